Context: an optimization exercise on an open-source flow, tuned for small area, a short achievable clock period and few clock cycles per item. The choices shown serve that exercise and are no tape-out recipe. Function was checked by simulation only, so behaviour that the tests miss may differ from the original. Runs are listed by start time; runs that overlapped did not see each other's results, and the first one shown may already differ from the original design. Some runs may be left out. An edit can pass the tests and still lose a function that they never use. Power and IR drop assume default switching activity.

==> flow/design.v <==
module amb_render (
    input  wire        clk,
    input  wire        rst_n,
    input  wire        cmd_valid,
    output wire        cmd_ready,
    input  wire [3:0]  cmd_op,
    input  wire [31:0] cmd_data,
    output reg         resp_valid,
    output reg  [1:0]  resp_err,
    output reg  [31:0] resp_data
);
    localparam OP_NOP = 4'd0, OP_CREATE = 4'd1, OP_DESTROY = 4'd2, OP_RESET = 4'd3,
               OP_SAMPLE = 4'd4, OP_SET_PH1 = 4'd5, OP_SET_PH2 = 4'd6, OP_SET_MODPH = 4'd7,
               OP_SET_GAIN = 4'd8, OP_SET_CB = 4'd9, OP_SET_CS = 4'd10, OP_SET_DRV = 4'd11,
               OP_SET_OG = 4'd12, OP_SET_DET = 4'd13;
    localparam ERR_OK = 2'd0, ERR_ILL = 2'd1, ERR_STATE = 2'd2, ERR_ARG = 2'd3;
    localparam [4:0] U_NONE = 5'd0, U_SM = 5'd1, U_S0 = 5'd2, U_S1 = 5'd3, U_S2 = 5'd4,
                     U_S3 = 5'd5, U_CUT = 5'd6, U_PK = 5'd7, U_DC = 5'd8, U_Y1 = 5'd9,
                     U_Y2 = 5'd10, U_E0 = 5'd11, U_E1 = 5'd12, U_E2 = 5'd13, U_INC2 = 5'd14,
                     U_LPF = 5'd15, U_DRV = 5'd16, U_SC0 = 5'd17, U_SC1 = 5'd18,
                     U_G0 = 5'd19, U_G1 = 5'd20, U_D50 = 5'd21;
    localparam [2:0] CH_L = 3'd0, CH_C = 3'd1, CH_A = 3'd2, CH_B = 3'd3;
    localparam [2:0] P_CB = 3'd0, P_CS = 3'd1, P_DRV = 3'd2, P_OG = 3'd3, P_DET = 3'd4;
    localparam [5:0] LAST = 6'd35, TLAST = 6'd13;
    reg        life;
    reg [26:0] fs_q;
    reg [24:0] inc1;
    reg [16:0] inc_lfo;
    reg [17:0] ksm;
    reg [31:0] ph1, ph2, modph;
    reg signed [25:0] y;
    reg [31:0] pg;
    reg [31:0] cur_cb, tgt_cb, cur_cs, tgt_cs, cur_og, tgt_og;
    reg [26:0] cur_drv, tgt_drv;
    reg signed [20:0] cur_det, tgt_det;
    reg        cb_v;
    reg [3:0]  cb_op;
    reg [31:0] cb_d;
    assign cmd_ready = ~cb_v;
    reg        run;          
    reg [5:0]  step;
    reg        hv;           
    reg        tv;           
    reg [1:0]  dv;           
    reg        dv_create;
    reg        zrdy, zrdy2;
    reg        zsg;
    reg [24:0] zmg;
    reg [4:0]  op1, op2;
    reg [2:0]  arg1, arg2;
    function [7:0] head;
        input [5:0] s;
        case (s)
            6'd0:  head = {U_S0,  CH_L};
            6'd1:  head = {U_SM,  P_CS};
            6'd2:  head = {U_S1,  CH_L};
            6'd4:  head = {U_S2,  CH_L};
            6'd6:  head = {U_S3,  CH_L};
            6'd8:  head = {U_SM,  P_CB};
            6'd10: head = {U_CUT, 3'd0};
            6'd12: head = {U_PK,  3'd0};
            6'd14: head = {U_S0,  CH_C};
            6'd15: head = {U_SM,  P_DET};
            6'd16: head = {U_S1,  CH_C};
            6'd17: head = {U_S0,  CH_A};
            6'd18: head = {U_S2,  CH_C};
            6'd19: head = {U_S1,  CH_A};
            6'd20: head = {U_S3,  CH_C};
            6'd21: head = {U_S2,  CH_A};
            6'd22: head = {U_DC,  3'd0};
            6'd23: head = {U_S0,  CH_B};
            6'd24: head = {U_Y1,  3'd0};
            6'd25: head = {U_S3,  CH_A};
            6'd26: head = {U_Y2,  3'd0};
            6'd27: head = {U_S1,  CH_B};
            6'd28: head = {U_E0,  3'd0};
            6'd29: head = {U_S2,  CH_B};
            6'd30: head = {U_E1,  3'd0};
            6'd31: head = {U_S3,  CH_B};
            6'd32: head = {U_E2,  3'd0};
            6'd33: head = {U_SM,  P_DRV};
            6'd34: head = {U_INC2, 3'd0};
            6'd35: head = {U_SM,  P_OG};
            default: head = {U_NONE, 3'd0};
        endcase
    endfunction
    function [7:0] tail;
        input [5:0] s;
        case (s)
            6'd3:  tail = {U_LPF, 3'd0};
            6'd5:  tail = {U_DRV, 3'd0};
            6'd7:  tail = {U_SC0, 3'd0};
            6'd9:  tail = {U_SC1, 3'd0};
            6'd11: tail = {U_G0,  3'd0};
            6'd13: tail = {U_G1,  3'd0};
            default: tail = {U_NONE, 3'd0};
        endcase
    endfunction
    reg [30:0] x0, x1;           
    reg        sn0, sn1;         
    reg [30:0] u20;              
    reg [30:0] u21;              
    reg signed [31:0] t0;        
    reg signed [31:0] t1;        
    reg [24:0] lfo;              
    reg [24:0] cosv, v2;
    reg        lfo_n, cos_n, v2_n;
    reg signed [32:0] sdd;       
    reg        dneg;
    reg signed [32:0] scur;
    reg signed [26:0] fcc;       
    reg signed [2:0]  nexp;
    reg [29:0] inc1sh;           
    reg [29:0] fexp;             
    reg signed [32:0] r;         
    reg        big;
    reg [44:0] dr;
    reg [25:0] dq;
    reg [44:0] dd;
    reg [4:0]  dcnt;
    reg        dbusy;
    reg  signed [32:0] ma, mb;
    reg  [65:0] madd;
    wire [65:0] ms, mc;
    localparam NA = 17, NB = 18, ND = 15;
    localparam A_SDD = 0, A_X0 = 1, A_X1 = 2, A_C5 = 3, A_T0 = 4, A_T1 = 5, A_CS = 6,
               A_FCC = 7, A_B3 = 8, A_R = 9, A_INC = 10, A_DQ = 11, A_Y = 12, A_M = 13,
               A_OG = 14, A_FS = 15, A_COS = 16;
    localparam B_KSM = 0, B_X0 = 1, B_X1 = 2, B_U20 = 3, B_U21 = 4, B_T0 = 5, B_T1 = 6,
               B_LFO = 7, B_K = 8, B_KS = 9, B_3495 = 10, B_FEXP = 11, B_R = 12, B_DRV = 13,
               B_PG = 14, B_50 = 15, B_768 = 16, B_M = 17;
    localparam D_SM = 0, D_C3 = 1, D_C1 = 2, D_S3 = 3, D_CB = 4, D_R = 5, D_B2 = 6, D_B1 = 7,
               D_E2 = 8, D_PH2 = 9, D_Y = 10, D_SC0 = 11, D_SC1 = 12, D_FS = 13, D_DET = 14;
    reg [NA-1:0] sa;
    reg [NB-1:0] sb;
    reg [ND-1:0] sd;
    reg [3:0]    sn;             
    function [NA+NB+ND+4-1:0] opsel;
        input [7:0] o;
        reg [NA-1:0] fa;
        reg [NB-1:0] fb;
        reg [ND-1:0] fd;
        reg [3:0]    fn;
        begin
            fa = 0; fb = 0; fd = 0; fn = 0;
            case (o[7:3])
                U_SM:   begin fa[A_SDD] = 1; fb[B_KSM] = 1; fd[D_SM] = 1; end
                U_S0:   begin fa[o[0] ? A_X1 : A_X0] = 1; fb[o[0] ? B_X1 : B_X0] = 1; end
                U_S1:   begin fa[A_C5] = 1; fb[o[0] ? B_U21 : B_U20] = 1; fd[D_C3] = 1; end
                U_S2:   begin fa[o[0] ? A_T1 : A_T0] = 1; fb[o[0] ? B_U21 : B_U20] = 1; fd[D_C1] = 1; end
                U_S3:   begin fa[o[0] ? A_X1 : A_X0] = 1; fb[o[0] ? B_T1 : B_T0] = 1; fd[D_S3] = 1; end
                U_CUT:  begin fa[A_CS] = 1; fb[B_LFO] = 1; fd[D_CB] = 1; fn[1] = 1; end
                U_PK:   begin fa[A_FCC] = 1; fb[B_K] = 1; fd[D_FS] = 1; end
                U_DC:   begin fa[A_COS] = 1; fb[B_768] = 1; fd[D_DET] = 1; fn[0] = 1; end
                U_Y1:   begin fa[A_FCC] = 1; fb[B_KS] = 1; end
                U_Y2:   begin fa[A_FCC] = 1; fb[B_3495] = 1; fd[D_R] = 1; end
                U_E0:   begin fa[A_B3] = 1; fb[B_FEXP] = 1; fd[D_B2] = 1; end
                U_E1:   begin fa[A_R] = 1; fb[B_FEXP] = 1; fd[D_B1] = 1; end
                U_E2:   begin fa[A_R] = 1; fb[B_FEXP] = 1; fd[D_E2] = 1; end
                U_INC2: begin fa[A_INC] = 1; fb[B_R] = 1; fd[D_PH2] = 1; end
                U_LPF:  begin fa[A_DQ] = 1; fb[B_T1] = 1; fd[D_Y] = 1; end
                U_DRV:  begin fa[A_Y] = 1; fb[B_DRV] = 1; end
                U_SC0:  begin fa[A_M] = 1; fb[B_M] = 1; fd[D_SC0] = 1; fn[2] = 1; end
                U_SC1:  begin fa[A_M] = 1; fb[B_T0] = 1; fd[D_SC1] = 1; fn[3] = 1; end
                U_G0:   begin fa[A_OG] = 1; fb[B_T1] = 1; fn[3] = 1; end
                U_G1:   begin fa[A_R] = 1; fb[B_PG] = 1; end
                U_D50:  begin fa[A_FS] = 1; fb[B_50] = 1; end
                default: ;
            endcase
            opsel = {fa, fb, fd, fn};
        end
    endfunction
    always @(*) begin
        ma =      ({33{sa[A_SDD]}} & sdd)
                | ({33{sa[A_X0]}}  & {2'b0, x0})
                | ({33{sa[A_X1]}}  & {2'b0, x1})
                | ({33{sa[A_C5]}}  & 33'sd76016977)
                | ({33{sa[A_T0]}}  & {t0[31], t0})
                | ({33{sa[A_T1]}}  & {t1[31], t1})
                | ({33{sa[A_CS]}}  & {1'b0, cur_cs})
                | ({33{sa[A_FCC] & !clo & !chi}} & {{6{fcc[26]}}, fcc})
                | ({33{sa[A_FCC] & clo}} & 33'sd5120)
                | ({33{sa[A_FCC] & chi}} & {7'd0, fch})
                | ({33{sa[A_B3]}}  & 33'sd84960057)
                | ({33{sa[A_R]}}   & r)
                | ({33{sa[A_INC]}} & {3'd0, inc1sh})
                | ({33{sa[A_DQ]}}  & {9'd0, ~dq[23:0]})
                | ({33{sa[A_Y]}}   & {{7{y[25]}}, y})
                | ({33{sa[A_M]}}   & {{2{u20[30]}}, u20})
                | ({33{sa[A_OG]}}  & {1'b0, cur_og})
                | ({33{sa[A_FS]}}  & {6'd0, fs_q})
                | ({33{sa[A_COS]}} & {8'd0, cosv});
        mb =      ({33{sb[B_KSM]}} & {15'd0, ksm})
                | ({33{sb[B_X0]}}  & {2'b0, x0})
                | ({33{sb[B_X1]}}  & {2'b0, x1})
                | ({33{sb[B_U20]}} & {2'b0, u20})
                | ({33{sb[B_U21]}} & {2'b0, u21})
                | ({33{sb[B_T0]}}  & {t0[31], t0})
                | ({33{sb[B_T1]}}  & {t1[31], t1})
                | ({33{sb[B_LFO]}} & {8'd0, lfo})
                | ({33{sb[B_K]}}   & 33'sd411775)
                | ({33{sb[B_KS]}}  & (fcc[26] ? 33'sd544029185 : 33'sd544029204))
                | ({33{sb[B_3495]}} & 33'sd3495)
                | ({33{sb[B_FEXP]}} & {3'd0, fexp})
                | ({33{sb[B_R]}}   & r)
                | ({33{sb[B_DRV]}} & {6'd0, cur_drv})
                | ({33{sb[B_PG]}}  & {1'b0, pg})
                | ({33{sb[B_50]}}  & 33'sd50)
                | ({33{sb[B_768]}} & 33'sd768)
                | ({33{sb[B_M]}}   & {{2{u20[30]}}, u20});
        madd =    ({66{sd[D_SM]}}  & {{9{scur[32]}}, scur, dneg ? 24'h0 : 24'hFFFFFF})
                | ({66{sd[D_DET]}} & {{21{cur_det[20]}}, cur_det, 24'd0})
                | ({66{sd[D_C3]}}  & ($signed(-36'sd688904866) <<< 30))
                | ({66{sd[D_C1]}}  & (66'sd1686629713 <<< 30))
                | ({66{sd[D_S3]}}  & (66'd1 << 35))
                | ({66{sd[D_CB]}}  & {10'd0, cur_cb, 24'd0})
                | ({66{sd[D_R]}}   & {{33{r[32]}}, r})
                | ({66{sd[D_B2]}}  & (66'd241534262 << 30))
                | ({66{sd[D_B1]}}  & (66'd747247505 << 30))
                | ({66{sd[D_E2]}}  & (66'd1 << 60))
                | ({66{sd[D_PH2]}} & {1'b0, ph2, 33'd0})
                | ({66{sd[D_Y]}}   & {{16{y[25]}}, y, 24'd0})
                | ({66{sd[D_SC0]}} & ((66'd3 << 48) + 66'hFFFFFF))
                | ({66{sd[D_SC1]}} & 66'hFFFFFF)
                | ({66{sd[D_FS]}}  & {23'd0, fs_q, 16'd0});
    end
    wire mng = (sn[0] & cos_n) | (sn[1] & lfo_n) | sn[2] | (sn[3] & u20[30]);
    amb_mac mac (.a(ma), .b(mb), .add(madd), .ng(mng), .s(ms), .c(mc));
    reg [65:0] rs, rc;
    reg        sn2;
    always @(posedge clk) begin
        rs  <= ms;
        rc  <= mc;
        sn2 <= arg1[0] ? sn1 : sn0;
    end
    wire [65:0] p = rs + rc;
    wire [24:0] sin_m = p[60:36];
    wire signed [34:0] cut_v = p[58:24];
    wire [25:0] fs_half = fs_q[26:1];
    reg        clo, chi;
    reg [25:0] fch;              
    wire [26:0] h_v = p[51:25];
    wire [25:0] g_v = big ? 26'd16777216 : (h_v > 27'd16777216) ? 26'd16777216 : h_v[25:0];
    wire signed [41:0] zz = {r, fexp[8:0]};
    wire [24:0] z_neg = -zz[24:0];
    wire [24:0] z_mag = (zz > 42'sd16777216 || zz < -42'sd16777216) ? 25'd16777216 :
                        zz[41] ? z_neg : zz[24:0];
    wire signed [2:0] n_v = p[32:30];
    function [30:0] fold;
        input [31:0] ph;
        input        q1;        
        fold = q1 ? (31'h40000000 - {1'b0, ph[29:0]}) : {1'b0, ph[29:0]};
    endfunction
    function [31:0] fixtof32;
        input        sgn;
        input [24:0] mag;
        reg [4:0]  e;
        reg [22:0] frac;
        integer k;
        begin
            e = 5'd0;
            for (k = 0; k < 25; k = k + 1)
                if (mag[k]) e = k[4:0];
            frac = (mag << (5'd23 - e)) & 23'h7FFFFF;
            if (mag == 25'd0)
                fixtof32 = 32'h0;
            else if (e == 5'd24)
                fixtof32 = {sgn, 8'd127, 23'd0};
            else
                fixtof32 = {sgn, 8'd103 + {3'd0, e}, frac};
        end
    endfunction
    wire fs_ok = (cb_d >= 32'd2048000) && (cb_d <= 32'd98304000);
    wire pend_end = run && (step == LAST || (!hv && step == TLAST));
    wire start_smp = cb_v && (cb_op == OP_SAMPLE) && life && dv == 2'd0 &&
                     (!run || step == LAST);
    wire tv_n   = (run && step == LAST) ? hv : (pend_end ? 1'b0 : (run ? tv : 1'b0));
    wire hv_n   = (!run || step == LAST) ? start_smp : (pend_end ? 1'b0 : hv);
    wire run_n  = hv_n || tv_n;
    wire [5:0] step_n = (!run || pend_end) ? 6'd0 : step + 6'd1;
    wire free_other = !run && dv == 2'd0 && op2 != U_G1 && !zrdy && !zrdy2;
    reg        dvi;          
    wire [7:0] hop = head(step_n);
    wire [7:0] top = tail(step_n);
    wire [7:0] nop = (run_n && hv_n && hop[7:3] != U_NONE) ? hop :
                     (run_n && tv_n) ? top :
                     dvi ? {U_D50, 3'd0} : {U_NONE, 3'd0};
    reg  [4:0] smsel;
    wire [4:0] smsel_n = (step_n == 6'd0)  ? 5'b00010 :
                         (step_n == 6'd7)  ? 5'b00001 :
                         (step_n == 6'd14) ? 5'b10000 :
                         (step_n == 6'd32) ? 5'b00100 : 5'b01000;
    wire signed [32:0] sm_c = ({33{smsel[0]}} & {1'b0, cur_cb}) | ({33{smsel[1]}} & {1'b0, cur_cs}) |
                              ({33{smsel[2]}} & {6'd0, cur_drv}) | ({33{smsel[3]}} & {1'b0, cur_og}) |
                              ({33{smsel[4]}} & {{12{cur_det[20]}}, cur_det});
    wire signed [32:0] sm_t = ({33{smsel[0]}} & {1'b0, tgt_cb}) | ({33{smsel[1]}} & {1'b0, tgt_cs}) |
                              ({33{smsel[2]}} & {6'd0, tgt_drv}) | ({33{smsel[3]}} & {1'b0, tgt_og}) |
                              ({33{smsel[4]}} & {{12{tgt_det[20]}}, tgt_det});
    wire signed [32:0] sm_d = sm_t - sm_c;
    wire signed [25:0] v1s  = lfo_n ? -$signed({1'b0, lfo})  : $signed({1'b0, lfo});
    wire signed [25:0] v2s  = v2_n  ? -$signed({1'b0, v2})   : $signed({1'b0, v2});
    wire [45:0] dt = {dr, dq[25]};
    wire [46:0] ds = {1'b0, dt} - {2'b0, dd};
    wire        db = !ds[46];
    wire [26:0] cfs = cb_d[26:0];
    wire [26:0] fs_m1 = fs_q - 27'd1;
    wire [31:0] f0p = (run && step == 6'd16) ? ph1 : modph;
    wire [31:0] f1p = (step == 6'd13) ? {modph[31:30] + 2'd1, modph[29:0]} : ph2;
    reg rst_q;
    always @(posedge clk) rst_q <= rst_n;
    always @(posedge clk) begin
        resp_valid <= 1'b0;
        if (!rst_n) begin
            cb_v <= 1'b0;
            run <= 1'b0; step <= 6'd0; hv <= 1'b0; tv <= 1'b0; dv <= 2'd0; zrdy <= 1'b0;
            zrdy2 <= 1'b0;
            op1 <= U_NONE; op2 <= U_NONE; arg1 <= 3'd0; arg2 <= 3'd0; dvi <= 1'b0;
            dbusy <= 1'b0;
            life <= 1'b0;
        end else begin
            if (cmd_valid && !cb_v) begin
                cb_v <= 1'b1; cb_op <= cmd_op; cb_d <= cmd_data;
            end
            run  <= run_n;
            step <= run_n ? step_n : 6'd0;
            hv   <= hv_n;
            tv   <= tv_n;
            {op1, arg1} <= nop;
            {sa, sb, sd, sn} <= opsel(nop);
            dvi <= 1'b0;
            smsel <= smsel_n;
            fch   <= fs_half - 26'd1;
            op2  <= op1;
            arg2 <= arg1;
            if (start_smp) cb_v <= 1'b0;
            if (hv_n && step_n == 6'd0) begin
                x0 <= fold(f0p, f0p[30]);  sn0 <= f0p[31];
            end
            if (run && hv) begin
                if (step == 6'd0 || step == 6'd7 || step == 6'd14 || step == 6'd32 ||
                    step == 6'd34) begin
                    scur <= sm_c;
                    sdd  <= sm_d;
                    dneg <= sm_d[32];
                end
                if (step == 6'd16) begin
                    x0 <= fold(f0p, f0p[30]);  sn0 <= f0p[31];
                end
                if (step == 6'd13 || step == 6'd22) begin
                    x1 <= fold(f1p, f1p[30]);  sn1 <= f1p[31];
                end
                if (step == 6'd17) begin
                    ph1 <= ph1 + {7'd0, inc1}; modph <= modph + {15'd0, inc_lfo};
                end
            end
            if (run && tv) begin
                if (step == 6'd2)
                    t1 <= {{7{v1s[25]}}, v1s[25:1]} + {{7{v2s[25]}}, v2s[25:1]} - {{6{y[25]}}, y};
                if (step == 6'd8)
                    big <= ($signed(u20) >= 31'sd16777216) || ($signed(u20) <= -31'sd16777216);
            end
            if (dbusy) begin
                dr   <= db ? ds[44:0] : dt[44:0];
                dq   <= {dq[24:0], db};
                dcnt <= dcnt - 5'd1;
                if (dcnt == 5'd1) dbusy <= 1'b0;
            end
            case (op2)
                U_SM: case (arg2)
                    P_CB:  cur_cb  <= p[55:24];
                    P_CS:  cur_cs  <= p[55:24];
                    P_DRV: cur_drv <= p[50:24];
                    P_OG:  cur_og  <= p[55:24];
                    default: cur_det <= p[44:24];
                endcase
                U_S0: if (arg2[0]) u21 <= p[60:30]; else u20 <= p[60:30];
                U_S1, U_S2: if (arg2[0]) t1 <= p[61:30]; else t0 <= p[61:30];
                U_S3: case (arg2)
                    CH_L, CH_A: begin lfo <= sin_m; lfo_n <= sn2; end
                    CH_C:    begin cosv <= sin_m; cos_n <= sn2; end
                    default: begin v2 <= sin_m; v2_n <= sn2; end
                endcase
                U_CUT:  begin
                    fcc <= {1'b0, cut_v[25:0]};
                    clo <= cut_v < 35'sd5120;
                    chi <= cut_v >= $signed({9'd0, fs_half});
                end
                U_PK:   begin
                    dr <= {2'b0, fs_m1, 16'hFFFF};
                    dq <= {24'hFFFFFF, 2'b00};
                    dd <= p[44:0];
                    dcnt <= 5'd24; dbusy <= 1'b1;
                end
                U_DC:   begin fcc <= p[50:24]; clo <= 1'b0; chi <= 1'b0; end
                U_Y1:   r    <= p[63:31];
                U_Y2:   begin
                    nexp <= n_v; fexp <= p[29:0];
                    inc1sh <= {5'd0, inc1} << (n_v + 3'sd3);
                end
                U_E0, U_E1, U_E2: r <= p[62:30];
                U_INC2: ph2  <= p[64:33];
                U_LPF:  y    <= p[49:24];
                U_DRV:  u20  <= p[54:24];
                U_SC0:  t0   <= p[55:24];
                U_SC1:  t1   <= {6'd0, g_v};
                U_G0:   r    <= p[56:24];
                U_G1:   begin r <= p[65:33]; fexp <= p[53:24]; end
                U_D50:  begin
                    dr <= 45'd294730;
                    dq <= 26'd59854592;
                    dd <= {11'd0, p[33:0]};
                    dcnt <= 5'd26; dbusy <= 1'b1;
                end
                default: ;
            endcase
            zrdy <= (op2 == U_G1);
            zrdy2 <= zrdy;
            if (zrdy) begin
                zsg  <= zz[41];
                zmg  <= z_mag;
            end
            if (zrdy2) begin
                resp_valid <= 1'b1;
                resp_err   <= ERR_OK;
                resp_data  <= fixtof32(zsg, zmg);
            end
            case (dv)
                2'd1: if (!dbusy && !dvi && op1 != U_D50 && op2 != U_D50) begin
                    ksm <= dq[17:0];
                    dr <= {17'd0, 28'd1802240 + fs_q[26]};
                    dq <= fs_q[25:0];
                    dd <= {17'd0, fs_q, 1'b0};
                    dcnt <= 5'd26; dbusy <= 1'b1;
                    dv <= 2'd2;
                end
                2'd2: if (!dbusy) begin
                    inc1 <= dq[24:0];
                    dr <= {17'd0, 28'd4096 + fs_q[26]};
                    dq <= fs_q[25:0];
                    dd <= {17'd0, fs_q, 1'b0};
                    dcnt <= 5'd26; dbusy <= 1'b1;
                    dv <= 2'd3;
                end
                2'd3: if (!dbusy) begin
                    inc_lfo <= dq[16:0];
                    ph1 <= 32'd0; ph2 <= 32'd0; modph <= 32'd0; y <= 26'sd0;
                    if (dv_create) begin
                        life <= 1'b1;
                        pg <= 32'd16777216;
                        cur_cb  <= 32'd204800;   tgt_cb  <= 32'd204800;
                        cur_cs  <= 32'd153600;   tgt_cs  <= 32'd153600;
                        cur_drv <= 27'd25165824; tgt_drv <= 27'd25165824;
                        cur_og  <= 32'd8388608;  tgt_og  <= 32'd8388608;
                        cur_det <= 21'sd1792;    tgt_det <= 21'sd1792;
                    end
                    resp_valid <= 1'b1;
                    resp_err   <= ERR_OK;
                    resp_data  <= {31'd0, dv_create};
                    dv <= 2'd0;
                end
                default: ;
            endcase
            if (cb_v && !start_smp && free_other) begin
                cb_v <= 1'b0;
                resp_valid <= 1'b1;
                resp_err   <= ERR_OK;
                resp_data  <= 32'd0;
                case (cb_op)
                    OP_NOP: ;
                    OP_CREATE, OP_RESET: begin
                        if (life != (cb_op == OP_RESET)) resp_err <= ERR_STATE;
                        else if (!fs_ok) resp_err <= ERR_ARG;
                        else begin
                            resp_valid <= 1'b0;
                            dv_create <= (cb_op == OP_CREATE);
                            fs_q <= cfs;
                            dvi <= 1'b1;
                            dv <= 2'd1;
                        end
                    end
                    OP_DESTROY: begin
                        if (!life) resp_err <= ERR_STATE;
                        else life <= 1'b0;    
                    end
                    OP_SAMPLE: resp_err <= ERR_STATE;    
                    OP_SET_PH1, OP_SET_PH2, OP_SET_MODPH, OP_SET_GAIN, OP_SET_CB,
                    OP_SET_CS, OP_SET_DRV, OP_SET_OG, OP_SET_DET: begin
                        if (!life) resp_err <= ERR_STATE;
                        else case (cb_op)
                            OP_SET_PH1:   ph1    <= cb_d;
                            OP_SET_PH2:   ph2    <= cb_d;
                            OP_SET_MODPH: modph  <= cb_d;
                            OP_SET_GAIN:  pg     <= cb_d;
                            OP_SET_CB:    tgt_cb <= cb_d;
                            OP_SET_CS:    tgt_cs <= cb_d;
                            OP_SET_DRV:   tgt_drv <= (cb_d < 32'd1677722) ? 27'd1677722 :
                                                     (cb_d > 32'd83886080) ? 27'd83886080 : cb_d[26:0];
                            OP_SET_OG:    tgt_og <= cb_d;
                            default:      tgt_det <= ($signed(cb_d) < -32'sd614400) ? -21'sd614400 :
                                                     ($signed(cb_d) > 32'sd614400) ? 21'sd614400 :
                                                     cb_d[20:0];
                        endcase
                    end
                    default: resp_err <= ERR_ILL;
                endcase
            end
        end
        if (!rst_q) begin
            {sa, sb, sd, sn} <= opsel({U_NONE, 3'd0});
            smsel <= 5'd0;
            dcnt <= 5'd0;
            fs_q <= 27'd0; inc1 <= 25'd0; inc_lfo <= 17'd0; ksm <= 18'd0;
            ph1 <= 32'd0; ph2 <= 32'd0; modph <= 32'd0; y <= 26'sd0; pg <= 32'd0;
            cur_cb <= 32'd0; tgt_cb <= 32'd0; cur_cs <= 32'd0; tgt_cs <= 32'd0;
            cur_og <= 32'd0; tgt_og <= 32'd0; cur_drv <= 27'd0; tgt_drv <= 27'd0;
            cur_det <= 21'sd0; tgt_det <= 21'sd0;
            resp_err <= 2'd0; resp_data <= 32'd0;
            zsg <= 1'b0; zmg <= 25'd0;
            x0 <= 31'd0; x1 <= 31'd0; sn0 <= 1'b0; sn1 <= 1'b0; u20 <= 31'd0; u21 <= 31'd0;
            t0 <= 32'sd0; t1 <= 32'sd0; lfo <= 25'd0; cosv <= 25'd0; v2 <= 25'd0;
            lfo_n <= 1'b0; cos_n <= 1'b0; v2_n <= 1'b0; sdd <= 33'sd0; dneg <= 1'b0;
            scur <= 33'sd0; fcc <= 27'sd0; nexp <= 3'sd0; inc1sh <= 30'd0; fexp <= 30'd0;
            r <= 33'sd0; big <= 1'b0; clo <= 1'b0; chi <= 1'b0; fch <= 26'd0;
            dr <= 45'd0; dq <= 26'd0; dd <= 45'd0;
            dv_create <= 1'b0;
        end
    end
endmodule
module amb_mac (
    input  wire [32:0] a,
    input  wire [32:0] b,
    input  wire [65:0] add,
    input  wire        ng,         
    output wire [65:0] s,
    output wire [65:0] c
);
    wire [34:0] ax = {a[32], a, 1'b0};    
    wire [34:0] bx = {b[32], b, 1'b0};    
    wire one0 = bx[1] ^ bx[0];
    wire two0 = (bx[2] & ~bx[1] & ~bx[0]) | (~bx[2] & bx[1] & bx[0]);
    wire neg0 = bx[2] ^ ng;
    wire [33:0] pp0;
    assign pp0 = ({34{one0}} & ax[34:1] | {34{two0}} & ax[33:0]) ^ {34{neg0}};
    wire one1 = bx[3] ^ bx[2];
    wire two1 = (bx[4] & ~bx[3] & ~bx[2]) | (~bx[4] & bx[3] & bx[2]);
    wire neg1 = bx[4] ^ ng;
    wire [33:0] pp1;
    assign pp1 = ({34{one1}} & ax[34:1] | {34{two1}} & ax[33:0]) ^ {34{neg1}};
    wire one2 = bx[5] ^ bx[4];
    wire two2 = (bx[6] & ~bx[5] & ~bx[4]) | (~bx[6] & bx[5] & bx[4]);
    wire neg2 = bx[6] ^ ng;
    wire [33:0] pp2;
    assign pp2 = ({34{one2}} & ax[34:1] | {34{two2}} & ax[33:0]) ^ {34{neg2}};
    wire one3 = bx[7] ^ bx[6];
    wire two3 = (bx[8] & ~bx[7] & ~bx[6]) | (~bx[8] & bx[7] & bx[6]);
    wire neg3 = bx[8] ^ ng;
    wire [33:0] pp3;
    assign pp3 = ({34{one3}} & ax[34:1] | {34{two3}} & ax[33:0]) ^ {34{neg3}};
    wire one4 = bx[9] ^ bx[8];
    wire two4 = (bx[10] & ~bx[9] & ~bx[8]) | (~bx[10] & bx[9] & bx[8]);
    wire neg4 = bx[10] ^ ng;
    wire [33:0] pp4;
    assign pp4 = ({34{one4}} & ax[34:1] | {34{two4}} & ax[33:0]) ^ {34{neg4}};
    wire one5 = bx[11] ^ bx[10];
    wire two5 = (bx[12] & ~bx[11] & ~bx[10]) | (~bx[12] & bx[11] & bx[10]);
    wire neg5 = bx[12] ^ ng;
    wire [33:0] pp5;
    assign pp5 = ({34{one5}} & ax[34:1] | {34{two5}} & ax[33:0]) ^ {34{neg5}};
    wire one6 = bx[13] ^ bx[12];
    wire two6 = (bx[14] & ~bx[13] & ~bx[12]) | (~bx[14] & bx[13] & bx[12]);
    wire neg6 = bx[14] ^ ng;
    wire [33:0] pp6;
    assign pp6 = ({34{one6}} & ax[34:1] | {34{two6}} & ax[33:0]) ^ {34{neg6}};
    wire one7 = bx[15] ^ bx[14];
    wire two7 = (bx[16] & ~bx[15] & ~bx[14]) | (~bx[16] & bx[15] & bx[14]);
    wire neg7 = bx[16] ^ ng;
    wire [33:0] pp7;
    assign pp7 = ({34{one7}} & ax[34:1] | {34{two7}} & ax[33:0]) ^ {34{neg7}};
    wire one8 = bx[17] ^ bx[16];
    wire two8 = (bx[18] & ~bx[17] & ~bx[16]) | (~bx[18] & bx[17] & bx[16]);
    wire neg8 = bx[18] ^ ng;
    wire [33:0] pp8;
    assign pp8 = ({34{one8}} & ax[34:1] | {34{two8}} & ax[33:0]) ^ {34{neg8}};
    wire one9 = bx[19] ^ bx[18];
    wire two9 = (bx[20] & ~bx[19] & ~bx[18]) | (~bx[20] & bx[19] & bx[18]);
    wire neg9 = bx[20] ^ ng;
    wire [33:0] pp9;
    assign pp9 = ({34{one9}} & ax[34:1] | {34{two9}} & ax[33:0]) ^ {34{neg9}};
    wire one10 = bx[21] ^ bx[20];
    wire two10 = (bx[22] & ~bx[21] & ~bx[20]) | (~bx[22] & bx[21] & bx[20]);
    wire neg10 = bx[22] ^ ng;
    wire [33:0] pp10;
    assign pp10 = ({34{one10}} & ax[34:1] | {34{two10}} & ax[33:0]) ^ {34{neg10}};
    wire one11 = bx[23] ^ bx[22];
    wire two11 = (bx[24] & ~bx[23] & ~bx[22]) | (~bx[24] & bx[23] & bx[22]);
    wire neg11 = bx[24] ^ ng;
    wire [33:0] pp11;
    assign pp11 = ({34{one11}} & ax[34:1] | {34{two11}} & ax[33:0]) ^ {34{neg11}};
    wire one12 = bx[25] ^ bx[24];
    wire two12 = (bx[26] & ~bx[25] & ~bx[24]) | (~bx[26] & bx[25] & bx[24]);
    wire neg12 = bx[26] ^ ng;
    wire [33:0] pp12;
    assign pp12 = ({34{one12}} & ax[34:1] | {34{two12}} & ax[33:0]) ^ {34{neg12}};
    wire one13 = bx[27] ^ bx[26];
    wire two13 = (bx[28] & ~bx[27] & ~bx[26]) | (~bx[28] & bx[27] & bx[26]);
    wire neg13 = bx[28] ^ ng;
    wire [33:0] pp13;
    assign pp13 = ({34{one13}} & ax[34:1] | {34{two13}} & ax[33:0]) ^ {34{neg13}};
    wire one14 = bx[29] ^ bx[28];
    wire two14 = (bx[30] & ~bx[29] & ~bx[28]) | (~bx[30] & bx[29] & bx[28]);
    wire neg14 = bx[30] ^ ng;
    wire [33:0] pp14;
    assign pp14 = ({34{one14}} & ax[34:1] | {34{two14}} & ax[33:0]) ^ {34{neg14}};
    wire one15 = bx[31] ^ bx[30];
    wire two15 = (bx[32] & ~bx[31] & ~bx[30]) | (~bx[32] & bx[31] & bx[30]);
    wire neg15 = bx[32] ^ ng;
    wire [33:0] pp15;
    assign pp15 = ({34{one15}} & ax[34:1] | {34{two15}} & ax[33:0]) ^ {34{neg15}};
    wire one16 = bx[33] ^ bx[32];
    wire two16 = (bx[34] & ~bx[33] & ~bx[32]) | (~bx[34] & bx[33] & bx[32]);
    wire neg16 = bx[34] ^ ng;
    wire [33:0] pp16;
    assign pp16 = ({34{one16}} & ax[34:1] | {34{two16}} & ax[33:0]) ^ {34{neg16}};
    wire hs1 = pp0[22] ^ pp1[20];
    wire hc2 = pp0[22] & pp1[20];
    wire hs3 = pp0[23] ^ pp1[21];
    wire hc4 = pp0[23] & pp1[21];
    wire fs5 = pp0[24] ^ pp1[22] ^ pp2[20];
    wire fc6 = (pp0[24] & pp1[22]) | (pp0[24] & pp2[20]) | (pp1[22] & pp2[20]);
    wire hs7 = pp3[18] ^ pp4[16];
    wire hc8 = pp3[18] & pp4[16];
    wire fs9 = pp0[25] ^ pp1[23] ^ pp2[21];
    wire fc10 = (pp0[25] & pp1[23]) | (pp0[25] & pp2[21]) | (pp1[23] & pp2[21]);
    wire hs11 = pp3[19] ^ pp4[17];
    wire hc12 = pp3[19] & pp4[17];
    wire fs13 = pp0[26] ^ pp1[24] ^ pp2[22];
    wire fc14 = (pp0[26] & pp1[24]) | (pp0[26] & pp2[22]) | (pp1[24] & pp2[22]);
    wire fs15 = pp3[20] ^ pp4[18] ^ pp5[16];
    wire fc16 = (pp3[20] & pp4[18]) | (pp3[20] & pp5[16]) | (pp4[18] & pp5[16]);
    wire hs17 = pp6[14] ^ pp7[12];
    wire hc18 = pp6[14] & pp7[12];
    wire fs19 = pp0[27] ^ pp1[25] ^ pp2[23];
    wire fc20 = (pp0[27] & pp1[25]) | (pp0[27] & pp2[23]) | (pp1[25] & pp2[23]);
    wire fs21 = pp3[21] ^ pp4[19] ^ pp5[17];
    wire fc22 = (pp3[21] & pp4[19]) | (pp3[21] & pp5[17]) | (pp4[19] & pp5[17]);
    wire hs23 = pp6[15] ^ pp7[13];
    wire hc24 = pp6[15] & pp7[13];
    wire fs25 = pp0[28] ^ pp1[26] ^ pp2[24];
    wire fc26 = (pp0[28] & pp1[26]) | (pp0[28] & pp2[24]) | (pp1[26] & pp2[24]);
    wire fs27 = pp3[22] ^ pp4[20] ^ pp5[18];
    wire fc28 = (pp3[22] & pp4[20]) | (pp3[22] & pp5[18]) | (pp4[20] & pp5[18]);
    wire fs29 = pp6[16] ^ pp7[14] ^ pp8[12];
    wire fc30 = (pp6[16] & pp7[14]) | (pp6[16] & pp8[12]) | (pp7[14] & pp8[12]);
    wire hs31 = pp9[10] ^ pp10[8];
    wire hc32 = pp9[10] & pp10[8];
    wire fs33 = pp0[29] ^ pp1[27] ^ pp2[25];
    wire fc34 = (pp0[29] & pp1[27]) | (pp0[29] & pp2[25]) | (pp1[27] & pp2[25]);
    wire fs35 = pp3[23] ^ pp4[21] ^ pp5[19];
    wire fc36 = (pp3[23] & pp4[21]) | (pp3[23] & pp5[19]) | (pp4[21] & pp5[19]);
    wire fs37 = pp6[17] ^ pp7[15] ^ pp8[13];
    wire fc38 = (pp6[17] & pp7[15]) | (pp6[17] & pp8[13]) | (pp7[15] & pp8[13]);
    wire hs39 = pp9[11] ^ pp10[9];
    wire hc40 = pp9[11] & pp10[9];
    wire fs41 = pp0[30] ^ pp1[28] ^ pp2[26];
    wire fc42 = (pp0[30] & pp1[28]) | (pp0[30] & pp2[26]) | (pp1[28] & pp2[26]);
    wire fs43 = pp3[24] ^ pp4[22] ^ pp5[20];
    wire fc44 = (pp3[24] & pp4[22]) | (pp3[24] & pp5[20]) | (pp4[22] & pp5[20]);
    wire fs45 = pp6[18] ^ pp7[16] ^ pp8[14];
    wire fc46 = (pp6[18] & pp7[16]) | (pp6[18] & pp8[14]) | (pp7[16] & pp8[14]);
    wire fs47 = pp9[12] ^ pp10[10] ^ pp11[8];
    wire fc48 = (pp9[12] & pp10[10]) | (pp9[12] & pp11[8]) | (pp10[10] & pp11[8]);
    wire hs49 = pp12[6] ^ pp13[4];
    wire hc50 = pp12[6] & pp13[4];
    wire fs51 = pp0[31] ^ pp1[29] ^ pp2[27];
    wire fc52 = (pp0[31] & pp1[29]) | (pp0[31] & pp2[27]) | (pp1[29] & pp2[27]);
    wire fs53 = pp3[25] ^ pp4[23] ^ pp5[21];
    wire fc54 = (pp3[25] & pp4[23]) | (pp3[25] & pp5[21]) | (pp4[23] & pp5[21]);
    wire fs55 = pp6[19] ^ pp7[17] ^ pp8[15];
    wire fc56 = (pp6[19] & pp7[17]) | (pp6[19] & pp8[15]) | (pp7[17] & pp8[15]);
    wire fs57 = pp9[13] ^ pp10[11] ^ pp11[9];
    wire fc58 = (pp9[13] & pp10[11]) | (pp9[13] & pp11[9]) | (pp10[11] & pp11[9]);
    wire hs59 = pp12[7] ^ pp13[5];
    wire hc60 = pp12[7] & pp13[5];
    wire fs61 = pp0[32] ^ pp1[30] ^ pp2[28];
    wire fc62 = (pp0[32] & pp1[30]) | (pp0[32] & pp2[28]) | (pp1[30] & pp2[28]);
    wire fs63 = pp3[26] ^ pp4[24] ^ pp5[22];
    wire fc64 = (pp3[26] & pp4[24]) | (pp3[26] & pp5[22]) | (pp4[24] & pp5[22]);
    wire fs65 = pp6[20] ^ pp7[18] ^ pp8[16];
    wire fc66 = (pp6[20] & pp7[18]) | (pp6[20] & pp8[16]) | (pp7[18] & pp8[16]);
    wire fs67 = pp9[14] ^ pp10[12] ^ pp11[10];
    wire fc68 = (pp9[14] & pp10[12]) | (pp9[14] & pp11[10]) | (pp10[12] & pp11[10]);
    wire fs69 = pp12[8] ^ pp13[6] ^ pp14[4];
    wire fc70 = (pp12[8] & pp13[6]) | (pp12[8] & pp14[4]) | (pp13[6] & pp14[4]);
    wire hs71 = pp15[2] ^ pp16[0];
    wire hc72 = pp15[2] & pp16[0];
    wire fs73 = ~pp0[33] ^ pp1[31] ^ pp2[29];
    wire fc74 = (~pp0[33] & pp1[31]) | (~pp0[33] & pp2[29]) | (pp1[31] & pp2[29]);
    wire fs75 = pp3[27] ^ pp4[25] ^ pp5[23];
    wire fc76 = (pp3[27] & pp4[25]) | (pp3[27] & pp5[23]) | (pp4[25] & pp5[23]);
    wire fs77 = pp6[21] ^ pp7[19] ^ pp8[17];
    wire fc78 = (pp6[21] & pp7[19]) | (pp6[21] & pp8[17]) | (pp7[19] & pp8[17]);
    wire fs79 = pp9[15] ^ pp10[13] ^ pp11[11];
    wire fc80 = (pp9[15] & pp10[13]) | (pp9[15] & pp11[11]) | (pp10[13] & pp11[11]);
    wire fs81 = pp12[9] ^ pp13[7] ^ pp14[5];
    wire fc82 = (pp12[9] & pp13[7]) | (pp12[9] & pp14[5]) | (pp13[7] & pp14[5]);
    wire fs83 = pp15[3] ^ pp16[1] ^ add[33];
    wire fc84 = (pp15[3] & pp16[1]) | (pp15[3] & add[33]) | (pp16[1] & add[33]);
    wire fs85 = pp1[32] ^ pp2[30] ^ pp3[28];
    wire fc86 = (pp1[32] & pp2[30]) | (pp1[32] & pp3[28]) | (pp2[30] & pp3[28]);
    wire fs87 = pp4[26] ^ pp5[24] ^ pp6[22];
    wire fc88 = (pp4[26] & pp5[24]) | (pp4[26] & pp6[22]) | (pp5[24] & pp6[22]);
    wire fs89 = pp7[20] ^ pp8[18] ^ pp9[16];
    wire fc90 = (pp7[20] & pp8[18]) | (pp7[20] & pp9[16]) | (pp8[18] & pp9[16]);
    wire fs91 = pp10[14] ^ pp11[12] ^ pp12[10];
    wire fc92 = (pp10[14] & pp11[12]) | (pp10[14] & pp12[10]) | (pp11[12] & pp12[10]);
    wire fs93 = pp13[8] ^ pp14[6] ^ pp15[4];
    wire fc94 = (pp13[8] & pp14[6]) | (pp13[8] & pp15[4]) | (pp14[6] & pp15[4]);
    wire hs95 = pp16[2] ^ add[34];
    wire hc96 = pp16[2] & add[34];
    wire fs97 = ~pp1[33] ^ pp2[31] ^ pp3[29];
    wire fc98 = (~pp1[33] & pp2[31]) | (~pp1[33] & pp3[29]) | (pp2[31] & pp3[29]);
    wire fs99 = pp4[27] ^ pp5[25] ^ pp6[23];
    wire fc100 = (pp4[27] & pp5[25]) | (pp4[27] & pp6[23]) | (pp5[25] & pp6[23]);
    wire fs101 = pp7[21] ^ pp8[19] ^ pp9[17];
    wire fc102 = (pp7[21] & pp8[19]) | (pp7[21] & pp9[17]) | (pp8[19] & pp9[17]);
    wire fs103 = pp10[15] ^ pp11[13] ^ pp12[11];
    wire fc104 = (pp10[15] & pp11[13]) | (pp10[15] & pp12[11]) | (pp11[13] & pp12[11]);
    wire fs105 = pp13[9] ^ pp14[7] ^ pp15[5];
    wire fc106 = (pp13[9] & pp14[7]) | (pp13[9] & pp15[5]) | (pp14[7] & pp15[5]);
    wire fs107 = pp2[32] ^ pp3[30] ^ pp4[28];
    wire fc108 = (pp2[32] & pp3[30]) | (pp2[32] & pp4[28]) | (pp3[30] & pp4[28]);
    wire fs109 = pp5[26] ^ pp6[24] ^ pp7[22];
    wire fc110 = (pp5[26] & pp6[24]) | (pp5[26] & pp7[22]) | (pp6[24] & pp7[22]);
    wire fs111 = pp8[20] ^ pp9[18] ^ pp10[16];
    wire fc112 = (pp8[20] & pp9[18]) | (pp8[20] & pp10[16]) | (pp9[18] & pp10[16]);
    wire fs113 = pp11[14] ^ pp12[12] ^ pp13[10];
    wire fc114 = (pp11[14] & pp12[12]) | (pp11[14] & pp13[10]) | (pp12[12] & pp13[10]);
    wire hs115 = pp14[8] ^ pp15[6];
    wire hc116 = pp14[8] & pp15[6];
    wire fs117 = ~pp2[33] ^ pp3[31] ^ pp4[29];
    wire fc118 = (~pp2[33] & pp3[31]) | (~pp2[33] & pp4[29]) | (pp3[31] & pp4[29]);
    wire fs119 = pp5[27] ^ pp6[25] ^ pp7[23];
    wire fc120 = (pp5[27] & pp6[25]) | (pp5[27] & pp7[23]) | (pp6[25] & pp7[23]);
    wire fs121 = pp8[21] ^ pp9[19] ^ pp10[17];
    wire fc122 = (pp8[21] & pp9[19]) | (pp8[21] & pp10[17]) | (pp9[19] & pp10[17]);
    wire fs123 = pp11[15] ^ pp12[13] ^ pp13[11];
    wire fc124 = (pp11[15] & pp12[13]) | (pp11[15] & pp13[11]) | (pp12[13] & pp13[11]);
    wire fs125 = pp3[32] ^ pp4[30] ^ pp5[28];
    wire fc126 = (pp3[32] & pp4[30]) | (pp3[32] & pp5[28]) | (pp4[30] & pp5[28]);
    wire fs127 = pp6[26] ^ pp7[24] ^ pp8[22];
    wire fc128 = (pp6[26] & pp7[24]) | (pp6[26] & pp8[22]) | (pp7[24] & pp8[22]);
    wire fs129 = pp9[20] ^ pp10[18] ^ pp11[16];
    wire fc130 = (pp9[20] & pp10[18]) | (pp9[20] & pp11[16]) | (pp10[18] & pp11[16]);
    wire hs131 = pp12[14] ^ pp13[12];
    wire hc132 = pp12[14] & pp13[12];
    wire fs133 = ~pp3[33] ^ pp4[31] ^ pp5[29];
    wire fc134 = (~pp3[33] & pp4[31]) | (~pp3[33] & pp5[29]) | (pp4[31] & pp5[29]);
    wire fs135 = pp6[27] ^ pp7[25] ^ pp8[23];
    wire fc136 = (pp6[27] & pp7[25]) | (pp6[27] & pp8[23]) | (pp7[25] & pp8[23]);
    wire fs137 = pp9[21] ^ pp10[19] ^ pp11[17];
    wire fc138 = (pp9[21] & pp10[19]) | (pp9[21] & pp11[17]) | (pp10[19] & pp11[17]);
    wire fs139 = pp4[32] ^ pp5[30] ^ pp6[28];
    wire fc140 = (pp4[32] & pp5[30]) | (pp4[32] & pp6[28]) | (pp5[30] & pp6[28]);
    wire fs141 = pp7[26] ^ pp8[24] ^ pp9[22];
    wire fc142 = (pp7[26] & pp8[24]) | (pp7[26] & pp9[22]) | (pp8[24] & pp9[22]);
    wire hs143 = pp10[20] ^ pp11[18];
    wire hc144 = pp10[20] & pp11[18];
    wire fs145 = ~pp4[33] ^ pp5[31] ^ pp6[29];
    wire fc146 = (~pp4[33] & pp5[31]) | (~pp4[33] & pp6[29]) | (pp5[31] & pp6[29]);
    wire fs147 = pp7[27] ^ pp8[25] ^ pp9[23];
    wire fc148 = (pp7[27] & pp8[25]) | (pp7[27] & pp9[23]) | (pp8[25] & pp9[23]);
    wire fs149 = pp5[32] ^ pp6[30] ^ pp7[28];
    wire fc150 = (pp5[32] & pp6[30]) | (pp5[32] & pp7[28]) | (pp6[30] & pp7[28]);
    wire hs151 = pp8[26] ^ pp9[24];
    wire hc152 = pp8[26] & pp9[24];
    wire fs153 = ~pp5[33] ^ pp6[31] ^ pp7[29];
    wire fc154 = (~pp5[33] & pp6[31]) | (~pp5[33] & pp7[29]) | (pp6[31] & pp7[29]);
    wire hs155 = pp6[32] ^ pp7[30];
    wire hc156 = pp6[32] & pp7[30];
    wire hs157 = pp0[14] ^ pp1[12];
    wire hc158 = pp0[14] & pp1[12];
    wire hs159 = pp0[15] ^ pp1[13];
    wire hc160 = pp0[15] & pp1[13];
    wire fs161 = pp0[16] ^ pp1[14] ^ pp2[12];
    wire fc162 = (pp0[16] & pp1[14]) | (pp0[16] & pp2[12]) | (pp1[14] & pp2[12]);
    wire hs163 = pp3[10] ^ pp4[8];
    wire hc164 = pp3[10] & pp4[8];
    wire fs165 = pp0[17] ^ pp1[15] ^ pp2[13];
    wire fc166 = (pp0[17] & pp1[15]) | (pp0[17] & pp2[13]) | (pp1[15] & pp2[13]);
    wire hs167 = pp3[11] ^ pp4[9];
    wire hc168 = pp3[11] & pp4[9];
    wire fs169 = pp0[18] ^ pp1[16] ^ pp2[14];
    wire fc170 = (pp0[18] & pp1[16]) | (pp0[18] & pp2[14]) | (pp1[16] & pp2[14]);
    wire fs171 = pp3[12] ^ pp4[10] ^ pp5[8];
    wire fc172 = (pp3[12] & pp4[10]) | (pp3[12] & pp5[8]) | (pp4[10] & pp5[8]);
    wire hs173 = pp6[6] ^ pp7[4];
    wire hc174 = pp6[6] & pp7[4];
    wire fs175 = pp0[19] ^ pp1[17] ^ pp2[15];
    wire fc176 = (pp0[19] & pp1[17]) | (pp0[19] & pp2[15]) | (pp1[17] & pp2[15]);
    wire fs177 = pp3[13] ^ pp4[11] ^ pp5[9];
    wire fc178 = (pp3[13] & pp4[11]) | (pp3[13] & pp5[9]) | (pp4[11] & pp5[9]);
    wire hs179 = pp6[7] ^ pp7[5];
    wire hc180 = pp6[7] & pp7[5];
    wire fs181 = pp0[20] ^ pp1[18] ^ pp2[16];
    wire fc182 = (pp0[20] & pp1[18]) | (pp0[20] & pp2[16]) | (pp1[18] & pp2[16]);
    wire fs183 = pp3[14] ^ pp4[12] ^ pp5[10];
    wire fc184 = (pp3[14] & pp4[12]) | (pp3[14] & pp5[10]) | (pp4[12] & pp5[10]);
    wire fs185 = pp6[8] ^ pp7[6] ^ pp8[4];
    wire fc186 = (pp6[8] & pp7[6]) | (pp6[8] & pp8[4]) | (pp7[6] & pp8[4]);
    wire hs187 = pp9[2] ^ pp10[0];
    wire hc188 = pp9[2] & pp10[0];
    wire fs189 = pp0[21] ^ pp1[19] ^ pp2[17];
    wire fc190 = (pp0[21] & pp1[19]) | (pp0[21] & pp2[17]) | (pp1[19] & pp2[17]);
    wire fs191 = pp3[15] ^ pp4[13] ^ pp5[11];
    wire fc192 = (pp3[15] & pp4[13]) | (pp3[15] & pp5[11]) | (pp4[13] & pp5[11]);
    wire fs193 = pp6[9] ^ pp7[7] ^ pp8[5];
    wire fc194 = (pp6[9] & pp7[7]) | (pp6[9] & pp8[5]) | (pp7[7] & pp8[5]);
    wire hs195 = pp9[3] ^ pp10[1];
    wire hc196 = pp9[3] & pp10[1];
    wire fs197 = hs1 ^ pp2[18] ^ pp3[16];
    wire fc198 = (hs1 & pp2[18]) | (hs1 & pp3[16]) | (pp2[18] & pp3[16]);
    wire fs199 = pp4[14] ^ pp5[12] ^ pp6[10];
    wire fc200 = (pp4[14] & pp5[12]) | (pp4[14] & pp6[10]) | (pp5[12] & pp6[10]);
    wire fs201 = pp7[8] ^ pp8[6] ^ pp9[4];
    wire fc202 = (pp7[8] & pp8[6]) | (pp7[8] & pp9[4]) | (pp8[6] & pp9[4]);
    wire fs203 = pp10[2] ^ pp11[0] ^ neg11;
    wire fc204 = (pp10[2] & pp11[0]) | (pp10[2] & neg11) | (pp11[0] & neg11);
    wire fs205 = hc2 ^ hs3 ^ pp2[19];
    wire fc206 = (hc2 & hs3) | (hc2 & pp2[19]) | (hs3 & pp2[19]);
    wire fs207 = pp3[17] ^ pp4[15] ^ pp5[13];
    wire fc208 = (pp3[17] & pp4[15]) | (pp3[17] & pp5[13]) | (pp4[15] & pp5[13]);
    wire fs209 = pp6[11] ^ pp7[9] ^ pp8[7];
    wire fc210 = (pp6[11] & pp7[9]) | (pp6[11] & pp8[7]) | (pp7[9] & pp8[7]);
    wire fs211 = pp9[5] ^ pp10[3] ^ pp11[1];
    wire fc212 = (pp9[5] & pp10[3]) | (pp9[5] & pp11[1]) | (pp10[3] & pp11[1]);
    wire fs213 = hc4 ^ fs5 ^ hs7;
    wire fc214 = (hc4 & fs5) | (hc4 & hs7) | (fs5 & hs7);
    wire fs215 = pp5[14] ^ pp6[12] ^ pp7[10];
    wire fc216 = (pp5[14] & pp6[12]) | (pp5[14] & pp7[10]) | (pp6[12] & pp7[10]);
    wire fs217 = pp8[8] ^ pp9[6] ^ pp10[4];
    wire fc218 = (pp8[8] & pp9[6]) | (pp8[8] & pp10[4]) | (pp9[6] & pp10[4]);
    wire fs219 = pp11[2] ^ pp12[0] ^ neg12;
    wire fc220 = (pp11[2] & pp12[0]) | (pp11[2] & neg12) | (pp12[0] & neg12);
    wire fs221 = fc6 ^ hc8 ^ fs9;
    wire fc222 = (fc6 & hc8) | (fc6 & fs9) | (hc8 & fs9);
    wire fs223 = hs11 ^ pp5[15] ^ pp6[13];
    wire fc224 = (hs11 & pp5[15]) | (hs11 & pp6[13]) | (pp5[15] & pp6[13]);
    wire fs225 = pp7[11] ^ pp8[9] ^ pp9[7];
    wire fc226 = (pp7[11] & pp8[9]) | (pp7[11] & pp9[7]) | (pp8[9] & pp9[7]);
    wire fs227 = pp10[5] ^ pp11[3] ^ pp12[1];
    wire fc228 = (pp10[5] & pp11[3]) | (pp10[5] & pp12[1]) | (pp11[3] & pp12[1]);
    wire fs229 = fc10 ^ hc12 ^ fs13;
    wire fc230 = (fc10 & hc12) | (fc10 & fs13) | (hc12 & fs13);
    wire fs231 = fs15 ^ hs17 ^ pp8[10];
    wire fc232 = (fs15 & hs17) | (fs15 & pp8[10]) | (hs17 & pp8[10]);
    wire fs233 = pp9[8] ^ pp10[6] ^ pp11[4];
    wire fc234 = (pp9[8] & pp10[6]) | (pp9[8] & pp11[4]) | (pp10[6] & pp11[4]);
    wire fs235 = pp12[2] ^ pp13[0] ^ neg13;
    wire fc236 = (pp12[2] & pp13[0]) | (pp12[2] & neg13) | (pp13[0] & neg13);
    wire fs237 = fc14 ^ fc16 ^ hc18;
    wire fc238 = (fc14 & fc16) | (fc14 & hc18) | (fc16 & hc18);
    wire fs239 = fs19 ^ fs21 ^ hs23;
    wire fc240 = (fs19 & fs21) | (fs19 & hs23) | (fs21 & hs23);
    wire fs241 = pp8[11] ^ pp9[9] ^ pp10[7];
    wire fc242 = (pp8[11] & pp9[9]) | (pp8[11] & pp10[7]) | (pp9[9] & pp10[7]);
    wire fs243 = pp11[5] ^ pp12[3] ^ pp13[1];
    wire fc244 = (pp11[5] & pp12[3]) | (pp11[5] & pp13[1]) | (pp12[3] & pp13[1]);
    wire fs245 = fc20 ^ fc22 ^ hc24;
    wire fc246 = (fc20 & fc22) | (fc20 & hc24) | (fc22 & hc24);
    wire fs247 = fs25 ^ fs27 ^ fs29;
    wire fc248 = (fs25 & fs27) | (fs25 & fs29) | (fs27 & fs29);
    wire fs249 = hs31 ^ pp11[6] ^ pp12[4];
    wire fc250 = (hs31 & pp11[6]) | (hs31 & pp12[4]) | (pp11[6] & pp12[4]);
    wire fs251 = pp13[2] ^ pp14[0] ^ neg14;
    wire fc252 = (pp13[2] & pp14[0]) | (pp13[2] & neg14) | (pp14[0] & neg14);
    wire fs253 = fc26 ^ fc28 ^ fc30;
    wire fc254 = (fc26 & fc28) | (fc26 & fc30) | (fc28 & fc30);
    wire fs255 = hc32 ^ fs33 ^ fs35;
    wire fc256 = (hc32 & fs33) | (hc32 & fs35) | (fs33 & fs35);
    wire fs257 = fs37 ^ hs39 ^ pp11[7];
    wire fc258 = (fs37 & hs39) | (fs37 & pp11[7]) | (hs39 & pp11[7]);
    wire fs259 = pp12[5] ^ pp13[3] ^ pp14[1];
    wire fc260 = (pp12[5] & pp13[3]) | (pp12[5] & pp14[1]) | (pp13[3] & pp14[1]);
    wire fs261 = fc34 ^ fc36 ^ fc38;
    wire fc262 = (fc34 & fc36) | (fc34 & fc38) | (fc36 & fc38);
    wire fs263 = hc40 ^ fs41 ^ fs43;
    wire fc264 = (hc40 & fs41) | (hc40 & fs43) | (fs41 & fs43);
    wire fs265 = fs45 ^ fs47 ^ hs49;
    wire fc266 = (fs45 & fs47) | (fs45 & hs49) | (fs47 & hs49);
    wire fs267 = pp14[2] ^ pp15[0] ^ neg15;
    wire fc268 = (pp14[2] & pp15[0]) | (pp14[2] & neg15) | (pp15[0] & neg15);
    wire fs269 = fc42 ^ fc44 ^ fc46;
    wire fc270 = (fc42 & fc44) | (fc42 & fc46) | (fc44 & fc46);
    wire fs271 = fc48 ^ hc50 ^ fs51;
    wire fc272 = (fc48 & hc50) | (fc48 & fs51) | (hc50 & fs51);
    wire fs273 = fs53 ^ fs55 ^ fs57;
    wire fc274 = (fs53 & fs55) | (fs53 & fs57) | (fs55 & fs57);
    wire fs275 = hs59 ^ pp14[3] ^ pp15[1];
    wire fc276 = (hs59 & pp14[3]) | (hs59 & pp15[1]) | (pp14[3] & pp15[1]);
    wire fs277 = fc52 ^ fc54 ^ fc56;
    wire fc278 = (fc52 & fc54) | (fc52 & fc56) | (fc54 & fc56);
    wire fs279 = fc58 ^ hc60 ^ fs61;
    wire fc280 = (fc58 & hc60) | (fc58 & fs61) | (hc60 & fs61);
    wire fs281 = fs63 ^ fs65 ^ fs67;
    wire fc282 = (fs63 & fs65) | (fs63 & fs67) | (fs65 & fs67);
    wire fs283 = fs69 ^ hs71 ^ neg16;
    wire fc284 = (fs69 & hs71) | (fs69 & neg16) | (hs71 & neg16);
    wire fs285 = fc62 ^ fc64 ^ fc66;
    wire fc286 = (fc62 & fc64) | (fc62 & fc66) | (fc64 & fc66);
    wire fs287 = fc68 ^ fc70 ^ hc72;
    wire fc288 = (fc68 & fc70) | (fc68 & hc72) | (fc70 & hc72);
    wire fs289 = fs73 ^ fs75 ^ fs77;
    wire fc290 = (fs73 & fs75) | (fs73 & fs77) | (fs75 & fs77);
    wire fs291 = fs79 ^ fs81 ^ fs83;
    wire fc292 = (fs79 & fs81) | (fs79 & fs83) | (fs81 & fs83);
    wire fs293 = fc74 ^ fc76 ^ fc78;
    wire fc294 = (fc74 & fc76) | (fc74 & fc78) | (fc76 & fc78);
    wire fs295 = fc80 ^ fc82 ^ fc84;
    wire fc296 = (fc80 & fc82) | (fc80 & fc84) | (fc82 & fc84);
    wire fs297 = fs85 ^ fs87 ^ fs89;
    wire fc298 = (fs85 & fs87) | (fs85 & fs89) | (fs87 & fs89);
    wire fs299 = fs91 ^ fs93 ^ hs95;
    wire fc300 = (fs91 & fs93) | (fs91 & hs95) | (fs93 & hs95);
    wire fs301 = fc86 ^ fc88 ^ fc90;
    wire fc302 = (fc86 & fc88) | (fc86 & fc90) | (fc88 & fc90);
    wire fs303 = fc92 ^ fc94 ^ hc96;
    wire fc304 = (fc92 & fc94) | (fc92 & hc96) | (fc94 & hc96);
    wire fs305 = fs97 ^ fs99 ^ fs101;
    wire fc306 = (fs97 & fs99) | (fs97 & fs101) | (fs99 & fs101);
    wire fs307 = fs103 ^ fs105 ^ pp16[3];
    wire fc308 = (fs103 & fs105) | (fs103 & pp16[3]) | (fs105 & pp16[3]);
    wire fs309 = fc98 ^ fc100 ^ fc102;
    wire fc310 = (fc98 & fc100) | (fc98 & fc102) | (fc100 & fc102);
    wire fs311 = fc104 ^ fc106 ^ fs107;
    wire fc312 = (fc104 & fc106) | (fc104 & fs107) | (fc106 & fs107);
    wire fs313 = fs109 ^ fs111 ^ fs113;
    wire fc314 = (fs109 & fs111) | (fs109 & fs113) | (fs111 & fs113);
    wire fs315 = hs115 ^ pp16[4] ^ add[36];
    wire fc316 = (hs115 & pp16[4]) | (hs115 & add[36]) | (pp16[4] & add[36]);
    wire fs317 = fc108 ^ fc110 ^ fc112;
    wire fc318 = (fc108 & fc110) | (fc108 & fc112) | (fc110 & fc112);
    wire fs319 = fc114 ^ hc116 ^ fs117;
    wire fc320 = (fc114 & hc116) | (fc114 & fs117) | (hc116 & fs117);
    wire fs321 = fs119 ^ fs121 ^ fs123;
    wire fc322 = (fs119 & fs121) | (fs119 & fs123) | (fs121 & fs123);
    wire fs323 = pp14[9] ^ pp15[7] ^ pp16[5];
    wire fc324 = (pp14[9] & pp15[7]) | (pp14[9] & pp16[5]) | (pp15[7] & pp16[5]);
    wire fs325 = fc118 ^ fc120 ^ fc122;
    wire fc326 = (fc118 & fc120) | (fc118 & fc122) | (fc120 & fc122);
    wire fs327 = fc124 ^ fs125 ^ fs127;
    wire fc328 = (fc124 & fs125) | (fc124 & fs127) | (fs125 & fs127);
    wire fs329 = fs129 ^ hs131 ^ pp14[10];
    wire fc330 = (fs129 & hs131) | (fs129 & pp14[10]) | (hs131 & pp14[10]);
    wire fs331 = pp15[8] ^ pp16[6] ^ add[38];
    wire fc332 = (pp15[8] & pp16[6]) | (pp15[8] & add[38]) | (pp16[6] & add[38]);
    wire fs333 = fc126 ^ fc128 ^ fc130;
    wire fc334 = (fc126 & fc128) | (fc126 & fc130) | (fc128 & fc130);
    wire fs335 = hc132 ^ fs133 ^ fs135;
    wire fc336 = (hc132 & fs133) | (hc132 & fs135) | (fs133 & fs135);
    wire fs337 = fs137 ^ pp12[15] ^ pp13[13];
    wire fc338 = (fs137 & pp12[15]) | (fs137 & pp13[13]) | (pp12[15] & pp13[13]);
    wire fs339 = pp14[11] ^ pp15[9] ^ pp16[7];
    wire fc340 = (pp14[11] & pp15[9]) | (pp14[11] & pp16[7]) | (pp15[9] & pp16[7]);
    wire fs341 = fc134 ^ fc136 ^ fc138;
    wire fc342 = (fc134 & fc136) | (fc134 & fc138) | (fc136 & fc138);
    wire fs343 = fs139 ^ fs141 ^ hs143;
    wire fc344 = (fs139 & fs141) | (fs139 & hs143) | (fs141 & hs143);
    wire fs345 = pp12[16] ^ pp13[14] ^ pp14[12];
    wire fc346 = (pp12[16] & pp13[14]) | (pp12[16] & pp14[12]) | (pp13[14] & pp14[12]);
    wire fs347 = pp15[10] ^ pp16[8] ^ add[40];
    wire fc348 = (pp15[10] & pp16[8]) | (pp15[10] & add[40]) | (pp16[8] & add[40]);
    wire fs349 = fc140 ^ fc142 ^ hc144;
    wire fc350 = (fc140 & fc142) | (fc140 & hc144) | (fc142 & hc144);
    wire fs351 = fs145 ^ fs147 ^ pp10[21];
    wire fc352 = (fs145 & fs147) | (fs145 & pp10[21]) | (fs147 & pp10[21]);
    wire fs353 = pp11[19] ^ pp12[17] ^ pp13[15];
    wire fc354 = (pp11[19] & pp12[17]) | (pp11[19] & pp13[15]) | (pp12[17] & pp13[15]);
    wire fs355 = pp14[13] ^ pp15[11] ^ pp16[9];
    wire fc356 = (pp14[13] & pp15[11]) | (pp14[13] & pp16[9]) | (pp15[11] & pp16[9]);
    wire fs357 = fc146 ^ fc148 ^ fs149;
    wire fc358 = (fc146 & fc148) | (fc146 & fs149) | (fc148 & fs149);
    wire fs359 = hs151 ^ pp10[22] ^ pp11[20];
    wire fc360 = (hs151 & pp10[22]) | (hs151 & pp11[20]) | (pp10[22] & pp11[20]);
    wire fs361 = pp12[18] ^ pp13[16] ^ pp14[14];
    wire fc362 = (pp12[18] & pp13[16]) | (pp12[18] & pp14[14]) | (pp13[16] & pp14[14]);
    wire fs363 = pp15[12] ^ pp16[10] ^ add[42];
    wire fc364 = (pp15[12] & pp16[10]) | (pp15[12] & add[42]) | (pp16[10] & add[42]);
    wire fs365 = fc150 ^ hc152 ^ fs153;
    wire fc366 = (fc150 & hc152) | (fc150 & fs153) | (hc152 & fs153);
    wire fs367 = pp8[27] ^ pp9[25] ^ pp10[23];
    wire fc368 = (pp8[27] & pp9[25]) | (pp8[27] & pp10[23]) | (pp9[25] & pp10[23]);
    wire fs369 = pp11[21] ^ pp12[19] ^ pp13[17];
    wire fc370 = (pp11[21] & pp12[19]) | (pp11[21] & pp13[17]) | (pp12[19] & pp13[17]);
    wire fs371 = pp14[15] ^ pp15[13] ^ pp16[11];
    wire fc372 = (pp14[15] & pp15[13]) | (pp14[15] & pp16[11]) | (pp15[13] & pp16[11]);
    wire fs373 = fc154 ^ hs155 ^ pp8[28];
    wire fc374 = (fc154 & hs155) | (fc154 & pp8[28]) | (hs155 & pp8[28]);
    wire fs375 = pp9[26] ^ pp10[24] ^ pp11[22];
    wire fc376 = (pp9[26] & pp10[24]) | (pp9[26] & pp11[22]) | (pp10[24] & pp11[22]);
    wire fs377 = pp12[20] ^ pp13[18] ^ pp14[16];
    wire fc378 = (pp12[20] & pp13[18]) | (pp12[20] & pp14[16]) | (pp13[18] & pp14[16]);
    wire fs379 = pp15[14] ^ pp16[12] ^ add[44];
    wire fc380 = (pp15[14] & pp16[12]) | (pp15[14] & add[44]) | (pp16[12] & add[44]);
    wire fs381 = hc156 ^ ~pp6[33] ^ pp7[31];
    wire fc382 = (hc156 & ~pp6[33]) | (hc156 & pp7[31]) | (~pp6[33] & pp7[31]);
    wire fs383 = pp8[29] ^ pp9[27] ^ pp10[25];
    wire fc384 = (pp8[29] & pp9[27]) | (pp8[29] & pp10[25]) | (pp9[27] & pp10[25]);
    wire fs385 = pp11[23] ^ pp12[21] ^ pp13[19];
    wire fc386 = (pp11[23] & pp12[21]) | (pp11[23] & pp13[19]) | (pp12[21] & pp13[19]);
    wire fs387 = pp14[17] ^ pp15[15] ^ pp16[13];
    wire fc388 = (pp14[17] & pp15[15]) | (pp14[17] & pp16[13]) | (pp15[15] & pp16[13]);
    wire fs389 = pp7[32] ^ pp8[30] ^ pp9[28];
    wire fc390 = (pp7[32] & pp8[30]) | (pp7[32] & pp9[28]) | (pp8[30] & pp9[28]);
    wire fs391 = pp10[26] ^ pp11[24] ^ pp12[22];
    wire fc392 = (pp10[26] & pp11[24]) | (pp10[26] & pp12[22]) | (pp11[24] & pp12[22]);
    wire fs393 = pp13[20] ^ pp14[18] ^ pp15[16];
    wire fc394 = (pp13[20] & pp14[18]) | (pp13[20] & pp15[16]) | (pp14[18] & pp15[16]);
    wire hs395 = pp16[14] ^ add[46];
    wire hc396 = pp16[14] & add[46];
    wire fs397 = ~pp7[33] ^ pp8[31] ^ pp9[29];
    wire fc398 = (~pp7[33] & pp8[31]) | (~pp7[33] & pp9[29]) | (pp8[31] & pp9[29]);
    wire fs399 = pp10[27] ^ pp11[25] ^ pp12[23];
    wire fc400 = (pp10[27] & pp11[25]) | (pp10[27] & pp12[23]) | (pp11[25] & pp12[23]);
    wire fs401 = pp13[21] ^ pp14[19] ^ pp15[17];
    wire fc402 = (pp13[21] & pp14[19]) | (pp13[21] & pp15[17]) | (pp14[19] & pp15[17]);
    wire fs403 = pp8[32] ^ pp9[30] ^ pp10[28];
    wire fc404 = (pp8[32] & pp9[30]) | (pp8[32] & pp10[28]) | (pp9[30] & pp10[28]);
    wire fs405 = pp11[26] ^ pp12[24] ^ pp13[22];
    wire fc406 = (pp11[26] & pp12[24]) | (pp11[26] & pp13[22]) | (pp12[24] & pp13[22]);
    wire hs407 = pp14[20] ^ pp15[18];
    wire hc408 = pp14[20] & pp15[18];
    wire fs409 = ~pp8[33] ^ pp9[31] ^ pp10[29];
    wire fc410 = (~pp8[33] & pp9[31]) | (~pp8[33] & pp10[29]) | (pp9[31] & pp10[29]);
    wire fs411 = pp11[27] ^ pp12[25] ^ pp13[23];
    wire fc412 = (pp11[27] & pp12[25]) | (pp11[27] & pp13[23]) | (pp12[25] & pp13[23]);
    wire fs413 = pp9[32] ^ pp10[30] ^ pp11[28];
    wire fc414 = (pp9[32] & pp10[30]) | (pp9[32] & pp11[28]) | (pp10[30] & pp11[28]);
    wire hs415 = pp12[26] ^ pp13[24];
    wire hc416 = pp12[26] & pp13[24];
    wire fs417 = ~pp9[33] ^ pp10[31] ^ pp11[29];
    wire fc418 = (~pp9[33] & pp10[31]) | (~pp9[33] & pp11[29]) | (pp10[31] & pp11[29]);
    wire hs419 = pp10[32] ^ pp11[30];
    wire hc420 = pp10[32] & pp11[30];
    wire hs421 = pp0[8] ^ pp1[6];
    wire hc422 = pp0[8] & pp1[6];
    wire hs423 = pp0[9] ^ pp1[7];
    wire hc424 = pp0[9] & pp1[7];
    wire fs425 = pp0[10] ^ pp1[8] ^ pp2[6];
    wire fc426 = (pp0[10] & pp1[8]) | (pp0[10] & pp2[6]) | (pp1[8] & pp2[6]);
    wire hs427 = pp3[4] ^ pp4[2];
    wire hc428 = pp3[4] & pp4[2];
    wire fs429 = pp0[11] ^ pp1[9] ^ pp2[7];
    wire fc430 = (pp0[11] & pp1[9]) | (pp0[11] & pp2[7]) | (pp1[9] & pp2[7]);
    wire hs431 = pp3[5] ^ pp4[3];
    wire hc432 = pp3[5] & pp4[3];
    wire fs433 = pp0[12] ^ pp1[10] ^ pp2[8];
    wire fc434 = (pp0[12] & pp1[10]) | (pp0[12] & pp2[8]) | (pp1[10] & pp2[8]);
    wire fs435 = pp3[6] ^ pp4[4] ^ pp5[2];
    wire fc436 = (pp3[6] & pp4[4]) | (pp3[6] & pp5[2]) | (pp4[4] & pp5[2]);
    wire hs437 = pp6[0] ^ neg6;
    wire hc438 = pp6[0] & neg6;
    wire fs439 = pp0[13] ^ pp1[11] ^ pp2[9];
    wire fc440 = (pp0[13] & pp1[11]) | (pp0[13] & pp2[9]) | (pp1[11] & pp2[9]);
    wire fs441 = pp3[7] ^ pp4[5] ^ pp5[3];
    wire fc442 = (pp3[7] & pp4[5]) | (pp3[7] & pp5[3]) | (pp4[5] & pp5[3]);
    wire hs443 = pp6[1] ^ add[13];
    wire hc444 = pp6[1] & add[13];
    wire fs445 = hs157 ^ pp2[10] ^ pp3[8];
    wire fc446 = (hs157 & pp2[10]) | (hs157 & pp3[8]) | (pp2[10] & pp3[8]);
    wire fs447 = pp4[6] ^ pp5[4] ^ pp6[2];
    wire fc448 = (pp4[6] & pp5[4]) | (pp4[6] & pp6[2]) | (pp5[4] & pp6[2]);
    wire fs449 = pp7[0] ^ neg7 ^ add[14];
    wire fc450 = (pp7[0] & neg7) | (pp7[0] & add[14]) | (neg7 & add[14]);
    wire fs451 = hc158 ^ hs159 ^ pp2[11];
    wire fc452 = (hc158 & hs159) | (hc158 & pp2[11]) | (hs159 & pp2[11]);
    wire fs453 = pp3[9] ^ pp4[7] ^ pp5[5];
    wire fc454 = (pp3[9] & pp4[7]) | (pp3[9] & pp5[5]) | (pp4[7] & pp5[5]);
    wire fs455 = pp6[3] ^ pp7[1] ^ add[15];
    wire fc456 = (pp6[3] & pp7[1]) | (pp6[3] & add[15]) | (pp7[1] & add[15]);
    wire fs457 = hc160 ^ fs161 ^ hs163;
    wire fc458 = (hc160 & fs161) | (hc160 & hs163) | (fs161 & hs163);
    wire fs459 = pp5[6] ^ pp6[4] ^ pp7[2];
    wire fc460 = (pp5[6] & pp6[4]) | (pp5[6] & pp7[2]) | (pp6[4] & pp7[2]);
    wire fs461 = pp8[0] ^ neg8 ^ add[16];
    wire fc462 = (pp8[0] & neg8) | (pp8[0] & add[16]) | (neg8 & add[16]);
    wire fs463 = fc162 ^ hc164 ^ fs165;
    wire fc464 = (fc162 & hc164) | (fc162 & fs165) | (hc164 & fs165);
    wire fs465 = hs167 ^ pp5[7] ^ pp6[5];
    wire fc466 = (hs167 & pp5[7]) | (hs167 & pp6[5]) | (pp5[7] & pp6[5]);
    wire fs467 = pp7[3] ^ pp8[1] ^ add[17];
    wire fc468 = (pp7[3] & pp8[1]) | (pp7[3] & add[17]) | (pp8[1] & add[17]);
    wire fs469 = fc166 ^ hc168 ^ fs169;
    wire fc470 = (fc166 & hc168) | (fc166 & fs169) | (hc168 & fs169);
    wire fs471 = fs171 ^ hs173 ^ pp8[2];
    wire fc472 = (fs171 & hs173) | (fs171 & pp8[2]) | (hs173 & pp8[2]);
    wire fs473 = pp9[0] ^ neg9 ^ add[18];
    wire fc474 = (pp9[0] & neg9) | (pp9[0] & add[18]) | (neg9 & add[18]);
    wire fs475 = fc170 ^ fc172 ^ hc174;
    wire fc476 = (fc170 & fc172) | (fc170 & hc174) | (fc172 & hc174);
    wire fs477 = fs175 ^ fs177 ^ hs179;
    wire fc478 = (fs175 & fs177) | (fs175 & hs179) | (fs177 & hs179);
    wire fs479 = pp8[3] ^ pp9[1] ^ add[19];
    wire fc480 = (pp8[3] & pp9[1]) | (pp8[3] & add[19]) | (pp9[1] & add[19]);
    wire fs481 = fc176 ^ fc178 ^ hc180;
    wire fc482 = (fc176 & fc178) | (fc176 & hc180) | (fc178 & hc180);
    wire fs483 = fs181 ^ fs183 ^ fs185;
    wire fc484 = (fs181 & fs183) | (fs181 & fs185) | (fs183 & fs185);
    wire fs485 = hs187 ^ neg10 ^ add[20];
    wire fc486 = (hs187 & neg10) | (hs187 & add[20]) | (neg10 & add[20]);
    wire fs487 = fc182 ^ fc184 ^ fc186;
    wire fc488 = (fc182 & fc184) | (fc182 & fc186) | (fc184 & fc186);
    wire fs489 = hc188 ^ fs189 ^ fs191;
    wire fc490 = (hc188 & fs189) | (hc188 & fs191) | (fs189 & fs191);
    wire fs491 = fs193 ^ hs195 ^ add[21];
    wire fc492 = (fs193 & hs195) | (fs193 & add[21]) | (hs195 & add[21]);
    wire fs493 = fc190 ^ fc192 ^ fc194;
    wire fc494 = (fc190 & fc192) | (fc190 & fc194) | (fc192 & fc194);
    wire fs495 = hc196 ^ fs197 ^ fs199;
    wire fc496 = (hc196 & fs197) | (hc196 & fs199) | (fs197 & fs199);
    wire fs497 = fs201 ^ fs203 ^ add[22];
    wire fc498 = (fs201 & fs203) | (fs201 & add[22]) | (fs203 & add[22]);
    wire fs499 = fc198 ^ fc200 ^ fc202;
    wire fc500 = (fc198 & fc200) | (fc198 & fc202) | (fc200 & fc202);
    wire fs501 = fc204 ^ fs205 ^ fs207;
    wire fc502 = (fc204 & fs205) | (fc204 & fs207) | (fs205 & fs207);
    wire fs503 = fs209 ^ fs211 ^ add[23];
    wire fc504 = (fs209 & fs211) | (fs209 & add[23]) | (fs211 & add[23]);
    wire fs505 = fc206 ^ fc208 ^ fc210;
    wire fc506 = (fc206 & fc208) | (fc206 & fc210) | (fc208 & fc210);
    wire fs507 = fc212 ^ fs213 ^ fs215;
    wire fc508 = (fc212 & fs213) | (fc212 & fs215) | (fs213 & fs215);
    wire fs509 = fs217 ^ fs219 ^ add[24];
    wire fc510 = (fs217 & fs219) | (fs217 & add[24]) | (fs219 & add[24]);
    wire fs511 = fc214 ^ fc216 ^ fc218;
    wire fc512 = (fc214 & fc216) | (fc214 & fc218) | (fc216 & fc218);
    wire fs513 = fc220 ^ fs221 ^ fs223;
    wire fc514 = (fc220 & fs221) | (fc220 & fs223) | (fs221 & fs223);
    wire fs515 = fs225 ^ fs227 ^ add[25];
    wire fc516 = (fs225 & fs227) | (fs225 & add[25]) | (fs227 & add[25]);
    wire fs517 = fc222 ^ fc224 ^ fc226;
    wire fc518 = (fc222 & fc224) | (fc222 & fc226) | (fc224 & fc226);
    wire fs519 = fc228 ^ fs229 ^ fs231;
    wire fc520 = (fc228 & fs229) | (fc228 & fs231) | (fs229 & fs231);
    wire fs521 = fs233 ^ fs235 ^ add[26];
    wire fc522 = (fs233 & fs235) | (fs233 & add[26]) | (fs235 & add[26]);
    wire fs523 = fc230 ^ fc232 ^ fc234;
    wire fc524 = (fc230 & fc232) | (fc230 & fc234) | (fc232 & fc234);
    wire fs525 = fc236 ^ fs237 ^ fs239;
    wire fc526 = (fc236 & fs237) | (fc236 & fs239) | (fs237 & fs239);
    wire fs527 = fs241 ^ fs243 ^ add[27];
    wire fc528 = (fs241 & fs243) | (fs241 & add[27]) | (fs243 & add[27]);
    wire fs529 = fc238 ^ fc240 ^ fc242;
    wire fc530 = (fc238 & fc240) | (fc238 & fc242) | (fc240 & fc242);
    wire fs531 = fc244 ^ fs245 ^ fs247;
    wire fc532 = (fc244 & fs245) | (fc244 & fs247) | (fs245 & fs247);
    wire fs533 = fs249 ^ fs251 ^ add[28];
    wire fc534 = (fs249 & fs251) | (fs249 & add[28]) | (fs251 & add[28]);
    wire fs535 = fc246 ^ fc248 ^ fc250;
    wire fc536 = (fc246 & fc248) | (fc246 & fc250) | (fc248 & fc250);
    wire fs537 = fc252 ^ fs253 ^ fs255;
    wire fc538 = (fc252 & fs253) | (fc252 & fs255) | (fs253 & fs255);
    wire fs539 = fs257 ^ fs259 ^ add[29];
    wire fc540 = (fs257 & fs259) | (fs257 & add[29]) | (fs259 & add[29]);
    wire fs541 = fc254 ^ fc256 ^ fc258;
    wire fc542 = (fc254 & fc256) | (fc254 & fc258) | (fc256 & fc258);
    wire fs543 = fc260 ^ fs261 ^ fs263;
    wire fc544 = (fc260 & fs261) | (fc260 & fs263) | (fs261 & fs263);
    wire fs545 = fs265 ^ fs267 ^ add[30];
    wire fc546 = (fs265 & fs267) | (fs265 & add[30]) | (fs267 & add[30]);
    wire fs547 = fc262 ^ fc264 ^ fc266;
    wire fc548 = (fc262 & fc264) | (fc262 & fc266) | (fc264 & fc266);
    wire fs549 = fc268 ^ fs269 ^ fs271;
    wire fc550 = (fc268 & fs269) | (fc268 & fs271) | (fs269 & fs271);
    wire fs551 = fs273 ^ fs275 ^ add[31];
    wire fc552 = (fs273 & fs275) | (fs273 & add[31]) | (fs275 & add[31]);
    wire fs553 = fc270 ^ fc272 ^ fc274;
    wire fc554 = (fc270 & fc272) | (fc270 & fc274) | (fc272 & fc274);
    wire fs555 = fc276 ^ fs277 ^ fs279;
    wire fc556 = (fc276 & fs277) | (fc276 & fs279) | (fs277 & fs279);
    wire fs557 = fs281 ^ fs283 ^ add[32];
    wire fc558 = (fs281 & fs283) | (fs281 & add[32]) | (fs283 & add[32]);
    wire fs559 = fc278 ^ fc280 ^ fc282;
    wire fc560 = (fc278 & fc280) | (fc278 & fc282) | (fc280 & fc282);
    wire fs561 = fc284 ^ fs285 ^ fs287;
    wire fc562 = (fc284 & fs285) | (fc284 & fs287) | (fs285 & fs287);
    wire fs563 = fs289 ^ fs291 ^ 1'b1;
    wire fc564 = (fs289 & fs291) | (fs289 & 1'b1) | (fs291 & 1'b1);
    wire fs565 = fc286 ^ fc288 ^ fc290;
    wire fc566 = (fc286 & fc288) | (fc286 & fc290) | (fc288 & fc290);
    wire fs567 = fc292 ^ fs293 ^ fs295;
    wire fc568 = (fc292 & fs293) | (fc292 & fs295) | (fs293 & fs295);
    wire fs569 = fs297 ^ fs299 ^ 1'b1;
    wire fc570 = (fs297 & fs299) | (fs297 & 1'b1) | (fs299 & 1'b1);
    wire fs571 = fc294 ^ fc296 ^ fc298;
    wire fc572 = (fc294 & fc296) | (fc294 & fc298) | (fc296 & fc298);
    wire fs573 = fc300 ^ fs301 ^ fs303;
    wire fc574 = (fc300 & fs301) | (fc300 & fs303) | (fs301 & fs303);
    wire fs575 = fs305 ^ fs307 ^ add[35];
    wire fc576 = (fs305 & fs307) | (fs305 & add[35]) | (fs307 & add[35]);
    wire fs577 = fc302 ^ fc304 ^ fc306;
    wire fc578 = (fc302 & fc304) | (fc302 & fc306) | (fc304 & fc306);
    wire fs579 = fc308 ^ fs309 ^ fs311;
    wire fc580 = (fc308 & fs309) | (fc308 & fs311) | (fs309 & fs311);
    wire fs581 = fs313 ^ fs315 ^ 1'b1;
    wire fc582 = (fs313 & fs315) | (fs313 & 1'b1) | (fs315 & 1'b1);
    wire fs583 = fc310 ^ fc312 ^ fc314;
    wire fc584 = (fc310 & fc312) | (fc310 & fc314) | (fc312 & fc314);
    wire fs585 = fc316 ^ fs317 ^ fs319;
    wire fc586 = (fc316 & fs317) | (fc316 & fs319) | (fs317 & fs319);
    wire fs587 = fs321 ^ fs323 ^ add[37];
    wire fc588 = (fs321 & fs323) | (fs321 & add[37]) | (fs323 & add[37]);
    wire fs589 = fc318 ^ fc320 ^ fc322;
    wire fc590 = (fc318 & fc320) | (fc318 & fc322) | (fc320 & fc322);
    wire fs591 = fc324 ^ fs325 ^ fs327;
    wire fc592 = (fc324 & fs325) | (fc324 & fs327) | (fs325 & fs327);
    wire fs593 = fs329 ^ fs331 ^ 1'b1;
    wire fc594 = (fs329 & fs331) | (fs329 & 1'b1) | (fs331 & 1'b1);
    wire fs595 = fc326 ^ fc328 ^ fc330;
    wire fc596 = (fc326 & fc328) | (fc326 & fc330) | (fc328 & fc330);
    wire fs597 = fc332 ^ fs333 ^ fs335;
    wire fc598 = (fc332 & fs333) | (fc332 & fs335) | (fs333 & fs335);
    wire fs599 = fs337 ^ fs339 ^ add[39];
    wire fc600 = (fs337 & fs339) | (fs337 & add[39]) | (fs339 & add[39]);
    wire fs601 = fc334 ^ fc336 ^ fc338;
    wire fc602 = (fc334 & fc336) | (fc334 & fc338) | (fc336 & fc338);
    wire fs603 = fc340 ^ fs341 ^ fs343;
    wire fc604 = (fc340 & fs341) | (fc340 & fs343) | (fs341 & fs343);
    wire fs605 = fs345 ^ fs347 ^ 1'b1;
    wire fc606 = (fs345 & fs347) | (fs345 & 1'b1) | (fs347 & 1'b1);
    wire fs607 = fc342 ^ fc344 ^ fc346;
    wire fc608 = (fc342 & fc344) | (fc342 & fc346) | (fc344 & fc346);
    wire fs609 = fc348 ^ fs349 ^ fs351;
    wire fc610 = (fc348 & fs349) | (fc348 & fs351) | (fs349 & fs351);
    wire fs611 = fs353 ^ fs355 ^ add[41];
    wire fc612 = (fs353 & fs355) | (fs353 & add[41]) | (fs355 & add[41]);
    wire fs613 = fc350 ^ fc352 ^ fc354;
    wire fc614 = (fc350 & fc352) | (fc350 & fc354) | (fc352 & fc354);
    wire fs615 = fc356 ^ fs357 ^ fs359;
    wire fc616 = (fc356 & fs357) | (fc356 & fs359) | (fs357 & fs359);
    wire fs617 = fs361 ^ fs363 ^ 1'b1;
    wire fc618 = (fs361 & fs363) | (fs361 & 1'b1) | (fs363 & 1'b1);
    wire fs619 = fc358 ^ fc360 ^ fc362;
    wire fc620 = (fc358 & fc360) | (fc358 & fc362) | (fc360 & fc362);
    wire fs621 = fc364 ^ fs365 ^ fs367;
    wire fc622 = (fc364 & fs365) | (fc364 & fs367) | (fs365 & fs367);
    wire fs623 = fs369 ^ fs371 ^ add[43];
    wire fc624 = (fs369 & fs371) | (fs369 & add[43]) | (fs371 & add[43]);
    wire fs625 = fc366 ^ fc368 ^ fc370;
    wire fc626 = (fc366 & fc368) | (fc366 & fc370) | (fc368 & fc370);
    wire fs627 = fc372 ^ fs373 ^ fs375;
    wire fc628 = (fc372 & fs373) | (fc372 & fs375) | (fs373 & fs375);
    wire fs629 = fs377 ^ fs379 ^ 1'b1;
    wire fc630 = (fs377 & fs379) | (fs377 & 1'b1) | (fs379 & 1'b1);
    wire fs631 = fc374 ^ fc376 ^ fc378;
    wire fc632 = (fc374 & fc376) | (fc374 & fc378) | (fc376 & fc378);
    wire fs633 = fc380 ^ fs381 ^ fs383;
    wire fc634 = (fc380 & fs381) | (fc380 & fs383) | (fs381 & fs383);
    wire fs635 = fs385 ^ fs387 ^ add[45];
    wire fc636 = (fs385 & fs387) | (fs385 & add[45]) | (fs387 & add[45]);
    wire fs637 = fc382 ^ fc384 ^ fc386;
    wire fc638 = (fc382 & fc384) | (fc382 & fc386) | (fc384 & fc386);
    wire fs639 = fc388 ^ fs389 ^ fs391;
    wire fc640 = (fc388 & fs389) | (fc388 & fs391) | (fs389 & fs391);
    wire fs641 = fs393 ^ hs395 ^ 1'b1;
    wire fc642 = (fs393 & hs395) | (fs393 & 1'b1) | (hs395 & 1'b1);
    wire fs643 = fc390 ^ fc392 ^ fc394;
    wire fc644 = (fc390 & fc392) | (fc390 & fc394) | (fc392 & fc394);
    wire fs645 = hc396 ^ fs397 ^ fs399;
    wire fc646 = (hc396 & fs397) | (hc396 & fs399) | (fs397 & fs399);
    wire fs647 = fs401 ^ pp16[15] ^ add[47];
    wire fc648 = (fs401 & pp16[15]) | (fs401 & add[47]) | (pp16[15] & add[47]);
    wire fs649 = fc398 ^ fc400 ^ fc402;
    wire fc650 = (fc398 & fc400) | (fc398 & fc402) | (fc400 & fc402);
    wire fs651 = fs403 ^ fs405 ^ hs407;
    wire fc652 = (fs403 & fs405) | (fs403 & hs407) | (fs405 & hs407);
    wire fs653 = pp16[16] ^ add[48] ^ 1'b1;
    wire fc654 = (pp16[16] & add[48]) | (pp16[16] & 1'b1) | (add[48] & 1'b1);
    wire fs655 = fc404 ^ fc406 ^ hc408;
    wire fc656 = (fc404 & fc406) | (fc404 & hc408) | (fc406 & hc408);
    wire fs657 = fs409 ^ fs411 ^ pp14[21];
    wire fc658 = (fs409 & fs411) | (fs409 & pp14[21]) | (fs411 & pp14[21]);
    wire fs659 = pp15[19] ^ pp16[17] ^ add[49];
    wire fc660 = (pp15[19] & pp16[17]) | (pp15[19] & add[49]) | (pp16[17] & add[49]);
    wire fs661 = fc410 ^ fc412 ^ fs413;
    wire fc662 = (fc410 & fc412) | (fc410 & fs413) | (fc412 & fs413);
    wire fs663 = hs415 ^ pp14[22] ^ pp15[20];
    wire fc664 = (hs415 & pp14[22]) | (hs415 & pp15[20]) | (pp14[22] & pp15[20]);
    wire fs665 = pp16[18] ^ add[50] ^ 1'b1;
    wire fc666 = (pp16[18] & add[50]) | (pp16[18] & 1'b1) | (add[50] & 1'b1);
    wire fs667 = fc414 ^ hc416 ^ fs417;
    wire fc668 = (fc414 & hc416) | (fc414 & fs417) | (hc416 & fs417);
    wire fs669 = pp12[27] ^ pp13[25] ^ pp14[23];
    wire fc670 = (pp12[27] & pp13[25]) | (pp12[27] & pp14[23]) | (pp13[25] & pp14[23]);
    wire fs671 = pp15[21] ^ pp16[19] ^ add[51];
    wire fc672 = (pp15[21] & pp16[19]) | (pp15[21] & add[51]) | (pp16[19] & add[51]);
    wire fs673 = fc418 ^ hs419 ^ pp12[28];
    wire fc674 = (fc418 & hs419) | (fc418 & pp12[28]) | (hs419 & pp12[28]);
    wire fs675 = pp13[26] ^ pp14[24] ^ pp15[22];
    wire fc676 = (pp13[26] & pp14[24]) | (pp13[26] & pp15[22]) | (pp14[24] & pp15[22]);
    wire fs677 = pp16[20] ^ add[52] ^ 1'b1;
    wire fc678 = (pp16[20] & add[52]) | (pp16[20] & 1'b1) | (add[52] & 1'b1);
    wire fs679 = hc420 ^ ~pp10[33] ^ pp11[31];
    wire fc680 = (hc420 & ~pp10[33]) | (hc420 & pp11[31]) | (~pp10[33] & pp11[31]);
    wire fs681 = pp12[29] ^ pp13[27] ^ pp14[25];
    wire fc682 = (pp12[29] & pp13[27]) | (pp12[29] & pp14[25]) | (pp13[27] & pp14[25]);
    wire fs683 = pp15[23] ^ pp16[21] ^ add[53];
    wire fc684 = (pp15[23] & pp16[21]) | (pp15[23] & add[53]) | (pp16[21] & add[53]);
    wire fs685 = pp11[32] ^ pp12[30] ^ pp13[28];
    wire fc686 = (pp11[32] & pp12[30]) | (pp11[32] & pp13[28]) | (pp12[30] & pp13[28]);
    wire fs687 = pp14[26] ^ pp15[24] ^ pp16[22];
    wire fc688 = (pp14[26] & pp15[24]) | (pp14[26] & pp16[22]) | (pp15[24] & pp16[22]);
    wire hs689 = add[54] ^ 1'b1;
    wire hc690 = add[54] & 1'b1;
    wire fs691 = ~pp11[33] ^ pp12[31] ^ pp13[29];
    wire fc692 = (~pp11[33] & pp12[31]) | (~pp11[33] & pp13[29]) | (pp12[31] & pp13[29]);
    wire fs693 = pp14[27] ^ pp15[25] ^ pp16[23];
    wire fc694 = (pp14[27] & pp15[25]) | (pp14[27] & pp16[23]) | (pp15[25] & pp16[23]);
    wire fs695 = pp12[32] ^ pp13[30] ^ pp14[28];
    wire fc696 = (pp12[32] & pp13[30]) | (pp12[32] & pp14[28]) | (pp13[30] & pp14[28]);
    wire hs697 = pp15[26] ^ pp16[24];
    wire hc698 = pp15[26] & pp16[24];
    wire fs699 = ~pp12[33] ^ pp13[31] ^ pp14[29];
    wire fc700 = (~pp12[33] & pp13[31]) | (~pp12[33] & pp14[29]) | (pp13[31] & pp14[29]);
    wire hs701 = pp13[32] ^ pp14[30];
    wire hc702 = pp13[32] & pp14[30];
    wire hs703 = pp0[4] ^ pp1[2];
    wire hc704 = pp0[4] & pp1[2];
    wire hs705 = pp0[5] ^ pp1[3];
    wire hc706 = pp0[5] & pp1[3];
    wire fs707 = pp0[6] ^ pp1[4] ^ pp2[2];
    wire fc708 = (pp0[6] & pp1[4]) | (pp0[6] & pp2[2]) | (pp1[4] & pp2[2]);
    wire hs709 = pp3[0] ^ neg3;
    wire hc710 = pp3[0] & neg3;
    wire fs711 = pp0[7] ^ pp1[5] ^ pp2[3];
    wire fc712 = (pp0[7] & pp1[5]) | (pp0[7] & pp2[3]) | (pp1[5] & pp2[3]);
    wire hs713 = pp3[1] ^ add[7];
    wire hc714 = pp3[1] & add[7];
    wire fs715 = hs421 ^ pp2[4] ^ pp3[2];
    wire fc716 = (hs421 & pp2[4]) | (hs421 & pp3[2]) | (pp2[4] & pp3[2]);
    wire fs717 = pp4[0] ^ neg4 ^ add[8];
    wire fc718 = (pp4[0] & neg4) | (pp4[0] & add[8]) | (neg4 & add[8]);
    wire fs719 = hc422 ^ hs423 ^ pp2[5];
    wire fc720 = (hc422 & hs423) | (hc422 & pp2[5]) | (hs423 & pp2[5]);
    wire fs721 = pp3[3] ^ pp4[1] ^ add[9];
    wire fc722 = (pp3[3] & pp4[1]) | (pp3[3] & add[9]) | (pp4[1] & add[9]);
    wire fs723 = hc424 ^ fs425 ^ hs427;
    wire fc724 = (hc424 & fs425) | (hc424 & hs427) | (fs425 & hs427);
    wire fs725 = pp5[0] ^ neg5 ^ add[10];
    wire fc726 = (pp5[0] & neg5) | (pp5[0] & add[10]) | (neg5 & add[10]);
    wire fs727 = fc426 ^ hc428 ^ fs429;
    wire fc728 = (fc426 & hc428) | (fc426 & fs429) | (hc428 & fs429);
    wire fs729 = hs431 ^ pp5[1] ^ add[11];
    wire fc730 = (hs431 & pp5[1]) | (hs431 & add[11]) | (pp5[1] & add[11]);
    wire fs731 = fc430 ^ hc432 ^ fs433;
    wire fc732 = (fc430 & hc432) | (fc430 & fs433) | (hc432 & fs433);
    wire fs733 = fs435 ^ hs437 ^ add[12];
    wire fc734 = (fs435 & hs437) | (fs435 & add[12]) | (hs437 & add[12]);
    wire fs735 = fc434 ^ fc436 ^ hc438;
    wire fc736 = (fc434 & fc436) | (fc434 & hc438) | (fc436 & hc438);
    wire fs737 = fs439 ^ fs441 ^ hs443;
    wire fc738 = (fs439 & fs441) | (fs439 & hs443) | (fs441 & hs443);
    wire fs739 = fc440 ^ fc442 ^ hc444;
    wire fc740 = (fc440 & fc442) | (fc440 & hc444) | (fc442 & hc444);
    wire fs741 = fs445 ^ fs447 ^ fs449;
    wire fc742 = (fs445 & fs447) | (fs445 & fs449) | (fs447 & fs449);
    wire fs743 = fc446 ^ fc448 ^ fc450;
    wire fc744 = (fc446 & fc448) | (fc446 & fc450) | (fc448 & fc450);
    wire fs745 = fs451 ^ fs453 ^ fs455;
    wire fc746 = (fs451 & fs453) | (fs451 & fs455) | (fs453 & fs455);
    wire fs747 = fc452 ^ fc454 ^ fc456;
    wire fc748 = (fc452 & fc454) | (fc452 & fc456) | (fc454 & fc456);
    wire fs749 = fs457 ^ fs459 ^ fs461;
    wire fc750 = (fs457 & fs459) | (fs457 & fs461) | (fs459 & fs461);
    wire fs751 = fc458 ^ fc460 ^ fc462;
    wire fc752 = (fc458 & fc460) | (fc458 & fc462) | (fc460 & fc462);
    wire fs753 = fs463 ^ fs465 ^ fs467;
    wire fc754 = (fs463 & fs465) | (fs463 & fs467) | (fs465 & fs467);
    wire fs755 = fc464 ^ fc466 ^ fc468;
    wire fc756 = (fc464 & fc466) | (fc464 & fc468) | (fc466 & fc468);
    wire fs757 = fs469 ^ fs471 ^ fs473;
    wire fc758 = (fs469 & fs471) | (fs469 & fs473) | (fs471 & fs473);
    wire fs759 = fc470 ^ fc472 ^ fc474;
    wire fc760 = (fc470 & fc472) | (fc470 & fc474) | (fc472 & fc474);
    wire fs761 = fs475 ^ fs477 ^ fs479;
    wire fc762 = (fs475 & fs477) | (fs475 & fs479) | (fs477 & fs479);
    wire fs763 = fc476 ^ fc478 ^ fc480;
    wire fc764 = (fc476 & fc478) | (fc476 & fc480) | (fc478 & fc480);
    wire fs765 = fs481 ^ fs483 ^ fs485;
    wire fc766 = (fs481 & fs483) | (fs481 & fs485) | (fs483 & fs485);
    wire fs767 = fc482 ^ fc484 ^ fc486;
    wire fc768 = (fc482 & fc484) | (fc482 & fc486) | (fc484 & fc486);
    wire fs769 = fs487 ^ fs489 ^ fs491;
    wire fc770 = (fs487 & fs489) | (fs487 & fs491) | (fs489 & fs491);
    wire fs771 = fc488 ^ fc490 ^ fc492;
    wire fc772 = (fc488 & fc490) | (fc488 & fc492) | (fc490 & fc492);
    wire fs773 = fs493 ^ fs495 ^ fs497;
    wire fc774 = (fs493 & fs495) | (fs493 & fs497) | (fs495 & fs497);
    wire fs775 = fc494 ^ fc496 ^ fc498;
    wire fc776 = (fc494 & fc496) | (fc494 & fc498) | (fc496 & fc498);
    wire fs777 = fs499 ^ fs501 ^ fs503;
    wire fc778 = (fs499 & fs501) | (fs499 & fs503) | (fs501 & fs503);
    wire fs779 = fc500 ^ fc502 ^ fc504;
    wire fc780 = (fc500 & fc502) | (fc500 & fc504) | (fc502 & fc504);
    wire fs781 = fs505 ^ fs507 ^ fs509;
    wire fc782 = (fs505 & fs507) | (fs505 & fs509) | (fs507 & fs509);
    wire fs783 = fc506 ^ fc508 ^ fc510;
    wire fc784 = (fc506 & fc508) | (fc506 & fc510) | (fc508 & fc510);
    wire fs785 = fs511 ^ fs513 ^ fs515;
    wire fc786 = (fs511 & fs513) | (fs511 & fs515) | (fs513 & fs515);
    wire fs787 = fc512 ^ fc514 ^ fc516;
    wire fc788 = (fc512 & fc514) | (fc512 & fc516) | (fc514 & fc516);
    wire fs789 = fs517 ^ fs519 ^ fs521;
    wire fc790 = (fs517 & fs519) | (fs517 & fs521) | (fs519 & fs521);
    wire fs791 = fc518 ^ fc520 ^ fc522;
    wire fc792 = (fc518 & fc520) | (fc518 & fc522) | (fc520 & fc522);
    wire fs793 = fs523 ^ fs525 ^ fs527;
    wire fc794 = (fs523 & fs525) | (fs523 & fs527) | (fs525 & fs527);
    wire fs795 = fc524 ^ fc526 ^ fc528;
    wire fc796 = (fc524 & fc526) | (fc524 & fc528) | (fc526 & fc528);
    wire fs797 = fs529 ^ fs531 ^ fs533;
    wire fc798 = (fs529 & fs531) | (fs529 & fs533) | (fs531 & fs533);
    wire fs799 = fc530 ^ fc532 ^ fc534;
    wire fc800 = (fc530 & fc532) | (fc530 & fc534) | (fc532 & fc534);
    wire fs801 = fs535 ^ fs537 ^ fs539;
    wire fc802 = (fs535 & fs537) | (fs535 & fs539) | (fs537 & fs539);
    wire fs803 = fc536 ^ fc538 ^ fc540;
    wire fc804 = (fc536 & fc538) | (fc536 & fc540) | (fc538 & fc540);
    wire fs805 = fs541 ^ fs543 ^ fs545;
    wire fc806 = (fs541 & fs543) | (fs541 & fs545) | (fs543 & fs545);
    wire fs807 = fc542 ^ fc544 ^ fc546;
    wire fc808 = (fc542 & fc544) | (fc542 & fc546) | (fc544 & fc546);
    wire fs809 = fs547 ^ fs549 ^ fs551;
    wire fc810 = (fs547 & fs549) | (fs547 & fs551) | (fs549 & fs551);
    wire fs811 = fc548 ^ fc550 ^ fc552;
    wire fc812 = (fc548 & fc550) | (fc548 & fc552) | (fc550 & fc552);
    wire fs813 = fs553 ^ fs555 ^ fs557;
    wire fc814 = (fs553 & fs555) | (fs553 & fs557) | (fs555 & fs557);
    wire fs815 = fc554 ^ fc556 ^ fc558;
    wire fc816 = (fc554 & fc556) | (fc554 & fc558) | (fc556 & fc558);
    wire fs817 = fs559 ^ fs561 ^ fs563;
    wire fc818 = (fs559 & fs561) | (fs559 & fs563) | (fs561 & fs563);
    wire fs819 = fc560 ^ fc562 ^ fc564;
    wire fc820 = (fc560 & fc562) | (fc560 & fc564) | (fc562 & fc564);
    wire fs821 = fs565 ^ fs567 ^ fs569;
    wire fc822 = (fs565 & fs567) | (fs565 & fs569) | (fs567 & fs569);
    wire fs823 = fc566 ^ fc568 ^ fc570;
    wire fc824 = (fc566 & fc568) | (fc566 & fc570) | (fc568 & fc570);
    wire fs825 = fs571 ^ fs573 ^ fs575;
    wire fc826 = (fs571 & fs573) | (fs571 & fs575) | (fs573 & fs575);
    wire fs827 = fc572 ^ fc574 ^ fc576;
    wire fc828 = (fc572 & fc574) | (fc572 & fc576) | (fc574 & fc576);
    wire fs829 = fs577 ^ fs579 ^ fs581;
    wire fc830 = (fs577 & fs579) | (fs577 & fs581) | (fs579 & fs581);
    wire fs831 = fc578 ^ fc580 ^ fc582;
    wire fc832 = (fc578 & fc580) | (fc578 & fc582) | (fc580 & fc582);
    wire fs833 = fs583 ^ fs585 ^ fs587;
    wire fc834 = (fs583 & fs585) | (fs583 & fs587) | (fs585 & fs587);
    wire fs835 = fc584 ^ fc586 ^ fc588;
    wire fc836 = (fc584 & fc586) | (fc584 & fc588) | (fc586 & fc588);
    wire fs837 = fs589 ^ fs591 ^ fs593;
    wire fc838 = (fs589 & fs591) | (fs589 & fs593) | (fs591 & fs593);
    wire fs839 = fc590 ^ fc592 ^ fc594;
    wire fc840 = (fc590 & fc592) | (fc590 & fc594) | (fc592 & fc594);
    wire fs841 = fs595 ^ fs597 ^ fs599;
    wire fc842 = (fs595 & fs597) | (fs595 & fs599) | (fs597 & fs599);
    wire fs843 = fc596 ^ fc598 ^ fc600;
    wire fc844 = (fc596 & fc598) | (fc596 & fc600) | (fc598 & fc600);
    wire fs845 = fs601 ^ fs603 ^ fs605;
    wire fc846 = (fs601 & fs603) | (fs601 & fs605) | (fs603 & fs605);
    wire fs847 = fc602 ^ fc604 ^ fc606;
    wire fc848 = (fc602 & fc604) | (fc602 & fc606) | (fc604 & fc606);
    wire fs849 = fs607 ^ fs609 ^ fs611;
    wire fc850 = (fs607 & fs609) | (fs607 & fs611) | (fs609 & fs611);
    wire fs851 = fc608 ^ fc610 ^ fc612;
    wire fc852 = (fc608 & fc610) | (fc608 & fc612) | (fc610 & fc612);
    wire fs853 = fs613 ^ fs615 ^ fs617;
    wire fc854 = (fs613 & fs615) | (fs613 & fs617) | (fs615 & fs617);
    wire fs855 = fc614 ^ fc616 ^ fc618;
    wire fc856 = (fc614 & fc616) | (fc614 & fc618) | (fc616 & fc618);
    wire fs857 = fs619 ^ fs621 ^ fs623;
    wire fc858 = (fs619 & fs621) | (fs619 & fs623) | (fs621 & fs623);
    wire fs859 = fc620 ^ fc622 ^ fc624;
    wire fc860 = (fc620 & fc622) | (fc620 & fc624) | (fc622 & fc624);
    wire fs861 = fs625 ^ fs627 ^ fs629;
    wire fc862 = (fs625 & fs627) | (fs625 & fs629) | (fs627 & fs629);
    wire fs863 = fc626 ^ fc628 ^ fc630;
    wire fc864 = (fc626 & fc628) | (fc626 & fc630) | (fc628 & fc630);
    wire fs865 = fs631 ^ fs633 ^ fs635;
    wire fc866 = (fs631 & fs633) | (fs631 & fs635) | (fs633 & fs635);
    wire fs867 = fc632 ^ fc634 ^ fc636;
    wire fc868 = (fc632 & fc634) | (fc632 & fc636) | (fc634 & fc636);
    wire fs869 = fs637 ^ fs639 ^ fs641;
    wire fc870 = (fs637 & fs639) | (fs637 & fs641) | (fs639 & fs641);
    wire fs871 = fc638 ^ fc640 ^ fc642;
    wire fc872 = (fc638 & fc640) | (fc638 & fc642) | (fc640 & fc642);
    wire fs873 = fs643 ^ fs645 ^ fs647;
    wire fc874 = (fs643 & fs645) | (fs643 & fs647) | (fs645 & fs647);
    wire fs875 = fc644 ^ fc646 ^ fc648;
    wire fc876 = (fc644 & fc646) | (fc644 & fc648) | (fc646 & fc648);
    wire fs877 = fs649 ^ fs651 ^ fs653;
    wire fc878 = (fs649 & fs651) | (fs649 & fs653) | (fs651 & fs653);
    wire fs879 = fc650 ^ fc652 ^ fc654;
    wire fc880 = (fc650 & fc652) | (fc650 & fc654) | (fc652 & fc654);
    wire fs881 = fs655 ^ fs657 ^ fs659;
    wire fc882 = (fs655 & fs657) | (fs655 & fs659) | (fs657 & fs659);
    wire fs883 = fc656 ^ fc658 ^ fc660;
    wire fc884 = (fc656 & fc658) | (fc656 & fc660) | (fc658 & fc660);
    wire fs885 = fs661 ^ fs663 ^ fs665;
    wire fc886 = (fs661 & fs663) | (fs661 & fs665) | (fs663 & fs665);
    wire fs887 = fc662 ^ fc664 ^ fc666;
    wire fc888 = (fc662 & fc664) | (fc662 & fc666) | (fc664 & fc666);
    wire fs889 = fs667 ^ fs669 ^ fs671;
    wire fc890 = (fs667 & fs669) | (fs667 & fs671) | (fs669 & fs671);
    wire fs891 = fc668 ^ fc670 ^ fc672;
    wire fc892 = (fc668 & fc670) | (fc668 & fc672) | (fc670 & fc672);
    wire fs893 = fs673 ^ fs675 ^ fs677;
    wire fc894 = (fs673 & fs675) | (fs673 & fs677) | (fs675 & fs677);
    wire fs895 = fc674 ^ fc676 ^ fc678;
    wire fc896 = (fc674 & fc676) | (fc674 & fc678) | (fc676 & fc678);
    wire fs897 = fs679 ^ fs681 ^ fs683;
    wire fc898 = (fs679 & fs681) | (fs679 & fs683) | (fs681 & fs683);
    wire fs899 = fc680 ^ fc682 ^ fc684;
    wire fc900 = (fc680 & fc682) | (fc680 & fc684) | (fc682 & fc684);
    wire fs901 = fs685 ^ fs687 ^ hs689;
    wire fc902 = (fs685 & fs687) | (fs685 & hs689) | (fs687 & hs689);
    wire fs903 = fc686 ^ fc688 ^ hc690;
    wire fc904 = (fc686 & fc688) | (fc686 & hc690) | (fc688 & hc690);
    wire fs905 = fs691 ^ fs693 ^ add[55];
    wire fc906 = (fs691 & fs693) | (fs691 & add[55]) | (fs693 & add[55]);
    wire fs907 = fc692 ^ fc694 ^ fs695;
    wire fc908 = (fc692 & fc694) | (fc692 & fs695) | (fc694 & fs695);
    wire fs909 = hs697 ^ add[56] ^ 1'b1;
    wire fc910 = (hs697 & add[56]) | (hs697 & 1'b1) | (add[56] & 1'b1);
    wire fs911 = fc696 ^ hc698 ^ fs699;
    wire fc912 = (fc696 & hc698) | (fc696 & fs699) | (hc698 & fs699);
    wire fs913 = pp15[27] ^ pp16[25] ^ add[57];
    wire fc914 = (pp15[27] & pp16[25]) | (pp15[27] & add[57]) | (pp16[25] & add[57]);
    wire fs915 = fc700 ^ hs701 ^ pp15[28];
    wire fc916 = (fc700 & hs701) | (fc700 & pp15[28]) | (hs701 & pp15[28]);
    wire fs917 = pp16[26] ^ add[58] ^ 1'b1;
    wire fc918 = (pp16[26] & add[58]) | (pp16[26] & 1'b1) | (add[58] & 1'b1);
    wire fs919 = hc702 ^ ~pp13[33] ^ pp14[31];
    wire fc920 = (hc702 & ~pp13[33]) | (hc702 & pp14[31]) | (~pp13[33] & pp14[31]);
    wire fs921 = pp15[29] ^ pp16[27] ^ add[59];
    wire fc922 = (pp15[29] & pp16[27]) | (pp15[29] & add[59]) | (pp16[27] & add[59]);
    wire fs923 = pp14[32] ^ pp15[30] ^ pp16[28];
    wire fc924 = (pp14[32] & pp15[30]) | (pp14[32] & pp16[28]) | (pp15[30] & pp16[28]);
    wire hs925 = add[60] ^ 1'b1;
    wire hc926 = add[60] & 1'b1;
    wire fs927 = ~pp14[33] ^ pp15[31] ^ pp16[29];
    wire fc928 = (~pp14[33] & pp15[31]) | (~pp14[33] & pp16[29]) | (pp15[31] & pp16[29]);
    wire hs929 = pp15[32] ^ pp16[30];
    wire hc930 = pp15[32] & pp16[30];
    wire hs931 = pp0[2] ^ pp1[0];
    wire hc932 = pp0[2] & pp1[0];
    wire hs933 = pp0[3] ^ pp1[1];
    wire hc934 = pp0[3] & pp1[1];
    wire fs935 = hs703 ^ pp2[0] ^ neg2;
    wire fc936 = (hs703 & pp2[0]) | (hs703 & neg2) | (pp2[0] & neg2);
    wire fs937 = hc704 ^ hs705 ^ pp2[1];
    wire fc938 = (hc704 & hs705) | (hc704 & pp2[1]) | (hs705 & pp2[1]);
    wire fs939 = hc706 ^ fs707 ^ hs709;
    wire fc940 = (hc706 & fs707) | (hc706 & hs709) | (fs707 & hs709);
    wire fs941 = fc708 ^ hc710 ^ fs711;
    wire fc942 = (fc708 & hc710) | (fc708 & fs711) | (hc710 & fs711);
    wire fs943 = fc712 ^ hc714 ^ fs715;
    wire fc944 = (fc712 & hc714) | (fc712 & fs715) | (hc714 & fs715);
    wire fs945 = fc716 ^ fc718 ^ fs719;
    wire fc946 = (fc716 & fc718) | (fc716 & fs719) | (fc718 & fs719);
    wire fs947 = fc720 ^ fc722 ^ fs723;
    wire fc948 = (fc720 & fc722) | (fc720 & fs723) | (fc722 & fs723);
    wire fs949 = fc724 ^ fc726 ^ fs727;
    wire fc950 = (fc724 & fc726) | (fc724 & fs727) | (fc726 & fs727);
    wire fs951 = fc728 ^ fc730 ^ fs731;
    wire fc952 = (fc728 & fc730) | (fc728 & fs731) | (fc730 & fs731);
    wire fs953 = fc732 ^ fc734 ^ fs735;
    wire fc954 = (fc732 & fc734) | (fc732 & fs735) | (fc734 & fs735);
    wire fs955 = fc736 ^ fc738 ^ fs739;
    wire fc956 = (fc736 & fc738) | (fc736 & fs739) | (fc738 & fs739);
    wire fs957 = fc740 ^ fc742 ^ fs743;
    wire fc958 = (fc740 & fc742) | (fc740 & fs743) | (fc742 & fs743);
    wire fs959 = fc744 ^ fc746 ^ fs747;
    wire fc960 = (fc744 & fc746) | (fc744 & fs747) | (fc746 & fs747);
    wire fs961 = fc748 ^ fc750 ^ fs751;
    wire fc962 = (fc748 & fc750) | (fc748 & fs751) | (fc750 & fs751);
    wire fs963 = fc752 ^ fc754 ^ fs755;
    wire fc964 = (fc752 & fc754) | (fc752 & fs755) | (fc754 & fs755);
    wire fs965 = fc756 ^ fc758 ^ fs759;
    wire fc966 = (fc756 & fc758) | (fc756 & fs759) | (fc758 & fs759);
    wire fs967 = fc760 ^ fc762 ^ fs763;
    wire fc968 = (fc760 & fc762) | (fc760 & fs763) | (fc762 & fs763);
    wire fs969 = fc764 ^ fc766 ^ fs767;
    wire fc970 = (fc764 & fc766) | (fc764 & fs767) | (fc766 & fs767);
    wire fs971 = fc768 ^ fc770 ^ fs771;
    wire fc972 = (fc768 & fc770) | (fc768 & fs771) | (fc770 & fs771);
    wire fs973 = fc772 ^ fc774 ^ fs775;
    wire fc974 = (fc772 & fc774) | (fc772 & fs775) | (fc774 & fs775);
    wire fs975 = fc776 ^ fc778 ^ fs779;
    wire fc976 = (fc776 & fc778) | (fc776 & fs779) | (fc778 & fs779);
    wire fs977 = fc780 ^ fc782 ^ fs783;
    wire fc978 = (fc780 & fc782) | (fc780 & fs783) | (fc782 & fs783);
    wire fs979 = fc784 ^ fc786 ^ fs787;
    wire fc980 = (fc784 & fc786) | (fc784 & fs787) | (fc786 & fs787);
    wire fs981 = fc788 ^ fc790 ^ fs791;
    wire fc982 = (fc788 & fc790) | (fc788 & fs791) | (fc790 & fs791);
    wire fs983 = fc792 ^ fc794 ^ fs795;
    wire fc984 = (fc792 & fc794) | (fc792 & fs795) | (fc794 & fs795);
    wire fs985 = fc796 ^ fc798 ^ fs799;
    wire fc986 = (fc796 & fc798) | (fc796 & fs799) | (fc798 & fs799);
    wire fs987 = fc800 ^ fc802 ^ fs803;
    wire fc988 = (fc800 & fc802) | (fc800 & fs803) | (fc802 & fs803);
    wire fs989 = fc804 ^ fc806 ^ fs807;
    wire fc990 = (fc804 & fc806) | (fc804 & fs807) | (fc806 & fs807);
    wire fs991 = fc808 ^ fc810 ^ fs811;
    wire fc992 = (fc808 & fc810) | (fc808 & fs811) | (fc810 & fs811);
    wire fs993 = fc812 ^ fc814 ^ fs815;
    wire fc994 = (fc812 & fc814) | (fc812 & fs815) | (fc814 & fs815);
    wire fs995 = fc816 ^ fc818 ^ fs819;
    wire fc996 = (fc816 & fc818) | (fc816 & fs819) | (fc818 & fs819);
    wire fs997 = fc820 ^ fc822 ^ fs823;
    wire fc998 = (fc820 & fc822) | (fc820 & fs823) | (fc822 & fs823);
    wire fs999 = fc824 ^ fc826 ^ fs827;
    wire fc1000 = (fc824 & fc826) | (fc824 & fs827) | (fc826 & fs827);
    wire fs1001 = fc828 ^ fc830 ^ fs831;
    wire fc1002 = (fc828 & fc830) | (fc828 & fs831) | (fc830 & fs831);
    wire fs1003 = fc832 ^ fc834 ^ fs835;
    wire fc1004 = (fc832 & fc834) | (fc832 & fs835) | (fc834 & fs835);
    wire fs1005 = fc836 ^ fc838 ^ fs839;
    wire fc1006 = (fc836 & fc838) | (fc836 & fs839) | (fc838 & fs839);
    wire fs1007 = fc840 ^ fc842 ^ fs843;
    wire fc1008 = (fc840 & fc842) | (fc840 & fs843) | (fc842 & fs843);
    wire fs1009 = fc844 ^ fc846 ^ fs847;
    wire fc1010 = (fc844 & fc846) | (fc844 & fs847) | (fc846 & fs847);
    wire fs1011 = fc848 ^ fc850 ^ fs851;
    wire fc1012 = (fc848 & fc850) | (fc848 & fs851) | (fc850 & fs851);
    wire fs1013 = fc852 ^ fc854 ^ fs855;
    wire fc1014 = (fc852 & fc854) | (fc852 & fs855) | (fc854 & fs855);
    wire fs1015 = fc856 ^ fc858 ^ fs859;
    wire fc1016 = (fc856 & fc858) | (fc856 & fs859) | (fc858 & fs859);
    wire fs1017 = fc860 ^ fc862 ^ fs863;
    wire fc1018 = (fc860 & fc862) | (fc860 & fs863) | (fc862 & fs863);
    wire fs1019 = fc864 ^ fc866 ^ fs867;
    wire fc1020 = (fc864 & fc866) | (fc864 & fs867) | (fc866 & fs867);
    wire fs1021 = fc868 ^ fc870 ^ fs871;
    wire fc1022 = (fc868 & fc870) | (fc868 & fs871) | (fc870 & fs871);
    wire fs1023 = fc872 ^ fc874 ^ fs875;
    wire fc1024 = (fc872 & fc874) | (fc872 & fs875) | (fc874 & fs875);
    wire fs1025 = fc876 ^ fc878 ^ fs879;
    wire fc1026 = (fc876 & fc878) | (fc876 & fs879) | (fc878 & fs879);
    wire fs1027 = fc880 ^ fc882 ^ fs883;
    wire fc1028 = (fc880 & fc882) | (fc880 & fs883) | (fc882 & fs883);
    wire fs1029 = fc884 ^ fc886 ^ fs887;
    wire fc1030 = (fc884 & fc886) | (fc884 & fs887) | (fc886 & fs887);
    wire fs1031 = fc888 ^ fc890 ^ fs891;
    wire fc1032 = (fc888 & fc890) | (fc888 & fs891) | (fc890 & fs891);
    wire fs1033 = fc892 ^ fc894 ^ fs895;
    wire fc1034 = (fc892 & fc894) | (fc892 & fs895) | (fc894 & fs895);
    wire fs1035 = fc896 ^ fc898 ^ fs899;
    wire fc1036 = (fc896 & fc898) | (fc896 & fs899) | (fc898 & fs899);
    wire fs1037 = fc900 ^ fc902 ^ fs903;
    wire fc1038 = (fc900 & fc902) | (fc900 & fs903) | (fc902 & fs903);
    wire fs1039 = fc904 ^ fc906 ^ fs907;
    wire fc1040 = (fc904 & fc906) | (fc904 & fs907) | (fc906 & fs907);
    wire fs1041 = fc908 ^ fc910 ^ fs911;
    wire fc1042 = (fc908 & fc910) | (fc908 & fs911) | (fc910 & fs911);
    wire fs1043 = fc912 ^ fc914 ^ fs915;
    wire fc1044 = (fc912 & fc914) | (fc912 & fs915) | (fc914 & fs915);
    wire fs1045 = fc916 ^ fc918 ^ fs919;
    wire fc1046 = (fc916 & fc918) | (fc916 & fs919) | (fc918 & fs919);
    wire fs1047 = fc920 ^ fc922 ^ fs923;
    wire fc1048 = (fc920 & fc922) | (fc920 & fs923) | (fc922 & fs923);
    wire fs1049 = fc924 ^ hc926 ^ fs927;
    wire fc1050 = (fc924 & hc926) | (fc924 & fs927) | (hc926 & fs927);
    wire fs1051 = fc928 ^ hs929 ^ add[62];
    wire fc1052 = (fc928 & hs929) | (fc928 & add[62]) | (hs929 & add[62]);
    wire fs1053 = hc930 ^ ~pp15[33] ^ pp16[31];
    wire fc1054 = (hc930 & ~pp15[33]) | (hc930 & pp16[31]) | (~pp15[33] & pp16[31]);
    wire hs1055 = pp16[32] ^ add[64];
    wire hc1056 = pp16[32] & add[64];
    wire hs1057 = pp0[0] ^ neg0;
    wire hc1058 = pp0[0] & neg0;
    wire hs1059 = pp0[1] ^ add[1];
    wire hc1060 = pp0[1] & add[1];
    wire fs1061 = hs931 ^ neg1 ^ add[2];
    wire fc1062 = (hs931 & neg1) | (hs931 & add[2]) | (neg1 & add[2]);
    wire fs1063 = hc932 ^ hs933 ^ add[3];
    wire fc1064 = (hc932 & hs933) | (hc932 & add[3]) | (hs933 & add[3]);
    wire fs1065 = hc934 ^ fs935 ^ add[4];
    wire fc1066 = (hc934 & fs935) | (hc934 & add[4]) | (fs935 & add[4]);
    wire fs1067 = fc936 ^ fs937 ^ add[5];
    wire fc1068 = (fc936 & fs937) | (fc936 & add[5]) | (fs937 & add[5]);
    wire fs1069 = fc938 ^ fs939 ^ add[6];
    wire fc1070 = (fc938 & fs939) | (fc938 & add[6]) | (fs939 & add[6]);
    wire fs1071 = fc940 ^ fs941 ^ hs713;
    wire fc1072 = (fc940 & fs941) | (fc940 & hs713) | (fs941 & hs713);
    wire fs1073 = fc942 ^ fs943 ^ fs717;
    wire fc1074 = (fc942 & fs943) | (fc942 & fs717) | (fs943 & fs717);
    wire fs1075 = fc944 ^ fs945 ^ fs721;
    wire fc1076 = (fc944 & fs945) | (fc944 & fs721) | (fs945 & fs721);
    wire fs1077 = fc946 ^ fs947 ^ fs725;
    wire fc1078 = (fc946 & fs947) | (fc946 & fs725) | (fs947 & fs725);
    wire fs1079 = fc948 ^ fs949 ^ fs729;
    wire fc1080 = (fc948 & fs949) | (fc948 & fs729) | (fs949 & fs729);
    wire fs1081 = fc950 ^ fs951 ^ fs733;
    wire fc1082 = (fc950 & fs951) | (fc950 & fs733) | (fs951 & fs733);
    wire fs1083 = fc952 ^ fs953 ^ fs737;
    wire fc1084 = (fc952 & fs953) | (fc952 & fs737) | (fs953 & fs737);
    wire fs1085 = fc954 ^ fs955 ^ fs741;
    wire fc1086 = (fc954 & fs955) | (fc954 & fs741) | (fs955 & fs741);
    wire fs1087 = fc956 ^ fs957 ^ fs745;
    wire fc1088 = (fc956 & fs957) | (fc956 & fs745) | (fs957 & fs745);
    wire fs1089 = fc958 ^ fs959 ^ fs749;
    wire fc1090 = (fc958 & fs959) | (fc958 & fs749) | (fs959 & fs749);
    wire fs1091 = fc960 ^ fs961 ^ fs753;
    wire fc1092 = (fc960 & fs961) | (fc960 & fs753) | (fs961 & fs753);
    wire fs1093 = fc962 ^ fs963 ^ fs757;
    wire fc1094 = (fc962 & fs963) | (fc962 & fs757) | (fs963 & fs757);
    wire fs1095 = fc964 ^ fs965 ^ fs761;
    wire fc1096 = (fc964 & fs965) | (fc964 & fs761) | (fs965 & fs761);
    wire fs1097 = fc966 ^ fs967 ^ fs765;
    wire fc1098 = (fc966 & fs967) | (fc966 & fs765) | (fs967 & fs765);
    wire fs1099 = fc968 ^ fs969 ^ fs769;
    wire fc1100 = (fc968 & fs969) | (fc968 & fs769) | (fs969 & fs769);
    wire fs1101 = fc970 ^ fs971 ^ fs773;
    wire fc1102 = (fc970 & fs971) | (fc970 & fs773) | (fs971 & fs773);
    wire fs1103 = fc972 ^ fs973 ^ fs777;
    wire fc1104 = (fc972 & fs973) | (fc972 & fs777) | (fs973 & fs777);
    wire fs1105 = fc974 ^ fs975 ^ fs781;
    wire fc1106 = (fc974 & fs975) | (fc974 & fs781) | (fs975 & fs781);
    wire fs1107 = fc976 ^ fs977 ^ fs785;
    wire fc1108 = (fc976 & fs977) | (fc976 & fs785) | (fs977 & fs785);
    wire fs1109 = fc978 ^ fs979 ^ fs789;
    wire fc1110 = (fc978 & fs979) | (fc978 & fs789) | (fs979 & fs789);
    wire fs1111 = fc980 ^ fs981 ^ fs793;
    wire fc1112 = (fc980 & fs981) | (fc980 & fs793) | (fs981 & fs793);
    wire fs1113 = fc982 ^ fs983 ^ fs797;
    wire fc1114 = (fc982 & fs983) | (fc982 & fs797) | (fs983 & fs797);
    wire fs1115 = fc984 ^ fs985 ^ fs801;
    wire fc1116 = (fc984 & fs985) | (fc984 & fs801) | (fs985 & fs801);
    wire fs1117 = fc986 ^ fs987 ^ fs805;
    wire fc1118 = (fc986 & fs987) | (fc986 & fs805) | (fs987 & fs805);
    wire fs1119 = fc988 ^ fs989 ^ fs809;
    wire fc1120 = (fc988 & fs989) | (fc988 & fs809) | (fs989 & fs809);
    wire fs1121 = fc990 ^ fs991 ^ fs813;
    wire fc1122 = (fc990 & fs991) | (fc990 & fs813) | (fs991 & fs813);
    wire fs1123 = fc992 ^ fs993 ^ fs817;
    wire fc1124 = (fc992 & fs993) | (fc992 & fs817) | (fs993 & fs817);
    wire fs1125 = fc994 ^ fs995 ^ fs821;
    wire fc1126 = (fc994 & fs995) | (fc994 & fs821) | (fs995 & fs821);
    wire fs1127 = fc996 ^ fs997 ^ fs825;
    wire fc1128 = (fc996 & fs997) | (fc996 & fs825) | (fs997 & fs825);
    wire fs1129 = fc998 ^ fs999 ^ fs829;
    wire fc1130 = (fc998 & fs999) | (fc998 & fs829) | (fs999 & fs829);
    wire fs1131 = fc1000 ^ fs1001 ^ fs833;
    wire fc1132 = (fc1000 & fs1001) | (fc1000 & fs833) | (fs1001 & fs833);
    wire fs1133 = fc1002 ^ fs1003 ^ fs837;
    wire fc1134 = (fc1002 & fs1003) | (fc1002 & fs837) | (fs1003 & fs837);
    wire fs1135 = fc1004 ^ fs1005 ^ fs841;
    wire fc1136 = (fc1004 & fs1005) | (fc1004 & fs841) | (fs1005 & fs841);
    wire fs1137 = fc1006 ^ fs1007 ^ fs845;
    wire fc1138 = (fc1006 & fs1007) | (fc1006 & fs845) | (fs1007 & fs845);
    wire fs1139 = fc1008 ^ fs1009 ^ fs849;
    wire fc1140 = (fc1008 & fs1009) | (fc1008 & fs849) | (fs1009 & fs849);
    wire fs1141 = fc1010 ^ fs1011 ^ fs853;
    wire fc1142 = (fc1010 & fs1011) | (fc1010 & fs853) | (fs1011 & fs853);
    wire fs1143 = fc1012 ^ fs1013 ^ fs857;
    wire fc1144 = (fc1012 & fs1013) | (fc1012 & fs857) | (fs1013 & fs857);
    wire fs1145 = fc1014 ^ fs1015 ^ fs861;
    wire fc1146 = (fc1014 & fs1015) | (fc1014 & fs861) | (fs1015 & fs861);
    wire fs1147 = fc1016 ^ fs1017 ^ fs865;
    wire fc1148 = (fc1016 & fs1017) | (fc1016 & fs865) | (fs1017 & fs865);
    wire fs1149 = fc1018 ^ fs1019 ^ fs869;
    wire fc1150 = (fc1018 & fs1019) | (fc1018 & fs869) | (fs1019 & fs869);
    wire fs1151 = fc1020 ^ fs1021 ^ fs873;
    wire fc1152 = (fc1020 & fs1021) | (fc1020 & fs873) | (fs1021 & fs873);
    wire fs1153 = fc1022 ^ fs1023 ^ fs877;
    wire fc1154 = (fc1022 & fs1023) | (fc1022 & fs877) | (fs1023 & fs877);
    wire fs1155 = fc1024 ^ fs1025 ^ fs881;
    wire fc1156 = (fc1024 & fs1025) | (fc1024 & fs881) | (fs1025 & fs881);
    wire fs1157 = fc1026 ^ fs1027 ^ fs885;
    wire fc1158 = (fc1026 & fs1027) | (fc1026 & fs885) | (fs1027 & fs885);
    wire fs1159 = fc1028 ^ fs1029 ^ fs889;
    wire fc1160 = (fc1028 & fs1029) | (fc1028 & fs889) | (fs1029 & fs889);
    wire fs1161 = fc1030 ^ fs1031 ^ fs893;
    wire fc1162 = (fc1030 & fs1031) | (fc1030 & fs893) | (fs1031 & fs893);
    wire fs1163 = fc1032 ^ fs1033 ^ fs897;
    wire fc1164 = (fc1032 & fs1033) | (fc1032 & fs897) | (fs1033 & fs897);
    wire fs1165 = fc1034 ^ fs1035 ^ fs901;
    wire fc1166 = (fc1034 & fs1035) | (fc1034 & fs901) | (fs1035 & fs901);
    wire fs1167 = fc1036 ^ fs1037 ^ fs905;
    wire fc1168 = (fc1036 & fs1037) | (fc1036 & fs905) | (fs1037 & fs905);
    wire fs1169 = fc1038 ^ fs1039 ^ fs909;
    wire fc1170 = (fc1038 & fs1039) | (fc1038 & fs909) | (fs1039 & fs909);
    wire fs1171 = fc1040 ^ fs1041 ^ fs913;
    wire fc1172 = (fc1040 & fs1041) | (fc1040 & fs913) | (fs1041 & fs913);
    wire fs1173 = fc1042 ^ fs1043 ^ fs917;
    wire fc1174 = (fc1042 & fs1043) | (fc1042 & fs917) | (fs1043 & fs917);
    wire fs1175 = fc1044 ^ fs1045 ^ fs921;
    wire fc1176 = (fc1044 & fs1045) | (fc1044 & fs921) | (fs1045 & fs921);
    wire fs1177 = fc1046 ^ fs1047 ^ hs925;
    wire fc1178 = (fc1046 & fs1047) | (fc1046 & hs925) | (fs1047 & hs925);
    wire fs1179 = fc1048 ^ fs1049 ^ add[61];
    wire fc1180 = (fc1048 & fs1049) | (fc1048 & add[61]) | (fs1049 & add[61]);
    wire fs1181 = fc1050 ^ fs1051 ^ 1'b1;
    wire fc1182 = (fc1050 & fs1051) | (fc1050 & 1'b1) | (fs1051 & 1'b1);
    wire fs1183 = fc1052 ^ fs1053 ^ add[63];
    wire fc1184 = (fc1052 & fs1053) | (fc1052 & add[63]) | (fs1053 & add[63]);
    wire fs1185 = fc1054 ^ hs1055 ^ 1'b1;
    wire fc1186 = (fc1054 & hs1055) | (fc1054 & 1'b1) | (hs1055 & 1'b1);
    wire fs1187 = hc1056 ^ ~pp16[33] ^ add[65];
    wire fc1188 = (hc1056 & ~pp16[33]) | (hc1056 & add[65]) | (~pp16[33] & add[65]);
    assign s = {fc1186, fc1184, fc1182, fc1180, fc1178, fc1176, fc1174, fc1172, fc1170, fc1168, fc1166, fc1164, fc1162, fc1160, fc1158, fc1156, fc1154, fc1152, fc1150, fc1148, fc1146, fc1144, fc1142, fc1140, fc1138, fc1136, fc1134, fc1132, fc1130, fc1128, fc1126, fc1124, fc1122, fc1120, fc1118, fc1116, fc1114, fc1112, fc1110, fc1108, fc1106, fc1104, fc1102, fc1100, fc1098, fc1096, fc1094, fc1092, fc1090, fc1088, fc1086, fc1084, fc1082, fc1080, fc1078, fc1076, fc1074, fc1072, fc1070, fc1068, fc1066, fc1064, fc1062, hc1060, hc1058, hs1057};
    assign c = {fs1187, fs1185, fs1183, fs1181, fs1179, fs1177, fs1175, fs1173, fs1171, fs1169, fs1167, fs1165, fs1163, fs1161, fs1159, fs1157, fs1155, fs1153, fs1151, fs1149, fs1147, fs1145, fs1143, fs1141, fs1139, fs1137, fs1135, fs1133, fs1131, fs1129, fs1127, fs1125, fs1123, fs1121, fs1119, fs1117, fs1115, fs1113, fs1111, fs1109, fs1107, fs1105, fs1103, fs1101, fs1099, fs1097, fs1095, fs1093, fs1091, fs1089, fs1087, fs1085, fs1083, fs1081, fs1079, fs1077, fs1075, fs1073, fs1071, fs1069, fs1067, fs1065, fs1063, fs1061, hs1059, add[0]};
endmodule
==> flow/run.sh <==
#!/bin/bash
# synth_recipe.tcl (not shown) runs the flow's synth.tcl, then flattens the netlist and writes it again
# the make line also repeats each setting of config.mk as NAME=value (left out here)
make -C /OpenROAD-flow-scripts/flow DESIGN_CONFIG=/design/flow/config.mk WORK_HOME=/design/flow/orfs CLKGATE_MAP_FILE= SYNTH_SCRIPT=/design/flow/synth_recipe.tcl finish
==> flow/config.mk <==
export PLATFORM = sky130hd
export DESIGN_NAME = amb_render
export DESIGN_NICKNAME = amb_render
export VERILOG_FILES = /design/flow/design.v
export SDC_FILE = /design/flow/constraint.sdc
export NUM_CORES = 4
export LEC_CHECK = 0
export CAP_MARGIN = 20
export CELL_PAD_IN_SITES_DETAIL_PLACEMENT = 1
export CELL_PAD_IN_SITES_GLOBAL_PLACEMENT = 1
export CORE_MARGIN = 2
export CORE_UTILIZATION = 30
export PLACE_DENSITY = 0.45
export SLEW_MARGIN = 20
==> flow/constraint.sdc <==
create_clock -name core_clock -period 22.0 [get_ports {clk}]
set_input_delay 4.4000 -clock core_clock [delete_from_list [all_inputs] [get_ports {clk}]]
set_output_delay 4.4000 -clock core_clock [all_outputs]
set_load 0.01 [all_outputs]
==> metrics.yaml, run 1 <==
final.min_clock_period_ps: 7445
met1_usage_pct: 52.29
layout_common_cells: "nand2_1, dfxtp_1, nor2_1"
r2r-end: "rc[34]$_DFF_P_"
grtUsageTotal_pct: 40.63
grt.overflow.total: 0
syn-mean-instance-area_um2: 7.961
outcome: "no timing/DRC/antenna violations"
ys_ff_latch: 1447
die_area_mm2: 0.3617
yosysUniqueCellTypes: 106
die_y_um: 601.4
vias: 115500
grt_pass1_wl_mm: 1019
required_ps: 22780
netlist_area_mm2: 0.1071
clock_path_buffers: 4
min_to: "arg2[2]$_SDFF_PN0_"
hold_buffers: 0
ys_warn_count: 1
place.gp.congestion: 1.060
seq_area_frac_synth_pct: 27.39
synthArstFlopShare_pct: 0
crit_top_cell: "fa_1"
ir_worst_vdd_mv: 0.06059
r2r_cells: 18
finalCritPeriodShare_pct: 33.84
cp.depth: 18
cts_tree: "done"
p_seq_share_pct: 41.2
port_buffers: 74
max_slew_margin_pct: 10.68
synth_fp_nets: 14360
yosys.area_share.simple_pct: 15.75
vias_per_cell: 6.368
setup_viol_count_final: 0
end_kind: "flip-flop"
drtAntennaViolNets: 0
internal_power_mw: 4.810
wl_per_cell_um: 42.07
synth_edf_count: 36
worst_slew_pin_slew_ps: 1340
grt_max_degree: 147
crit_slowest_cell: "nor2_1"
ys.flop_type: "dfxtp_1"
use_met2_pct: 59.63
skew_ps: 111.3
r2r-start: "sb[6]$_SDFFE_PN0P_"
drive_above_1_share_pct: 9.333
fin_setup_tns_ps: 0
use_met3_pct: 10.58
cpPeakStageDelay_ps: 770
final_common_cell: "nand2_1"
hp-class: "flip-flop to flip-flop"
ios: 75
clk_latency_ps: 1000
crit_chain: "buf_4, buf_4, a222oi_1, nand3_1, nor2_1, nor2b_1, a21oi_4, buf_4, o22ai_1, xor2_1, fa_1, inv_1, fa_1, fa_1, fa_1, fa_1, inv_1, fa_1"
coreArea_mm2: 0.3554
criticalPathCategory: "flip-flop to flip-flop"
syn_inst: 13450
arrival_ps: 8220
h-tree-depth: 4
wl_mm: 763.1
dp_hpwl_mm: 559.3
clock.fmax_mhz: 134.3
numCtsBuffers: 201
power_density_mw_per_mm2: 53.60
hold_path.startpoint: "arg1[2]$_SDFF_PP0_"
clk_pin_slew_ps: 60
area_growth_pct: 14.34
swShare_pct: 26.70
die_width_um: 601.4
cp_num_buf_inv: 5
synth_compound_area_share_pct: 25.94
start_util_pct: 30.12
crit_family: "adder cells"
drt-pass1-iter-count: 9
power_mw: 6.562
cts_resized: 0
p_leak_nw: 44.79
cts_root_buf: "clkbuf_16"
clock_sinks: 1447
finalNetCount: 14100
rsz0062_at_grt: "false"
rrSetupSlack_ps: 14550
synth_fa_ha_area_share_pct: 14.06
crit_fanout: 33
busiest_layer: "met2"
grt_pass1_vias: 113400
cap_violations: 0
antenna_found_initial: 101
p_sw_mw: 1.752
synth_mux_area_share_pct: 2.097
post_cts_buffers: 0
drc: 0
synthXorXnorAreaFrac_pct: 7.797
pwr-share-clk_pct: 54.2
hold_path_depth: 1
comb_power_share_pct: 4.6
synth_comb_area_leader: "compound AO/OA/AOI/OAI gates"
start_kind: "flip-flop"
report.final.slew_viol_count: 0
rows: 219
drt_iter0_markers: 15460
finalHoldViolCount: 0
-- flip-flops by register name, summed over array words and instances (netlist names), 33 cells and up --
name / cells
dd: 45
r: 33
dr: 45
rc: 66
scur: 33
rs: 66
-- worst max path at each step --
stage	endpoint	slack (ps)	start
floorplan	cb_d[0]$_DFFE_PP_	14940	rst_n
finish	rc[34]$_DFF_P_	14550	sb[6]$_SDFFE_PN0P_
global placement	resp_data[11]$_SDFFE_PN0P_	14620	rst_n
global route	sa[16]$_SDFFE_PN0P_	14310	step[1]$_SDFF_PN0_
CTS	rc[27]$_DFF_P_	14670	sd[9]$_SDFFE_PN0P_
detailed placement	zmg[2]$_SDFFE_PN0P_	14560	rst_n
-- cells in the mapped netlist, types with 19 or more instances --
library cell,n,area share [%]
edfxtp_1,36,1.0
o21ai_1,26,0.12
nor3_1,199,0.93
clkbuf_1,1004,3.5
nand3_1,213,1.0
o21bai_1,31,0.22
ha_1,325,3.8
nor4_1,75,0.44
a22o_1,53,0.43
xnor2_1,607,5.0
a222oi_1,120,1.1
o22ai_1,308,1.8
nand4_1,83,0.49
nor2_1,1177,4.1
o211ai_1,72,0.50
buf_2,36,0.17
nand2_1,1574,5.5
nand2b_1,67,0.39
a21o_1,129,0.90
buf_1,90,0.32
fa_1,549,10
a31oi_1,92,0.54
o21a_1,58,0.41
mux2i_1,204,1.9
inv_1,785,2.8
and4_1,46,0.38
o41ai_1,19,0.16
and2_1,67,0.39
a211oi_1,173,1.2
and3_1,106,0.62
o21ai_0,700,3.3
dfxtp_1,1411,26
a21oi_1,995,4.7
o31ai_1,57,0.40
a22oi_1,817,5.7
a221oi_1,222,1.8
nor2b_1,55,0.32
a311oi_1,79,0.65
a2111oi_0,19,0.16
or2_2,19,0.11
or4_1,26,0.18
xor2_1,346,2.8
or3_1,65,0.38
-- stage by stage --
stage                     utilization, %  setup WS, ps  hold slack, ps  std cells  cell area (um^2)
after floorplan                        -         14940           411.9      13450            107100
after global placement             32.41         14620           435.3      17720            115200
after detailed placement           32.46         14560           431.1      17730            115400
after CTS                          34.39         14670           445.5      18090            122200
after global routing               34.41         14310           471.6      18090            122300
final                              34.44         14550           446.9      18140            122400
-- cells by family after synthesis --
logic type / count (synthesis)
compound gates: 4179
xor+xnor: 953
fa+ha+maj: 874
buf+inv: 1941
flops: 1447
mux: 221
simple gates: 3833
-- power by group through the flow --
stage	Combinational (mW)	Clock, mW	Sequential (mW)
6_report	0.304	3.56	2.70
5_1_grt	0.319	3.69	2.70
4_1_cts	0.297	3.59	2.70
3_5_place_dp	0.296	0	2.76
3_3_place_gp	0.291	0	2.76
2_1_floorplan	0.167	0	2.73
-- layer usage --
| layer | up-vias | routed length (um) |
|---|---|---|
| li1 | 47310 | - |
| met1 | 59830 | 312300 |
| met2 | 6648 | 318600 |
| met3 | 1696 | 73060 |
| met4 | 32 | 58730 |
| met5 | - | 418 |
-- cell type report --
cell class / count / area (um^2)
Fill cell: 41770 / 233000
Multi-Input combinational cell: 10060 / 71690
Sequential cell: 1447 / 29360
Tap cell: 4751 / 5944
Clock buffer: 284 / 5836
Timing Repair Buffer: 677 / 5415
Inverter: 796 / 3005
Clock inverter: 76 / 1033
Antenna cell: 48 / 120.1
Testbench counts, summed over its fixed seeds: cycles 170,292, samples 4,640.
==> run 2: changes to the inputs <==
--- a/flow/config.mk
+++ b/flow/config.mk
@@ -5,10 +5,10 @@
 export SDC_FILE = /design/flow/constraint.sdc
 export NUM_CORES = 4
 export LEC_CHECK = 0
-export CAP_MARGIN = 20
+export CAP_MARGIN = 40
 export CELL_PAD_IN_SITES_DETAIL_PLACEMENT = 1
 export CELL_PAD_IN_SITES_GLOBAL_PLACEMENT = 1
 export CORE_MARGIN = 2
 export CORE_UTILIZATION = 30
 export PLACE_DENSITY = 0.45
-export SLEW_MARGIN = 20
+export SLEW_MARGIN = 30
==> run 2 against run 1 <==
- cell area up 0.93%
- flip-flop and latch count stayed put
- setup slack improved by 190 ps
- clock skew shrank 53 ps
- register-to-register slack gained 190 ps
- core utilization grew 0.32 points
- sequential power is essentially flat
- routed wire length is 0.16% higher
- total power is 0.82% higher
- final cell count increased by 0.40%
- synthesized cell count stayed put
- worst hold slack got worse by 13 ps
- critical path type unchanged
- highest routed layer unchanged
==> metrics.yaml, run 2 <==
reg.largest.list: "rc x66, rs x66"
p_leak_nw: 45.40
finalNetCount: 14170
layout_common_cells: "nand2_1, dfxtp_1, nor2_1"
ys_warn_count: 1
synth_fp_nets: 14360
grtUsageTotal_pct: 40.70
coreArea_mm2: 0.3554
criticalPathCategory: "flip-flop to flip-flop"
clock_path_buffers: 4
clock.fmax_mhz: 137.8
drc: 0
die_width_um: 601.4
power_mw: 6.615
ys.flop_type: "dfxtp_1"
dpl.cell_count: 17790
syn-mean-instance-area_um2: 7.961
clock_sinks: 1447
rsz0062_at_grt: "false"
finalHoldViolCount: 0
stdcell_count: 18210
hp-class: "flip-flop to flip-flop"
report.final.slew_viol_count: 0
fin_util_pct: 34.76
drt_iter0_markers: 15290
vias_per_cell: 6.375
worst_slew_pin_slew_ps: 1153
regArea_mm2: 0.02937
fin_ws_ps: 14740
drtAntennaViolNets: 0
dp_hpwl_mm: 562.4
drive_above_1_share_pct: 9.986
cts_root_buf: "clkbuf_16"
stdcell_area_mm2: 0.1235
port_buffers: 74
end_kind: "flip-flop"
rows: 219
post_cts_buffers: 0
skew_ps: 58.38
required_ps: 22790
ir_worst_vdd_mv: 0.05977
area_growth_pct: 15.40
final.min_clock_period_ps: 7257
clk_latency_ps: 970
synth_edf_count: 36
whs_ps: 433.8
arrival_ps: 8050
grt_pass1_wl_mm: 1021
wl_mm: 764.3
cap_violations: 0
max_slew_margin_pct: 23.12
die_area_mm2: 0.3617
seq_area_frac_synth_pct: 27.39
die_y_um: 601.4
h-tree-depth: 4
postPlaceCellArea_mm2: 0.1163
cts_resized: 0
dpl_worst_slack_ps: 14590
place.gp.congestion: 1.060
yosysUniqueCellTypes: 106
crit_fanout: 33
vias: 116100
filler_cell_count: 41680
hold_buffers: 0
multiInputGateArea_mm2: 0.07178
ios: 75
cts_tree: "done"
antenna_found_initial: 99
start_util_pct: 30.12
clk_pin_slew_ps: 60
start_kind: "flip-flop"
power_density_mw_per_mm2: 53.55
drt-pass1-iter-count: 10
synth_top_area_share_pct: 26.38
fin_setup_tns_ps: 0
netlist_area_mm2: 0.1071
yosysMostFrequentCell: "nand2_1"
yosys.area.top_type: "dfxtp_1"
setup_viol_count_final: 0
final_common_cell: "nand2_1"
grt.overflow.total: 0
ys_ff_latch: 1447
numCtsBuffers: 199
ys_top_cells_by_count: "nand2_1, dfxtp_1, nor2_1, clkbuf_1, a21oi_1"
syn_inst: 13450
outcome: "no timing/DRC/antenna violations"
grt_pass1_vias: 113700
wl_per_cell_um: 41.97
finalCritPeriodShare_pct: 32.98
grt_max_degree: 147
netlist_top_cells_area: "dfxtp_1, fa_1, a22oi_1"
synthArstFlopShare_pct: 0
## run 2: cell count changes in the layout (fill, tap and decap cells not counted), sizes merged
cell and delta:
buf +70, clkbuf +12, diode -6, clkinv -4, clkinvlp -3, bufinv +2, clkdlybuf4s18 +1, dlymetal6s2s +1
## run 2: final cells by class
class                           instances  share of cell area [%]
Multi-Input combinational cell      10060                   58.10
Sequential cell                      1447                   23.77
Timing Repair Buffer                  756                   5.181
Tap cell                             4751                   4.811
Clock buffer                          289                   4.788
Inverter                              796                   2.433
Clock inverter                         71                  0.8365
Antenna cell                           42                 0.08507
## run 2: kinds of logic after synthesis
logic type	Yosys count	synth area share, %
AOI/OAI and AO/OA	4179	25.94
xor gates and xnor gates	953	7.797
adders and majority gates	874	14.06
buffers and inverters	1941	6.954
DFF	1447	27.39
muxes	221	2.097
and+or+nand+nor	3833	15.75
## run 2: routing by layer
| layer | GRT usage, % | share of wire [%] | up-vias |
|---|---|---|---|
| met4 | 26.89 | 7.7 | 36 |
| met2 | 59.87 | 42 | 6649 |
| li1 | - | - | 47440 |
| met5 | 0 | 0.067 | - |
| met1 | 52.25 | 41 | 60180 |
| met3 | 10.71 | 9.7 | 1804 |
## run 2: power by group
part | switching, mW | internal (mW) | total, mW
Clock | 1.48 | 2.12 | 3.60
Sequential | 0.0485 | 2.65 | 2.70
Combinational | 0.227 | 0.0822 | 0.309
Total | 1.76 | 4.86 | 6.62
## run 2: critical path, cell delays in order, from the launching register on
cell	delay [ps]
dfxtp_2	430
buf_4	290
buf_4	270
a222oi_1	530
nand3_1	290
nor2_1	730
nor2b_1	210
a21oi_4	200
buf_4	530
o22ai_1	220
xnor2_1	180
fa_1	530
fa_1	550
inv_1	60
fa_1	470
inv_1	50
fa_1	420
fa_1	520
inv_1	50
fa_1	450
## run 2: worst paths after layout
path / depth (start not counted) / end / from / slack, ps
max: 19 / rc[42]$_DFF_P_ / sb[6]$_SDFFE_PN0P_ / 14740
min: 1 / arg2[2]$_SDFF_PN0_ / arg1[2]$_SDFF_PP0_ / 430
max reg2reg: 19 / rc[42]$_DFF_P_ / sb[6]$_SDFFE_PN0P_ / 14740
min reg2reg: 1 / arg2[2]$_SDFF_PN0_ / arg1[2]$_SDFF_PP0_ / 430
==> run 3: changes to the inputs <==
--- a/flow/design.v
+++ b/flow/design.v
@@ -280,11 +280,13 @@
     wire [5:0] step_n = (!run || pend_end) ? 6'd0 : step + 6'd1;
     wire free_other = !run && dv == 2'd0 && op2 != U_G1 && !zrdy && !zrdy2;
     reg        dvi;          
-    wire [7:0] hop = head(step_n);
-    wire [7:0] top = tail(step_n);
-    wire [7:0] nop = (run_n && hv_n && hop[7:3] != U_NONE) ? hop :
-                     (run_n && tv_n) ? top :
-                     dvi ? {U_D50, 3'd0} : {U_NONE, 3'd0};
+    wire       bnd  = !run || pend_end;
+    wire [5:0] stp1 = step + 6'd1;
+    wire [7:0] hop  = head(stp1);
+    wire [7:0] top  = tail(stp1);
+    wire [7:0] cop  = (hv && hop[7:3] != U_NONE) ? hop : tv ? top : {U_NONE, 3'd0};
+    wire [7:0] bop  = start_smp ? head(6'd0) : dvi ? {U_D50, 3'd0} : {U_NONE, 3'd0};
+    wire [7:0] nop  = bnd ? bop : cop;
     reg  [4:0] smsel;
     wire [4:0] smsel_n = (step_n == 6'd0)  ? 5'b00010 :
                          (step_n == 6'd7)  ? 5'b00001 :
@@ -326,7 +328,7 @@
             hv   <= hv_n;
             tv   <= tv_n;
             {op1, arg1} <= nop;
-            {sa, sb, sd, sn} <= opsel(nop);
+            {sa, sb, sd, sn} <= bnd ? opsel(bop) : opsel(cop);
             dvi <= 1'b0;
             smsel <= smsel_n;
             fch   <= fs_half - 26'd1;
--- a/flow/config.mk
+++ b/flow/config.mk
@@ -9,6 +9,6 @@
 export CELL_PAD_IN_SITES_DETAIL_PLACEMENT = 1
 export CELL_PAD_IN_SITES_GLOBAL_PLACEMENT = 1
 export CORE_MARGIN = 2
-export CORE_UTILIZATION = 30
-export PLACE_DENSITY = 0.45
+export CORE_UTILIZATION = 38
+export PLACE_DENSITY = 0.52
 export SLEW_MARGIN = 30
==> run 3 against run 2 <==
- still clean on timing, DRC and antenna
- sequential power barely moved
- register-to-register slack got worse by 580 ps
- routed wire length fell by 8.4%
- cell area fell by 0.92%
- first-iteration DRC count rose by 3.6%
- total power fell by 3.4%
- worst hold slack improved by 6.8 ps
- synthesized cell count rose by 0.13%
- critical path type unchanged
- critical endpoint is now rc[32]$_DFF_P_
==> metrics.yaml, run 3 <==
crit_fanout: 31
syn_inst: 13470
drive_above_1_share_pct: 9.778
clk_pin_slew_ps: 60
ys_warn_count: 1
ys_top_cells_by_count: "nand2_1, dfxtp_1, nor2_1, clkbuf_1, a22oi_1"
max_slew_margin_pct: 24.19
wl_per_cell_um: 40.80
hold_buffers: 0
syn-mean-instance-area_um2: 8.045
layout_common_cells: "nand2_1, dfxtp_1, nor2_1"
rows: 196
filler_cell_count: 33460
clock_path_buffers: 4
swShare_pct: 26.57
yosysMostFrequentCell: "nand2_1"
ir_worst_vdd_mv: 0.05806
hp-class: "flip-flop to flip-flop"
finalHoldViolCount: 0
skew_ps: 60.91
start_util_pct: 38.08
clock_sinks: 1452
grtUsageTotal_pct: 46.94
cap_violations: 0
drtAntennaViolNets: 0
synthArstFlopShare_pct: 0
final.min_clock_period_ps: 7842
setup_viol_count_final: 0
synth_edf_count: 36
netlist_top_cells_area: "dfxtp_1, fa_1, a22oi_1"
end_kind: "flip-flop"
ios: 75
clk_latency_ps: 930
arrival_ps: 8620
internal_power_mw: 4.692
fin_util_pct: 43.03
cts_resized: 0
report.final.slew_viol_count: 0
port_buffers: 74
seq_area_frac_synth_pct: 27.17
grt_pass1_wl_mm: 951.6
grt_max_degree: 181
numCtsBuffers: 191
final_common_cell: "nand2_1"
cts_tree: "done"
rsz0062_at_grt: "false"
die_width_um: 537.9
coreArea_mm2: 0.2845
p_seq_share_pct: 42.5
post_cts_buffers: 0
pwr-share-clk_pct: 52.7
p_leak_nw: 45.14
finalCritPeriodShare_pct: 35.64
worst_slew_pin_slew_ps: 1137
power_density_mw_per_mm2: 52.20
netlist_area_mm2: 0.1083
grt.overflow.total: 0
p_sw_mw: 1.698
yosysUniqueCellTypes: 115
comb_power_share_pct: 4.9
synth_top_area_share_pct: 26.17
ys.flop_type: "dfxtp_1"
criticalPathCategory: "flip-flop to flip-flop"
drc: 0
ys_ff_latch: 1452
dp_hpwl_mm: 505.4
area_growth_pct: 12.99
vias: 117700
yosys.area.top_type: "dfxtp_1"
antenna_found_initial: 91
die_area_mm2: 0.2894
grt_pass1_vias: 115600
drt_iter0_markers: 15830
place.gp.congestion: 1.070
finalNetCount: 14090
required_ps: 22780
fin_setup_tns_ps: 0
h-tree-depth: 4
cts_root_buf: "clkbuf_16"
vias_per_cell: 6.857
clock.fmax_mhz: 127.5
die_y_um: 537.9
drt-pass1-iter-count: 11
start_kind: "flip-flop"
synth_fp_nets: 14380
wl_mm: 700.3
outcome: "no timing/DRC/antenna violations"
reg.largest.list: "rc x66, rs x66"
==> run 3: cell count changes after synthesis, sizes merged, moves of 37 or more <==
cell,change
xor2,+39
clkbuf,+37
mux2i,+50
a22oi,+209
o21ai,-52
o22ai,-187
a21oi,-43
nand2,-75
==> run 3: path summary, 6_finish.rpt <==
kind	start	end	slack, ps	depth (start not counted)
setup / recovery	sb[2]$_SDFFE_PN0P_	rc[32]$_DFF_P_	14160	17
hold / removal	arg1[1]$_SDFF_PP0_	arg2[1]$_SDFF_PN0_	440	1
setup reg to reg	sb[2]$_SDFFE_PN0P_	rc[32]$_DFF_P_	14160	17
hold reg to reg	arg1[1]$_SDFF_PP0_	arg2[1]$_SDFF_PN0_	440	1
==> run 3: per-stage QoR <==
| step | area, um^2 | hold slack, ps | worst slack [ps] | total power, mW | instances |
|---|---|---|---|---|---|
| floorplan | 108300 | 411.9 | 14870 | 2.905 | 13470 |
| finish | 122400 | 440.6 | 14160 | 6.389 | 17160 |
| CTS | 121900 | 445.4 | 14520 | 6.374 | 17070 |
| global route | 122300 | 466.4 | 14440 | 6.496 | 17100 |
| detailed placement | 115400 | 431.6 | 13890 | 3.063 | 16720 |
| global placement | 114600 | 432.9 | 13920 | 3.052 | 16670 |
==> run 3: routing by layer <==
layer | GRT usage, % | vias to the layer above | wire (um)
li1 | - | 47340 | -
met1 | 55.14 | 59800 | 258300
met2 | 68.29 | 8037 | 291400
met3 | 17.54 | 2457 | 84990
met4 | 37.83 | 44 | 65220
met5 | 0.6414 | - | 354
==> run 3: cell families (layout without fill, tap and decap cells) <==
| family | Yosys count | after routing | share of synthesized area (%) |
|---|---|---|---|
| AO/OA/AOI/OAI | 4145 | 4145 | 26.04 |
| buffers and inverters | 1961 | 1821 | 6.883 |
| flip-flops | 1452 | 1452 | 27.17 |
| other | 0 | 75 | 0 |
| multiplexers | 287 | 287 | 2.721 |
| AND/OR/NAND/NOR | 3773 | 3773 | 15.40 |
| XOR/XNOR | 975 | 975 | 7.897 |
| adder cells (fa/ha/maj) | 873 | 873 | 13.89 |
==> run 3: power by group through the flow <==
stage                     logic (mW)  registers (mW)  clock network (mW)
after CTS                      0.296            2.71                3.37
after global placement         0.284            2.77                   0
after global routing           0.323            2.71                3.46
after floorplan                0.166            2.74                   0
final                          0.310            2.71                3.37
after detailed placement       0.295            2.77                   0
==> run 3: area by class of cell <==
type	count	area, um^2	area share (%)
flip-flops and latches	1452	29450	24.06
well taps	3762	4707	3.845
diodes	75	187.7	0.1533
clock buffers	260	5523	4.512
multi-input cells	10050	72870	59.53
repair buffers	678	5714	4.668
clock inverters	84	939.7	0.7676
inverters	799	3014	2.462
==> run 3: critical path: stages, from the launching register on <==
cell and delay (ps):
dfxtp_1 320, buf_4 340, a222oi_1 990, nand3_1 660, a211oi_1 840, buf_4 300
xor2_4 550, buf_8 270, a22oi_1 120, xnor2_1 210, fa_1 560, inv_1 70
fa_1 510, fa_1 520, fa_1 410, fa_1 520, inv_1 50, fa_1 440
Testbench counts for the RTL of run 3, summed over its fixed seeds: cycles 170,292, samples 4,640.
==> run 4: changes to the inputs <==
--- a/flow/design.v
+++ b/flow/design.v
@@ -299,8 +299,10 @@
                               ({33{smsel[2]}} & {6'd0, tgt_drv}) | ({33{smsel[3]}} & {1'b0, tgt_og}) |
                               ({33{smsel[4]}} & {{12{tgt_det[20]}}, tgt_det});
     wire signed [32:0] sm_d = sm_t - sm_c;
-    wire signed [25:0] v1s  = lfo_n ? -$signed({1'b0, lfo})  : $signed({1'b0, lfo});
-    wire signed [25:0] v2s  = v2_n  ? -$signed({1'b0, v2})   : $signed({1'b0, v2});
+    wire        vsel = (step == 6'd2);
+    wire [24:0] vm   = vsel ? v2 : lfo;
+    wire signed [25:0] vs = (vsel ? v2_n : lfo_n) ? -$signed({1'b0, vm}) : $signed({1'b0, vm});
+    wire signed [31:0] vh = {{7{vs[25]}}, vs[25:1]};
     wire [45:0] dt = {dr, dq[25]};
     wire [46:0] ds = {1'b0, dt} - {2'b0, dd};
     wire        db = !ds[46];
@@ -356,8 +358,10 @@
                 end
             end
             if (run && tv) begin
+                if (step == 6'd1)
+                    t1 <= vh - {{6{y[25]}}, y};
                 if (step == 6'd2)
-                    t1 <= {{7{v1s[25]}}, v1s[25:1]} + {{7{v2s[25]}}, v2s[25:1]} - {{6{y[25]}}, y};
+                    t1 <= t1 + vh;
                 if (step == 6'd8)
                     big <= ($signed(u20) >= 31'sd16777216) || ($signed(u20) <= -31'sd16777216);
             end
--- a/flow/config.mk
+++ b/flow/config.mk
@@ -9,6 +9,6 @@
 export CELL_PAD_IN_SITES_DETAIL_PLACEMENT = 1
 export CELL_PAD_IN_SITES_GLOBAL_PLACEMENT = 1
 export CORE_MARGIN = 2
-export CORE_UTILIZATION = 38
-export PLACE_DENSITY = 0.52
+export CORE_UTILIZATION = 30
+export PLACE_DENSITY = 0.45
 export SLEW_MARGIN = 30
==> run 4 against run 3 <==
- critical path depth up 9
- sequential power about the same
- combinational power is essentially flat
- synthesized cell count grew 0.82%
- die area rose by 27%
- synthesized area increased by 0.78%
- cell area increased by 2.1%
- final cell count is 6.6% higher
- sequential share of layout area down 0.49 points
- register-to-register slack better by 150 ps
- critical endpoint is now t1[31]$_SDFFE_PN0P_
==> metrics.yaml, run 4 <==
grtUsageTotal_pct: 39.63
cts_tree: "done"
swShare_pct: 26.81
clock_sinks: 1452
end_kind: "flip-flop"
clk_latency_ps: 940
cts_root_buf: "clkbuf_16"
power_mw: 6.404
stdcell_count: 18300
finalCritPeriodShare_pct: 34.95
syn_inst: 13580
drt_iter0_markers: 15250
p_leak_nw: 45.80
cp_num_buf_inv: 9
drt-pass1-iter-count: 9
netlist_area_mm2: 0.1092
ys_warn_count: 1
numCtsBuffers: 193
worst_slew_pin_slew_ps: 1061
rsz0062_at_grt: "false"
finalHoldViolCount: 0
synth_mux_area_share_pct: 2.922
coreArea_mm2: 0.3622
crit_slowest_cell: "a41oi_1"
vias_per_cell: 6.409
ir_worst_vdd_mv: 0.05793
max_slew_margin_pct: 29.24
arrival_ps: 8540
skew_ps: 52.05
synth_fp_nets: 14490
area_growth_pct: 14.51
dpl_worst_slack_ps: 13510
fin_ws_ps: 14310
synth_compound_area_share_pct: 26.79
synthArstFlopShare_pct: 0
fin_setup_tns_ps: 0
start_util_pct: 30.14
die_area_mm2: 0.3688
reg.largest.list: "rc x66, rs x66"
synth_comb_area_leader: "compound AO/OA/AOI/OAI gates"
die_width_um: 607.3
p_sw_mw: 1.717
finalNetCount: 14230
synth_top_area_share_pct: 25.96
cap_violations: 0
internal_power_mw: 4.687
grt.overflow.total: 0
wl_per_cell_um: 41.52
criticalPathCategory: "flip-flop to flip-flop"
ios: 75
crit_top_cell: "buf_4"
start_kind: "flip-flop"
netlist_top_cells_area: "dfxtp_1, fa_1, a22oi_1"
final_common_cell: "nand2_1"
wl_mm: 759.9
ys_ff_latch: 1452
seq_area_frac_synth_pct: 26.96
outcome: "no timing/DRC/antenna violations"
post_cts_buffers: 0
hp-class: "flip-flop to flip-flop"
yosysMostFrequentCell: "nand2_1"
dpl.cell_count: 17900
synthXorXnorAreaFrac_pct: 7.698
crit_fanout: 32
cts_resized: 0
required_ps: 22850
drtAntennaViolNets: 0
ys_top_cells_by_count: "nand2_1, dfxtp_1, nor2_1, a22oi_1, clkbuf_1"
port_buffers: 74
grt_max_degree: 115
rows: 221
yosysUniqueCellTypes: 116
die_y_um: 607.3
vias: 117300
antenna_found_initial: 107
p_seq_share_pct: 42.4
drc: 0
synth_edf_count: 36
h-tree-depth: 4
clock_path_buffers: 4
place.gp.congestion: 1.011
dp_hpwl_mm: 553.0
pwr-share-clk_pct: 52.8
layout_common_cells: "nand2_1, dfxtp_1, nor2_1"
yosys.area.top_type: "dfxtp_1"
crit_family: "compound AO/OA/AOI/OAI gates"
grt_pass1_wl_mm: 1021
final.min_clock_period_ps: 7690
synth_fa_ha_area_share_pct: 13.66
ys.flop_type: "dfxtp_1"
clock.fmax_mhz: 130.0
cpPeakStageDelay_ps: 640
power_density_mw_per_mm2: 51.23
yosys.area_share.simple_pct: 15.21
comb_power_share_pct: 4.8
clk_pin_slew_ps: 60
setup_viol_count_final: 0
hold_buffers: 0
grt_pass1_vias: 115500
report.final.slew_viol_count: 0
syn-mean-instance-area_um2: 8.042
drive_above_1_share_pct: 9.852
-- run 4: changes by cell type in the layout (fill, tap and decap cells not counted), moves of 25 or more --
cell,previous run,this run
inv_1,789,744
diode_2,75,40
o211ai_1,76,111
ha_1,323,352
nand2_1,1489,1455
a21o_1,115,148
a22oi_1,1006,1071
a21oi_1,946,971
o22ai_1,107,37
xnor2_1,556,526
-- run 4: power groups by stage --
stage                     combinational, mW  clock (mW)  sequential [mW]
after global routing                  0.324        3.51             2.71
after global placement                0.291           0             2.77
after CTS                             0.302        3.41             2.71
after detailed placement              0.301           0             2.77
final                                 0.309        3.38             2.72
after floorplan                       0.167           0             2.74
-- run 4: per-stage QoR --
step	hold slack, ps	utilization [%]	instance area, um^2
floorplan	411.9	-	109200
global placement	438.5	32.28	116900
detailed placement	440.6	32.65	118300
CTS	448.9	34.43	124700
global route	467.0	34.49	124900
finish	441.9	34.51	125000
-- run 4: cell families (layout without fill, tap and decap cells) --
logic type,Yosys count,after routing
other,0,40
adder cells (fa/ha/maj),877,877
AND/OR/NAND/NOR,3746,3746
XOR/XNOR,957,957
buffers and inverters,1942,1836
multiplexers,312,312
AO/OA/AOI/OAI,4290,4290
flip-flops,1452,1452
-- run 4: tightest hold or removal path, cell delays in order, from the launching register on --
cell     delay (ps)
dfxtp_1         310
nand2_1          50
nand2_1          40
-- run 4: final cells by class --
type,count,area [um^2]
tap,4794,5998
clock buffer,291,5719
inverter,759,2864
fill,42400,237200
multi-input combinational,10180,73800
clock inverter,56,720.7
antenna,40,100.1
timing repair buffer,730,6342
sequential,1452,29460
-- run 4: final timing paths --
path | slack, ps | endpoint | depth (start not counted) | from
setup / recovery | 14310 | t1[31]$_SDFFE_PN0P_ | 26 | step[0]$_SDFF_PN0_
hold / removal | 440 | resp_data[13]$_SDFFE_PN0P_ | 2 | resp_data[13]$_SDFFE_PN0P_
setup reg to reg | 14310 | t1[31]$_SDFFE_PN0P_ | 26 | step[0]$_SDFF_PN0_
hold reg to reg | 440 | resp_data[13]$_SDFFE_PN0P_ | 2 | resp_data[13]$_SDFFE_PN0P_
-- run 4: per-layer routing --
metal	wire, um	track usage, %	share of wire, %	vias to the layer above
li1	-	-	-	48100
met1	310900	51.13	41	60740
met2	321400	59.38	42	6722
met3	71070	9.262	9.4	1729
met4	56420	24.93	7.4	26
met5	191	0	0.025	-
Testbench counts for the RTL of run 4, summed over its fixed seeds: cycles 170,292, samples 4,640.

## what the ideal ports hide
In the flow no input, the clock included, has a driving cell. The finished layouts below were timed again as built, in two steps. Step 1 assumes that a clkbuf_16 drives the clock port and a buf_2 every other input. Step 2 moves the port delays by t, midway between the first and last clock arrival at a register: inputs arrive t later, outputs are due t later. That takes back most of the time a late clock gives input paths. Three values: ideal, step 1, step 2; two values: the first two.
run | shift t [ns] | slack for setup (ns) | worst setup path at the end | worst slew at a driven data input, ns
run 1 | 1.059 | 14.555 / 14.555 / 14.424 | input to register | 0.05
run 2 | 1.057 | 14.743 / 14.743 / 14.427 | input to register | 0.06
run 3 | 1.006 | 14.158 / 14.158 / 13.708 | input to register | 0.08
run 4 | 1.030 | 14.310 / 14.310 / 13.409 | input to register | 0.06
After both steps every run listed still meets setup and hold. For run 4, which loses most, drivers alone change the setup slack by 0.000 ns; drivers and shift together by -0.901 ns.
